Source: an optimization exercise on an open RTL-to-GDS flow (aim: small area). Production flows keep margins and buffers that such runs may drop.
At most, simulation tests tie the RTL to the original design; equivalence was not proved.
The runs stand in the order in which they began. Some may have run side by side, so a run need not build on the results above it, and the first need not be the original design.
Not every run is shown, and edits may drop behaviour that the tests do not exercise.
The RTL of runs 2, 3, 6, 7 and 9 was laid out without a check of its function.
Power figures rest on the tool's default switching activity, not on a simulated workload.

File: flow/config.mk
export PLATFORM = sky130hd
export DESIGN_NAME = juu_core
export DESIGN_NICKNAME = juu_core
export VERILOG_FILES = /design/flow/design.v
export SDC_FILE = /design/flow/constraint.sdc
export NUM_CORES = 4
export LEC_CHECK = 0
export CAP_MARGIN = 20
export CORE_MARGIN = 2
export CORE_UTILIZATION = 40
export PLACE_DENSITY = 0.6
export SLEW_MARGIN = 20
File: flow/constraint.sdc
create_clock -name core_clock -period 8.5 [get_ports {clk}]
set_input_delay 1.7000 -clock core_clock [delete_from_list [all_inputs] [get_ports {clk}]]
set_output_delay 1.7000 -clock core_clock [all_outputs]
set_load 0.01 [all_outputs]
File: flow/design.v
module juu_alu (
    input  wire [15:0] a,
    input  wire [15:0] b,
    input  wire [2:0]  op,
    input  wire        cin,
    input  wire        shl,
    input  wire        shr,
    output reg  [15:0] y
);
    reg [15:0] r0;    
    reg [15:0] r1;    
    always @(*) begin
        case (op)
            3'd0: r0 = 16'h0000;
            3'd1: r0 = a + ~b;
            3'd2: r0 = ~a + b;
            3'd3: r0 = a + b;
            3'd4: r0 = a ^ b;
            3'd5: r0 = a | b;
            3'd6: r0 = a & b;
            default: r0 = 16'hFFFF;
        endcase
        r1 = cin ? r0 + 16'd1 : r0;
        if (shl)
            y = {r1[14:0], 1'b0};
        else if (shr)
            y = {1'b0, r1[15:1]};
        else
            y = r1;
    end
endmodule
module juu_core (
    input  wire        clk,
    input  wire        rst,         
    input  wire        run,         
    output wire [12:0] cs_addr,
    input  wire [39:0] cw,
    output wire [15:0] mem_addr,
    input  wire [15:0] mem_rdata,
    output wire        mem_we,
    output wire [15:0] bus_value,   
    output wire        halted,
    output wire [1:0]  fault,       
    input  wire [3:0]  dbg_sel,
    output reg  [15:0] dbg_data
);
    localparam FAULT_NONE     = 2'd0;
    localparam FAULT_PROTOCOL = 2'd1;
    localparam FAULT_CONFIG   = 2'd2;
    reg [15:0] gpr [0:7];
    reg [15:0] seg [0:3];
    reg [15:0] ir;
    reg [15:0] alu_a;
    reg [15:0] alu_b;
    reg [15:0] mar;
    reg [5:0]  mir;
    reg [6:0]  mpc;
    reg        halted_q;
    reg [1:0]  fault_q;
    wire cw_mirwr  = ~cw[0];
    wire cw_memrd  = ~cw[2];
    wire cw_memwr  = ~cw[3];
    wire cw_marwr  = ~cw[4];
    wire cw_segen  = ~cw[6];
    wire cw_sdir   =  cw[7];
    wire cw_regen  = ~cw[8];
    wire cw_rdir   =  cw[9];
    wire cw_aluBwr = ~cw[13];
    wire cw_aluAwr = ~cw[14];
    wire cw_shr    =  cw[15];
    wire cw_shl    =  cw[16];
    wire [2:0] cw_op = cw[19:17];
    wire cw_aluen  = ~cw[20];
    wire cw_cin    =  cw[21];
    wire cw_rsrc   =  cw[24];
    wire cw_halt   =  cw[28];
    wire cw_decode = ~cw[29];
    wire cw_mpcclr = ~cw[31];
    wire [1:0] cw_ssel = cw[37:36];
    wire cw_irwr   =  cw[38];
    wire segrd = cw_segen & ~cw_sdir;
    wire segwr = cw_segen &  cw_sdir;
    wire regrd = cw_regen & ~cw_rdir;
    wire regwr = cw_regen &  cw_rdir;
    wire [2:0] rsel = cw_rsrc ? ir[7:5] : ir[10:8];
    wire [1:0] n_plain_drivers = cw_memrd + segrd + regrd;
    wire       shift_conflict  = cw_aluen & cw_shl & cw_shr;
    reg [1:0] cycle_fault;
    always @(*) begin
        if (n_plain_drivers >= 2'd2)
            cycle_fault = FAULT_PROTOCOL;
        else if (shift_conflict)
            cycle_fault = FAULT_CONFIG;
        else if (cw_aluen && n_plain_drivers == 2'd1)
            cycle_fault = FAULT_PROTOCOL;
        else
            cycle_fault = FAULT_NONE;
    end
    wire engine_ready = run & ~halted_q & (fault_q == FAULT_NONE);
    wire execute      = engine_ready & (cycle_fault == FAULT_NONE);
    wire [15:0] alu_y;
    juu_alu u_alu (
        .a   (alu_a),
        .b   (alu_b),
        .op  (cw_op),
        .cin (cw_cin),
        .shl (cw_shl),
        .shr (cw_shr),
        .y   (alu_y)
    );
    reg [15:0] bus;
    always @(*) begin
        if (cw_memrd)
            bus = mem_rdata;
        else if (segrd)
            bus = seg[cw_ssel];
        else if (regrd)
            bus = gpr[rsel];
        else if (cw_aluen)
            bus = alu_y;
        else
            bus = 16'h0000;          
    end
    integer i;
    always @(posedge clk) begin
        if (rst) begin
            for (i = 0; i < 8; i = i + 1)
                gpr[i] <= 16'h0000;
            for (i = 0; i < 4; i = i + 1)
                seg[i] <= 16'h0000;
            ir       <= 16'h0000;
            alu_a    <= 16'h0000;
            alu_b    <= 16'h0000;
            mar      <= 16'h0000;
            mir      <= 6'd0;
            mpc      <= 7'd0;
            halted_q <= 1'b0;
            fault_q  <= FAULT_NONE;
        end else if (execute) begin
            if (cw_marwr) mar   <= bus;
            if (segwr)    seg[cw_ssel] <= bus;
            if (regwr)    gpr[rsel] <= bus;
            if (cw_aluAwr) alu_a <= bus;
            if (cw_aluBwr) alu_b <= bus;
            if (cw_irwr)  ir    <= bus;
            if (cw_mirwr)
                mir <= cw_irwr ? bus[15:10] : ir[15:10];
            else if (cw_decode)
                mir <= {1'b0, ir[15:11]};
            mpc <= (cw_mpcclr ? 7'd0 : mpc) + 7'd1;
            if (cw_halt) halted_q <= 1'b1;
        end else if (engine_ready) begin
            fault_q <= cycle_fault;
        end
    end
    assign cs_addr   = {mir, mpc};
    assign mem_addr  = mar;
    assign mem_we    = execute & cw_memwr & ~rst;
    assign bus_value = bus;
    assign halted    = halted_q;
    assign fault     = fault_q;
    always @(*) begin
        case (dbg_sel)
            4'd0, 4'd1, 4'd2, 4'd3,
            4'd4, 4'd5, 4'd6, 4'd7: dbg_data = gpr[dbg_sel[2:0]];
            4'd8, 4'd9, 4'd10, 4'd11: dbg_data = seg[dbg_sel[1:0]];
            4'd12: dbg_data = ir;
            4'd13: dbg_data = alu_a;
            4'd14: dbg_data = alu_b;
            default: dbg_data = mar;
        endcase
    end
endmodule
File: flow/run.sh
#!/bin/bash
# synth_recipe.tcl (not shown) runs the flow's synth.tcl, then flattens the netlist and writes it again
# the make line also repeats each setting of config.mk as NAME=value (left out here)
make -C /OpenROAD-flow-scripts/flow DESIGN_CONFIG=/design/flow/config.mk WORK_HOME=/design/flow/orfs CLKGATE_MAP_FILE= SYNTH_SCRIPT=/design/flow/synth_recipe.tcl finish
==> out/summary.json, run 1 <==
{
  "cts": {
    "clock_latency_ns": 0.59,
    "post_cts_hold_buffer_count": 0,
    "clockRootBuffer": "sky130_fd_sc_hd__clkbuf_16",
    "tritoncts_num_sinks": 272,
    "cts_tree": "done",
    "clkSlewWorstSetupHoldPaths_ns": 0.06,
    "clock_tree.htree_level_count": 1,
    "cts.path.max_buffers": 3,
    "tritoncts_buffer_count": 31
  },
  "min_path": {
    "worst_hold_endpoint": "ir[3]",
    "hold_path.startpoint": "ir[3]",
    "worstHoldPathCells": 2,
    "type_of_the_tightest_min_delay_check": "flop to flop"
  },
  "power_and_ir_drop": {
    "internal_power_mw": 2.62,
    "power.static_leakage_nw": 7.79,
    "clkPwrFrac_pct": 34.5,
    "total_switching_power_mw": 1.20,
    "ir_drop_mv": 0.161,
    "p_total_mw": 3.82,
    "swShare_pct": 31.4,
    "power_per_cell_area_nw_per_um2": 184,
    "logic_pwr_share_pct": 25.8,
    "power.share.sequential_pct": 39.7
  },
  "setup_path": {
    "worst_setup_path_start_kind": "input port",
    "timing.setup.critical_path_class": "input port to output port",
    "r2r-end": "seg[3][11]",
    "wp_data_required_ns": 6.80,
    "cp_slowest_cell": "sky130_fd_sc_hd__or4b_1",
    "critical_path.cell_chain": "clkdlybuf4s50_1 > nor2b_1 > nand2_1 > buf_4 > buf_4 > xnor2_2 > ha_1 > a21o_1 > a21o_1 > o31a_1 > o31ai_2 > buf_4 > o32ai_1 > or4b_1 > or4_4 > a21o_1 > a31oi_4 > inv_2 > clkdlybuf4s50_1",
    "worst-endpoint-arrival_ns": 6.60,
    "crit_path_end_kind": "output port",
    "buffering_stage_count_on_the_worst_path_with_inverters_included": 6,
    "worst_path_dominant_cell_family": "buffers and inverters",
    "crit_fanout": 14,
    "timing.reg2reg.worst_path_depth": 18,
    "worst_r2r_startpoint": "alu_b[0]",
    "maximum_single_stage_delay_on_the_critical_path_ns": 0.56,
    "setup.reg_to_reg.worst_slack_ns": 3.68
  },
  "place": {
    "post-dp-hpwl_um": 45200,
    "post-place-cells": 2518,
    "routabilityCongestion": 0.920,
    "placement.io_buffers": 111
  },
  "timing": {
    "setup_viol_count_final": 0,
    "min_period_over_period_pct": 97.6,
    "number_of_max_slew_violations_in_the_final_report": 0,
    "layout_min_cycle_time_ns": 8.30,
    "actual_slew_at_the_worst_max_slew_pin_ns": 1.00,
    "timing.fmax_mhz": 121,
    "hold_viol_final": 0,
    "finClkSkew_ns": 0.0219,
    "max_slew_margin_pct": 33.3
  },
  "route": {
    "drt-initial-drc-count": 1537,
    "routedWlPerCell_um": 24.8,
    "initial_drt_pass_iterations": 6,
    "drt-total-wl_um": 64000,
    "postRouteAntennaNets": 0,
    "drcViolationCount": 0,
    "routed-via-count": 15600,
    "post_drt_via_cell_ratio": 6.03
  },
  "yosys": {
    "post_synth_num_cell_types": 85,
    "synth-async-reset-ratio_pct": 0,
    "synth_flop_cell": "sky130_fd_sc_hd__edfxtp_1",
    "synth_nets": 1993,
    "yosys-top-cells-count": "sky130_fd_sc_hd__nor2_1 (377), sky130_fd_sc_hd__edfxtp_1 (192), sky130_fd_sc_hd__nand2_1 (150), sky130_fd_sc_hd__a21oi_1 (114), sky130_fd_sc_hd__clkbuf_1 (108)",
    "mappedNetlistArea_um2": 17500,
    "synth-seq-cells": 272,
    "synth.avg_cell_area_um2": 9.44,
    "synthesis.instances": 1860,
    "synth_edf_count": 192,
    "ys_top_cells_by_area": "sky130_fd_sc_hd__edfxtp_1 (33%), sky130_fd_sc_hd__dfxtp_1 (9.1%), sky130_fd_sc_hd__mux4_2 (8.3%), sky130_fd_sc_hd__nor2_1 (8.1%), sky130_fd_sc_hd__ha_1 (4.8%)",
    "yosysWarningCount": 2,
    "yosys.area.top_type": "sky130_fd_sc_hd__edfxtp_1",
    "synthMostInstantiatedCell": "sky130_fd_sc_hd__nor2_1",
    "yosysTopAreaCellShare_pct": 32.9,
    "seq_area_frac_synth_pct": 42.0
  },
  "floorplan": {
    "width_of_the_die_um": 213,
    "initial_core_util_pct": 40.7,
    "rows": 76,
    "total_die_area_um2": 45600,
    "num_io_pins": 128,
    "dieHeight_um": 213,
    "core_um2": 43200
  },
  "outcome": {
    "outcome": "timing/DRC/antenna clean"
  },
  "grt": {
    "grt_max_degree": 68,
    "initial_antenna_violation_count": 0,
    "grt_usage_pct": 27.6,
    "gr-total-overflow": 0,
    "grt_first_pass_wirelength_um": 93300,
    "first_global_vias": 14800
  },
  "layout": {
    "final_cells": 2582,
    "drive_gt1_share_pct": 13.9,
    "area.growth.synth_to_final_pct": 18.5,
    "antenna-diode-count": 0,
    "nets": 2105
  },
  "run": {
    "maxCapViolCount": 0
  }
}
## placed cells by master (no fill, tap or decap), types with 28 or more instances in the layout
cell type,n
sky130_fd_sc_hd__nand2b_1,41
sky130_fd_sc_hd__nor2_1,373
sky130_fd_sc_hd__a21oi_1,110
sky130_fd_sc_hd__clkbuf_16,31
sky130_fd_sc_hd__nand3_1,58
sky130_fd_sc_hd__o21ai_0,41
sky130_fd_sc_hd__nor3_1,28
sky130_fd_sc_hd__buf_4,108
sky130_fd_sc_hd__a211oi_1,61
sky130_fd_sc_hd__mux2i_1,52
sky130_fd_sc_hd__clkdlybuf4s50_1,105
sky130_fd_sc_hd__mux4_2,65
sky130_fd_sc_hd__nand2_1,150
sky130_fd_sc_hd__edfxtp_1,192
sky130_fd_sc_hd__dfxtp_1,80
sky130_fd_sc_hd__ha_1,66
sky130_fd_sc_hd__inv_1,68
## power groups by stage
stage                     clock network [mW]  registers (mW)  logic [mW]
after floorplan                            0            1.53       0.580
after global placement                     0            1.54       0.944
after detailed placement                   0            1.54       0.952
after CTS                               1.32            1.52       0.957
after global routing                    1.37            1.52        1.05
final                                   1.32            1.52       0.987
## stage by stage
step                TNS [ns]  area [um2]  setup slack [ns]  util, %  hold slack (ns)
finish                     0       20800             0.201     48.2            0.502
detailed placement         0       19700             0.100     45.5            0.491
CTS                        0       20600            0.0357     47.8            0.500
floorplan                  0       17500             0.278        -            0.478
global placement           0       19700            0.0697     45.5            0.491
global route         -0.0671       20800           -0.0254     48.2            0.525
## kinds of logic after synthesis
family	count (synthesis)	share of synthesized area [%]
AND/OR/NAND/NOR	743	18.8
XOR/XNOR	30	1.50
AO/OA/AOI/OAI	410	16.2
buffers and inverters	212	4.72
multiplexers	123	11.7
flip-flops	272	42.0
adder cells (fa/ha/maj)	70	5.12
## per-layer routing
metal  wire length, um  vias up  global-route usage, %
li1                  -     7065                      -
met1             26700     7652                   38.2
met2             29600      723                   44.3
met3              5450      124                   4.31
met4              2240        0                   9.22
met5                 0        -                      0
## final cells by class
cell class	count	area (um2)
clock buffer	45	872
clock inverter	13	116
fill	4173	22400
inverter	73	274
multi-input combinational	1376	9510
sequential	272	7370
tap	585	732
timing repair buffer	218	1930
## worst reg2reg max path, delay by kind of cell, from the launching register on
family                   cells  cell delay (ns)
AO/OA/AOI/OAI                4             0.70
XOR/XNOR                     1             0.17
adder cells (fa/ha/maj)      3             0.89
buffers and inverters        4             0.63
flip-flops                   1             0.37
AND/OR/NAND/NOR              6             1.81
## how the worst max path moves through the flow
stage	start	end	depth (start not counted)
2_1_floorplan	cw[17]	bus_value[11]	21
3_3_place_gp	cw[17]	bus_value[11]	20
3_5_place_dp	cw[17]	bus_value[12]	20
4_1_cts	cw[17]	bus_value[11]	20
5_1_grt	cw[17]	bus_value[12]	20
6_report	cw[17]	bus_value[13]	19
## registers in the layout (all words and copies together), names as in the netlist
| register | cells |
|---|---|
| alu_a | 16 |
| mpc | 7 |
| mar | 16 |
| fault_q | 2 |
| halted_q | 1 |
| seg | 64 |
| gpr | 128 |
| mir | 6 |
| ir | 16 |
| alu_b | 16 |
## repair_timing
| item | 4_1_cts | 5_1_grt |
|---|---|---|
| hold endpoints to repair | 0 | 0 |
| gates resized for setup | 0 | 22 |
| setup endpoints to repair | 0 | 9 |
| setup buffers | 0 | 6 |
==> run 2: changes to the inputs <==
==> flow/design.v (replaced) <==
module juu_alu (
    input  wire [15:0] a,
    input  wire [15:0] b,
    input  wire [2:0]  op,
    input  wire        cin,
    output wire [15:0] r1
);
    reg [15:0] p, g;
    always @(*) begin
        case (op)
            3'd1:    begin p = ~(a ^ b); g = a & ~b; end
            3'd2:    begin p = ~(a ^ b); g = ~a & b; end
            3'd3:    begin p = a ^ b;    g = a & b;  end
            3'd4:    begin p = a ^ b;    g = 16'h0000; end
            3'd5:    begin p = a | b;    g = 16'h0000; end
            3'd6:    begin p = a & b;    g = 16'h0000; end
            3'd7:    begin p = 16'hFFFF; g = 16'h0000; end
            default: begin p = 16'h0000; g = 16'h0000; end
        endcase
    end
    reg [16:0] gg, pp;
    integer l, i;
    always @(*) begin
        gg = {g, cin};
        pp = {p, 1'b0};
        for (l = 0; l < 5; l = l + 1)
            for (i = (2 << l) - 1; i < 17; i = i + (2 << l)) begin
                gg[i] = gg[i] | (pp[i] & gg[i - (1 << l)]);
                pp[i] = pp[i] & pp[i - (1 << l)];
            end
        for (l = 3; l >= 0; l = l - 1)
            for (i = 3 * (1 << l) - 1; i < 17; i = i + (2 << l)) begin
                gg[i] = gg[i] | (pp[i] & gg[i - (1 << l)]);
                pp[i] = pp[i] & pp[i - (1 << l)];
            end
    end
    assign r1 = p ^ gg[15:0];
endmodule
module juu_core (
    input  wire        clk,
    input  wire        rst,         
    input  wire        run,         
    output wire [12:0] cs_addr,
    input  wire [39:0] cw,
    output wire [15:0] mem_addr,
    input  wire [15:0] mem_rdata,
    output wire        mem_we,
    output wire [15:0] bus_value,   
    output wire        halted,
    output wire [1:0]  fault,       
    input  wire [3:0]  dbg_sel,
    output reg  [15:0] dbg_data
);
    reg [15:0] gpr [0:7];
    reg [15:0] seg [0:3];
    reg [15:0] ir;
    reg [15:0] alu_a;
    reg [15:0] alu_b;
    reg [15:0] mar;
    reg [5:0]  mir;
    reg [6:0]  mpc;
    reg [1:0]  stat;
    wire cw_mirwr  = ~cw[0];
    wire cw_memrd  = ~cw[2];
    wire cw_memwr  = ~cw[3];
    wire cw_marwr  = ~cw[4];
    wire cw_segen  = ~cw[6];
    wire cw_sdir   =  cw[7];
    wire cw_regen  = ~cw[8];
    wire cw_rdir   =  cw[9];
    wire cw_aluBwr = ~cw[13];
    wire cw_aluAwr = ~cw[14];
    wire cw_shr    =  cw[15];
    wire cw_shl    =  cw[16];
    wire [2:0] cw_op = cw[19:17];
    wire cw_aluen  = ~cw[20];
    wire cw_cin    =  cw[21];
    wire cw_rsrc   =  cw[24];
    wire cw_halt   =  cw[28];
    wire cw_decode = ~cw[29];
    wire cw_mpcclr = ~cw[31];
    wire [1:0] cw_ssel = cw[37:36];
    wire cw_irwr   =  cw[38];
    wire segrd = cw_segen & ~cw_sdir;
    wire segwr = cw_segen &  cw_sdir;
    wire regrd = cw_regen & ~cw_rdir;
    wire regwr = cw_regen &  cw_rdir;
    wire [2:0] rsel = cw_rsrc ? ir[7:5] : ir[10:8];
    wire two_plain = (cw_memrd & segrd) | (cw_memrd & regrd) | (segrd & regrd);
    wire any_plain = cw_memrd | segrd | regrd;
    wire shift_conflict = cw_aluen & cw_shl & cw_shr;
    wire word_faults = two_plain | shift_conflict | (cw_aluen & any_plain);
    wire config_err  = shift_conflict & ~two_plain;
    wire engine_ready = run & ~rst & (stat == 2'd0);
    wire execute      = engine_ready & ~word_faults;
    wire [15:0] alu_r;
    juu_alu u_alu (
        .a   (alu_a),
        .b   (alu_b),
        .op  (cw_op),
        .cin (cw_cin),
        .r1  (alu_r)
    );
    wire nrst    = ~rst;
    wire sel_mem = cw_memrd & nrst;
    wire sel_seg = segrd & nrst;
    wire sel_reg = regrd & nrst;
    wire sel_alu = cw_aluen & nrst;
    wire sel_sl  = sel_alu & cw_shl;
    wire sel_sr  = sel_alu & cw_shr;
    wire sel_s0  = sel_alu & ~cw_shl & ~cw_shr;
    reg [15:0] bus;
    integer k;
    always @(*) begin
        bus = ({16{sel_mem}} & mem_rdata)
            | ({16{sel_s0}}  & alu_r)
            | ({16{sel_sl}}  & {alu_r[14:0], 1'b0})
            | ({16{sel_sr}}  & {1'b0, alu_r[15:1]});
        for (k = 0; k < 4; k = k + 1)
            bus = bus | ({16{sel_seg & (cw_ssel == k)}} & seg[k]);
        for (k = 0; k < 8; k = k + 1)
            bus = bus | ({16{sel_reg & (rsel == k)}} & gpr[k]);
    end
    wire wr_all = rst;
    integer i;
    always @(posedge clk) begin
        for (i = 0; i < 8; i = i + 1)
            if (wr_all | (execute & regwr & (rsel == i))) gpr[i] <= bus;
        for (i = 0; i < 4; i = i + 1)
            if (wr_all | (execute & segwr & (cw_ssel == i))) seg[i] <= bus;
        if (wr_all | (execute & cw_marwr))  mar   <= bus;
        if (wr_all | (execute & cw_aluAwr)) alu_a <= bus;
        if (wr_all | (execute & cw_aluBwr)) alu_b <= bus;
        if (wr_all | (execute & cw_irwr))   ir    <= bus;
        if (rst)
            mir <= 6'd0;
        else if (execute & cw_mirwr)
            mir <= cw_irwr ? bus[15:10] : ir[15:10];
        else if (execute & cw_decode)
            mir <= {1'b0, ir[15:11]};
        if (rst)
            mpc <= 7'd0;
        else if (execute)
            mpc <= cw_mpcclr ? 7'd1 : mpc + 7'd1;
        if (rst)
            stat <= 2'd0;
        else if (execute & cw_halt)
            stat <= 2'd3;
        else if (engine_ready & word_faults)
            stat <= config_err ? 2'd2 : 2'd1;
    end
    assign cs_addr   = {mir, mpc};
    assign mem_addr  = mar;
    assign mem_we    = execute & cw_memwr;
    assign bus_value = bus;
    assign halted    = stat[1] & stat[0];
    assign fault     = {stat[1] & ~stat[0], stat[0] & ~stat[1]};
    always @(*) begin
        dbg_data = ({16{dbg_sel == 4'd12}} & ir)
                 | ({16{dbg_sel == 4'd13}} & alu_a)
                 | ({16{dbg_sel == 4'd14}} & alu_b)
                 | ({16{dbg_sel == 4'd15}} & mar);
        for (k = 0; k < 4; k = k + 1)
            dbg_data = dbg_data | ({16{dbg_sel == (k + 8)}} & seg[k]);
        for (k = 0; k < 8; k = k + 1)
            dbg_data = dbg_data | ({16{dbg_sel == k}} & gpr[k]);
    end
endmodule
==> run 2 against run 1 <==
  * Maximum frequency increased by 2.5%
  * Critical endpoint is now bus_value[14]
  * Clock power is 11% lower
  * Critical path depth shrank 2
  * Still clean
  * Worst hold slack worse by 0.010 ns
  * Critical path type unchanged
  * Setup slack better by 0.20 ns
  * Final area fell by 17%
  * Largest cell class is now sequential cells
  * Final cell count fell by 32%
  * Flip-flop and latch count down 1
  * Global-route usage increased by 0.82 points
  * Combinational power is 8.3% lower
==> out/summary.json, run 2 <==
{
  "outcome": {
    "outcome": {"value": "timing/DRC/antenna clean", "change": "unchanged"}
  },
  "layout": {
    "nets": {"value": 1418, "change": "was 2105"},
    "final_common_cell": {"value": "sky130_fd_sc_hd__edfxtp_1", "change": "was sky130_fd_sc_hd__nor2_1"},
    "drive_gt1_share": {"value": 14.8, "unit": "%", "change": "was 13.9%"},
    "area.growth.synth_to_final": {"value": 20.7, "unit": "%", "change": "was 18.5%"},
    "antenna-diode-count": {"value": 0, "change": "unchanged"},
    "max_flop_register": {"value": "gpr", "change": "unchanged"},
    "most-common-layout-cells": {"value": "sky130_fd_sc_hd__edfxtp_1 (256), sky130_fd_sc_hd__clkdlybuf4s50_1 (109), sky130_fd_sc_hd__a22o_1 (83)", "change": "was sky130_fd_sc_hd__nor2_1 (373), sky130_fd_sc_hd__edfxtp_1 (192), sky130_fd_sc_hd__nand2_1 (150)"},
    "postLayoutCoreUtil": {"value": 48.7, "unit": "%", "change": "was 48.2%"},
    "reg.largest.list": {"value": "gpr x128, seg x64", "change": "unchanged"},
    "largest_register_ffs": {"value": 128, "change": "unchanged"}
  },
  "min_path": {
    "hold_path.startpoint": {"value": "mpc[1]", "change": "was ir[3]"},
    "worst_hold_endpoint": {"value": "mpc[1]", "change": "was ir[3]"},
    "type_of_the_tightest_min_delay_check": {"value": "flop to flop", "change": "unchanged"},
    "worstHoldPathCells": {"value": 2, "change": "unchanged"}
  },
  "grt": {
    "grt_first_pass_wirelength": {"value": 75700, "unit": "um", "change": "was 93300 um"},
    "grt_usage": {"value": 28.4, "unit": "%", "change": "was 27.6%"},
    "first_global_vias": {"value": 11300, "change": "was 14.8k"},
    "gr-total-overflow": {"value": 0, "change": "unchanged"},
    "initial_antenna_violation_count": {"value": 0, "change": "unchanged"},
    "grt_max_degree": {"value": 36, "change": "was 68"}
  },
  "timing": {
    "finClkSkew": {"value": 0.0129, "unit": "ns", "change": "was 0.0219 ns"},
    "grt_setup_unrepaired": "no",
    "timing.fmax": {"value": 123, "unit": "MHz", "change": "was 121 MHz"},
    "layout_min_cycle_time": {"value": 8.10, "unit": "ns", "change": "was 8.30 ns"},
    "hold_viol_final": {"value": 0, "change": "unchanged"},
    "max_slew_margin": {"value": 22.6, "unit": "%", "change": "was 33.3%"},
    "hold_ws": {"value": 0.491, "unit": "ns", "change": "was 0.502 ns"},
    "actual_slew_at_the_worst_max_slew_pin": {"value": 1.16, "unit": "ns", "change": "was 1.00 ns"},
    "setup_viol_count_final": {"value": 0, "change": "unchanged"},
    "min_period_over_period": {"value": 95.3, "unit": "%", "change": "was 97.6%"},
    "number_of_max_slew_violations_in_the_final_report": {"value": 0, "change": "unchanged"},
    "finalWorstSetupSlack": {"value": 0.402, "unit": "ns", "change": "was 0.201 ns"},
    "tns": {"value": 0, "unit": "ns", "change": "unchanged"}
  },
  "yosys": {
    "ys_top_cells_by_area": {"value": "sky130_fd_sc_hd__edfxtp_1 (54%), sky130_fd_sc_hd__ha_1 (6.2%), sky130_fd_sc_hd__a22o_1 (5.1%), sky130_fd_sc_hd__a221oi_1 (4.9%), sky130_fd_sc_hd__a22oi_1 (3.0%)", "change": "was sky130_fd_sc_hd__edfxtp_1 (33%), sky130_fd_sc_hd__dfxtp_1 (9.1%), sky130_fd_sc_hd__mux4_2 (8.3%), sky130_fd_sc_hd__nor2_1 (8.1%), sky130_fd_sc_hd__ha_1 (4.8%)"},
    "yosys-top-cells-count": {"value": "sky130_fd_sc_hd__edfxtp_1 (256), sky130_fd_sc_hd__a22o_1 (83), sky130_fd_sc_hd__a221oi_1 (80), sky130_fd_sc_hd__ha_1 (71), sky130_fd_sc_hd__a22oi_1 (57)", "change": "was sky130_fd_sc_hd__nor2_1 (377), sky130_fd_sc_hd__edfxtp_1 (192), sky130_fd_sc_hd__nand2_1 (150), sky130_fd_sc_hd__a21oi_1 (114), sky130_fd_sc_hd__clkbuf_1 (108)"},
    "synthesis.instances": {"value": 1133, "change": "was 1860"},
    "synth_flop_cell": {"value": "sky130_fd_sc_hd__edfxtp_1", "change": "unchanged"},
    "synth_edf_count": {"value": 256, "change": "was 192"},
    "yosysTopAreaCellShare": {"value": 53.8, "unit": "%", "change": "was 32.9%"},
    "yosysWarningCount": {"value": 4, "change": "was 2"},
    "yosys.area.top_type": {"value": "sky130_fd_sc_hd__edfxtp_1", "change": "unchanged"},
    "synth-async-reset-ratio": {"value": 0, "unit": "%", "change": "unchanged"},
    "synth-seq-cells": {"value": 271, "change": "was 272"},
    "post_synth_num_cell_types": {"value": 74, "change": "was 85"},
    "synth.avg_cell_area": {"value": 12.6, "unit": "um2", "change": "was 9.44 um2"},
    "synthMostInstantiatedCell": {"value": "sky130_fd_sc_hd__edfxtp_1", "change": "was sky130_fd_sc_hd__nor2_1"},
    "mappedNetlistArea": {"value": 14300, "unit": "um2", "change": "was 17500 um2"},
    "synth_nets": {"value": 1267, "change": "was 1993"},
    "seq_area_frac_synth": {"value": 55.9, "unit": "%", "change": "was 42.0%"}
  },
  "setup_path": {
    "worst-endpoint-arrival": {"value": 6.40, "unit": "ns", "change": "was 6.60 ns"},
    "worst_r2r_startpoint": {"value": "alu_a[0]", "change": "was alu_b[0]"},
    "wp_data_required": {"value": 6.80, "unit": "ns", "change": "about the same"},
    "worst_setup_path_start_kind": {"value": "input port", "change": "unchanged"},
    "timing.reg2reg.worst_path_depth": {"value": 19, "change": "was 18"},
    "crit_path_start": {"value": "cw[17]", "change": "unchanged"},
    "crit_path_end_kind": {"value": "output port", "change": "unchanged"},
    "timing.setup.critical_path_class": {"value": "input port to output port", "change": "unchanged"},
    "setup.reg_to_reg.worst_slack": {"value": 3.65, "unit": "ns", "change": "was 3.68 ns"},
    "crit_fanout": {"value": 27, "change": "was 14"},
    "r2r-end": {"value": "mir[2]", "change": "was seg[3][11]"}
  },
  "route": {
    "drcViolationCount": {"value": 0, "change": "unchanged"},
    "post_drt_via_cell_ratio": {"value": 6.73, "change": "was 6.03"},
    "routed-via-count": {"value": 11900, "change": "was 15.6k"},
    "route.met3.wl": {"value": 6590, "unit": "um", "change": "was 5450 um"},
    "routedLengthMet1": {"value": 19900, "unit": "um", "change": "was 26700 um"},
    "routedWlPerCell": {"value": 30.4, "unit": "um", "change": "was 24.8 um"},
    "drt-initial-drc-count": {"value": 2076, "change": "was 1537"},
    "drt-total-wl": {"value": 53700, "unit": "um", "change": "was 64000 um"},
    "postRouteAntennaNets": {"value": 0, "change": "unchanged"},
    "highest-signal-layer": {"value": "met4", "change": "unchanged"},
    "initial_drt_pass_iterations": {"value": 6, "change": "unchanged"},
    "met2WireLength": {"value": 23900, "unit": "um", "change": "was 29600 um"}
  },
  "cts": {
    "cts_tree": {"value": "done", "change": "unchanged"},
    "clkSlewWorstSetupHoldPaths": {"value": 0.06, "unit": "ns", "change": "about the same"},
    "tritoncts_num_sinks": {"value": 271, "change": "was 272"},
    "cts.path.max_buffers": {"value": 3, "change": "unchanged"},
    "clock_tree.htree_level_count": {"value": 1, "change": "unchanged"},
    "clock_latency": {"value": 0.55, "unit": "ns", "change": "was 0.59 ns"},
    "cts_setup_buffers": {"value": 0, "change": "unchanged"},
    "tritoncts_buffer_count": {"value": 27, "change": "was 31"},
    "clockRootBuffer": {"value": "sky130_fd_sc_hd__clkbuf_16", "change": "unchanged"},
    "post_cts_hold_buffer_count": {"value": 0, "change": "unchanged"}
  },
  "floorplan": {
    "rows": {"value": 69, "change": "was 76"},
    "core": {"value": 35400, "unit": "um2", "change": "was 43200 um2"},
    "initial_core_util": {"value": 40.4, "unit": "%", "change": "was 40.7%"},
    "width_of_the_die": {"value": 193, "unit": "um", "change": "was 213 um"},
    "total_die_area": {"value": 37200, "unit": "um2", "change": "was 45600 um2"},
    "dieHeight": {"value": 193, "unit": "um", "change": "was 213 um"},
    "num_io_pins": {"value": 128, "change": "unchanged"}
  },
  "place": {
    "post-dp-hpwl": {"value": 35100, "unit": "um", "change": "was 45200 um"},
    "placement.io_buffers": {"value": 111, "change": "unchanged"},
    "place_worst_setup_slack": {"value": 0.374, "unit": "ns", "change": "was 0.100 ns"},
    "routabilityCongestion": {"value": 0.928, "change": "was 0.920"}
  },
  "run": {
    "maxCapViolCount": {"value": 0, "change": "unchanged"}
  },
  "power_and_ir_drop": {
    "power.static_leakage": {"value": 6.23, "unit": "nW", "change": "was 7.79 nW"},
    "ir_drop": {"value": 0.174, "unit": "mV", "change": "was 0.161 mV"},
    "power_per_cell_area": {"value": 234, "unit": "nW/um2", "change": "was 184 nW/um2"}
  }
}
-- run 2: changes by cell type after synthesis, sizes merged, moves of 31 or more --
cell / delta
a211oi: -41
dfxtp: -65
o21ai: -31
nand2: -102
a221oi: +61
nand3: -36
mux4: -65
a22oi: +48
nor2: -319
mux2i: -42
edfxtp: +64
clkbuf: -68
a21oi: -85
a22o: +82
-- run 2: area by class of cell --
| class | count | area [um2] |
|---|---|---|
| repair buffers | 186 | 1670 |
| clock inverters | 22 | 195 |
| flip-flops and latches | 271 | 7990 |
| fillers | 3098 | 18200 |
| inverters | 42 | 158 |
| well taps | 461 | 577 |
| clock buffers | 27 | 676 |
| multi-input cells | 756 | 5970 |
-- run 2: power breakdown --
part | internal, mW | switching (mW) | leakage [nW]
logic | 0.350 | 0.555 | 3.11
registers | 1.78 | 0.172 | 2.71
clock network | 0.648 | 0.529 | 0.414
total | 2.77 | 1.26 | 6.23
-- run 2: metal layers --
layer | vias up | track usage (%)
met3 | 242 | 6.68
met1 | 5725 | 37.1
li1 | 4944 | -
met5 | - | 0
met4 | 0 | 13.2
met2 | 976 | 44.9
-- run 2: through the flow --
step	power, mW	area [um2]	cells
CTS	4.01	17200	1764
global route	4.17	17200	1765
finish	4.03	17200	1765
floorplan	2.37	14300	1133
global placement	2.83	16300	1713
detailed placement	2.84	16300	1715
-- run 2: cell families after synthesis --
logic type                 count (synthesis)  share of synthesized area [%]
AOI/OAI and AO/OA                        386                           21.9
DFF                                      271                           55.9
and+or+nand+nor                          261                           9.70
buffers and inverters                    106                           3.48
adders and majority gates                 71                           6.22
muxes                                     26                           1.97
xor gates and xnor gates                  12                          0.788
-- run 2: worst max-delay path by stage --
| stage | to | slack, ns | cells after the start |
|---|---|---|---|
| global placement | bus_value[14] | 0.41 | 17 |
| CTS | bus_value[14] | 0.37 | 17 |
| detailed placement | bus_value[14] | 0.37 | 17 |
| floorplan | bus_value[14] | 1.60 | 20 |
| global route | bus_value[14] | 0.07 | 17 |
| finish | bus_value[14] | 0.40 | 17 |
-- run 2: worst max-delay path, cell delays in order --
cell                              delay, ns
sky130_fd_sc_hd__clkdlybuf4s50_1       0.48
sky130_fd_sc_hd__buf_4                 0.26
sky130_fd_sc_hd__nor2b_1               0.63
sky130_fd_sc_hd__a221oi_2              0.16
sky130_fd_sc_hd__o32ai_2               0.32
sky130_fd_sc_hd__o2111ai_1             0.23
sky130_fd_sc_hd__a211o_1               0.39
sky130_fd_sc_hd__nand3_1               0.14
sky130_fd_sc_hd__a21o_1                0.13
sky130_fd_sc_hd__ha_1                  0.28
sky130_fd_sc_hd__a21oi_1               0.15
sky130_fd_sc_hd__nor2_1                0.05
sky130_fd_sc_hd__a2111oi_0             0.34
sky130_fd_sc_hd__and3_1                0.21
sky130_fd_sc_hd__nand3_1               0.18
sky130_fd_sc_hd__nand2b_1              0.25
sky130_fd_sc_hd__clkdlybuf4s50_1       0.50
-- run 2: repair_timing --
action / 4_1_cts / 5_1_grt
resized for setup: 0 / 1
endpoints found under the hold margin: 0 / 0
setup endpoints to repair: 0 / 1
==> run 3: changes to the inputs <==
--- a/flow/config.mk
+++ b/flow/config.mk
@@ -5,8 +5,10 @@
 export SDC_FILE = /design/flow/constraint.sdc
 export NUM_CORES = 4
 export LEC_CHECK = 0
+export ABC_AREA = 1
 export CAP_MARGIN = 20
 export CORE_MARGIN = 2
 export CORE_UTILIZATION = 40
+export GPL_TIMING_DRIVEN = 0
 export PLACE_DENSITY = 0.6
 export SLEW_MARGIN = 20
==> run 3 against run 2 <==
  * Combinational power decreased by 8.4%
  * Setup slack worse by 0.080 ns
  * Final cell count rose by 19%
  * Critical endpoint is now bus_value[9]
  * Still clean
==> out/summary.json, run 3 <==
{
  "yosys": {
    "synth_flop_cell": {"value": "sky130_fd_sc_hd__edfxtp_1", "change": "unchanged"},
    "synth-seq-cells": {"value": 271, "change": "unchanged"},
    "synth.avg_cell_area": {"value": 9.91, "unit": "um2", "change": "was 12.6 um2"},
    "yosysTopAreaCellShare": {"value": 53.1, "unit": "%", "change": "was 53.8%"},
    "ys_top_cells_by_area": {"value": "sky130_fd_sc_hd__edfxtp_1 (53%), sky130_fd_sc_hd__nand2_1 (7.4%), sky130_fd_sc_hd__ha_1 (6.1%), sky130_fd_sc_hd__inv_1 (5.5%), sky130_fd_sc_hd__a221oi_1 (2.7%)", "change": "was sky130_fd_sc_hd__edfxtp_1 (54%), sky130_fd_sc_hd__ha_1 (6.2%), sky130_fd_sc_hd__a22o_1 (5.1%), sky130_fd_sc_hd__a221oi_1 (4.9%), sky130_fd_sc_hd__a22oi_1 (3.0%)"},
    "synth_nets": {"value": 1594, "change": "was 1267"},
    "yosys.area.top_type": {"value": "sky130_fd_sc_hd__edfxtp_1", "change": "unchanged"},
    "synth-async-reset-ratio": {"value": 0, "unit": "%", "change": "unchanged"},
    "synthesis.instances": {"value": 1460, "change": "was 1133"},
    "seq_area_frac_synth": {"value": 55.2, "unit": "%", "change": "was 55.9%"},
    "synthMostInstantiatedCell": {"value": "sky130_fd_sc_hd__nand2_1", "change": "was sky130_fd_sc_hd__edfxtp_1"},
    "mappedNetlistArea": {"value": 14500, "unit": "um2", "change": "was 14300 um2"},
    "yosys-top-cells-count": {"value": "sky130_fd_sc_hd__nand2_1 (284), sky130_fd_sc_hd__edfxtp_1 (256), sky130_fd_sc_hd__inv_1 (211), sky130_fd_sc_hd__nor2_1 (89), sky130_fd_sc_hd__ha_1 (71)", "change": "was sky130_fd_sc_hd__edfxtp_1 (256), sky130_fd_sc_hd__a22o_1 (83), sky130_fd_sc_hd__a221oi_1 (80), sky130_fd_sc_hd__ha_1 (71), sky130_fd_sc_hd__a22oi_1 (57)"},
    "synth_edf_count": {"value": 256, "change": "unchanged"},
    "yosysWarningCount": {"value": 4, "change": "unchanged"},
    "post_synth_num_cell_types": {"value": 53, "change": "was 74"}
  },
  "layout": {
    "postLayoutCoreUtil": {"value": 49.3, "unit": "%", "change": "was 48.7%"},
    "fill_cells": {"value": 3274, "change": "was 3098"},
    "most-common-layout-cells": {"value": "sky130_fd_sc_hd__nand2_1 (282), sky130_fd_sc_hd__edfxtp_1 (256), sky130_fd_sc_hd__inv_1 (211)", "change": "was sky130_fd_sc_hd__edfxtp_1 (256), sky130_fd_sc_hd__clkdlybuf4s50_1 (109), sky130_fd_sc_hd__a22o_1 (83)"},
    "antenna-diode-count": {"value": 0, "change": "unchanged"},
    "final_common_cell": {"value": "sky130_fd_sc_hd__nand2_1", "change": "was sky130_fd_sc_hd__edfxtp_1"},
    "drive_gt1_share": {"value": 10.1, "unit": "%", "change": "was 14.8%"},
    "largest_register_ffs": {"value": 128, "change": "unchanged"},
    "final_cells": {"value": 2107, "change": "was 1765"},
    "max_flop_register": {"value": "gpr", "change": "unchanged"},
    "area.growth.synth_to_final": {"value": 21.3, "unit": "%", "change": "was 20.7%"},
    "reg.largest.list": {"value": "gpr x128, seg x64", "change": "unchanged"},
    "nets": {"value": 1756, "change": "was 1418"}
  },
  "cts": {
    "clock_latency": {"value": 0.58, "unit": "ns", "change": "was 0.55 ns"},
    "clock_tree.htree_level_count": {"value": 1, "change": "unchanged"},
    "clockRootBuffer": {"value": "sky130_fd_sc_hd__clkbuf_16", "change": "unchanged"},
    "post_cts_hold_buffer_count": {"value": 0, "change": "unchanged"},
    "tritoncts_num_sinks": {"value": 271, "change": "unchanged"},
    "cts_tree": {"value": "done", "change": "unchanged"},
    "tritoncts_buffer_count": {"value": 30, "change": "was 27"},
    "cts.path.max_buffers": {"value": 3, "change": "unchanged"},
    "clkSlewWorstSetupHoldPaths": {"value": 0.06, "unit": "ns", "change": "about the same"}
  },
  "floorplan": {
    "num_io_pins": {"value": 128, "change": "unchanged"},
    "initial_core_util": {"value": 40.7, "unit": "%", "change": "was 40.4%"},
    "width_of_the_die": {"value": 194, "unit": "um", "change": "was 193 um"},
    "core": {"value": 35600, "unit": "um2", "change": "was 35400 um2"},
    "rows": {"value": 69, "change": "unchanged"},
    "total_die_area": {"value": 37700, "unit": "um2", "change": "was 37200 um2"},
    "dieHeight": {"value": 194, "unit": "um", "change": "was 193 um"}
  },
  "route": {
    "initial_drt_pass_iterations": {"value": 5, "change": "was 6"},
    "post_drt_via_cell_ratio": {"value": 5.84, "change": "was 6.73"},
    "drcViolationCount": {"value": 0, "change": "unchanged"},
    "drt-total-wl": {"value": 50900, "unit": "um", "change": "was 53700 um"},
    "postRouteAntennaNets": {"value": 0, "change": "unchanged"},
    "routed-via-count": {"value": 12300, "change": "was 11.9k"},
    "drt-initial-drc-count": {"value": 1759, "change": "was 2076"},
    "routedWlPerCell": {"value": 24.2, "unit": "um", "change": "was 30.4 um"}
  },
  "timing": {
    "hold_viol_final": {"value": 0, "change": "unchanged"},
    "number_of_max_slew_violations_in_the_final_report": {"value": 0, "change": "unchanged"},
    "grt_setup_unrepaired": {"value": "no", "change": "unchanged"},
    "setup_viol_count_final": {"value": 0, "change": "unchanged"},
    "hold_ws": {"value": 0.458, "unit": "ns", "change": "was 0.491 ns"},
    "layout_min_cycle_time": {"value": 8.18, "unit": "ns", "change": "was 8.10 ns"},
    "finClkSkew": {"value": 0.0285, "unit": "ns", "change": "was 0.0129 ns"},
    "timing.fmax": {"value": 122, "unit": "MHz", "change": "was 123 MHz"},
    "actual_slew_at_the_worst_max_slew_pin": {"value": 1.08, "unit": "ns", "change": "was 1.16 ns"},
    "min_period_over_period": {"value": 96.2, "unit": "%", "change": "was 95.3%"},
    "finalWorstSetupSlack": {"value": 0.322, "unit": "ns", "change": "was 0.402 ns"},
    "max_slew_margin": {"value": 28.1, "unit": "%", "change": "was 22.6%"}
  },
  "power_and_ir_drop": {
    "swShare": {"value": 29.9, "unit": "%", "change": "was 31.2%"},
    "total_switching_power": {"value": 1.21, "unit": "mW", "change": "was 1.26 mW"},
    "logic_pwr_share": {"value": 20.6, "unit": "%", "change": "was 22.5%"},
    "ir_drop": {"value": 0.159, "unit": "mV", "change": "was 0.174 mV"},
    "power_per_cell_area": {"value": 230, "unit": "nW/um2", "change": "was 234 nW/um2"},
    "internal_power": {"value": 2.83, "unit": "mW", "change": "was 2.77 mW"},
    "power.static_leakage": {"value": 6.94, "unit": "nW", "change": "was 6.23 nW"},
    "clkPwrFrac": {"value": 33.4, "unit": "%", "change": "was 29.2%"},
    "power.share.sequential": {"value": 46.0, "unit": "%", "change": "was 48.3%"}
  },
  "grt": {
    "grt_max_degree": {"value": 19, "change": "was 36"},
    "initial_antenna_violation_count": {"value": 0, "change": "unchanged"},
    "first_global_vias": {"value": 11700, "change": "was 11.3k"},
    "gr-total-overflow": {"value": 0, "change": "unchanged"},
    "grt_usage": {"value": 26.3, "unit": "%", "change": "was 28.4%"},
    "grt_first_pass_wirelength": {"value": 74200, "unit": "um", "change": "was 75700 um"}
  },
  "setup_path": {
    "worst_r2r_startpoint": {"value": "alu_a[0]", "change": "unchanged"},
    "crit_fanout": {"value": 10, "change": "was 27"},
    "setup.reg_to_reg.worst_slack": {"value": 4.07, "unit": "ns", "change": "was 3.65 ns"},
    "timing.reg2reg.worst_path_depth": {"value": 21, "change": "was 19"},
    "worst-endpoint-arrival": {"value": 6.48, "unit": "ns", "change": "was 6.40 ns"},
    "worst_setup_path_start_kind": {"value": "input port", "change": "unchanged"},
    "wp_data_required": {"value": 6.80, "unit": "ns", "change": "about the same"},
    "r2r-end": {"value": "mar[9]", "change": "was mir[2]"},
    "timing.setup.critical_path_class": {"value": "input port to output port", "change": "unchanged"},
    "crit_path_end_kind": {"value": "output port", "change": "unchanged"}
  },
  "place": {
    "post-place-cells": {"value": 2042, "change": "was 1715"},
    "placement.io_buffers": {"value": 109, "change": "was 111"},
    "post-dp-hpwl": {"value": 37400, "unit": "um", "change": "was 35100 um"},
    "place_worst_setup_slack": {"value": -0.429, "unit": "ns", "change": "was 0.374 ns"},
    "routabilityCongestion": {"value": 0.977, "change": "was 0.928"}
  },
  "min_path": {
    "hold_path.startpoint": {"value": "mpc[6]", "change": "was mpc[1]"},
    "type_of_the_tightest_min_delay_check": {"value": "flop to flop", "change": "unchanged"},
    "worstHoldPathCells": {"value": 1, "change": "was 2"},
    "worst_hold_endpoint": {"value": "mpc[6]", "change": "was mpc[1]"}
  },
  "outcome": {
    "outcome": {"value": "timing/DRC/antenna clean", "change": "unchanged"}
  },
  "run": {
    "maxCapViolCount": {"value": 0, "change": "unchanged"}
  }
}
## run 3: cell types whose count changed after synthesis, sizes merged, moves of 22 or more
cell    before  now
a21oi       29   61
a22oi       57    2
o21ai       20   61
nor2b       24    0
nor2        58  102
nand2       48  301
inv         42  228
a22o        83   10
a222oi      22    0
nand3       22   65
nand4       24   51
o22ai        7   55
a221oi      83   45
## run 3: critical path: stages
cell	delay (ns)
sky130_fd_sc_hd__clkdlybuf4s50_1	0.57
sky130_fd_sc_hd__inv_2	0.15
sky130_fd_sc_hd__nand3_1	0.23
sky130_fd_sc_hd__inv_2	0.16
sky130_fd_sc_hd__a21oi_1	0.17
sky130_fd_sc_hd__o211ai_1	0.10
sky130_fd_sc_hd__ha_1	0.19
sky130_fd_sc_hd__inv_1	0.05
sky130_fd_sc_hd__nand4_1	0.11
sky130_fd_sc_hd__nand3_1	0.12
sky130_fd_sc_hd__nand2_2	0.09
sky130_fd_sc_hd__nand2_1	0.08
sky130_fd_sc_hd__nand2_2	0.10
sky130_fd_sc_hd__nand2_1	0.07
sky130_fd_sc_hd__nand3_1	0.06
sky130_fd_sc_hd__ha_1	0.41
sky130_fd_sc_hd__a22o_1	0.29
sky130_fd_sc_hd__a2111oi_0	0.72
sky130_fd_sc_hd__nand3_1	0.13
sky130_fd_sc_hd__a21oi_1	0.17
sky130_fd_sc_hd__nand4_1	0.23
sky130_fd_sc_hd__clkdlybuf4s50_1	0.55
## run 3: worst max path at each step
stage / to / startpoint / slack, ns / cells past startpoint
CTS: bus_value[13] / cw[17] / 0.04 / 22
detailed placement: bus_value[9] / cw[17] / -0.43 / 22
global placement: bus_value[9] / cw[17] / -0.41 / 22
floorplan: bus_value[13] / cw[19] / 2.18 / 23
global route: bus_value[15] / cw[17] / 0.02 / 26
finish: bus_value[9] / cw[17] / 0.32 / 22
## run 3: logic make-up after synthesis
kind of cell    share of synthesized area (%)
buf+inv                                  7.53
simple gates                             16.7
flops                                    55.2
fa+ha+maj                                6.14
xor+xnor                                0.424
compound gates                           14.0
## run 3: area by class of cell
type	count	area [um2]	area share [%]
buffer	42	224	1.28
inverter	229	865	4.93
sequential	271	7990	45.5
timing repair buffer	130	1340	7.62
multi-input combinational	918	5530	31.5
clock buffer	35	769	4.39
clock inverter	21	249	1.42
tap	461	577	3.29
## run 3: routing by layer
layer	global-route usage, %	wire [um]
met5	0	0
met4	8.78	1580
met3	3.67	4530
met2	42.6	23600
met1	36.5	21200
## run 3: repair_timing
item                                    in CTS  in global routing
setup buffers                                1                  8
hold endpoints to repair                     0                  0
resized for setup                            0                  5
pin swaps                                    0                  2
endpoints found under the setup margin       1                  6
## run 3: per-stage QoR
step | TNS [ns] | instance area, um2 | power, mW
after floorplan | 0 | 14500 | 2.26
after global placement | -0.410 | 16100 | 2.64
after detailed placement | -0.429 | 16400 | 2.67
after CTS | 0 | 17500 | 4.01
after global routing | 0 | 17500 | 4.19
final | 0 | 17500 | 4.03
## run 3: power groups by stage
stage               logic (mW)  clock network [mW]  registers, mW
floorplan                0.414                   0           1.85
global placement         0.766                   0           1.88
detailed placement       0.790                   0           1.88
CTS                      0.798                1.36           1.85
global route             0.896                1.42           1.87
finish                   0.829                1.35           1.85
==> run 4: changes to the inputs <==
--- a/flow/design.v
+++ b/flow/design.v
@@ -5,17 +5,22 @@
     input  wire        cin,
     output wire [15:0] r1
 );
-    reg [15:0] p, g;
+    wire op1 = (op == 3'd1);
+    wire op2 = (op == 3'd2);
+    wire op3 = (op == 3'd3);
+    wire [15:0] t = a ^ b;
+    wire [15:0] n = a & b;
+    wire [15:0] o = a | b;
+    wire [15:0] g = ({16{op3}} & n) | ({16{op1}} & a & t) | ({16{op2}} & b & t);
+    reg  [15:0] p;
     always @(*) begin
         case (op)
-            3'd1:    begin p = ~(a ^ b); g = a & ~b; end
-            3'd2:    begin p = ~(a ^ b); g = ~a & b; end
-            3'd3:    begin p = a ^ b;    g = a & b;  end
-            3'd4:    begin p = a ^ b;    g = 16'h0000; end
-            3'd5:    begin p = a | b;    g = 16'h0000; end
-            3'd6:    begin p = a & b;    g = 16'h0000; end
-            3'd7:    begin p = 16'hFFFF; g = 16'h0000; end
-            default: begin p = 16'h0000; g = 16'h0000; end
+            3'd1, 3'd2: p = ~t;
+            3'd3, 3'd4: p = t;
+            3'd5:       p = o;
+            3'd6:       p = n;
+            3'd7:       p = 16'hFFFF;
+            default:    p = 16'h0000;
         endcase
     end
     reg [16:0] gg, pp;
==> flow/flow/run.sh (new file) <==
#!/bin/bash
# Own layout flow: the standard ORFS flow (standard.sh) with
#  - the standard synthesis script (synth_recipe.tcl), except that ABC maps the
#    combinational logic with flow/area.abc (registers are mapped by dfflibmap
#    before ABC runs, so they are exactly the standard synthesis's);
#  - port buffers of the smallest buffer cell;
#  - clock tree from clkbuf_4 cells without dummy loads;
#  - no timing-driven global placement.
# Each tool's output goes to a log file in this folder.
set -euo pipefail
W=$(pwd)
{
  head -n 1 synth_recipe.tcl
  cat <<EOF
proc abc {args} {
  set i [lsearch -exact \$args -script]
  if {\$i >= 0} { set args [lreplace \$args \$i [expr {\$i + 1}] -script $W/flow/area.abc] }
  puts "abc with own script: \$args"
  yosys abc {*}\$args
}
EOF
  tail -n +2 synth_recipe.tcl
} > own_synth.tcl
bash standard.sh \
  SYNTH_SCRIPT=$W/own_synth.tcl \
  ABC_AREA=1 \
  GPL_TIMING_DRIVEN=0 \
  "BUFFER_PORTS_ARGS=-buffer_cell sky130_fd_sc_hd__buf_1" \
  "CTS_ARGS=-sink_clustering_enable -repair_clock_nets -buf_list sky130_fd_sc_hd__clkbuf_4 -dont_use_dummy_load" \
  finish > flow.log 2>&1
==> flow/flow/area.abc (new file) <==
&get -n
&st
&dch
&nf -a -R 1000
&put
==> flow/standard.sh (new file) <==
#!/bin/bash
# synth_recipe.tcl (not shown) runs the flow's synth.tcl, then flattens the netlist and writes it again
# the make line also repeats each setting of config.mk as NAME=value (left out here)
make -C /OpenROAD-flow-scripts/flow DESIGN_CONFIG=/design/flow/config.mk WORK_HOME=/design/flow/orfs CLKGATE_MAP_FILE= SYNTH_SCRIPT=/design/flow/synth_recipe.tcl "${@:-finish}"
--- a/flow/config.mk
+++ b/flow/config.mk
@@ -5,10 +5,8 @@
 export SDC_FILE = /design/flow/constraint.sdc
 export NUM_CORES = 4
 export LEC_CHECK = 0
-export ABC_AREA = 1
 export CAP_MARGIN = 20
 export CORE_MARGIN = 2
 export CORE_UTILIZATION = 40
-export GPL_TIMING_DRIVEN = 0
 export PLACE_DENSITY = 0.6
 export SLEW_MARGIN = 20
removed: flow/run.sh
==> run 4 against run 3 <==
  * Utilization fell by 1.6 points
  * Setup slack improved by 0.14 ns
  * Critical path depth did not move
  * Synthesized cell count fell by 31%
  * Global-route usage fell by 1.1 points
  * Combinational power fell by 21%
  * Clock power fell by 38%
  * Final cell count fell by 22%
  * Sequential power rose by 3%
  * Flip-flop and latch count did not move
  * Die area fell by 12%
  * Critical path type unchanged
  * Critical endpoint is now bus_value[14]
==> out/summary.json, run 4 <==
{
  "yosys": {
    "yosys-top-cells-count": {"value": "sky130_fd_sc_hd__edfxtp_1 (256), sky130_fd_sc_hd__nand2_1 (153), sky130_fd_sc_hd__a222oi_1 (85), sky130_fd_sc_hd__a21oi_1 (61), sky130_fd_sc_hd__nor2_1 (52)", "change": "was sky130_fd_sc_hd__nand2_1 (284), sky130_fd_sc_hd__edfxtp_1 (256), sky130_fd_sc_hd__inv_1 (211), sky130_fd_sc_hd__nor2_1 (89), sky130_fd_sc_hd__ha_1 (71)"},
    "seq_area_frac_synth": {"value": 62.6, "unit": "%", "change": "was 55.2%"},
    "yosys.area.top_type": {"value": "sky130_fd_sc_hd__edfxtp_1", "change": "unchanged"},
    "ys_top_cells_by_area": {"value": "sky130_fd_sc_hd__edfxtp_1 (60%), sky130_fd_sc_hd__a222oi_1 (6.7%), sky130_fd_sc_hd__nand2_1 (4.5%), sky130_fd_sc_hd__ha_1 (4.0%), sky130_fd_sc_hd__a21oi_1 (2.4%)", "change": "was sky130_fd_sc_hd__edfxtp_1 (53%), sky130_fd_sc_hd__nand2_1 (7.4%), sky130_fd_sc_hd__ha_1 (6.1%), sky130_fd_sc_hd__inv_1 (5.5%), sky130_fd_sc_hd__a221oi_1 (2.7%)"},
    "synthMostInstantiatedCell": {"value": "sky130_fd_sc_hd__edfxtp_1", "change": "was sky130_fd_sc_hd__nand2_1"},
    "post_synth_num_cell_types": {"value": 44, "change": "was 53"},
    "mappedNetlistArea": {"value": 12800, "unit": "um2", "change": "was 14500 um2"},
    "yosysTopAreaCellShare": {"value": 60.3, "unit": "%", "change": "was 53.1%"},
    "synth_nets": {"value": 1113, "change": "was 1594"},
    "synth-async-reset-ratio": {"value": 0, "unit": "%", "change": "unchanged"},
    "synth.avg_cell_area": {"value": 12.6, "unit": "um2", "change": "was 9.91 um2"},
    "yosysWarningCount": {"value": 4, "change": "unchanged"},
    "synth_flop_cell": {"value": "sky130_fd_sc_hd__edfxtp_1", "change": "unchanged"},
    "synth_edf_count": {"value": 256, "change": "unchanged"},
    "synth-seq-cells": {"value": 271, "change": "unchanged"},
    "synthesis.instances": {"value": 1009, "change": "was 1460"}
  },
  "route": {
    "post_drt_via_cell_ratio": {"value": 6.47, "change": "was 5.84"},
    "drcViolationCount": {"value": 0, "change": "unchanged"},
    "drt-initial-drc-count": {"value": 1743, "change": "was 1759"},
    "postRouteAntennaNets": {"value": 0, "change": "unchanged"},
    "initial_drt_pass_iterations": {"value": 7, "change": "was 5"},
    "routedWlPerCell": {"value": 25.6, "unit": "um", "change": "was 24.2 um"},
    "drt-total-wl": {"value": 42300, "unit": "um", "change": "was 50900 um"},
    "routed-via-count": {"value": 10700, "change": "was 12.3k"}
  },
  "cts": {
    "clkSlewWorstSetupHoldPaths": {"value": 0.06, "unit": "ns", "change": "about the same"},
    "clock_tree.htree_level_count": {"value": 3, "change": "was 1"},
    "cts_tree": {"value": "done", "change": "unchanged"},
    "tritoncts_num_sinks": {"value": 271, "change": "unchanged"},
    "clock_latency": {"value": 0.68, "unit": "ns", "change": "was 0.58 ns"},
    "clockRootBuffer": {"value": "sky130_fd_sc_hd__clkbuf_4", "change": "was sky130_fd_sc_hd__clkbuf_16"},
    "post_cts_hold_buffer_count": {"value": 0, "change": "unchanged"},
    "tritoncts_buffer_count": {"value": 70, "change": "was 30"},
    "cts.path.max_buffers": {"value": 3, "change": "unchanged"}
  },
  "place": {
    "place_worst_setup_slack": {"value": -0.232, "unit": "ns", "change": "was -0.429 ns"},
    "placement.io_buffers": {"value": 111, "change": "was 109"},
    "routabilityCongestion": {"value": 0.872, "change": "was 0.977"},
    "postPlaceCellArea": {"value": 14400, "unit": "um2", "change": "was 16400 um2"},
    "post-dp-hpwl": {"value": 29800, "unit": "um", "change": "was 37400 um"}
  },
  "layout": {
    "nets": {"value": 1353, "change": "was 1756"},
    "max_flop_register": {"value": "gpr", "change": "unchanged"},
    "most-common-layout-cells": {"value": "sky130_fd_sc_hd__edfxtp_1 (256), sky130_fd_sc_hd__nand2_1 (153), sky130_fd_sc_hd__buf_1 (110)", "change": "was sky130_fd_sc_hd__nand2_1 (282), sky130_fd_sc_hd__edfxtp_1 (256), sky130_fd_sc_hd__inv_1 (211)"},
    "reg.largest.list": {"value": "gpr x128, seg x64", "change": "unchanged"},
    "largest_register_ffs": {"value": 128, "change": "unchanged"},
    "fill_cells": {"value": 2778, "change": "was 3274"},
    "area.growth.synth_to_final": {"value": 17.6, "unit": "%", "change": "was 21.3%"},
    "drive_gt1_share": {"value": 14.7, "unit": "%", "change": "was 10.1%"},
    "post-route-cell-area": {"value": 15000, "unit": "um2", "change": "was 17500 um2"},
    "final_common_cell": {"value": "sky130_fd_sc_hd__edfxtp_1", "change": "was sky130_fd_sc_hd__nand2_1"}
  },
  "timing": {
    "setup_viol_count_final": {"value": 0, "change": "unchanged"},
    "actual_slew_at_the_worst_max_slew_pin": {"value": 1.04, "unit": "ns", "change": "was 1.08 ns"},
    "min_period_over_period": {"value": 94.6, "unit": "%", "change": "was 96.2%"},
    "layout_min_cycle_time": {"value": 8.04, "unit": "ns", "change": "was 8.18 ns"},
    "timing.fmax": {"value": 124, "unit": "MHz", "change": "was 122 MHz"},
    "finalWorstSetupSlack": {"value": 0.463, "unit": "ns", "change": "was 0.322 ns"},
    "number_of_max_slew_violations_in_the_final_report": {"value": 0, "change": "unchanged"},
    "max_slew_margin": {"value": 30.2, "unit": "%", "change": "was 28.1%"},
    "hold_viol_final": {"value": 0, "change": "unchanged"},
    "finClkSkew": {"value": 0.0470, "unit": "ns", "change": "was 0.0285 ns"}
  },
  "grt": {
    "global_routing_met3_resource_utilization": {"value": 5.13, "unit": "%", "change": "was 3.67%"},
    "initial_antenna_violation_count": {"value": 1, "change": "was 0"},
    "grt_usage": {"value": 25.2, "unit": "%", "change": "was 26.3%"},
    "grt_max_degree": {"value": 19, "change": "unchanged"},
    "grt.met1_usage": {"value": 34.2, "unit": "%", "change": "was 36.5%"},
    "first_global_vias": {"value": 10300, "change": "was 11.7k"},
    "grt.busiest_layer": {"value": "met2", "change": "unchanged"},
    "grt_first_pass_wirelength": {"value": 63000, "unit": "um", "change": "was 74200 um"},
    "gr-total-overflow": {"value": 0, "change": "unchanged"},
    "groute.layer.met2.usage": {"value": 39.6, "unit": "%", "change": "was 42.6%"}
  },
  "floorplan": {
    "num_io_pins": {"value": 128, "change": "unchanged"},
    "rows": {"value": 65, "change": "was 69"},
    "total_die_area": {"value": 33300, "unit": "um2", "change": "was 37700 um2"},
    "dieHeight": {"value": 183, "unit": "um", "change": "was 194 um"},
    "initial_core_util": {"value": 40.5, "unit": "%", "change": "was 40.7%"},
    "core": {"value": 31500, "unit": "um2", "change": "was 35600 um2"},
    "width_of_the_die": {"value": 183, "unit": "um", "change": "was 194 um"}
  },
  "setup_path": {
    "maximum_single_stage_delay_on_the_critical_path": {"value": 0.45, "unit": "ns", "change": "was 0.72 ns"},
    "cp_slowest_cell": {"value": "sky130_fd_sc_hd__a222oi_1", "change": "was sky130_fd_sc_hd__a2111oi_0"},
    "crit_path_end_kind": {"value": "output port", "change": "unchanged"},
    "worst_path_dominant_cell_family": {"value": "compound AO/OA/AOI/OAI gates", "change": "was buffers and inverters"},
    "worst_setup_path_start_kind": {"value": "input port", "change": "unchanged"},
    "worst_r2r_startpoint": {"value": "alu_a[4]", "change": "was alu_a[0]"},
    "wp_data_required": {"value": 6.80, "unit": "ns", "change": "about the same"},
    "worst_path_most_repeated_cell": {"value": "sky130_fd_sc_hd__nand3_1", "change": "unchanged"},
    "critical_path.cell_chain": {"value": "buf_1 > nor3b_4 > buf_4 > nor2_4 > nor2_1 > a211oi_1 > a21oi_1 > a221oi_1 > o21ai_0 > a41oi_1 > o21ai_0 > nand3_1 > nand2_1 > nand3_1 > nand2_1 > ha_1 > a222oi_1 > nand4_1 > a21oi_1 > nand3_1 > a21o_1 > buf_1", "change": "was clkdlybuf4s50_1 > inv_2 > nand3_1 > inv_2 > a21oi_1 > o211ai_1 > ha_1 > inv_1 > nand4_1 > nand3_1 > nand2_2 > nand2_1 > nand2_2 > nand2_1 > nand3_1 > ha_1 > a22o_1 > a2111oi_0 > nand3_1 > a21oi_1 > nand4_1 > clkdlybuf4s50_1"},
    "crit_fanout": {"value": 18, "change": "was 10"},
    "timing.setup.critical_path_class": {"value": "input port to output port", "change": "unchanged"},
    "crit_path_start": {"value": "cw[17]", "change": "unchanged"},
    "buffering_stage_count_on_the_worst_path_with_inverters_included": {"value": 3, "change": "was 5"},
    "worst-endpoint-arrival": {"value": 6.34, "unit": "ns", "change": "was 6.48 ns"}
  },
  "power_and_ir_drop": {
    "power_per_cell_area": {"value": 226, "unit": "nW/um2", "change": "was 230 nW/um2"},
    "ir_drop": {"value": 0.0931, "unit": "mV", "change": "was 0.159 mV"},
    "p_total": {"value": 3.39, "unit": "mW", "change": "was 4.03 mW"},
    "power.static_leakage": {"value": 5.28, "unit": "nW", "change": "was 6.94 nW"}
  },
  "min_path": {
    "type_of_the_tightest_min_delay_check": {"value": "flop to flop", "change": "unchanged"},
    "hold_path.startpoint": {"value": "mir[0]", "change": "was mpc[6]"}
  },
  "outcome": {
    "outcome": {"value": "timing/DRC/antenna clean", "change": "unchanged"}
  },
  "run": {
    "maxCapViolCount": {"value": 0, "change": "unchanged"}
  }
}
run 4: metrics by stage:
| stage | setup TNS, ns | cells | utilization [%] | hold slack, ns |
|---|---|---|---|---|
| final | 0 | 1650 | 47.7 | 0.469 |
| after global routing | -0.0250 | 1650 | 47.7 | 0.505 |
| after CTS | 0 | 1642 | 47.4 | 0.468 |
| after detailed placement | -0.513 | 1572 | 45.7 | 0.454 |
| after global placement | -16.38 | 1522 | 43.5 | 0.440 |
| after floorplan | 0 | 1009 | - | 0.452 |
run 4: final timing paths:
path	endpoint	slack (ns)	cells past startpoint
min reg2reg	mir[0]	0.47	2
max reg2reg	mir[4]	3.49	23
max	bus_value[14]	0.46	22
min	mir[0]	0.47	2
run 4: layout make-up:
class | count | area [um2] | share of cell area, %
sequential | 271 | 7990 | 53.2
clock buffer | 70 | 526 | 3.50
timing repair buffer | 168 | 932 | 6.21
tap | 402 | 503 | 3.35
inverter | 41 | 154 | 1.03
multi-input combinational | 697 | 4900 | 32.7
antenna | 1 | 2.50 | 0.0167
run 4: power breakdown:
group | switching, mW | internal, mW | leakage (nW)
Combinational | 0.457 | 0.194 | 2.24
Clock | 0.463 | 0.375 | 0.322
Sequential | 0.133 | 1.77 | 2.72
run 4: worst register-to-register path: stages (launching register included):
cell and delay, ns:
sky130_fd_sc_hd__edfxtp_1 0.43, sky130_fd_sc_hd__ha_1 0.25, sky130_fd_sc_hd__a21oi_1 0.12, sky130_fd_sc_hd__o21ai_0 0.09
sky130_fd_sc_hd__a211oi_1 0.39, sky130_fd_sc_hd__a21oi_1 0.09, sky130_fd_sc_hd__a221oi_1 0.30, sky130_fd_sc_hd__o21ai_0 0.13
sky130_fd_sc_hd__a41oi_1 0.26, sky130_fd_sc_hd__o21ai_0 0.19, sky130_fd_sc_hd__nand3_1 0.12, sky130_fd_sc_hd__nand2_1 0.08
sky130_fd_sc_hd__nand3_1 0.09, sky130_fd_sc_hd__nand2_1 0.06, sky130_fd_sc_hd__ha_1 0.40, sky130_fd_sc_hd__a222oi_1 0.45
sky130_fd_sc_hd__nand4_1 0.13, sky130_fd_sc_hd__a21oi_1 0.15, sky130_fd_sc_hd__nand3_1 0.10, sky130_fd_sc_hd__a21o_1 0.42
sky130_fd_sc_hd__mux2i_1 0.26, sky130_fd_sc_hd__nor2_1 0.06, sky130_fd_sc_hd__a211oi_1 0.21, sky130_fd_sc_hd__nor3_1 0.08
run 4: kinds of logic (layout without fill, tap and decap cells):
kind of cell	count (synthesis)	in the layout	synth area share (%)
AO/OA/AOI/OAI	326	326	19.8
AND/OR/NAND/NOR	313	313	11.1
other	0	1	0
multiplexers	8	8	0.657
adder cells (fa/ha/maj)	41	41	4.02
XOR/XNOR	9	9	0.618
flip-flops	271	271	62.6
buffers and inverters	41	279	1.21
run 4: repair_timing:
action	in CTS	in global routing
setup buffers	0	7
pin swaps	0	2
gates cloned	0	0
gates resized for setup	2	9
endpoints found under the setup margin	3	5
run 4: routing by layer:
layer	vias up	share of wire, %
li1	4711	-
met1	5147	40
met2	696	46
met3	116	10
met4	0	3.5
met5	-	0
==> run 5: changes to the inputs <==
==> flow/run.sh (new file) <==
#!/bin/bash
# synth_recipe.tcl (not shown) runs the flow's synth.tcl, then flattens the netlist and writes it again
# the make line also repeats each setting of config.mk as NAME=value (left out here)
make -C /OpenROAD-flow-scripts/flow DESIGN_CONFIG=/design/flow/config.mk WORK_HOME=/design/flow/orfs CLKGATE_MAP_FILE= SYNTH_SCRIPT=/design/flow/synth_recipe.tcl finish
removed: flow/flow/run.sh
removed: flow/flow/area.abc
removed: flow/standard.sh
==> run 5 against run 4 <==
  * Final area rose by 12%
  * Die area rose by 8.8%
  * Sequential power rose by 3%
  * Count of clock-buffer cells in the layout fell by 37
  * Sequential share of layout area fell by 5.8 points
  * Non-clock buffer count rose by 13
  * Synthesized cell count rose by 12%
  * First-iteration DRC count rose by 17%
  * Largest cell class unchanged
==> out/summary.json, run 5 <==
{
  "outcome": {
    "outcome": {"value": "timing/DRC/antenna clean", "change": "unchanged"}
  },
  "floorplan": {
    "num_io_pins": {"value": 128, "change": "unchanged"},
    "total_die_area": {"value": 36300, "unit": "um2", "change": "was 33300 um2"},
    "width_of_the_die": {"value": 190, "unit": "um", "change": "was 183 um"},
    "initial_core_util": {"value": 40.4, "unit": "%", "change": "was 40.5%"},
    "core": {"value": 34400, "unit": "um2", "change": "was 31500 um2"},
    "rows": {"value": 68, "change": "was 65"},
    "dieHeight": {"value": 190, "unit": "um", "change": "was 183 um"}
  },
  "run": {
    "maxCapViolCount": {"value": 0, "change": "unchanged"}
  },
  "layout": {
    "drive_gt1_share": {"value": 11.3, "unit": "%", "change": "was 14.7%"},
    "reg.largest.list": {"value": "gpr x128, seg x64", "change": "unchanged"},
    "max_flop_register": {"value": "gpr", "change": "unchanged"},
    "nets": {"value": 1392, "change": "was 1353"},
    "fill_cells": {"value": 3083, "change": "was 2778"},
    "final_common_cell": {"value": "sky130_fd_sc_hd__edfxtp_1", "change": "unchanged"},
    "largest_register_ffs": {"value": 128, "change": "unchanged"},
    "area.growth.synth_to_final": {"value": 21.2, "unit": "%", "change": "was 17.6%"},
    "most-common-layout-cells": {"value": "sky130_fd_sc_hd__edfxtp_1 (256), sky130_fd_sc_hd__clkdlybuf4s50_1 (110), sky130_fd_sc_hd__a221oi_1 (84)", "change": "was sky130_fd_sc_hd__edfxtp_1 (256), sky130_fd_sc_hd__nand2_1 (153), sky130_fd_sc_hd__buf_1 (110)"},
    "antenna-diode-count": {"value": 0, "change": "was 1"}
  },
  "route": {
    "drt-initial-drc-count": {"value": 2039, "change": "was 1743"},
    "drt-total-wl": {"value": 54400, "unit": "um", "change": "was 42300 um"},
    "post_drt_via_cell_ratio": {"value": 6.69, "change": "was 6.47"},
    "initial_drt_pass_iterations": {"value": 8, "change": "was 7"},
    "routedWlPerCell": {"value": 30.8, "unit": "um", "change": "was 25.6 um"},
    "routed-via-count": {"value": 11800, "change": "was 10.7k"},
    "postRouteAntennaNets": {"value": 0, "change": "unchanged"},
    "drcViolationCount": {"value": 0, "change": "unchanged"}
  },
  "yosys": {
    "ys_top_cells_by_area": {"value": "sky130_fd_sc_hd__edfxtp_1 (55%), sky130_fd_sc_hd__a221oi_1 (5.3%), sky130_fd_sc_hd__a22o_1 (4.8%), sky130_fd_sc_hd__ha_1 (3.7%), sky130_fd_sc_hd__mux2i_1 (2.8%)", "change": "was sky130_fd_sc_hd__edfxtp_1 (60%), sky130_fd_sc_hd__a222oi_1 (6.7%), sky130_fd_sc_hd__nand2_1 (4.5%), sky130_fd_sc_hd__ha_1 (4.0%), sky130_fd_sc_hd__a21oi_1 (2.4%)"},
    "yosysWarningCount": {"value": 4, "change": "unchanged"},
    "yosys-top-cells-count": {"value": "sky130_fd_sc_hd__edfxtp_1 (256), sky130_fd_sc_hd__a221oi_1 (84), sky130_fd_sc_hd__a22o_1 (76), sky130_fd_sc_hd__nand2_1 (72), sky130_fd_sc_hd__nor2_1 (64)", "change": "was sky130_fd_sc_hd__edfxtp_1 (256), sky130_fd_sc_hd__nand2_1 (153), sky130_fd_sc_hd__a222oi_1 (85), sky130_fd_sc_hd__a21oi_1 (61), sky130_fd_sc_hd__nor2_1 (52)"},
    "synth.avg_cell_area": {"value": 12.3, "unit": "um2", "change": "was 12.6 um2"},
    "yosys.area.top_type": {"value": "sky130_fd_sc_hd__edfxtp_1", "change": "unchanged"},
    "synthesis.instances": {"value": 1134, "change": "was 1009"},
    "seq_area_frac_synth": {"value": 57.5, "unit": "%", "change": "was 62.6%"},
    "synth_nets": {"value": 1238, "change": "was 1113"},
    "synth_flop_cell": {"value": "sky130_fd_sc_hd__edfxtp_1", "change": "unchanged"},
    "synth-async-reset-ratio": {"value": 0, "unit": "%", "change": "unchanged"},
    "mappedNetlistArea": {"value": 13900, "unit": "um2", "change": "was 12800 um2"},
    "post_synth_num_cell_types": {"value": 76, "change": "was 44"},
    "synth_edf_count": {"value": 256, "change": "unchanged"},
    "yosysTopAreaCellShare": {"value": 55.3, "unit": "%", "change": "was 60.3%"},
    "synthMostInstantiatedCell": {"value": "sky130_fd_sc_hd__edfxtp_1", "change": "unchanged"},
    "synth-seq-cells": {"value": 271, "change": "unchanged"}
  },
  "setup_path": {
    "setup.reg_to_reg.worst_slack": {"value": 3.72, "unit": "ns", "change": "was 3.49 ns"},
    "worst-endpoint-arrival": {"value": 6.49, "unit": "ns", "change": "was 6.34 ns"},
    "r2r-end": {"value": "mir[4]", "change": "unchanged"},
    "worst_path_dominant_cell_family": {"value": "compound AO/OA/AOI/OAI gates", "change": "unchanged"},
    "crit_fanout": {"value": 9, "change": "was 18"},
    "buffering_stage_count_on_the_worst_path_with_inverters_included": {"value": 4, "change": "was 3"},
    "crit_path_end_kind": {"value": "output port", "change": "unchanged"},
    "worst_setup_path_start_kind": {"value": "input port", "change": "unchanged"},
    "wp_data_required": {"value": 6.80, "unit": "ns", "change": "about the same"},
    "timing.setup.critical_path_class": {"value": "input port to output port", "change": "unchanged"},
    "cp_slowest_cell": {"value": "sky130_fd_sc_hd__nor2b_1", "change": "was sky130_fd_sc_hd__a222oi_1"},
    "maximum_single_stage_delay_on_the_critical_path": {"value": 0.74, "unit": "ns", "change": "was 0.45 ns"},
    "worst_r2r_startpoint": {"value": "alu_a[0]", "change": "was alu_a[4]"},
    "critical_path.cell_chain": {"value": "clkdlybuf4s50_1 > buf_4 > nor2b_1 > a22o_1 > a221oi_1 > o21ai_1 > a21oi_1 > o31ai_1 > inv_1 > o21ai_0 > ha_1 > a222oi_1 > o21ai_0 > nor2_1 > nand4_1 > a21oi_1 > o21ai_2 > clkdlybuf4s50_1", "change": "was buf_1 > nor3b_4 > buf_4 > nor2_4 > nor2_1 > a211oi_1 > a21oi_1 > a221oi_1 > o21ai_0 > a41oi_1 > o21ai_0 > nand3_1 > nand2_1 > nand3_1 > nand2_1 > ha_1 > a222oi_1 > nand4_1 > a21oi_1 > nand3_1 > a21o_1 > buf_1"},
    "timing.reg2reg.worst_path_depth": {"value": 22, "change": "was 23"}
  },
  "grt": {
    "initial_antenna_violation_count": {"value": 1, "change": "unchanged"},
    "grt_first_pass_wirelength": {"value": 77100, "unit": "um", "change": "was 63000 um"},
    "first_global_vias": {"value": 11200, "change": "was 10.3k"},
    "grt_usage": {"value": 29.6, "unit": "%", "change": "was 25.2%"},
    "gr-total-overflow": {"value": 0, "change": "unchanged"},
    "grt_max_degree": {"value": 46, "change": "was 19"}
  },
  "timing": {
    "hold_viol_final": {"value": 0, "change": "unchanged"},
    "grt_setup_unrepaired": "no",
    "timing.fmax": {"value": 122, "unit": "MHz", "change": "was 124 MHz"},
    "actual_slew_at_the_worst_max_slew_pin": {"value": 1.24, "unit": "ns", "change": "was 1.04 ns"},
    "min_period_over_period": {"value": 96.3, "unit": "%", "change": "was 94.6%"},
    "layout_min_cycle_time": {"value": 8.19, "unit": "ns", "change": "was 8.04 ns"},
    "max_slew_margin": {"value": 17.4, "unit": "%", "change": "was 30.2%"},
    "finClkSkew": {"value": 0.0105, "unit": "ns", "change": "was 0.0470 ns"},
    "setup_viol_count_final": {"value": 0, "change": "unchanged"},
    "tns": {"value": 0, "unit": "ns", "change": "unchanged"},
    "number_of_max_slew_violations_in_the_final_report": {"value": 0, "change": "unchanged"}
  },
  "min_path": {
    "hold_path.startpoint": {"value": "mir[2]", "change": "was mir[0]"},
    "worst_hold_endpoint": {"value": "mir[2]", "change": "was mir[0]"},
    "type_of_the_tightest_min_delay_check": {"value": "flop to flop", "change": "unchanged"},
    "worstHoldPathCells": {"value": 2, "change": "unchanged"}
  },
  "cts": {
    "cts_tree": {"value": "done", "change": "unchanged"},
    "clkSlewWorstSetupHoldPaths": {"value": 0.06, "unit": "ns", "change": "about the same"},
    "post_cts_hold_buffer_count": {"value": 0, "change": "unchanged"},
    "tritoncts_num_sinks": {"value": 271, "change": "unchanged"},
    "ctsResizeCount": {"value": 0, "change": "was 2"},
    "clock_latency": {"value": 0.57, "unit": "ns", "change": "was 0.68 ns"},
    "cts.path.max_buffers": {"value": 3, "change": "unchanged"},
    "clockRootBuffer": {"value": "sky130_fd_sc_hd__clkbuf_16", "change": "was sky130_fd_sc_hd__clkbuf_4"},
    "clock_tree.htree_level_count": {"value": 1, "change": "was 3"},
    "tritoncts_buffer_count": {"value": 31, "change": "was 70"},
    "cts_setup_buffers": {"value": 0, "change": "unchanged"}
  },
  "power_and_ir_drop": {
    "power.static_leakage": {"value": 6.09, "unit": "nW", "change": "was 5.28 nW"},
    "power_per_cell_area": {"value": 247, "unit": "nW/um2", "change": "was 226 nW/um2"},
    "ir_drop": {"value": 0.178, "unit": "mV", "change": "was 0.0931 mV"},
    "p_total": {"value": 4.15, "unit": "mW", "change": "was 3.39 mW"}
  },
  "place": {
    "routabilityCongestion": {"value": 0.953, "change": "was 0.872"},
    "placement.io_buffers": {"value": 111, "change": "unchanged"},
    "post-dp-hpwl": {"value": 35800, "unit": "um", "change": "was 29800 um"}
  }
}
[run 5: cell count changes after synthesis, moves of 22 or more]
cell / change
sky130_fd_sc_hd__a221oi_1: +60
sky130_fd_sc_hd__clkbuf_1: +40
sky130_fd_sc_hd__a222oi_1: -63
sky130_fd_sc_hd__inv_1: +44
sky130_fd_sc_hd__mux2i_1: +34
sky130_fd_sc_hd__clkinv_1: -41
sky130_fd_sc_hd__nand2_1: -81
sky130_fd_sc_hd__a221o_1: -22
sky130_fd_sc_hd__a22o_1: +60
[run 5: kinds of logic after synthesis]
kind of cell / Yosys count / share of synthesized area (%)
AOI/OAI and AO/OA: 398 / 22.2
xor gates and xnor gates: 12 / 0.756
adders and majority gates: 41 / 3.69
buffers and inverters: 105 / 3.18
DFF: 271 / 57.5
muxes: 42 / 3.07
and+or+nand+nor: 265 / 9.61
[run 5: stage by stage]
stage               utilization, %  hold WS, ns  area [um2]  setup WS, ns  instances
finish                        49.0        0.492       16800         0.311       1767
CTS                           48.9        0.490       16800         0.403       1765
global placement              46.3        0.480       15900         0.429       1708
detailed placement            46.4        0.478       15900         0.406       1708
floorplan                        -        0.484       13900          2.04       1134
global route                  49.0        0.512       16800         0.113       1767
[run 5: how the worst max path moves through the flow]
stage	start	endpoint	slack, ns	cells past startpoint
CTS	cw[18]	bus_value[14]	0.40	18
floorplan	cw[19]	bus_value[15]	2.04	19
detailed placement	cw[18]	bus_value[14]	0.41	18
finish	cw[18]	bus_value[14]	0.31	18
global route	cw[18]	bus_value[14]	0.11	18
global placement	cw[18]	bus_value[14]	0.43	18
[run 5: worst min-delay path, delay by kind of cell (launching register included)]
kind | cells | cell delay (ns)
AND/OR/NAND/NOR | 2 | 0.15
flip-flops | 1 | 0.31
[run 5: power breakdown]
group	switching [mW]	total (mW)	internal [mW]
clock	0.542	1.20	0.657
combinational	0.628	1.01	0.378
sequential	0.166	1.95	1.78
total	1.34	4.15	2.82
[run 5: cell type report]
| class | instances | area, um2 | area share, % |
|---|---|---|---|
| Multi-Input combinational cell | 758 | 5580 | 33.1 |
| Clock buffer | 33 | 783 | 4.65 |
| Sequential cell | 271 | 7990 | 47.4 |
| Inverter | 45 | 169 | 1.00 |
| Clock inverter | 24 | 106 | 0.631 |
| Timing Repair Buffer | 181 | 1650 | 9.80 |
| Tap cell | 455 | 569 | 3.38 |
[run 5: layer usage]
metal	track usage [%]	part of all wire, %	vias to the layer above	wire length, um
li1	-	-	4952	-
met1	39.8	38	5738	20800
met2	45.0	44	935	23900
met3	7.55	13	202	7060
met4	13.2	4.9	0	2680
met5	0	0	-	0
==> run 6: changes to the inputs <==
--- a/flow/design.v
+++ b/flow/design.v
@@ -8,21 +8,14 @@
     wire op1 = (op == 3'd1);
     wire op2 = (op == 3'd2);
     wire op3 = (op == 3'd3);
+    wire tx  = (op == 3'd3) | (op == 3'd4) | (op == 3'd5) | (op == 3'd7);
+    wire t11 = (op == 3'd1) | (op == 3'd2) | (op == 3'd5) | (op == 3'd6) | (op == 3'd7);
+    wire t00 = (op == 3'd1) | (op == 3'd2) | (op == 3'd7);
     wire [15:0] t = a ^ b;
-    wire [15:0] n = a & b;
-    wire [15:0] o = a | b;
-    wire [15:0] g = ({16{op3}} & n) | ({16{op1}} & a & t) | ({16{op2}} & b & t);
-    reg  [15:0] p;
-    always @(*) begin
-        case (op)
-            3'd1, 3'd2: p = ~t;
-            3'd3, 3'd4: p = t;
-            3'd5:       p = o;
-            3'd6:       p = n;
-            3'd7:       p = 16'hFFFF;
-            default:    p = 16'h0000;
-        endcase
-    end
+    wire [15:0] k = a & b;
+    wire [15:0] z = ~(a | b);
+    wire [15:0] p = ({16{tx}} & t) | ({16{t11}} & k) | ({16{t00}} & z);
+    wire [15:0] g = ({16{op3}} & k) | ({16{op1}} & a & t) | ({16{op2}} & b & t);
     reg [16:0] gg, pp;
     integer l, i;
     always @(*) begin
@@ -107,10 +100,10 @@
         .r1  (alu_r)
     );
     wire nrst    = ~rst;
-    wire sel_mem = cw_memrd & nrst;
-    wire sel_seg = segrd & nrst;
-    wire sel_reg = regrd & nrst;
-    wire sel_alu = cw_aluen & nrst;
+    wire sel_mem = cw_memrd;
+    wire sel_seg = segrd;
+    wire sel_reg = regrd;
+    wire sel_alu = cw_aluen;
     wire sel_sl  = sel_alu & cw_shl;
     wire sel_sr  = sel_alu & cw_shr;
     wire sel_s0  = sel_alu & ~cw_shl & ~cw_shr;
@@ -126,21 +119,41 @@
         for (k = 0; k < 8; k = k + 1)
             bus = bus | ({16{sel_reg & (rsel == k)}} & gpr[k]);
     end
-    wire wr_all = rst;
+    reg [7:0] we_r, ho_r;
+    reg [3:0] we_s, ho_s;
+    reg       we_m, ho_m, we_a, ho_a, we_b, ho_b, we_i, ho_i;
+    always @(*) begin
+        for (k = 0; k < 8; k = k + 1) begin
+            we_r[k] = nrst & execute & regwr & (rsel == k);
+            ho_r[k] = nrst & ~(execute & regwr & (rsel == k));
+        end
+        for (k = 0; k < 4; k = k + 1) begin
+            we_s[k] = nrst & execute & segwr & (cw_ssel == k);
+            ho_s[k] = nrst & ~(execute & segwr & (cw_ssel == k));
+        end
+        we_m = nrst & execute & cw_marwr;   ho_m = nrst & ~(execute & cw_marwr);
+        we_a = nrst & execute & cw_aluAwr;  ho_a = nrst & ~(execute & cw_aluAwr);
+        we_b = nrst & execute & cw_aluBwr;  ho_b = nrst & ~(execute & cw_aluBwr);
+        we_i = nrst & execute & cw_irwr;    ho_i = nrst & ~(execute & cw_irwr);
+    end
+    function [15:0] upd(input we, input ho, input [15:0] d, input [15:0] q);
+        upd = ({16{we}} & d) | ({16{ho}} & q);
+    endfunction
+    wire [15:0] ir_d = upd(we_i, ho_i, bus, ir);
     integer i;
     always @(posedge clk) begin
         for (i = 0; i < 8; i = i + 1)
-            if (wr_all | (execute & regwr & (rsel == i))) gpr[i] <= bus;
+            gpr[i] <= upd(we_r[i], ho_r[i], bus, gpr[i]);
         for (i = 0; i < 4; i = i + 1)
-            if (wr_all | (execute & segwr & (cw_ssel == i))) seg[i] <= bus;
-        if (wr_all | (execute & cw_marwr))  mar   <= bus;
-        if (wr_all | (execute & cw_aluAwr)) alu_a <= bus;
-        if (wr_all | (execute & cw_aluBwr)) alu_b <= bus;
-        if (wr_all | (execute & cw_irwr))   ir    <= bus;
+            seg[i] <= upd(we_s[i], ho_s[i], bus, seg[i]);
+        mar   <= upd(we_m, ho_m, bus, mar);
+        alu_a <= upd(we_a, ho_a, bus, alu_a);
+        alu_b <= upd(we_b, ho_b, bus, alu_b);
+        ir    <= ir_d;
         if (rst)
             mir <= 6'd0;
         else if (execute & cw_mirwr)
-            mir <= cw_irwr ? bus[15:10] : ir[15:10];
+            mir <= ir_d[15:10];
         else if (execute & cw_decode)
             mir <= {1'b0, ir[15:11]};
         if (rst)
==> flow/flow/run.sh (new file) <==
#!/bin/bash
# Own layout flow: the standard ORFS flow (standard.sh) with
#  - the standard synthesis script (synth_recipe.tcl), except that ABC maps the
#    combinational logic with flow/area.abc and no adder cells are extracted
#    (registers are mapped by dfflibmap before ABC runs, so they are exactly
#    the standard synthesis's);
#  - port buffers of the smallest buffer cell;
#  - a clock tree of small clock buffers without dummy loads;
#  - no timing-driven global placement.
# Each tool's output goes to a log file in this folder.
set -euo pipefail
W=$(pwd)
CTS="-sink_clustering_enable -repair_clock_nets -dont_use_dummy_load -buf_list sky130_fd_sc_hd__clkbuf_8 -sink_clustering_size 14 -sink_clustering_max_diameter 60"
{
  head -n 1 synth_recipe.tcl
  cat <<EOF
proc abc {args} {
  set i [lsearch -exact \$args -script]
  if {\$i >= 0} { set args [lreplace \$args \$i [expr {\$i + 1}] -script $W/flow/area.abc] }
  puts "abc with own script: \$args"
  yosys abc {*}\$args
}
EOF
  tail -n +2 synth_recipe.tcl
} > own_synth.tcl
bash standard.sh \
  SYNTH_SCRIPT=$W/own_synth.tcl \
  ABC_AREA=1 \
  ADDER_MAP_FILE= \
  GPL_TIMING_DRIVEN=0 \
  "BUFFER_PORTS_ARGS=-buffer_cell sky130_fd_sc_hd__buf_1" \
  "CTS_ARGS=$CTS" \
  finish > flow.log 2>&1
==> flow/flow/area.abc (new file) <==
strash
dc2
&get -n
&st
&dch -f
&nf -a -R 1000
&put
==> flow/standard.sh (new file) <==
#!/bin/bash
# synth_recipe.tcl (not shown) runs the flow's synth.tcl, then flattens the netlist and writes it again
# the make line also repeats each setting of config.mk as NAME=value (left out here)
make -C /OpenROAD-flow-scripts/flow DESIGN_CONFIG=/design/flow/config.mk WORK_HOME=/design/flow/orfs CLKGATE_MAP_FILE= SYNTH_SCRIPT=/design/flow/synth_recipe.tcl "${@:-finish}"
removed: flow/run.sh
==> run 6 against run 5 <==
  * Worst hold slack got worse by 0.038 ns
  * First-iteration DRC count rose by 28%
  * Critical path type unchanged
  * Utilization grew 0.45 points
  * Highest routed layer is now met5
  * Setup slack worse by 0.068 ns
  * Still clean on timing, DRC and antenna
==> out/summary.json, run 6 <==
{
  "outcome": {
    "outcome": {"value": "timing/DRC/antenna clean", "change": "unchanged"}
  },
  "cts": {
    "post_cts_hold_buffer_count": {"value": 0, "change": "unchanged"},
    "tritoncts_num_sinks": {"value": 271, "change": "unchanged"},
    "cts_tree": {"value": "done", "change": "unchanged"},
    "cts.path.max_buffers": {"value": 3, "change": "unchanged"},
    "clkSlewWorstSetupHoldPaths": {"value": 0.09, "unit": "ns", "change": "was 0.06 ns"},
    "clock_tree.htree_level_count": {"value": 1, "change": "unchanged"},
    "clockRootBuffer": {"value": "sky130_fd_sc_hd__clkbuf_8", "change": "was sky130_fd_sc_hd__clkbuf_16"},
    "tritoncts_buffer_count": {"value": 29, "change": "was 31"},
    "clock_latency": {"value": 0.62, "unit": "ns", "change": "was 0.57 ns"}
  },
  "timing": {
    "finClkSkew": {"value": 0.0405, "unit": "ns", "change": "was 0.0105 ns"},
    "setup_viol_count_final": {"value": 0, "change": "unchanged"},
    "max_slew_margin": {"value": 18.8, "unit": "%", "change": "was 17.4%"},
    "layout_min_cycle_time": {"value": 8.26, "unit": "ns", "change": "was 8.19 ns"},
    "tns": {"value": 0, "unit": "ns", "change": "unchanged"},
    "finalWorstSetupSlack": {"value": 0.242, "unit": "ns", "change": "was 0.311 ns"},
    "min_period_over_period": {"value": 97.1, "unit": "%", "change": "was 96.3%"},
    "actual_slew_at_the_worst_max_slew_pin": {"value": 1.22, "unit": "ns", "change": "was 1.24 ns"},
    "hold_viol_final": {"value": 0, "change": "unchanged"},
    "number_of_max_slew_violations_in_the_final_report": {"value": 0, "change": "unchanged"},
    "timing.fmax": {"value": 121, "unit": "MHz", "change": "was 122 MHz"}
  },
  "layout": {
    "max_flop_register": {"value": "gpr", "change": "unchanged"},
    "nets": {"value": 1652, "change": "was 1392"},
    "most-common-layout-cells": {"value": "sky130_fd_sc_hd__dfxtp_1 (271), sky130_fd_sc_hd__nand2_1 (260), sky130_fd_sc_hd__o21ai_0 (185)", "change": "was sky130_fd_sc_hd__edfxtp_1 (256), sky130_fd_sc_hd__clkdlybuf4s50_1 (110), sky130_fd_sc_hd__a221oi_1 (84)"},
    "area.growth.synth_to_final": {"value": 21.0, "unit": "%", "change": "was 21.2%"},
    "final_common_cell": {"value": "sky130_fd_sc_hd__dfxtp_1", "change": "was sky130_fd_sc_hd__edfxtp_1"},
    "drive_gt1_share": {"value": 12.0, "unit": "%", "change": "was 11.3%"},
    "largest_register_ffs": {"value": 128, "change": "unchanged"},
    "final_cells": {"value": 1972, "change": "was 1767"},
    "reg.largest.list": {"value": "gpr x128, seg x64", "change": "unchanged"},
    "post-route-cell-area": {"value": 14300, "unit": "um2", "change": "was 16800 um2"}
  },
  "place": {
    "post-dp-hpwl": {"value": 39500, "unit": "um", "change": "was 35800 um"},
    "postPlaceCellArea": {"value": 13600, "unit": "um2", "change": "was 15900 um2"},
    "place_worst_setup_slack": {"value": -1.76, "unit": "ns", "change": "was 0.406 ns"},
    "routabilityCongestion": {"value": 0.966, "change": "was 0.953"},
    "placement.io_buffers": {"value": 111, "change": "unchanged"},
    "post-place-cells": {"value": 1920, "change": "was 1708"}
  },
  "yosys": {
    "synthMostInstantiatedCell": {"value": "sky130_fd_sc_hd__dfxtp_1", "change": "was sky130_fd_sc_hd__edfxtp_1"},
    "yosys-top-cells-count": {"value": "sky130_fd_sc_hd__dfxtp_1 (271), sky130_fd_sc_hd__nand2_1 (260), sky130_fd_sc_hd__o21ai_0 (190), sky130_fd_sc_hd__nor2_1 (124), sky130_fd_sc_hd__a222oi_1 (115)", "change": "was sky130_fd_sc_hd__edfxtp_1 (256), sky130_fd_sc_hd__a221oi_1 (84), sky130_fd_sc_hd__a22o_1 (76), sky130_fd_sc_hd__nand2_1 (72), sky130_fd_sc_hd__nor2_1 (64)"},
    "mappedNetlistArea": {"value": 11800, "unit": "um2", "change": "was 13900 um2"},
    "synth_nets": {"value": 1429, "change": "was 1238"},
    "yosys.area.top_type": {"value": "sky130_fd_sc_hd__dfxtp_1", "change": "was sky130_fd_sc_hd__edfxtp_1"},
    "ys_top_cells_by_area": {"value": "sky130_fd_sc_hd__dfxtp_1 (46%), sky130_fd_sc_hd__a222oi_1 (9.7%), sky130_fd_sc_hd__nand2_1 (8.3%), sky130_fd_sc_hd__o21ai_0 (8.0%), sky130_fd_sc_hd__a22o_1 (6.2%)", "change": "was sky130_fd_sc_hd__edfxtp_1 (55%), sky130_fd_sc_hd__a221oi_1 (5.3%), sky130_fd_sc_hd__a22o_1 (4.8%), sky130_fd_sc_hd__ha_1 (3.7%), sky130_fd_sc_hd__mux2i_1 (2.8%)"},
    "post_synth_num_cell_types": {"value": 44, "change": "was 76"},
    "synth.avg_cell_area": {"value": 8.66, "unit": "um2", "change": "was 12.3 um2"},
    "synth_flop_cell": {"value": "sky130_fd_sc_hd__dfxtp_1", "change": "was sky130_fd_sc_hd__edfxtp_1"},
    "yosysTopAreaCellShare": {"value": 45.9, "unit": "%", "change": "was 55.3%"},
    "synth_edf_count": {"value": 0, "change": "was 256"},
    "synthesis.instances": {"value": 1366, "change": "was 1134"},
    "yosysWarningCount": {"value": 4, "change": "unchanged"},
    "synth-seq-cells": {"value": 271, "change": "unchanged"},
    "seq_area_frac_synth": {"value": 45.9, "unit": "%", "change": "was 57.5%"},
    "synth-async-reset-ratio": {"value": 0, "unit": "%", "change": "unchanged"}
  },
  "route": {
    "postRouteAntennaNets": {"value": 0, "change": "unchanged"},
    "post_drt_via_cell_ratio": {"value": 6.83, "change": "was 6.69"},
    "drcViolationCount": {"value": 0, "change": "unchanged"},
    "drt-total-wl": {"value": 55200, "unit": "um", "change": "was 54400 um"},
    "routedWlPerCell": {"value": 28.0, "unit": "um", "change": "was 30.8 um"},
    "drt-initial-drc-count": {"value": 2618, "change": "was 2039"},
    "initial_drt_pass_iterations": {"value": 10, "change": "was 8"},
    "routed-via-count": {"value": 13500, "change": "was 11.8k"}
  },
  "setup_path": {
    "timing.reg2reg.worst_path_depth": {"value": 38, "change": "was 22"},
    "buffering_stage_count_on_the_worst_path_with_inverters_included": {"value": 4, "change": "unchanged"},
    "worst_setup_path_start_kind": {"value": "input port", "change": "unchanged"},
    "crit_path_start": {"value": "cw[17]", "change": "was cw[18]"},
    "crit_path_end_kind": {"value": "output port", "change": "unchanged"},
    "worst_path_most_repeated_cell": "sky130_fd_sc_hd__nor2_1",
    "crit_fanout": {"value": 12, "change": "was 9"},
    "maximum_single_stage_delay_on_the_critical_path": {"value": 0.40, "unit": "ns", "change": "was 0.74 ns"},
    "wp_data_required": {"value": 6.80, "unit": "ns", "change": "about the same"},
    "worst_path_dominant_cell_family": {"value": "simple AND/OR/NAND/NOR gates", "change": "was compound AO/OA/AOI/OAI gates"},
    "path_depth": {"value": 36, "change": "was 18"},
    "worst-endpoint-arrival": {"value": 6.56, "unit": "ns", "change": "was 6.49 ns"},
    "r2r-end": {"value": "mir[4]", "change": "unchanged"},
    "cp_slowest_cell": {"value": "sky130_fd_sc_hd__a221oi_4", "change": "was sky130_fd_sc_hd__nor2b_1"},
    "crit_end": {"value": "bus_value[14]", "change": "unchanged"},
    "worst_r2r_startpoint": {"value": "alu_a[0]", "change": "unchanged"},
    "timing.setup.critical_path_class": {"value": "input port to output port", "change": "unchanged"},
    "setup.reg_to_reg.worst_slack": {"value": 2.96, "unit": "ns", "change": "was 3.72 ns"}
  },
  "grt": {
    "global_routing_met3_resource_utilization": {"value": 9.24, "unit": "%", "change": "was 7.55%"},
    "grt_first_pass_wirelength": {"value": 78900, "unit": "um", "change": "was 77100 um"},
    "first_global_vias": {"value": 12300, "change": "was 11.2k"},
    "grt_max_degree": {"value": 28, "change": "was 46"},
    "groute.layer.met2.usage": {"value": 53.1, "unit": "%", "change": "was 45.0%"},
    "initial_antenna_violation_count": {"value": 1, "change": "unchanged"},
    "grt_usage": {"value": 34.1, "unit": "%", "change": "was 29.6%"},
    "grt.met1_usage": {"value": 43.7, "unit": "%", "change": "was 39.8%"},
    "grt.busiest_layer": {"value": "met2", "change": "unchanged"},
    "gr-total-overflow": {"value": 0, "change": "unchanged"}
  },
  "floorplan": {
    "initial_core_util": {"value": 40.9, "unit": "%", "change": "was 40.4%"},
    "dieHeight": {"value": 176, "unit": "um", "change": "was 190 um"},
    "core": {"value": 28900, "unit": "um2", "change": "was 34400 um2"},
    "num_io_pins": {"value": 128, "change": "unchanged"},
    "rows": {"value": 62, "change": "was 68"},
    "width_of_the_die": {"value": 176, "unit": "um", "change": "was 190 um"},
    "total_die_area": {"value": 31000, "unit": "um2", "change": "was 36300 um2"}
  },
  "min_path": {
    "worstHoldPathCells": {"value": 2, "change": "unchanged"},
    "type_of_the_tightest_min_delay_check": {"value": "flop to flop", "change": "unchanged"}
  },
  "power_and_ir_drop": {
    "power_per_cell_area": {"value": 169, "unit": "nW/um2", "change": "was 247 nW/um2"},
    "ir_drop": {"value": 0.101, "unit": "mV", "change": "was 0.178 mV"},
    "power.static_leakage": {"value": 4.76, "unit": "nW", "change": "was 6.09 nW"}
  },
  "run": {
    "maxCapViolCount": {"value": 0, "change": "unchanged"}
  }
}
-- run 6: cell count changes after synthesis, moves of 19 or more --
| cell | change |
|---|---|
| sky130_fd_sc_hd__dfxtp_1 | +256 |
| sky130_fd_sc_hd__edfxtp_1 | -256 |
| sky130_fd_sc_hd__nand2_1 | +188 |
| sky130_fd_sc_hd__o21ai_0 | +153 |
| sky130_fd_sc_hd__a222oi_1 | +93 |
| sky130_fd_sc_hd__a221oi_1 | -73 |
| sky130_fd_sc_hd__nor2_1 | +60 |
| sky130_fd_sc_hd__inv_1 | -44 |
| sky130_fd_sc_hd__ha_1 | -41 |
| sky130_fd_sc_hd__clkbuf_1 | -40 |
| sky130_fd_sc_hd__mux2i_1 | -36 |
| sky130_fd_sc_hd__o22ai_1 | +32 |
| sky130_fd_sc_hd__a21oi_1 | -19 |
-- run 6: cell families (layout without fill, tap and decap cells) --
logic type               count (synthesis)  count (layout)  share of synthesized area [%]
other                                    0               1                              0
flip-flops                             271             271                           45.9
XOR/XNOR                                30              30                           2.22
buffers and inverters                   14             235                          0.444
AND/OR/NAND/NOR                        522             522                           19.1
multiplexers                             6               6                          0.540
AO/OA/AOI/OAI                          522             522                           31.8
adder cells (fa/ha/maj)                  1               1                         0.0846
-- run 6: area by class of cell --
class / count / area (um2)
well taps: 384 / 480
flip-flops and latches: 271 / 5430
repair buffers: 192 / 1250
inverters: 14 / 52.6
multi-input cells: 1081 / 6700
fillers: 2853 / 14600
diodes: 1 / 2.50
clock buffers: 29 / 399
-- run 6: power by group --
| group | total (mW) | internal, mW | switching (mW) |
|---|---|---|---|
| Combinational | 0.355 | 0.102 | 0.253 |
| Sequential | 1.31 | 1.29 | 0.0247 |
| Clock | 0.755 | 0.301 | 0.454 |
-- run 6: worst reg2reg max path, delay by kind of cell, from the launching register on --
kind,cells,cell delay [ns]
AOI/OAI and AO/OA,15,2.38
xor gates and xnor gates,1,0.14
buffers and inverters,1,0.23
and+or+nand+nor,21,2.07
DFF,1,0.60
-- run 6: worst min path at each step --
stage,from,end,slack [ns]
3_3_place_gp,ir[2],ir[2],0.43
2_1_floorplan,ir[1],ir[1],0.43
6_report,mir[2],mir[2],0.45
4_1_cts,mir[2],mir[2],0.46
3_5_place_dp,mir[2],mir[2],0.45
5_1_grt,mir[2],mir[2],0.47
-- run 6: what timing repair did --
action                     CTS  global route
setup buffers               12            10
gates cloned                 0             0
gates resized for setup     19            10
pin swaps                   12            16
setup endpoints to repair    9             6
-- run 6: layer usage --
layer	part of all wire [%]	routed length [um]
met5	0.024	13
met4	5.8	3210
met3	13	7040
met2	43	23700
met1	38	21200
-- run 6: per-stage QoR --
| stage | hold slack, ns | total power [mW] | util, % |
|---|---|---|---|
| after CTS | 0.458 | 2.40 | 49.0 |
| after floorplan | 0.426 | 1.49 | - |
| after global routing | 0.468 | 2.48 | 49.5 |
| after detailed placement | 0.447 | 1.66 | 47.1 |
| final | 0.454 | 2.42 | 49.5 |
| after global placement | 0.435 | 1.62 | 44.1 |
==> run 7: changes to the inputs <==
==> flow/config.mk (replaced) <==
export PLATFORM = sky130hd
export DESIGN_NAME = juu_core
export DESIGN_NICKNAME = juu_core
export VERILOG_FILES = /design/flow/design.v
export SDC_FILE = /design/flow/constraint.sdc
export NUM_CORES = 4
export LEC_CHECK = 0
export CAP_MARGIN = 10
export CORE_MARGIN = 2
export CORE_UTILIZATION = 65
export PLACE_DENSITY = 0.75
export SLEW_MARGIN = 10
==> run 7 against run 6 <==
  * Sequential share of layout area grew 0.88 points
  * Flip-flop and latch count is the same
  * Area after synthesis is the same
  * Worst hold slack gained 0.0033 ns
  * Synthesized cell count is the same
  * Setup slack gained 0.0036 ns
  * Routed wire length shrank 6.4%
  * Utilization grew 29 points
  * Maximum frequency is essentially flat
  * Final cell count shrank 8.7%
  * Critical endpoint is now bus_value[11]
  * Highest routed layer unchanged
==> out/summary.json, run 7 <==
{
  "floorplan": {
    "num_io_pins": {"value": 128, "change": "unchanged"},
    "initial_core_util": {"value": 66.1, "unit": "%", "change": "was 40.9%"},
    "dieHeight": {"value": 139, "unit": "um", "change": "was 176 um"},
    "total_die_area": {"value": 19300, "unit": "um2", "change": "was 31000 um2"},
    "width_of_the_die": {"value": 139, "unit": "um", "change": "was 176 um"},
    "rows": {"value": 49, "change": "was 62"},
    "core": {"value": 17900, "unit": "um2", "change": "was 28900 um2"}
  },
  "setup_path": {
    "worst-endpoint-arrival": {"value": 6.55, "unit": "ns", "change": "was 6.56 ns"},
    "setup.reg_to_reg.worst_slack": {"value": 2.66, "unit": "ns", "change": "was 2.96 ns"},
    "timing.setup.critical_path_class": {"value": "input port to output port", "change": "unchanged"},
    "wp_data_required": {"value": 6.80, "unit": "ns", "change": "about the same"},
    "cp_slowest_cell": {"value": "sky130_fd_sc_hd__xnor2_1", "change": "was sky130_fd_sc_hd__a221oi_4"},
    "worst_setup_path_start_kind": {"value": "input port", "change": "unchanged"},
    "maximum_single_stage_delay_on_the_critical_path": {"value": 0.47, "unit": "ns", "change": "was 0.40 ns"},
    "crit_fanout": {"value": 17, "change": "was 12"},
    "worst_path_most_repeated_cell": {"value": "sky130_fd_sc_hd__nor2_2", "change": "was sky130_fd_sc_hd__nor2_1"},
    "crit_path_end_kind": {"value": "output port", "change": "unchanged"}
  },
  "yosys": {
    "mappedNetlistArea": {"value": 11800, "unit": "um2", "change": "unchanged"},
    "yosysWarningCount": {"value": 4, "change": "unchanged"},
    "seq_area_frac_synth": {"value": 45.9, "unit": "%", "change": "unchanged"},
    "synthesis.instances": {"value": 1366, "change": "unchanged"},
    "synth-async-reset-ratio": {"value": 0, "unit": "%", "change": "unchanged"},
    "synth-seq-cells": {"value": 271, "change": "unchanged"},
    "yosys-top-cells-count": {"value": "sky130_fd_sc_hd__dfxtp_1 (271), sky130_fd_sc_hd__nand2_1 (260), sky130_fd_sc_hd__o21ai_0 (190), sky130_fd_sc_hd__nor2_1 (124), sky130_fd_sc_hd__a222oi_1 (115)", "change": "unchanged"},
    "ys_top_cells_by_area": {"value": "sky130_fd_sc_hd__dfxtp_1 (46%), sky130_fd_sc_hd__a222oi_1 (9.7%), sky130_fd_sc_hd__nand2_1 (8.3%), sky130_fd_sc_hd__o21ai_0 (8.0%), sky130_fd_sc_hd__a22o_1 (6.2%)", "change": "unchanged"},
    "synth.avg_cell_area": {"value": 8.66, "unit": "um2", "change": "unchanged"},
    "synth_flop_cell": {"value": "sky130_fd_sc_hd__dfxtp_1", "change": "unchanged"},
    "synthMostInstantiatedCell": {"value": "sky130_fd_sc_hd__dfxtp_1", "change": "unchanged"},
    "synth_edf_count": {"value": 0, "change": "unchanged"},
    "post_synth_num_cell_types": {"value": 44, "change": "unchanged"},
    "synth_nets": {"value": 1429, "change": "unchanged"},
    "yosys.area.top_type": {"value": "sky130_fd_sc_hd__dfxtp_1", "change": "unchanged"},
    "yosysTopAreaCellShare": {"value": 45.9, "unit": "%", "change": "unchanged"}
  },
  "timing": {
    "grt_setup_unrepaired": "yes",
    "timing.fmax": {"value": 121, "unit": "MHz", "change": "about the same"},
    "finClkSkew": {"value": 0.0334, "unit": "ns", "change": "was 0.0405 ns"},
    "min_period_over_period": {"value": 97.1, "unit": "%", "change": "about the same"},
    "finalWorstSetupSlack": {"value": 0.246, "unit": "ns", "change": "was 0.242 ns"},
    "max_slew_margin": {"value": 11.5, "unit": "%", "change": "was 18.8%"},
    "setup_viol_count_final": {"value": 0, "change": "unchanged"},
    "hold_viol_final": {"value": 0, "change": "unchanged"},
    "layout_min_cycle_time": {"value": 8.25, "unit": "ns", "change": "was 8.26 ns"},
    "number_of_max_slew_violations_in_the_final_report": {"value": 0, "change": "unchanged"},
    "actual_slew_at_the_worst_max_slew_pin": {"value": 1.32, "unit": "ns", "change": "was 1.22 ns"}
  },
  "grt": {
    "first_global_vias": {"value": 12500, "change": "was 12.3k"},
    "grt_usage": {"value": 50.3, "unit": "%", "change": "was 34.1%"},
    "grt_first_pass_wirelength": {"value": 75000, "unit": "um", "change": "was 78900 um"},
    "initial_antenna_violation_count": {"value": 3, "change": "was 1"},
    "grt_max_degree": {"value": 28, "change": "unchanged"},
    "gr-total-overflow": {"value": 0, "change": "unchanged"}
  },
  "cts": {
    "clock_latency": {"value": 0.56, "unit": "ns", "change": "was 0.62 ns"},
    "tritoncts_num_sinks": {"value": 271, "change": "unchanged"},
    "tritoncts_buffer_count": {"value": 23, "change": "was 29"},
    "clkSlewWorstSetupHoldPaths": {"value": 0.09, "unit": "ns", "change": "about the same"},
    "cts.path.max_buffers": {"value": 3, "change": "unchanged"},
    "clock_tree.htree_level_count": {"value": 1, "change": "unchanged"},
    "clockRootBuffer": {"value": "sky130_fd_sc_hd__clkbuf_8", "change": "unchanged"},
    "post_cts_hold_buffer_count": {"value": 0, "change": "unchanged"},
    "cts_tree": {"value": "done", "change": "unchanged"}
  },
  "layout": {
    "area.growth.synth_to_final": {"value": 18.3, "unit": "%", "change": "was 21.0%"},
    "final_common_cell": {"value": "sky130_fd_sc_hd__dfxtp_1", "change": "unchanged"},
    "most-common-layout-cells": {"value": "sky130_fd_sc_hd__dfxtp_1 (271), sky130_fd_sc_hd__nand2_1 (259), sky130_fd_sc_hd__o21ai_0 (185)", "change": "was sky130_fd_sc_hd__dfxtp_1 (271), sky130_fd_sc_hd__nand2_1 (260), sky130_fd_sc_hd__o21ai_0 (185)"},
    "post-route-cell-area": {"value": 14000, "unit": "um2", "change": "was 14300 um2"},
    "drive_gt1_share": {"value": 11.3, "unit": "%", "change": "was 12.0%"},
    "nets": {"value": 1635, "change": "was 1652"},
    "max_flop_register": {"value": "gpr", "change": "unchanged"},
    "reg.largest.list": {"value": "gpr x128, seg x64", "change": "unchanged"},
    "largest_register_ffs": {"value": 128, "change": "unchanged"}
  },
  "min_path": {
    "type_of_the_tightest_min_delay_check": {"value": "flop to flop", "change": "unchanged"}
  },
  "place": {
    "place_worst_setup_slack": {"value": -1.90, "unit": "ns", "change": "was -1.76 ns"},
    "postPlaceCellArea": {"value": 13300, "unit": "um2", "change": "was 13600 um2"},
    "routabilityCongestion": {"value": 1.02, "change": "was 0.966"},
    "placement.io_buffers": {"value": 111, "change": "unchanged"},
    "post-dp-hpwl": {"value": 35200, "unit": "um", "change": "was 39500 um"}
  },
  "route": {
    "post_drt_via_cell_ratio": {"value": 7.80, "change": "was 6.83"},
    "routedWlPerCell": {"value": 28.7, "unit": "um", "change": "was 28.0 um"},
    "drcViolationCount": {"value": 0, "change": "unchanged"},
    "initial_drt_pass_iterations": {"value": 13, "change": "was 10"},
    "drt-total-wl": {"value": 51700, "unit": "um", "change": "was 55200 um"},
    "routed-via-count": {"value": 14000, "change": "was 13.5k"},
    "drt-initial-drc-count": {"value": 3139, "change": "was 2618"},
    "postRouteAntennaNets": {"value": 0, "change": "unchanged"}
  },
  "power_and_ir_drop": {
    "power.static_leakage": {"value": 4.67, "unit": "nW", "change": "was 4.76 nW"},
    "power_per_cell_area": {"value": 167, "unit": "nW/um2", "change": "was 169 nW/um2"},
    "ir_drop": {"value": 0.156, "unit": "mV", "change": "was 0.101 mV"}
  },
  "run": {
    "maxCapViolCount": {"value": 0, "change": "unchanged"}
  },
  "outcome": {
    "outcome": {"value": "timing/DRC/antenna clean", "change": "unchanged"}
  }
}
-- run 7: changes by cell type in the layout (fill, tap and decap cells not counted), moves of 2 or more --
cell                       delta
sky130_fd_sc_hd__buf_4       -13
sky130_fd_sc_hd__clkbuf_8     -6
sky130_fd_sc_hd__buf_8        +4
sky130_fd_sc_hd__buf_6        -2
sky130_fd_sc_hd__xnor2_1      +2
sky130_fd_sc_hd__xnor2_2      -2
-- run 7: logic make-up after synthesis --
kind of cell               count (synthesis)  synth area share, %
AOI/OAI and AO/OA                        522                 31.8
xor gates and xnor gates                  30                 2.22
adders and majority gates                  1               0.0846
buffers and inverters                     14                0.444
DFF                                      271                 45.9
muxes                                      6                0.540
and+or+nand+nor                          522                 19.1
-- run 7: area by class of cell --
class | instances | area [um2]
Timing Repair Buffer | 181 | 1190
Fill cell | 1299 | 3910
Clock buffer | 23 | 317
Tap cell | 229 | 287
Sequential cell | 271 | 5430
Multi-Input combinational cell | 1081 | 6710
Antenna cell | 2 | 5.00
Inverter | 14 | 52.6
-- run 7: report_power, final --
part	internal, mW	switching [mW]	total [mW]
Clock	0.243	0.423	0.666
Combinational	0.101	0.254	0.356
Sequential	1.28	0.0251	1.31
-- run 7: final timing paths --
check	from	endpoint	cells after the start
setup / recovery	cw[17]	bus_value[11]	35
hold / removal	mir[2]	mir[2]	2
setup reg to reg	alu_a[0]	mir[4]	39
hold reg to reg	mir[2]	mir[2]	2
-- run 7: critical path: cells and delay by family --
kind,cells,cell delay [ns]
AO/OA/AOI/OAI,7,1.25
XOR/XNOR,1,0.47
buffers and inverters,4,0.53
AND/OR/NAND/NOR,23,2.56
-- run 7: what timing repair did --
action / CTS / global route
setup endpoints to repair: 8 / 6
cloned: 0 / 0
setup buffers: 12 / 12
resized for setup: 24 / 17
pin swaps: 9 / 18
-- run 7: metrics by stage --
stage	power, mW	util (%)	hold slack (ns)	setup TNS, ns	cells
floorplan	1.49	-	0.426	0	1366
global placement	1.60	70.2	0.440	-21.90	1706
detailed placement	1.64	74.4	0.446	-16.50	1752
CTS	2.28	77.3	0.459	0	1787
global route	2.37	78.1	0.478	-0.135	1800
finish	2.33	78.1	0.458	0	1801
-- run 7: per-layer routing --
metal | wire length [um] | GRT usage (%) | vias up
li1 | - | - | 5763
met1 | 17400 | 64.3 | 6357
met2 | 20200 | 71.3 | 1488
met3 | 9750 | 20.8 | 429
met4 | 4310 | 29.8 | 2
met5 | 8 | 0 | -
==> run 8: changes to the inputs <==
--- a/flow/design.v
+++ b/flow/design.v
@@ -8,14 +8,21 @@
     wire op1 = (op == 3'd1);
     wire op2 = (op == 3'd2);
     wire op3 = (op == 3'd3);
-    wire tx  = (op == 3'd3) | (op == 3'd4) | (op == 3'd5) | (op == 3'd7);
-    wire t11 = (op == 3'd1) | (op == 3'd2) | (op == 3'd5) | (op == 3'd6) | (op == 3'd7);
-    wire t00 = (op == 3'd1) | (op == 3'd2) | (op == 3'd7);
     wire [15:0] t = a ^ b;
-    wire [15:0] k = a & b;
-    wire [15:0] z = ~(a | b);
-    wire [15:0] p = ({16{tx}} & t) | ({16{t11}} & k) | ({16{t00}} & z);
-    wire [15:0] g = ({16{op3}} & k) | ({16{op1}} & a & t) | ({16{op2}} & b & t);
+    wire [15:0] n = a & b;
+    wire [15:0] o = a | b;
+    wire [15:0] g = ({16{op3}} & n) | ({16{op1}} & a & t) | ({16{op2}} & b & t);
+    reg  [15:0] p;
+    always @(*) begin
+        case (op)
+            3'd1, 3'd2: p = ~t;
+            3'd3, 3'd4: p = t;
+            3'd5:       p = o;
+            3'd6:       p = n;
+            3'd7:       p = 16'hFFFF;
+            default:    p = 16'h0000;
+        endcase
+    end
     reg [16:0] gg, pp;
     integer l, i;
     always @(*) begin
@@ -139,7 +146,6 @@
     function [15:0] upd(input we, input ho, input [15:0] d, input [15:0] q);
         upd = ({16{we}} & d) | ({16{ho}} & q);
     endfunction
-    wire [15:0] ir_d = upd(we_i, ho_i, bus, ir);
     integer i;
     always @(posedge clk) begin
         for (i = 0; i < 8; i = i + 1)
@@ -149,11 +155,11 @@
         mar   <= upd(we_m, ho_m, bus, mar);
         alu_a <= upd(we_a, ho_a, bus, alu_a);
         alu_b <= upd(we_b, ho_b, bus, alu_b);
-        ir    <= ir_d;
+        ir    <= upd(we_i, ho_i, bus, ir);
         if (rst)
             mir <= 6'd0;
         else if (execute & cw_mirwr)
-            mir <= ir_d[15:10];
+            mir <= cw_irwr ? bus[15:10] : ir[15:10];
         else if (execute & cw_decode)
             mir <= {1'b0, ir[15:11]};
         if (rst)
--- a/flow/flow/run.sh
+++ b/flow/flow/run.sh
@@ -10,7 +10,7 @@
 # Each tool's output goes to a log file in this folder.
 set -euo pipefail
 W=$(pwd)
-CTS="-sink_clustering_enable -repair_clock_nets -dont_use_dummy_load -buf_list sky130_fd_sc_hd__clkbuf_8 -sink_clustering_size 14 -sink_clustering_max_diameter 60"
+CTS="-sink_clustering_enable -repair_clock_nets -dont_use_dummy_load -buf_list sky130_fd_sc_hd__clkbuf_4"
 {
   head -n 1 synth_recipe.tcl
   cat <<EOF
==> flow/flow/area.abc (replaced) <==
&get -n
&st
&dch
&nf -a -R 1000
&put
==> flow/config.mk (replaced) <==
export PLATFORM = sky130hd
export DESIGN_NAME = juu_core
export DESIGN_NICKNAME = juu_core
export VERILOG_FILES = /design/flow/design.v
export SDC_FILE = /design/flow/constraint.sdc
export NUM_CORES = 4
export LEC_CHECK = 0
export CAP_MARGIN = 20
export CORE_MARGIN = 2
export CORE_UTILIZATION = 40
export PLACE_DENSITY = 0.6
export SLEW_MARGIN = 20
==> run 8 against run 7 <==
  * Final area is 3.7% higher
  * Synthesized cell count up 8.4%
  * Critical endpoint is now bus_value[14]
  * Critical path depth down 18
  * Still clean on timing, DRC and antenna
==> out/summary.json, run 8 <==
{
  "outcome": {
    "outcome": {"value": "timing/DRC/antenna clean", "change": "unchanged"}
  },
  "place": {
    "routabilityCongestion": {"value": 0.961, "change": "was 1.02"},
    "place_worst_setup_slack": {"value": -0.391, "unit": "ns", "change": "was -1.90 ns"},
    "post-dp-hpwl": {"value": 38200, "unit": "um", "change": "was 35200 um"},
    "placement.io_buffers": {"value": 111, "change": "unchanged"},
    "post-place-cells": {"value": 2024, "change": "was 1752"},
    "postPlaceCellArea": {"value": 13900, "unit": "um2", "change": "was 13300 um2"}
  },
  "min_path": {
    "type_of_the_tightest_min_delay_check": {"value": "flop to flop", "change": "unchanged"}
  },
  "setup_path": {
    "worst-endpoint-arrival": {"value": 6.55, "unit": "ns", "change": "about the same"},
    "wp_data_required": {"value": 6.80, "unit": "ns", "change": "about the same"},
    "setup.reg_to_reg.worst_slack": {"value": 3.74, "unit": "ns", "change": "was 2.66 ns"},
    "worst_r2r_startpoint": {"value": "alu_a[0]", "change": "unchanged"},
    "cp_slowest_cell": {"value": "sky130_fd_sc_hd__nor3b_2", "change": "was sky130_fd_sc_hd__xnor2_1"},
    "crit_path_end_kind": {"value": "output port", "change": "unchanged"},
    "maximum_single_stage_delay_on_the_critical_path": {"value": 0.50, "unit": "ns", "change": "was 0.47 ns"},
    "buffering_stage_count_on_the_worst_path_with_inverters_included": {"value": 3, "change": "was 4"},
    "crit_path_start": {"value": "cw[17]", "change": "unchanged"},
    "critical_path.cell_chain": "buf_1 > nor3b_2 > buf_4 > nor2_4 > mux2i_1 > and4b_1 > o21ai_0 > a221o_1 > a311oi_2 > o21ai_1 > a21oi_1 > or2_0 > and3_1 > xor2_1 > a211oi_1 > nand2_4 > buf_1",
    "crit_fanout": {"value": 18, "change": "was 17"},
    "timing.setup.critical_path_class": {"value": "input port to output port", "change": "unchanged"},
    "path_depth": {"value": 17, "change": "was 35"},
    "r2r-end": {"value": "mir[4]", "change": "unchanged"},
    "worst_setup_path_start_kind": {"value": "input port", "change": "unchanged"},
    "worst_path_most_repeated_cell": {"value": "sky130_fd_sc_hd__buf_1", "change": "was sky130_fd_sc_hd__nor2_2"},
    "timing.reg2reg.worst_path_depth": {"value": 15, "change": "was 39"},
    "worst_path_dominant_cell_family": {"value": "compound AO/OA/AOI/OAI gates", "change": "was simple AND/OR/NAND/NOR gates"},
    "crit_end": {"value": "bus_value[14]", "change": "was bus_value[11]"}
  },
  "floorplan": {
    "width_of_the_die": {"value": 180, "unit": "um", "change": "was 139 um"},
    "total_die_area": {"value": 32200, "unit": "um2", "change": "was 19300 um2"},
    "num_io_pins": {"value": 128, "change": "unchanged"},
    "core": {"value": 30400, "unit": "um2", "change": "was 17900 um2"},
    "rows": {"value": 64, "change": "was 49"},
    "dieHeight": {"value": 180, "unit": "um", "change": "was 139 um"},
    "initial_core_util": {"value": 40.5, "unit": "%", "change": "was 66.1%"}
  },
  "layout": {
    "max_flop_register": {"value": "gpr", "change": "unchanged"},
    "nets": {"value": 1768, "change": "was 1635"},
    "final_common_cell": {"value": "sky130_fd_sc_hd__nand2_1", "change": "was sky130_fd_sc_hd__dfxtp_1"},
    "final_cells": {"value": 2102, "change": "was 1801"},
    "area.growth.synth_to_final": {"value": 17.7, "unit": "%", "change": "was 18.3%"},
    "most-common-layout-cells": {"value": "sky130_fd_sc_hd__nand2_1 (311), sky130_fd_sc_hd__dfxtp_1 (271), sky130_fd_sc_hd__o21ai_0 (245)", "change": "was sky130_fd_sc_hd__dfxtp_1 (271), sky130_fd_sc_hd__nand2_1 (259), sky130_fd_sc_hd__o21ai_0 (185)"},
    "reg.largest.list": {"value": "gpr x128, seg x64", "change": "unchanged"},
    "post-route-cell-area": {"value": 14500, "unit": "um2", "change": "was 14000 um2"},
    "drive_gt1_share": {"value": 10.5, "unit": "%", "change": "was 11.3%"},
    "largest_register_ffs": {"value": 128, "change": "unchanged"}
  },
  "yosys": {
    "ys_top_cells_by_area": {"value": "sky130_fd_sc_hd__dfxtp_1 (44%), sky130_fd_sc_hd__o21ai_0 (10%), sky130_fd_sc_hd__nand2_1 (9.5%), sky130_fd_sc_hd__a222oi_1 (7.0%), sky130_fd_sc_hd__a22o_1 (4.6%)", "change": "was sky130_fd_sc_hd__dfxtp_1 (46%), sky130_fd_sc_hd__a222oi_1 (9.7%), sky130_fd_sc_hd__nand2_1 (8.3%), sky130_fd_sc_hd__o21ai_0 (8.0%), sky130_fd_sc_hd__a22o_1 (6.2%)"},
    "synth_flop_cell": {"value": "sky130_fd_sc_hd__dfxtp_1", "change": "unchanged"},
    "synth_edf_count": {"value": 0, "change": "unchanged"},
    "seq_area_frac_synth": {"value": 44.0, "unit": "%", "change": "was 45.9%"},
    "post_synth_num_cell_types": {"value": 44, "change": "unchanged"},
    "yosysWarningCount": {"value": 4, "change": "unchanged"},
    "synthMostInstantiatedCell": {"value": "sky130_fd_sc_hd__nand2_1", "change": "was sky130_fd_sc_hd__dfxtp_1"},
    "synth_nets": {"value": 1544, "change": "was 1429"},
    "synth-seq-cells": {"value": 271, "change": "unchanged"},
    "yosys.area.top_type": {"value": "sky130_fd_sc_hd__dfxtp_1", "change": "unchanged"},
    "mappedNetlistArea": {"value": 12300, "unit": "um2", "change": "was 11800 um2"},
    "synth.avg_cell_area": {"value": 8.32, "unit": "um2", "change": "was 8.66 um2"},
    "synth-async-reset-ratio": {"value": 0, "unit": "%", "change": "unchanged"},
    "yosys-top-cells-count": {"value": "sky130_fd_sc_hd__nand2_1 (312), sky130_fd_sc_hd__dfxtp_1 (271), sky130_fd_sc_hd__o21ai_0 (246), sky130_fd_sc_hd__nor2_1 (120), sky130_fd_sc_hd__a222oi_1 (86)", "change": "was sky130_fd_sc_hd__dfxtp_1 (271), sky130_fd_sc_hd__nand2_1 (260), sky130_fd_sc_hd__o21ai_0 (190), sky130_fd_sc_hd__nor2_1 (124), sky130_fd_sc_hd__a222oi_1 (115)"},
    "yosysTopAreaCellShare": {"value": 44.0, "unit": "%", "change": "was 45.9%"},
    "synthesis.instances": {"value": 1481, "change": "was 1366"}
  },
  "cts": {
    "cts.path.max_buffers": {"value": 3, "change": "unchanged"},
    "cts_tree": {"value": "done", "change": "unchanged"},
    "clockRootBuffer": {"value": "sky130_fd_sc_hd__clkbuf_4", "change": "was sky130_fd_sc_hd__clkbuf_8"},
    "clock_latency": {"value": 0.72, "unit": "ns", "change": "was 0.56 ns"},
    "clock_tree.htree_level_count": {"value": 3, "change": "was 1"},
    "tritoncts_num_sinks": {"value": 271, "change": "unchanged"},
    "clkSlewWorstSetupHoldPaths": {"value": 0.05, "unit": "ns", "change": "was 0.09 ns"},
    "tritoncts_buffer_count": {"value": 75, "change": "was 23"},
    "post_cts_hold_buffer_count": {"value": 0, "change": "unchanged"}
  },
  "route": {
    "routedWlPerCell": {"value": 25.9, "unit": "um", "change": "was 28.7 um"},
    "post_drt_via_cell_ratio": {"value": 6.56, "change": "was 7.80"},
    "drt-initial-drc-count": {"value": 2308, "change": "was 3139"},
    "postRouteAntennaNets": {"value": 0, "change": "unchanged"},
    "drcViolationCount": {"value": 0, "change": "unchanged"},
    "initial_drt_pass_iterations": {"value": 9, "change": "was 13"},
    "drt-total-wl": {"value": 54400, "unit": "um", "change": "was 51700 um"},
    "routed-via-count": {"value": 13800, "change": "was 14.0k"}
  },
  "power_and_ir_drop": {
    "ir_drop": {"value": 0.117, "unit": "mV", "change": "was 0.156 mV"},
    "power_per_cell_area": {"value": 176, "unit": "nW/um2", "change": "was 167 nW/um2"},
    "power.static_leakage": {"value": 4.98, "unit": "nW", "change": "was 4.67 nW"}
  },
  "grt": {
    "initial_antenna_violation_count": {"value": 2, "change": "was 3"},
    "first_global_vias": {"value": 12700, "change": "was 12.5k"},
    "grt_first_pass_wirelength": {"value": 80600, "unit": "um", "change": "was 75000 um"},
    "grt_max_degree": {"value": 28, "change": "unchanged"},
    "grt_usage": {"value": 32.5, "unit": "%", "change": "was 50.3%"},
    "gr-total-overflow": {"value": 0, "change": "unchanged"}
  },
  "timing": {
    "hold_viol_final": {"value": 0, "change": "unchanged"},
    "min_period_over_period": {"value": 97.0, "unit": "%", "change": "was 97.1%"},
    "finClkSkew": {"value": 0.106, "unit": "ns", "change": "was 0.0334 ns"},
    "timing.fmax": {"value": 121, "unit": "MHz", "change": "about the same"},
    "finalWorstSetupSlack": {"value": 0.252, "unit": "ns", "change": "was 0.246 ns"},
    "max_slew_margin": {"value": 25.8, "unit": "%", "change": "was 11.5%"},
    "number_of_max_slew_violations_in_the_final_report": {"value": 0, "change": "unchanged"},
    "setup_viol_count_final": {"value": 0, "change": "unchanged"},
    "layout_min_cycle_time": {"value": 8.25, "unit": "ns", "change": "about the same"},
    "actual_slew_at_the_worst_max_slew_pin": {"value": 1.11, "unit": "ns", "change": "was 1.32 ns"}
  },
  "run": {
    "maxCapViolCount": {"value": 0, "change": "unchanged"}
  }
}
==> run 8: cell count changes after synthesis, moves of 10 or more <==
cell / change
sky130_fd_sc_hd__a22o_1: -19
sky130_fd_sc_hd__o21ai_0: +56
sky130_fd_sc_hd__xor2_1: +18
sky130_fd_sc_hd__a21oi_1: +11
sky130_fd_sc_hd__nand3_1: +33
sky130_fd_sc_hd__nand2_1: +52
sky130_fd_sc_hd__a222oi_1: -29
sky130_fd_sc_hd__xnor2_1: -15
sky130_fd_sc_hd__a221o_1: +29
sky130_fd_sc_hd__o22ai_1: -42
sky130_fd_sc_hd__clkinv_1: +10
sky130_fd_sc_hd__mux2i_1: +15
sky130_fd_sc_hd__nor3_1: -18
==> run 8: metal layers <==
metal | share of wire, % | GRT usage (%) | wire length (um)
met1 | 39 | 42.5 | 21200
met2 | 43 | 48.5 | 23300
met3 | 12 | 8.45 | 6750
met4 | 5.6 | 18.6 | 3070
met5 | 0 | 0 | 0
==> run 8: stage by stage <==
stage | utilization (%) | hold WS, ns | TNS [ns] | total power, mW
2_1_floorplan | - | 0.426 | 0 | 1.49
3_3_place_gp | 43.5 | 0.434 | -73.26 | 1.63
3_5_place_dp | 45.6 | 0.445 | -0.718 | 1.67
4_1_cts | 47.5 | 0.457 | 0 | 2.55
5_1_grt | 47.7 | 0.492 | -0.0483 | 2.65
6_report | 47.7 | 0.459 | 0 | 2.55
==> run 8: worst min-delay path by stage <==
| stage | from | end | slack (ns) | depth (start not counted) |
|---|---|---|---|---|
| floorplan | ir[1] | ir[1] | 0.43 | 2 |
| global placement | ir[2] | ir[2] | 0.43 | 2 |
| detailed placement | ir[4] | ir[4] | 0.44 | 2 |
| CTS | ir[4] | ir[4] | 0.46 | 2 |
| global route | ir[1] | ir[1] | 0.49 | 2 |
| finish | ir[4] | ir[4] | 0.46 | 2 |
==> run 8: kinds of logic (layout without fill, tap and decap cells) <==
| logic type | Yosys count | count (layout) | share of synthesized area (%) |
|---|---|---|---|
| fa+ha+maj | 1 | 1 | 0.0812 |
| mux | 21 | 21 | 1.74 |
| other cells | 0 | 3 | 0 |
| buf+inv | 24 | 246 | 0.731 |
| flops | 271 | 271 | 44.0 |
| simple gates | 591 | 591 | 20.6 |
| xor+xnor | 33 | 33 | 2.35 |
| compound gates | 540 | 540 | 30.5 |
==> run 8: cell type report <==
| class | instances | area, um2 |
|---|---|---|
| multi-input cells | 1186 | 7070 |
| clock buffers | 75 | 563 |
| flip-flops and latches | 271 | 5430 |
| well taps | 396 | 495 |
| diodes | 3 | 7.51 |
| fillers | 3095 | 15900 |
| inverters | 24 | 90.1 |
| repair buffers | 147 | 856 |
==> run 8: what timing repair did <==
| action | CTS | global route |
|---|---|---|
| pin swaps | 0 | 0 |
| setup buffers | 0 | 0 |
| endpoints found under the setup margin | 2 | 5 |
| gates resized for setup | 4 | 7 |
==> run 8: power by group <==
group	total [mW]	internal, mW	switching, mW
sequential	1.31	1.29	0.0218
clock	0.897	0.400	0.497
combinational	0.345	0.0879	0.257
==> run 8: worst register-to-register path, stage by stage, from the launching register on <==
cell and delay, ns:
sky130_fd_sc_hd__dfxtp_1 0.49, sky130_fd_sc_hd__xor2_1 0.27, sky130_fd_sc_hd__mux2i_1 0.21, sky130_fd_sc_hd__and4b_1 0.23, sky130_fd_sc_hd__o21ai_0 0.39, sky130_fd_sc_hd__a221o_1 0.42
sky130_fd_sc_hd__a311oi_2 0.24, sky130_fd_sc_hd__o21ai_1 0.44, sky130_fd_sc_hd__a21oi_1 0.18, sky130_fd_sc_hd__or2_0 0.25, sky130_fd_sc_hd__and3_1 0.20, sky130_fd_sc_hd__xor2_1 0.19
sky130_fd_sc_hd__a211oi_1 0.46, sky130_fd_sc_hd__nand2_4 0.28, sky130_fd_sc_hd__o21ai_0 0.24, sky130_fd_sc_hd__a311oi_1 0.12
==> run 9: changes to the inputs <==
--- a/flow/design.v
+++ b/flow/design.v
@@ -8,21 +8,14 @@
     wire op1 = (op == 3'd1);
     wire op2 = (op == 3'd2);
     wire op3 = (op == 3'd3);
+    wire tx  = (op == 3'd3) | (op == 3'd4) | (op == 3'd5) | (op == 3'd7);
+    wire t11 = (op == 3'd1) | (op == 3'd2) | (op == 3'd5) | (op == 3'd6) | (op == 3'd7);
+    wire t00 = (op == 3'd1) | (op == 3'd2) | (op == 3'd7);
     wire [15:0] t = a ^ b;
-    wire [15:0] n = a & b;
-    wire [15:0] o = a | b;
-    wire [15:0] g = ({16{op3}} & n) | ({16{op1}} & a & t) | ({16{op2}} & b & t);
-    reg  [15:0] p;
-    always @(*) begin
-        case (op)
-            3'd1, 3'd2: p = ~t;
-            3'd3, 3'd4: p = t;
-            3'd5:       p = o;
-            3'd6:       p = n;
-            3'd7:       p = 16'hFFFF;
-            default:    p = 16'h0000;
-        endcase
-    end
+    wire [15:0] k = a & b;
+    wire [15:0] z = ~(a | b);
+    wire [15:0] p = ({16{tx}} & t) | ({16{t11}} & k) | ({16{t00}} & z);
+    wire [15:0] g = ({16{op3}} & k) | ({16{op1}} & a & t) | ({16{op2}} & b & t);
     reg [16:0] gg, pp;
     integer l, i;
     always @(*) begin
@@ -146,6 +139,7 @@
     function [15:0] upd(input we, input ho, input [15:0] d, input [15:0] q);
         upd = ({16{we}} & d) | ({16{ho}} & q);
     endfunction
+    wire [15:0] ir_d = upd(we_i, ho_i, bus, ir);
     integer i;
     always @(posedge clk) begin
         for (i = 0; i < 8; i = i + 1)
@@ -155,11 +149,11 @@
         mar   <= upd(we_m, ho_m, bus, mar);
         alu_a <= upd(we_a, ho_a, bus, alu_a);
         alu_b <= upd(we_b, ho_b, bus, alu_b);
-        ir    <= upd(we_i, ho_i, bus, ir);
+        ir    <= ir_d;
         if (rst)
             mir <= 6'd0;
         else if (execute & cw_mirwr)
-            mir <= cw_irwr ? bus[15:10] : ir[15:10];
+            mir <= ir_d[15:10];
         else if (execute & cw_decode)
             mir <= {1'b0, ir[15:11]};
         if (rst)
--- a/flow/flow/run.sh
+++ b/flow/flow/run.sh
@@ -10,7 +10,7 @@
 # Each tool's output goes to a log file in this folder.
 set -euo pipefail
 W=$(pwd)
-CTS="-sink_clustering_enable -repair_clock_nets -dont_use_dummy_load -buf_list sky130_fd_sc_hd__clkbuf_4"
+CTS="-sink_clustering_enable -repair_clock_nets -dont_use_dummy_load -buf_list sky130_fd_sc_hd__clkbuf_8 -sink_clustering_size 14 -sink_clustering_max_diameter 60"
 {
   head -n 1 synth_recipe.tcl
   cat <<EOF
==> flow/flow/area.abc (replaced) <==
strash
&get -n
&st
&dch -f
&nf -a -R 1000
&put
==> flow/config.mk (replaced) <==
export PLATFORM = sky130hd
export DESIGN_NAME = juu_core
export DESIGN_NICKNAME = juu_core
export VERILOG_FILES = /design/flow/design.v
export SDC_FILE = /design/flow/constraint.sdc
export NUM_CORES = 4
export LEC_CHECK = 0
export CAP_MARGIN = 10
export CORE_MARGIN = 2
export CORE_UTILIZATION = 40
export PLACE_DENSITY = 0.85
export SLEW_MARGIN = 10
==> run 9 against run 8 <==
  * Still clean
  * Sequential power barely moved
  * Utilization fell by 1.2 points
  * Setup slack improved by 0.0039 ns
  * Clock skew fell by 0.057 ns
  * Clock power fell by 24%
  * Global-route usage fell by 4.5 points
  * Power fell by 9.5%
  * Area after synthesis fell by 1.6%
  * Synthesized cell count fell by 4.3%
  * Worst hold slack got worse by 0.0046 ns
==> out/summary.json, run 9 <==
{
  "outcome": {
    "outcome": {"value": "timing/DRC/antenna clean", "change": "unchanged"}
  },
  "cts": {
    "cts.path.max_buffers": {"value": 3, "change": "unchanged"},
    "clockRootBuffer": {"value": "sky130_fd_sc_hd__clkbuf_8", "change": "was sky130_fd_sc_hd__clkbuf_4"},
    "cts_tree": {"value": "done", "change": "unchanged"},
    "post_cts_hold_buffer_count": {"value": 0, "change": "unchanged"},
    "clkSlewWorstSetupHoldPaths": {"value": 0.04, "unit": "ns", "change": "was 0.05 ns"},
    "clock_latency": {"value": 0.57, "unit": "ns", "change": "was 0.72 ns"},
    "tritoncts_buffer_count": {"value": 25, "change": "was 75"},
    "clock_tree.htree_level_count": {"value": 1, "change": "was 3"},
    "tritoncts_num_sinks": {"value": 271, "change": "unchanged"}
  },
  "layout": {
    "final_common_cell": {"value": "sky130_fd_sc_hd__nand2_1", "change": "unchanged"},
    "nets": {"value": 1640, "change": "was 1768"},
    "largest_register_ffs": {"value": 128, "change": "unchanged"},
    "drive_gt1_share": {"value": 6.16, "unit": "%", "change": "was 10.5%"},
    "reg.largest.list": {"value": "gpr x128, seg x64", "change": "unchanged"},
    "most-common-layout-cells": {"value": "sky130_fd_sc_hd__nand2_1 (299), sky130_fd_sc_hd__dfxtp_1 (271), sky130_fd_sc_hd__o21ai_0 (204)", "change": "was sky130_fd_sc_hd__nand2_1 (311), sky130_fd_sc_hd__dfxtp_1 (271), sky130_fd_sc_hd__o21ai_0 (245)"},
    "max_flop_register": {"value": "gpr", "change": "unchanged"},
    "area.growth.synth_to_final": {"value": 13.8, "unit": "%", "change": "was 17.7%"}
  },
  "place": {
    "place_worst_setup_slack": {"value": -0.833, "unit": "ns", "change": "was -0.391 ns"},
    "placement.io_buffers": {"value": 111, "change": "unchanged"},
    "post-dp-hpwl": {"value": 32900, "unit": "um", "change": "was 38200 um"},
    "routabilityCongestion": {"value": 0.990, "change": "was 0.961"}
  },
  "setup_path": {
    "crit_path_end_kind": {"value": "output port", "change": "unchanged"},
    "wp_data_required": {"value": 6.80, "unit": "ns", "change": "about the same"},
    "setup.reg_to_reg.worst_slack": {"value": 3.49, "unit": "ns", "change": "was 3.74 ns"},
    "crit_path_start": {"value": "cw[19]", "change": "was cw[17]"},
    "worst_r2r_startpoint": {"value": "alu_b[0]", "change": "was alu_a[0]"},
    "crit_fanout": {"value": 17, "change": "was 18"},
    "worst-endpoint-arrival": {"value": 6.54, "unit": "ns", "change": "was 6.55 ns"},
    "timing.setup.critical_path_class": {"value": "input port to output port", "change": "unchanged"},
    "worst_setup_path_start_kind": {"value": "input port", "change": "unchanged"}
  },
  "yosys": {
    "yosysWarningCount": {"value": 4, "change": "unchanged"},
    "post_synth_num_cell_types": {"value": 45, "change": "was 44"},
    "synth-async-reset-ratio": {"value": 0, "unit": "%", "change": "unchanged"},
    "synth_nets": {"value": 1480, "change": "was 1544"},
    "yosys-top-cells-count": {"value": "sky130_fd_sc_hd__nand2_1 (300), sky130_fd_sc_hd__dfxtp_1 (271), sky130_fd_sc_hd__o21ai_0 (206), sky130_fd_sc_hd__nor2_1 (104), sky130_fd_sc_hd__a222oi_1 (82)", "change": "was sky130_fd_sc_hd__nand2_1 (312), sky130_fd_sc_hd__dfxtp_1 (271), sky130_fd_sc_hd__o21ai_0 (246), sky130_fd_sc_hd__nor2_1 (120), sky130_fd_sc_hd__a222oi_1 (86)"},
    "mappedNetlistArea": {"value": 12100, "unit": "um2", "change": "was 12300 um2"},
    "yosysTopAreaCellShare": {"value": 44.7, "unit": "%", "change": "was 44.0%"},
    "ys_top_cells_by_area": {"value": "sky130_fd_sc_hd__dfxtp_1 (45%), sky130_fd_sc_hd__nand2_1 (9.3%), sky130_fd_sc_hd__o21ai_0 (8.5%), sky130_fd_sc_hd__a222oi_1 (6.8%), sky130_fd_sc_hd__a22o_1 (5.8%)", "change": "was sky130_fd_sc_hd__dfxtp_1 (44%), sky130_fd_sc_hd__o21ai_0 (10%), sky130_fd_sc_hd__nand2_1 (9.5%), sky130_fd_sc_hd__a222oi_1 (7.0%), sky130_fd_sc_hd__a22o_1 (4.6%)"},
    "synth_flop_cell": {"value": "sky130_fd_sc_hd__dfxtp_1", "change": "unchanged"},
    "synthMostInstantiatedCell": {"value": "sky130_fd_sc_hd__nand2_1", "change": "unchanged"},
    "synth-seq-cells": {"value": 271, "change": "unchanged"},
    "synth.avg_cell_area": {"value": 8.56, "unit": "um2", "change": "was 8.32 um2"},
    "seq_area_frac_synth": {"value": 44.7, "unit": "%", "change": "was 44.0%"},
    "yosys.area.top_type": {"value": "sky130_fd_sc_hd__dfxtp_1", "change": "unchanged"},
    "synthesis.instances": {"value": 1417, "change": "was 1481"},
    "synth_edf_count": {"value": 0, "change": "unchanged"}
  },
  "timing": {
    "timing.fmax": {"value": 121, "unit": "MHz", "change": "about the same"},
    "min_period_over_period": {"value": 97.0, "unit": "%", "change": "about the same"},
    "number_of_max_slew_violations_in_the_final_report": {"value": 0, "change": "unchanged"},
    "finalWorstSetupSlack": {"value": 0.256, "unit": "ns", "change": "was 0.252 ns"},
    "tns": {"value": 0, "unit": "ns", "change": "unchanged"},
    "hold_ws": {"value": 0.454, "unit": "ns", "change": "was 0.459 ns"},
    "finClkSkew": {"value": 0.0499, "unit": "ns", "change": "was 0.106 ns"},
    "setup_viol_count_final": {"value": 0, "change": "unchanged"},
    "max_slew_margin": {"value": 10.4, "unit": "%", "change": "was 25.8%"},
    "hold_viol_final": {"value": 0, "change": "unchanged"},
    "grt_setup_unrepaired": "no",
    "layout_min_cycle_time": {"value": 8.24, "unit": "ns", "change": "was 8.25 ns"},
    "actual_slew_at_the_worst_max_slew_pin": {"value": 1.34, "unit": "ns", "change": "was 1.11 ns"}
  },
  "route": {
    "routed-via-count": {"value": 13300, "change": "was 13.8k"},
    "postRouteAntennaNets": {"value": 0, "change": "unchanged"},
    "post_drt_via_cell_ratio": {"value": 6.77, "change": "was 6.56"},
    "drt-total-wl": {"value": 46200, "unit": "um", "change": "was 54400 um"},
    "drt-initial-drc-count": {"value": 2609, "change": "was 2308"},
    "drcViolationCount": {"value": 0, "change": "unchanged"},
    "initial_drt_pass_iterations": {"value": 13, "change": "was 9"},
    "routedWlPerCell": {"value": 23.5, "unit": "um", "change": "was 25.9 um"}
  },
  "power_and_ir_drop": {
    "power_per_cell_area": {"value": 167, "unit": "nW/um2", "change": "was 176 nW/um2"},
    "power.static_leakage": {"value": 4.51, "unit": "nW", "change": "was 4.98 nW"},
    "ir_drop": {"value": 0.126, "unit": "mV", "change": "was 0.117 mV"}
  },
  "floorplan": {
    "total_die_area": {"value": 31700, "unit": "um2", "change": "was 32200 um2"},
    "width_of_the_die": {"value": 178, "unit": "um", "change": "was 180 um"},
    "dieHeight": {"value": 178, "unit": "um", "change": "was 180 um"},
    "rows": {"value": 63, "change": "was 64"},
    "core": {"value": 29700, "unit": "um2", "change": "was 30400 um2"},
    "initial_core_util": {"value": 40.8, "unit": "%", "change": "was 40.5%"},
    "num_io_pins": {"value": 128, "change": "unchanged"}
  },
  "grt": {
    "grt_usage": {"value": 27.9, "unit": "%", "change": "was 32.5%"},
    "first_global_vias": {"value": 11900, "change": "was 12.7k"},
    "initial_antenna_violation_count": {"value": 2, "change": "unchanged"},
    "gr-total-overflow": {"value": 0, "change": "unchanged"},
    "grt_first_pass_wirelength": {"value": 69200, "unit": "um", "change": "was 80600 um"},
    "grt_max_degree": {"value": 28, "change": "unchanged"}
  },
  "min_path": {
    "hold_path.startpoint": {"value": "ir[3]", "change": "was ir[4]"},
    "type_of_the_tightest_min_delay_check": {"value": "flop to flop", "change": "unchanged"}
  },
  "run": {
    "maxCapViolCount": {"value": 0, "change": "unchanged"}
  }
}
==> run 9: changes by cell type after synthesis, moves of 16 or more <==
cell,before,now
sky130_fd_sc_hd__a221o_1,31,53
sky130_fd_sc_hd__nand3_1,65,35
sky130_fd_sc_hd__o21ai_0,246,206
sky130_fd_sc_hd__nor3_1,15,32
sky130_fd_sc_hd__xor2_1,23,6
sky130_fd_sc_hd__nor2_1,120,104
==> run 9: where the power goes <==
group / internal, mW / switching, mW
logic: 0.0801 / 0.243
clock network: 0.262 / 0.418
registers: 1.29 / 0.0215
==> run 9: area by class of cell <==
cell class / instances / area, um2
multi-input combinational: 1127 / 6830
fill: 2840 / 15900
inverter: 19 / 71.3
antenna: 1 / 2.50
clock buffer: 25 / 344
tap: 390 / 488
timing repair buffer: 133 / 633
sequential: 271 / 5430
==> run 9: final timing paths <==
path | to | depth (start not counted)
worst max register to register | mir[0] | 19
worst max-delay path | bus_value[10] | 20
worst min register to register | ir[3] | 2
worst min-delay path | ir[3] | 2
==> run 9: critical path, stage by stage <==
cell,delay [ns]
sky130_fd_sc_hd__buf_1,0.23
sky130_fd_sc_hd__nor3b_2,0.46
sky130_fd_sc_hd__buf_6,0.23
sky130_fd_sc_hd__nor3_2,0.10
sky130_fd_sc_hd__nor3_1,0.22
sky130_fd_sc_hd__o21ai_0,0.16
sky130_fd_sc_hd__o311ai_0,0.20
sky130_fd_sc_hd__a21oi_1,0.21
sky130_fd_sc_hd__nor2_1,0.16
sky130_fd_sc_hd__nor4_2,0.08
sky130_fd_sc_hd__or3_1,0.43
sky130_fd_sc_hd__nand3_1,0.11
sky130_fd_sc_hd__nand2_1,0.13
sky130_fd_sc_hd__o31ai_1,0.37
sky130_fd_sc_hd__a21oi_1,0.14
sky130_fd_sc_hd__xnor2_1,0.49
sky130_fd_sc_hd__o211ai_1,0.17
sky130_fd_sc_hd__nor2_2,0.62
sky130_fd_sc_hd__clkinv_1,0.15
sky130_fd_sc_hd__buf_1,0.16
==> run 9: kinds of logic after synthesis <==
| kind of cell | count (synthesis) | share of synthesized area (%) |
|---|---|---|
| AO/OA/AOI/OAI | 532 | 31.5 |
| XOR/XNOR | 31 | 2.24 |
| buffers and inverters | 19 | 0.588 |
| AND/OR/NAND/NOR | 542 | 19.1 |
| adder cells (fa/ha/maj) | 1 | 0.0825 |
| multiplexers | 21 | 1.80 |
| flip-flops | 271 | 44.7 |
==> run 9: per-layer routing <==
metal / vias to the layer above / GRT usage, % / wire, um
met2: 1119 / 44.1 / 20300
li1: 5809 / - / -
met5: - / 0 / 13
met4: 2 / 11.0 / 2160
met1: 6191 / 36.5 / 17100
met3: 196 / 7.10 / 6570
==> run 9: repair_timing <==
item	in CTS	in global routing
setup endpoints to repair	9	8
gates resized for setup	9	10
pin swaps	0	1
setup buffers	0	2
==> run 9: through the flow <==
step / utilization [%] / cells / area (um2) / power, mW
2_1_floorplan: - / 1417 / 12100 / 1.50
3_3_place_gp: 43.9 / 1918 / 13000 / 1.61
3_5_place_dp: 44.9 / 1938 / 13300 / 1.63
4_1_cts: 46.1 / 1963 / 13700 / 2.28
5_1_grt: 46.4 / 1965 / 13800 / 2.38
6_report: 46.4 / 1966 / 13800 / 2.31
==> run 10: changes to the inputs <==
--- a/flow/design.v
+++ b/flow/design.v
@@ -21,16 +21,12 @@
     always @(*) begin
         gg = {g, cin};
         pp = {p, 1'b0};
-        for (l = 0; l < 5; l = l + 1)
-            for (i = (2 << l) - 1; i < 17; i = i + (2 << l)) begin
-                gg[i] = gg[i] | (pp[i] & gg[i - (1 << l)]);
-                pp[i] = pp[i] & pp[i - (1 << l)];
-            end
-        for (l = 3; l >= 0; l = l - 1)
-            for (i = 3 * (1 << l) - 1; i < 17; i = i + (2 << l)) begin
-                gg[i] = gg[i] | (pp[i] & gg[i - (1 << l)]);
-                pp[i] = pp[i] & pp[i - (1 << l)];
-            end
+        for (l = 0; l < 4; l = l + 1)
+            for (i = 0; i < 16; i = i + 1)
+                if (i & (1 << l)) begin
+                    gg[i] = gg[i] | (pp[i] & gg[((i >> l) << l) - 1]);
+                    pp[i] = pp[i] & pp[((i >> l) << l) - 1];
+                end
     end
     assign r1 = p ^ gg[15:0];
 endmodule
--- a/flow/flow/run.sh
+++ b/flow/flow/run.sh
@@ -10,7 +10,7 @@
 # Each tool's output goes to a log file in this folder.
 set -euo pipefail
 W=$(pwd)
-CTS="-sink_clustering_enable -repair_clock_nets -dont_use_dummy_load -buf_list sky130_fd_sc_hd__clkbuf_8 -sink_clustering_size 14 -sink_clustering_max_diameter 60"
+CTS="-sink_clustering_enable -repair_clock_nets -dont_use_dummy_load -buf_list sky130_fd_sc_hd__clkbuf_4 -sink_clustering_size 10 -sink_clustering_max_diameter 40"
 {
   head -n 1 synth_recipe.tcl
   cat <<EOF
==> flow/config.mk (replaced) <==
export PLATFORM = sky130hd
export DESIGN_NAME = juu_core
export DESIGN_NICKNAME = juu_core
export VERILOG_FILES = /design/flow/design.v
export SDC_FILE = /design/flow/constraint.sdc
export NUM_CORES = 4
export LEC_CHECK = 0
export CAP_MARGIN = 0
export CORE_MARGIN = 2
export CORE_UTILIZATION = 40
export PLACE_DENSITY = 0.95
export SLEW_MARGIN = 0
==> run 10 against run 9 <==
  * Area after synthesis is 0.46% lower
  * Routed wire length rose by 3.1%
  * First-iteration DRC count increased by 16%
  * Non-clock buffer count fell by 1
  * Maximum frequency up 0.48%
  * Now fails the layout checks on max-capacitance violations, max-slew violations
  * Critical path depth shrank 2
  * Register-to-register slack gained 0.20 ns
  * Via count rose by 0.97%
  * Synthesized cell count fell by 4.6%
==> out/summary.json, run 10 <==
{
  "floorplan": {
    "dieHeight": {"value": 178, "unit": "um", "change": "about the same"},
    "width_of_the_die": {"value": 178, "unit": "um", "change": "about the same"},
    "num_io_pins": {"value": 128, "change": "unchanged"},
    "initial_core_util": {"value": 40.7, "unit": "%", "change": "was 40.8%"},
    "total_die_area": {"value": 31600, "unit": "um2", "change": "was 31700 um2"},
    "rows": {"value": 63, "change": "unchanged"},
    "core": {"value": 29600, "unit": "um2", "change": "was 29700 um2"}
  },
  "setup_path": {
    "worst-endpoint-arrival": {"value": 6.50, "unit": "ns", "change": "was 6.54 ns"},
    "wp_data_required": {"value": 6.80, "unit": "ns", "change": "about the same"},
    "crit_path_end_kind": {"value": "output port", "change": "unchanged"},
    "crit_fanout": {"value": 17, "change": "unchanged"},
    "worst_setup_path_start_kind": {"value": "input port", "change": "unchanged"},
    "timing.setup.critical_path_class": {"value": "input port to output port", "change": "unchanged"}
  },
  "yosys": {
    "post_synth_num_cell_types": {"value": 44, "change": "was 45"},
    "synth_nets": {"value": 1415, "change": "was 1480"},
    "yosys-top-cells-count": {"value": "sky130_fd_sc_hd__dfxtp_1 (271), sky130_fd_sc_hd__nand2_1 (231), sky130_fd_sc_hd__a22o_1 (146), sky130_fd_sc_hd__o21ai_0 (137), sky130_fd_sc_hd__nor2_1 (112)", "change": "was sky130_fd_sc_hd__nand2_1 (300), sky130_fd_sc_hd__dfxtp_1 (271), sky130_fd_sc_hd__o21ai_0 (206), sky130_fd_sc_hd__nor2_1 (104), sky130_fd_sc_hd__a222oi_1 (82)"},
    "synth_edf_count": {"value": 0, "change": "unchanged"},
    "synthesis.instances": {"value": 1352, "change": "was 1417"},
    "mappedNetlistArea": {"value": 12100, "unit": "um2", "change": "about the same"},
    "yosysTopAreaCellShare": {"value": 44.9, "unit": "%", "change": "was 44.7%"},
    "ys_top_cells_by_area": {"value": "sky130_fd_sc_hd__dfxtp_1 (45%), sky130_fd_sc_hd__a22o_1 (11%), sky130_fd_sc_hd__nand2_1 (7.2%), sky130_fd_sc_hd__a222oi_1 (6.8%), sky130_fd_sc_hd__o21ai_0 (5.7%)", "change": "was sky130_fd_sc_hd__dfxtp_1 (45%), sky130_fd_sc_hd__nand2_1 (9.3%), sky130_fd_sc_hd__o21ai_0 (8.5%), sky130_fd_sc_hd__a222oi_1 (6.8%), sky130_fd_sc_hd__a22o_1 (5.8%)"},
    "yosys.area.top_type": {"value": "sky130_fd_sc_hd__dfxtp_1", "change": "unchanged"},
    "synth_flop_cell": {"value": "sky130_fd_sc_hd__dfxtp_1", "change": "unchanged"},
    "synthMostInstantiatedCell": {"value": "sky130_fd_sc_hd__dfxtp_1", "change": "was sky130_fd_sc_hd__nand2_1"},
    "synth.avg_cell_area": {"value": 8.93, "unit": "um2", "change": "was 8.56 um2"},
    "yosysWarningCount": {"value": 4, "change": "unchanged"},
    "seq_area_frac_synth": {"value": 44.9, "unit": "%", "change": "was 44.7%"},
    "synth-async-reset-ratio": {"value": 0, "unit": "%", "change": "unchanged"},
    "synth-seq-cells": {"value": 271, "change": "unchanged"}
  },
  "layout": {
    "final_common_cell": {"value": "sky130_fd_sc_hd__dfxtp_1", "change": "was sky130_fd_sc_hd__nand2_1"},
    "nets": {"value": 1587, "change": "was 1640"},
    "area.growth.synth_to_final": {"value": 12.7, "unit": "%", "change": "was 13.8%"},
    "fill_cells": {"value": 2878, "change": "was 2840"},
    "max_flop_register": {"value": "gpr", "change": "unchanged"},
    "reg.largest.list": {"value": "gpr x128, seg x64", "change": "unchanged"},
    "post-route-cell-area": {"value": 13600, "unit": "um2", "change": "was 13800 um2"},
    "drive_gt1_share": {"value": 5.52, "unit": "%", "change": "was 6.16%"},
    "most-common-layout-cells": {"value": "sky130_fd_sc_hd__dfxtp_1 (271), sky130_fd_sc_hd__nand2_1 (231), sky130_fd_sc_hd__a22o_1 (146)", "change": "was sky130_fd_sc_hd__nand2_1 (299), sky130_fd_sc_hd__dfxtp_1 (271), sky130_fd_sc_hd__o21ai_0 (204)"},
    "postLayoutCoreUtil": {"value": 45.9, "unit": "%", "change": "was 46.4%"},
    "largest_register_ffs": {"value": 128, "change": "unchanged"}
  },
  "timing": {
    "tns": {"value": 0, "unit": "ns", "change": "unchanged"},
    "setup_viol_count_final": {"value": 0, "change": "unchanged"},
    "hold_viol_final": {"value": 0, "change": "unchanged"},
    "grt_setup_unrepaired": {"value": "no", "change": "unchanged"},
    "min_period_over_period": {"value": 96.5, "unit": "%", "change": "was 97.0%"},
    "finClkSkew": {"value": 0.126, "unit": "ns", "change": "was 0.0499 ns"},
    "timing.fmax": {"value": 122, "unit": "MHz", "change": "was 121 MHz"},
    "actual_slew_at_the_worst_max_slew_pin": {"value": 1.55, "unit": "ns", "change": "was 1.34 ns"},
    "number_of_max_slew_violations_in_the_final_report": {"value": 51, "change": "was 0"},
    "max_slew_margin": {"value": -3.92, "unit": "%", "change": "was 10.4%"},
    "layout_min_cycle_time": {"value": 8.20, "unit": "ns", "change": "was 8.24 ns"}
  },
  "power_and_ir_drop": {
    "p_total": {"value": 2.28, "unit": "mW", "change": "was 2.31 mW"},
    "power.static_leakage": {"value": 4.58, "unit": "nW", "change": "was 4.51 nW"},
    "ir_drop": {"value": 0.105, "unit": "mV", "change": "was 0.126 mV"},
    "power_per_cell_area": {"value": 167, "unit": "nW/um2", "change": "about the same"}
  },
  "grt": {
    "gr-total-overflow": {"value": 0, "change": "unchanged"},
    "grt_first_pass_wirelength": {"value": 72400, "unit": "um", "change": "was 69200 um"},
    "grt_usage": {"value": 29.5, "unit": "%", "change": "was 27.9%"},
    "first_global_vias": {"value": 12600, "change": "was 11.9k"},
    "initial_antenna_violation_count": {"value": 4, "change": "was 2"},
    "grt_max_degree": {"value": 28, "change": "unchanged"}
  },
  "route": {
    "route.met3.wl": {"value": 7450, "unit": "um", "change": "was 6570 um"},
    "drt-initial-drc-count": {"value": 3034, "change": "was 2609"},
    "drt-total-wl": {"value": 47600, "unit": "um", "change": "was 46200 um"},
    "post_drt_via_cell_ratio": {"value": 7.02, "change": "was 6.77"},
    "routedWlPerCell": {"value": 24.9, "unit": "um", "change": "was 23.5 um"},
    "drcViolationCount": {"value": 0, "change": "unchanged"},
    "met2WireLength": {"value": 19600, "unit": "um", "change": "was 20300 um"},
    "initial_drt_pass_iterations": {"value": 12, "change": "was 13"},
    "highest-signal-layer": {"value": "met5", "change": "unchanged"},
    "postRouteAntennaNets": {"value": 0, "change": "unchanged"},
    "routed-via-count": {"value": 13400, "change": "was 13.3k"},
    "routedLengthMet1": {"value": 17200, "unit": "um", "change": "was 17100 um"}
  },
  "run": {
    "maxCapViolCount": {"value": 6, "change": "was 0"}
  },
  "min_path": {
    "type_of_the_tightest_min_delay_check": {"value": "flop to flop", "change": "unchanged"}
  },
  "cts": {
    "cts_setup_buffers": {"value": 0, "change": "unchanged"},
    "clock_latency": {"value": 0.73, "unit": "ns", "change": "was 0.57 ns"},
    "clock_tree.htree_level_count": {"value": 2, "change": "was 1"},
    "tritoncts_num_sinks": {"value": 271, "change": "unchanged"},
    "clkSlewWorstSetupHoldPaths": {"value": 0.07, "unit": "ns", "change": "was 0.04 ns"},
    "tritoncts_buffer_count": {"value": 38, "change": "was 25"},
    "cts.path.max_buffers": {"value": 3, "change": "unchanged"},
    "post_cts_hold_buffer_count": {"value": 0, "change": "unchanged"},
    "clockRootBuffer": {"value": "sky130_fd_sc_hd__clkbuf_4", "change": "was sky130_fd_sc_hd__clkbuf_8"},
    "cts_tree": {"value": "done", "change": "unchanged"}
  },
  "place": {
    "postPlaceCellArea": {"value": 13200, "unit": "um2", "change": "was 13300 um2"},
    "routabilityCongestion": {"value": 1.05, "change": "was 0.990"},
    "post-dp-hpwl": {"value": 33400, "unit": "um", "change": "was 32900 um"},
    "placement.io_buffers": {"value": 111, "change": "unchanged"}
  },
  "outcome": {
    "violations": "max-capacitance violations, max-slew violations",
    "outcome": {"value": "finished with violations", "change": "was timing/DRC/antenna clean"}
  }
}
-- run 10: changes by cell type after synthesis, sizes merged, moves of 8 or more --
| cell | change |
|---|---|
| nand2 | -69 |
| o21ai | -69 |
| a22o | +66 |
| a21oi | +25 |
| nor3 | -18 |
| nand3 | -17 |
| a221o | -13 |
| a221oi | +13 |
| mux2i | -12 |
| nor2 | +8 |
-- run 10: per-stage QoR --
stage	cells	hold WS, ns	worst slack [ns]
after floorplan	1352	0.426	1.05
after global placement	1853	0.439	-1.10
after detailed placement	1869	0.453	-0.696
after CTS	1907	0.471	0.0899
after global routing	1914	0.492	0.00529
final	1915	0.478	0.295
-- run 10: logic make-up after synthesis --
| logic type | after synthesis | synth area share [%] |
|---|---|---|
| buffers and inverters | 19 | 0.591 |
| adder cells (fa/ha/maj) | 1 | 0.0829 |
| AO/OA/AOI/OAI | 565 | 35.1 |
| multiplexers | 9 | 0.809 |
| flip-flops | 271 | 44.9 |
| AND/OR/NAND/NOR | 461 | 16.6 |
| XOR/XNOR | 26 | 1.89 |
-- run 10: final timing paths --
check	from	endpoint	slack [ns]	cells past startpoint
worst min-delay path	mir[1]	mir[1]	0.48	2
worst max-delay path	cw[18]	bus_value[10]	0.30	18
worst max register to register	alu_a[0]	mir[0]	3.69	21
worst min register to register	mir[1]	mir[1]	0.48	2
-- run 10: report_power, final --
group | total (mW) | internal [mW] | switching, mW | leakage (nW)
registers | 1.31 | 1.29 | 0.0196 | 2.19
clock network | 0.639 | 0.206 | 0.433 | 0.175
logic | 0.331 | 0.0828 | 0.248 | 2.22
total | 2.28 | 1.57 | 0.701 | 4.58
-- run 10: cell type report --
type	count	area, um2	share of cell area, %
well taps	390	488	3.59
inverters	19	71.3	0.524
flip-flops and latches	271	5430	39.9
repair buffers	132	631	4.63
clock buffers	38	285	2.10
diodes	3	7.51	0.0552
multi-input cells	1062	6700	49.2
-- run 10: timing repair --
item | 4_1_cts | 5_1_grt
gates resized for setup | 7 | 4
endpoints found under the hold margin | 0 | 0
setup endpoints to repair | 8 | 9
-- run 10: worst max-delay path, stage by stage --
cell	delay [ns]
sky130_fd_sc_hd__buf_1	0.22
sky130_fd_sc_hd__nand2b_1	0.17
sky130_fd_sc_hd__nor2_2	0.40
sky130_fd_sc_hd__or3_4	0.35
sky130_fd_sc_hd__a21oi_1	0.13
sky130_fd_sc_hd__nand2b_1	0.16
sky130_fd_sc_hd__o211ai_1	0.17
sky130_fd_sc_hd__a21oi_1	0.16
sky130_fd_sc_hd__nor2_1	0.11
sky130_fd_sc_hd__nor2_1	0.07
sky130_fd_sc_hd__or3_1	0.40
sky130_fd_sc_hd__and3_1	0.18
sky130_fd_sc_hd__a21oi_1	0.39
sky130_fd_sc_hd__clkinv_1	0.17
sky130_fd_sc_hd__o31ai_1	0.32
sky130_fd_sc_hd__xnor2_1	0.43
sky130_fd_sc_hd__a21o_1	0.63
sky130_fd_sc_hd__buf_1	0.32
-- run 10: per-layer routing --
metal / vias up / global-route usage [%]
met3: 295 / 9.25
met2: 1296 / 43.7
met4: 2 / 17.4
met5: - / 0
met1: 6161 / 37.6
li1: 5692 / -
==> run 11: changes to the inputs <==
==> flow/config.mk (replaced) <==
export PLATFORM = sky130hd
export DESIGN_NAME = juu_core
export DESIGN_NICKNAME = juu_core
export VERILOG_FILES = /design/flow/design.v
export SDC_FILE = /design/flow/constraint.sdc
export NUM_CORES = 4
export LEC_CHECK = 0
export CAP_MARGIN = 10
export CORE_MARGIN = 2
export CORE_UTILIZATION = 40
export PLACE_DENSITY = 0.85
export SLEW_MARGIN = 10
==> run 11 against run 10 <==
  * Now clean on timing, DRC and antenna
  * Sequential power hardly changed
  * Global-route usage down 0.16 points
  * Critical path type unchanged
  * Largest power group unchanged
  * Maximum frequency increased by 0.35%
  * Area after synthesis is the same
==> out/summary.json, run 11 <==
{
  "yosys": {
    "mappedNetlistArea": {"value": 12100, "unit": "um2", "change": "unchanged"},
    "synthesis.instances": {"value": 1352, "change": "unchanged"},
    "synthMostInstantiatedCell": {"value": "sky130_fd_sc_hd__dfxtp_1", "change": "unchanged"},
    "synth_flop_cell": {"value": "sky130_fd_sc_hd__dfxtp_1", "change": "unchanged"},
    "synth-seq-cells": {"value": 271, "change": "unchanged"},
    "synth-async-reset-ratio": {"value": 0, "unit": "%", "change": "unchanged"},
    "post_synth_num_cell_types": {"value": 44, "change": "unchanged"},
    "synth.avg_cell_area": {"value": 8.93, "unit": "um2", "change": "unchanged"},
    "yosysTopAreaCellShare": {"value": 44.9, "unit": "%", "change": "unchanged"},
    "synth_edf_count": {"value": 0, "change": "unchanged"},
    "yosys.area.top_type": {"value": "sky130_fd_sc_hd__dfxtp_1", "change": "unchanged"},
    "seq_area_frac_synth": {"value": 44.9, "unit": "%", "change": "unchanged"},
    "yosys-top-cells-count": {"value": "sky130_fd_sc_hd__dfxtp_1 (271), sky130_fd_sc_hd__nand2_1 (231), sky130_fd_sc_hd__a22o_1 (146), sky130_fd_sc_hd__o21ai_0 (137), sky130_fd_sc_hd__nor2_1 (112)", "change": "unchanged"},
    "yosysWarningCount": {"value": 4, "change": "unchanged"},
    "synth_nets": {"value": 1415, "change": "unchanged"},
    "ys_top_cells_by_area": {"value": "sky130_fd_sc_hd__dfxtp_1 (45%), sky130_fd_sc_hd__a22o_1 (11%), sky130_fd_sc_hd__nand2_1 (7.2%), sky130_fd_sc_hd__a222oi_1 (6.8%), sky130_fd_sc_hd__o21ai_0 (5.7%)", "change": "unchanged"}
  },
  "place": {
    "routabilityCongestion": {"value": 1.00, "change": "was 1.05"},
    "post-place-cells": {"value": 1876, "change": "was 1869"},
    "placement.io_buffers": {"value": 111, "change": "unchanged"},
    "post-dp-hpwl": {"value": 33200, "unit": "um", "change": "was 33400 um"}
  },
  "timing": {
    "timing.fmax": {"value": 122, "unit": "MHz", "change": "about the same"},
    "min_period_over_period": {"value": 96.2, "unit": "%", "change": "was 96.5%"},
    "actual_slew_at_the_worst_max_slew_pin": {"value": 1.38, "unit": "ns", "change": "was 1.55 ns"},
    "max_slew_margin": {"value": 7.65, "unit": "%", "change": "was -3.92%"},
    "hold_ws": {"value": 0.469, "unit": "ns", "change": "was 0.478 ns"},
    "grt_setup_unrepaired": {"value": "no", "change": "unchanged"},
    "tns": {"value": 0, "unit": "ns", "change": "unchanged"},
    "number_of_max_slew_violations_in_the_final_report": {"value": 0, "change": "was 51"},
    "layout_min_cycle_time": {"value": 8.18, "unit": "ns", "change": "was 8.20 ns"},
    "finClkSkew": {"value": 0.0965, "unit": "ns", "change": "was 0.126 ns"},
    "hold_viol_final": {"value": 0, "change": "unchanged"},
    "setup_viol_count_final": {"value": 0, "change": "unchanged"}
  },
  "layout": {
    "final_cells": {"value": 1919, "change": "was 1915"},
    "final_common_cell": {"value": "sky130_fd_sc_hd__dfxtp_1", "change": "unchanged"},
    "drive_gt1_share": {"value": 7.15, "unit": "%", "change": "was 5.52%"},
    "area.growth.synth_to_final": {"value": 13.5, "unit": "%", "change": "was 12.7%"},
    "fill_cells": {"value": 2888, "change": "was 2878"},
    "nets": {"value": 1590, "change": "was 1587"},
    "most-common-layout-cells": {"value": "sky130_fd_sc_hd__dfxtp_1 (271), sky130_fd_sc_hd__nand2_1 (231), sky130_fd_sc_hd__a22o_1 (146)", "change": "unchanged"},
    "max_flop_register": {"value": "gpr", "change": "unchanged"},
    "reg.largest.list": {"value": "gpr x128, seg x64", "change": "unchanged"},
    "largest_register_ffs": {"value": 128, "change": "unchanged"},
    "ff_latch_area": {"value": 5430, "unit": "um2", "change": "unchanged"},
    "area_occupied_by_multi_input_gates": {"value": 6750, "unit": "um2", "change": "was 6700 um2"}
  },
  "cts": {
    "tritoncts_num_sinks": {"value": 271, "change": "unchanged"},
    "clock_tree.htree_level_count": {"value": 2, "change": "unchanged"},
    "tritoncts_buffer_count": {"value": 39, "change": "was 38"},
    "clock_latency": {"value": 0.69, "unit": "ns", "change": "was 0.73 ns"},
    "clkSlewWorstSetupHoldPaths": {"value": 0.09, "unit": "ns", "change": "was 0.07 ns"},
    "cts_tree": {"value": "done", "change": "unchanged"},
    "cts_setup_buffers": {"value": 0, "change": "unchanged"},
    "cts.path.max_buffers": {"value": 3, "change": "unchanged"},
    "clockRootBuffer": {"value": "sky130_fd_sc_hd__clkbuf_4", "change": "unchanged"}
  },
  "setup_path": {
    "wp_data_required": {"value": 6.80, "unit": "ns", "change": "about the same"},
    "worst-endpoint-arrival": {"value": 6.48, "unit": "ns", "change": "was 6.50 ns"},
    "crit_fanout": {"value": 17, "change": "unchanged"},
    "crit_path_end_kind": {"value": "output port", "change": "unchanged"},
    "timing.setup.critical_path_class": {"value": "input port to output port", "change": "unchanged"},
    "worst_setup_path_start_kind": {"value": "input port", "change": "unchanged"}
  },
  "route": {
    "postRouteAntennaNets": {"value": 0, "change": "unchanged"},
    "post_drt_via_cell_ratio": {"value": 6.98, "change": "was 7.02"},
    "drcViolationCount": {"value": 0, "change": "unchanged"},
    "drt-initial-drc-count": {"value": 2673, "change": "was 3034"},
    "routed-via-count": {"value": 13400, "change": "about the same"},
    "initial_drt_pass_iterations": {"value": 10, "change": "was 12"},
    "drt-total-wl": {"value": 47200, "unit": "um", "change": "was 47600 um"},
    "routedWlPerCell": {"value": 24.6, "unit": "um", "change": "was 24.9 um"}
  },
  "min_path": {
    "type_of_the_tightest_min_delay_check": {"value": "flop to flop", "change": "unchanged"}
  },
  "power_and_ir_drop": {
    "power.static_leakage": {"value": 4.60, "unit": "nW", "change": "was 4.58 nW"},
    "power_per_cell_area": {"value": 166, "unit": "nW/um2", "change": "was 167 nW/um2"},
    "ir_drop": {"value": 0.0990, "unit": "mV", "change": "was 0.105 mV"}
  },
  "grt": {
    "grt_usage": {"value": 29.4, "unit": "%", "change": "was 29.5%"},
    "first_global_vias": {"value": 12300, "change": "was 12.6k"},
    "grt_max_degree": {"value": 28, "change": "unchanged"},
    "grt_first_pass_wirelength": {"value": 71900, "unit": "um", "change": "was 72400 um"},
    "initial_antenna_violation_count": {"value": 4, "change": "unchanged"},
    "gr-total-overflow": {"value": 0, "change": "unchanged"}
  },
  "floorplan": {
    "dieHeight": {"value": 178, "unit": "um", "change": "unchanged"},
    "core": {"value": 29600, "unit": "um2", "change": "unchanged"},
    "num_io_pins": {"value": 128, "change": "unchanged"},
    "initial_core_util": {"value": 40.7, "unit": "%", "change": "unchanged"},
    "width_of_the_die": {"value": 178, "unit": "um", "change": "unchanged"},
    "rows": {"value": 63, "change": "unchanged"},
    "total_die_area": {"value": 31600, "unit": "um2", "change": "unchanged"}
  },
  "outcome": {
    "outcome": {"value": "timing/DRC/antenna clean", "change": "was finished with violations"}
  },
  "run": {
    "maxCapViolCount": {"value": 0, "change": "was 6"}
  }
}
-- run 11: cell counts after synthesis --
Identical to the previous run, type by type.
-- run 11: what timing repair did --
item                                    4_1_cts  5_1_grt
gates resized for setup                       4        6
hold buffers                                  0        0
pin swaps                                     0        0
cloned                                        0        0
endpoints found under the setup margin        7        4
-- run 11: critical path: stages --
cell,delay (ns)
sky130_fd_sc_hd__buf_1,0.24
sky130_fd_sc_hd__nand2b_1,0.20
sky130_fd_sc_hd__nor2_4,0.29
sky130_fd_sc_hd__or3_4,0.32
sky130_fd_sc_hd__a21oi_1,0.13
sky130_fd_sc_hd__nand2b_1,0.16
sky130_fd_sc_hd__o211ai_1,0.13
sky130_fd_sc_hd__a21oi_1,0.15
sky130_fd_sc_hd__nor2_1,0.12
sky130_fd_sc_hd__nor2_1,0.08
sky130_fd_sc_hd__or3_1,0.39
sky130_fd_sc_hd__and3_1,0.17
sky130_fd_sc_hd__a21oi_1,0.41
sky130_fd_sc_hd__clkinv_1,0.18
sky130_fd_sc_hd__o21ai_0,0.23
sky130_fd_sc_hd__xor2_1,0.47
sky130_fd_sc_hd__o221ai_1,0.27
sky130_fd_sc_hd__a21oi_4,0.42
sky130_fd_sc_hd__clkinv_1,0.23
sky130_fd_sc_hd__buf_1,0.17
-- run 11: cell type report --
class,instances,area share [%]
multi-input combinational,1062,49.3
sequential,271,39.6
timing repair buffer,134,4.83
tap,390,3.56
clock buffer,39,2.14
inverter,19,0.521
antenna,4,0.0731
-- run 11: per-stage QoR --
stage	utilization [%]	power [mW]	worst slack, ns	cell area, um2
after global routing	46.2	2.34	0.130	13700
after detailed placement	45.0	1.64	-0.650	13300
final	46.2	2.27	0.324	13700
after CTS	46.0	2.25	0.280	13600
after floorplan	-	1.50	1.05	12100
after global placement	43.8	1.62	-0.929	13000
-- run 11: worst paths after layout --
| kind | from | to | slack [ns] | cells after the start |
|---|---|---|---|---|
| worst max-delay path | cw[18] | bus_value[9] | 0.32 | 20 |
| worst min-delay path | mir[1] | mir[1] | 0.47 | 2 |
| worst min register to register | mir[1] | mir[1] | 0.47 | 2 |
| worst max register to register | alu_a[0] | mir[0] | 3.59 | 21 |
-- run 11: power by group --
part	switching (mW)	internal, mW
Sequential	0.0200	1.29
Combinational	0.250	0.0845
Clock	0.423	0.211
-- run 11: kinds of logic after synthesis --
| kind of cell | count (synthesis) | synth area share [%] |
|---|---|---|
| AO/OA/AOI/OAI | 565 | 35.1 |
| AND/OR/NAND/NOR | 461 | 16.6 |
| flip-flops | 271 | 44.9 |
| XOR/XNOR | 26 | 1.89 |
| buffers and inverters | 19 | 0.591 |
| multiplexers | 9 | 0.809 |
| adder cells (fa/ha/maj) | 1 | 0.0829 |
-- run 11: layer usage --
layer	wire (um)	track usage (%)	vias up	share of wire, %
met5	9	0	-	0.019
met4	3390	18.0	2	7.2
met3	7070	7.99	245	15
met2	19300	42.7	1230	41
met1	17400	38.5	6215	37
li1	-	-	5710	-

-- static timing again, ports no longer ideal --
In the flow no input, the clock included, has a driving cell. The finished layouts below were timed again as built, in two steps. Step 1 sets driving cells, clkbuf_16 on the clock port and buf_2 on the other inputs (assumed; they add their load-dependent delay and slew). Step 2, shift: input delay + t, output delay - t, t = (earliest + latest rising clock arrival at the registers) / 2. This alone moves slack from input paths to output paths. Three values: ideal ports, drivers, drivers and shift; two values: the first two.
| run | t, ns | setup slack, ns | hold WS [ns] | clock arrival spread, ns | worst data-port slew with drivers (ns) |
|---|---|---|---|---|---|
| run 1 | 0.631 | 0.201 / 0.152 / 0.152 | 0.502 / 0.502 / 0.502 | 0.025 / 0.025 | 0.11 |
| run 2 | 0.595 | 0.402 / 0.376 / 0.376 | 0.491 / 0.491 / 0.491 | 0.013 / 0.013 | 0.06 |
| run 3 | 0.622 | 0.322 / 0.295 / 0.295 | 0.458 / 0.458 / 0.458 | 0.028 / 0.028 | 0.05 |
| run 4 | 0.694 | 0.463 / 0.434 / 0.434 | 0.469 / 0.469 / 0.469 | 0.059 / 0.059 | 0.05 |
| run 5 | 0.617 | 0.311 / 0.283 / 0.283 | 0.492 / 0.492 / 0.492 | 0.011 / 0.011 | 0.05 |
| run 6 | 0.650 | 0.242 / 0.212 / 0.212 | 0.454 / 0.454 / 0.454 | 0.040 / 0.040 | 0.09 |
| run 7 | 0.590 | 0.246 / 0.225 / 0.225 | 0.458 / 0.458 / 0.458 | 0.033 / 0.034 | 0.04 |
| run 8 | 0.703 | 0.252 / 0.231 / 0.231 | 0.459 / 0.459 / 0.459 | 0.122 / 0.122 | 0.06 |
| run 9 | 0.592 | 0.256 / 0.228 / 0.228 | 0.454 / 0.454 / 0.454 | 0.050 / 0.050 | 0.10 |
| run 10 | 0.721 | 0.295 / 0.262 / 0.262 | 0.478 / 0.478 / 0.478 | 0.126 / 0.127 | 0.11 |
| run 11 | 0.686 | 0.324 / 0.293 / 0.293 | 0.469 / 0.469 / 0.469 | 0.097 / 0.097 | 0.10 |
The setup slack of run 1, which loses most, moves by -0.049 ns with the drivers and by -0.049 ns with both steps.
